What follows belongs to an exercise in optimizing a design on an open flow for small area, a short achievable clock period and few clock cycles per item; a production flow would make more cautious choices.
RTL that was checked went through simulation tests only; none was proved equivalent to the original.
The runs stand in the order in which they began. Some may have run side by side, so a run need not build on the results above it, and the first need not be the original design.
The series may have gaps, and a smaller design here may also do less where the tests do not look.
Function not checked in runs 16, 18 and 20: the RTL went through the layout flow alone.
The clock cells of runs 11 to 23 come from the design's own scripts or RTL, not from TritonCTS.
The clock port is modelled as an ideal driver, which makes a skipped or thinned clock tree look cheaper than it is; a real chip needs a root buffer or a tree.
No activity file was given, so power comes from the tool's default toggle rates.

**config.mk**
```make
export PLATFORM = sky130hd
export DESIGN_NAME = lfm_calibrator
export DESIGN_NICKNAME = lfm_calibrator
export VERILOG_FILES = /design/flow/design.v
export SDC_FILE = /design/flow/constraint.sdc
export NUM_CORES = 4
export LEC_CHECK = 0
export CAP_MARGIN = 20
export CORE_MARGIN = 2
export CORE_UTILIZATION = 40
export SLEW_MARGIN = 20
```
**constraint.sdc**
```tcl
create_clock -name core_clock -period 15.0 [get_ports {clk}]
set_input_delay 3.0000 -clock core_clock [delete_from_list [all_inputs] [get_ports {clk}]]
set_output_delay 3.0000 -clock core_clock [all_outputs]
set_load 0.01 [all_outputs]
```
**design.v**
```verilog
module lfm_calibrator (
    input  wire        clk,
    input  wire        rst,
    input  wire        start,
    input  wire [15:0] scan1,
    input  wire [15:0] scan2,
    input  wire        smp_valid,
    output wire        smp_ready,
    input  wire [11:0] smp,
    output reg         done,
    output reg         cal_ok,
    output reg  [43:0] cal_num,
    output reg  [31:0] cal_den
);
    localparam S_IDLE   = 2'd0;
    localparam S_CAL1   = 2'd1;
    localparam S_CAL2   = 2'd2;
    localparam S_FINISH = 2'd3;
    reg [1:0]  state;
    reg [15:0] cnt;           
    reg [15:0] scan2_q;
    reg [11:0] cmin, cmax;
    reg [12:0] mid2;          
    reg [27:0] lo_sum, hi_sum;
    reg [15:0] lo_cnt, hi_cnt;
    assign smp_ready = (state == S_CAL1) || (state == S_CAL2);
    wire take = smp_valid && smp_ready;
    wire [11:0] new_min = (smp < cmin) ? smp : cmin;
    wire [11:0] new_max = (smp > cmax) ? smp : cmax;
    wire [12:0] smp2    = {smp, 1'b0};
    always @(posedge clk) begin
        if (rst) begin
            state <= S_IDLE;
            done  <= 1'b0;
        end else begin
            done <= 1'b0;
            case (state)
                S_IDLE: begin
                    if (start) begin
                        cnt     <= scan1;
                        scan2_q <= scan2;
                        cmin    <= 12'hFFF;
                        cmax    <= 12'h000;
                        lo_sum  <= 28'd0;
                        hi_sum  <= 28'd0;
                        lo_cnt  <= 16'd0;
                        hi_cnt  <= 16'd0;
                        state   <= S_CAL1;
                    end
                end
                S_CAL1: begin
                    if (take) begin
                        cmin <= new_min;
                        cmax <= new_max;
                        cnt  <= cnt - 1'b1;
                        if (cnt == 16'd1) begin
                            mid2  <= {1'b0, new_min} + {1'b0, new_max};
                            cnt   <= scan2_q;
                            state <= S_CAL2;
                        end
                    end
                end
                S_CAL2: begin
                    if (take) begin
                        if (smp2 < mid2) begin
                            lo_sum <= lo_sum + smp;
                            lo_cnt <= lo_cnt + 1'b1;
                        end else if (smp2 > mid2) begin
                            hi_sum <= hi_sum + smp;
                            hi_cnt <= hi_cnt + 1'b1;
                        end
                        cnt <= cnt - 1'b1;
                        if (cnt == 16'd1)
                            state <= S_FINISH;
                    end
                end
                S_FINISH: begin
                    done <= 1'b1;
                    if (lo_cnt == 16'd0 || hi_cnt == 16'd0) begin
                        cal_ok  <= 1'b0;
                        cal_num <= 44'd0;
                        cal_den <= 32'd1;
                    end else begin
                        cal_ok  <= 1'b1;
                        cal_num <= lo_sum * hi_cnt + hi_sum * lo_cnt;
                        cal_den <= (lo_cnt * hi_cnt) << 1;
                    end
                    state <= S_IDLE;
                end
            endcase
        end
    end
endmodule
```
**run.sh**
```bash
#!/bin/bash
# synth_recipe.tcl (not shown) runs the flow's synth.tcl, then flattens the netlist and writes it again
# the make line also repeats each setting of config.mk as NAME=value (left out here)
make -C /OpenROAD-flow-scripts/flow DESIGN_CONFIG=/design/flow/config.mk WORK_HOME=/design/flow/orfs CLKGATE_MAP_FILE= SYNTH_SCRIPT=/design/flow/synth_recipe.tcl finish
```
==> summary.txt, run 1 <==
- Status: timing/DRC/antenna clean
- Post-synthesis sequential element count: between 200 and 250
- Most frequent cells in the layout: 1197 x inv_1, 1002 x fa_1, 772 x nand2_1
- Final Wtd Congestion: between 0.8 and 0.9
- CTS Sinks: 237
- Buffers on Ports: roughly 130
- YS warnings: 1
- Largest net degree at the start of global routing: 53
- Width of the die: 359 um
- Clk buf depth: 3
- Slew @ Worst Pin: 1090 ps
- Syn nets: 6876
- Post-Synthesis Cell Area: 50300 um^2
- Initial Util: 40.1%
- Cells after synthesis: 5441
- Global-route wire length before repair: around 220000 um
- Tcrit/Tclk final: 56.7%
- NumNets Final: 6804
- Total grt overflow: 0
- CTS clk-pin slew, worst paths: ~60 ps
- Most used cell, CP: fa_1
- Hold-fix buffers, CTS: 0
- Crit path capture type: flip-flop
- # diodes: 0
- F_max: 118 MHz
- Top Ports: 127
- Via density: 5.16
- Initial antenna violation count: 1
- Initial DRT Pass Iterations: 6
- Critical Path Slowest Stage Cell: edfxtp_1
- Hold Crit Class: reg -> reg
- Latest clock arrival within the worst-skew pair: 610 ps
- Synth area leaders: fa_1 40%, edfxtp_1 14%, ha_1 9.6%
- Yosys top cell by area: fa_1
- Remaining DRCs: 0
- CTS tree: done
- Register area share after synthesis: 14.1%
- EDFF count, synth: 234
- Slew HR: roughly a quarter
- Fillers: ~12000
- Finished Cell Area: 54100 um^2
- Crit path max-delay family: adder cells
- CTS-repair resized insts: 0
- Die height: 359 um
- Setup violators final: 0
- Avg WL per Cell: 18.8 um
- Critical path's largest stage delay: about 850 ps
- RSZ-0062 raised after global routing: no
- Placed Area: 53000 um^2
- Critical Path Source Type: flip-flop
- CTS Buf Count: 34
- Final HPWL DP: between 100000 and 150000 um
- Top-area cell type share of the netlist area: 39.9%
- WP buf/inv: 3
- Post-CTS setup buffer count: 0
- Tot GR Track Use: 21.3%
- Core area: ~130000 um^2
- Setup WS pre-CTS: 6550 ps
- Hold_ws: about 560 ps
- WL final: around 130000 um
- Drt initial violations: 2347
- Worst Skew: 30.6 ps
- Arrival time at the worst endpoint: 8840 ps
- Max-slew violation count: 0
- H-tree levels: 2
- Final Hold Fails: 0
- Yosys cell types: between 80 and 90
- Syn-to-layout area delta: 7.59%
- Leading cell type in the layout, fill and taps excluded: inv_1
- Worst path cell trace: buf_4 -> and2_1 -> fa_1 -> fa_1 -> inv_1 -> fa_1 -> fa_1 -> inv_1 -> fa_1 -> fa_1 -> fa_1 -> fa_1 -> ha_1 -> nand4_1 -> nor3_1 -> o21ai_1 -> nor3b_1 -> or4_4 -> and3_1 -> o2111ai_1 -> nand4_1
- Max-Cap Viols: 0
- Top FF cell, synth: edfxtp_1
- Final Critical Period: 8510 ps
- Share of layout cells above drive strength 1: approximately 3.3%
- Setup_tns: 0 ps
- WS Path Type: reg -> reg
- Vias in the first global route: 38850
- Post-route ant nets: 0
- Mean post-synth cell area: 9.24 um^2
- Setup slack after layout: 6490 ps
- Post-synth ARST share: 0%
- Die area: 129000 um^2
- Via count: 36323
- Root buf cell: clkbuf_16
- CP max FO: 30
- Rows: 130
- WP data required: 15330 ps
==> path summary, 6_finish.rpt <==
path,slack [ps],end,cells after the start,from
min reg2reg,560,state[0],2,state[0]
max,6490,cal_num[39],21,hi_cnt[14]
max reg2reg,6490,cal_num[39],21,hi_cnt[14]
min,560,state[0],2,state[0]
==> area by class of cell <==
class,instances,area (um^2),area share (%)
clock buffer,44,888,1.64
sequential,237,7090,13.1
clock inverter,17,231,0.428
inverter,1199,4500,8.32
timing repair buffer,187,1720,3.18
tap,1650,2060,3.82
multi-input combinational,3710,37600,69.5
==> metal layers <==
| metal | track usage (%) | share of wire (%) | vias up |
|---|---|---|---|
| li1 | - | - | 16280 |
| met1 | 29.0 | 43 | 18781 |
| met2 | 35.7 | 48 | 1022 |
| met3 | 2.29 | 5.0 | 238 |
| met4 | 6.95 | 3.4 | 2 |
| met5 | 0 | 0.0098 | - |
==> registers in the layout, summed over array words and instances, names as in the netlist, 2 cells and up <==
| register | count |
|---|---|
| cal_num | 44 |
| cal_den | 32 |
| hi_sum | 28 |
| lo_sum | 28 |
| cnt | 16 |
| hi_cnt | 16 |
| lo_cnt | 16 |
| scan2_q | 16 |
| mid2 | 13 |
| cmax | 12 |
| cmin | 12 |
| state | 2 |
==> worst reg2reg max path: cells and delay by family (launching register included) <==
family | cells | cell delay (ps)
adders and majority gates | 9 | 4370
and+or+nand+nor | 7 | 1940
DFF | 1 | 850
buffers and inverters | 3 | 610
AOI/OAI and AO/OA | 2 | 510
==> cells in the mapped netlist (13+ instances only) <==
master	number
buf_1	27
a21oi_1	136
nand2_1	773
o21a_1	22
or3_1	27
fa_1	1002
a21o_1	51
mux2_2	13
nand4_1	40
xor2_1	66
clkbuf_1	254
mux2i_1	21
xnor2_1	61
nand2b_1	19
and3_1	40
nor2_1	203
inv_1	1198
ha_1	385
o21ai_0	66
edfxtp_1	234
a211oi_1	16
nand3_1	61
nor2b_1	18
o211ai_1	20
and2_1	462
nor3_1	57
==> kinds of logic after synthesis <==
group	share of synthesized area, %
DFF	14.1
xor gates and xnor gates	2.21
buffers and inverters	11.2
adders and majority gates	49.5
and+or+nand+nor	16.9
AOI/OAI and AO/OA	5.07
muxes	0.978
==> per-stage QoR <==
stage / cells / util [%]
4_1_cts: 7044 / 43.2
5_1_grt: 7044 / 43.2
3_3_place_gp: 6983 / 42.3
2_1_floorplan: 5441 / -
3_5_place_dp: 6983 / 42.3
6_report: 7044 / 43.2
Testbench counts, summed over its fixed seeds: cycles 231,049, items 96.
Power of run 1 is not shown: default switching activity piles up to over one toggle a cycle in this logic, so the estimate is an artifact.
==> run 2, diff against run 1 <==
==> design.v (replaced) <==
module lfm_calibrator (
    input  wire        clk,
    input  wire        rst,
    input  wire        start,
    input  wire [15:0] scan1,
    input  wire [15:0] scan2,
    input  wire        smp_valid,
    output reg         smp_ready,
    input  wire [11:0] smp,
    output reg         done,
    output reg         cal_ok,
    output wire [43:0] cal_num,
    output wire [31:0] cal_den
);
    function [6:0] add6(input [5:0] a, input [5:0] b, input ci);
        integer i;
        reg c;
        begin
            c = ci;
            for (i = 0; i < 6; i = i + 1) begin
                add6[i] = a[i] ^ b[i] ^ c;
                c = (a[i] & b[i]) | (c & (a[i] ^ b[i]));
            end
            add6[6] = c;
        end
    endfunction
    function [8:0] inc8(input [7:0] a, input ci);
        integer i;
        reg c;
        begin
            c = ci;
            for (i = 0; i < 8; i = i + 1) begin
                inc8[i] = a[i] ^ c;
                c = a[i] & c;
            end
            inc8[8] = c;
        end
    endfunction
    reg st_idle;              
    reg st_c1;                
    reg st_c1b;               
    reg st_c1c;               
    reg st_c2;                
    reg st_fl;                
    reg st_num;               
    reg st_den;               
    reg        v_q;           
    reg [11:0] s_q;           
    reg [15:0] cnt;           
    reg [11:0] cmin, cmax;    
    reg        m2top;         
    reg [27:0] lo_sum, hi_sum;
    reg [2:0]  lo_pc, hi_pc;  
    reg [15:0] lo_cnt, hi_cnt;  
    reg        lo_cpc, hi_cpc;  
    reg [5:0]  k;             
    reg        mb_l, mb_h;    
    assign cal_num = {hi_sum[27:12], lo_sum};
    assign cal_den = {cnt[14:0], hi_cnt, 1'b0};
    wire        last  = (cnt == 16'd1);
    wire        take  = smp_valid && smp_ready;
    wire        last1 = st_c1 && smp_valid && (v_q ? (cnt == 16'd2) : last);
    wire        lt_min = s_q < cmin;
    wire        gt_max = s_q > cmax;
    wire [12:0] mid2_nx = {1'b0, cmin} + {1'b0, cmax};
    wire [12:0] mid2 = {m2top, cmin};
    wire [12:0] smp2 = {s_q, 1'b0};
    wire        cls   = st_c2 && v_q;
    wire        is_lo = cls && (smp2 < mid2);
    wire        is_hi = cls && (smp2 > mid2);
    wire [11:0] sb = st_c2 ? s_q : 12'd0;
    wire [6:0]  lo_a = add6(lo_sum[5:0],  sb[5:0],  1'b0);
    wire [6:0]  lo_b = add6(lo_sum[11:6], sb[11:6], lo_pc[0]);
    wire [8:0]  lo_c = inc8(lo_sum[19:12], lo_pc[1]);
    wire [8:0]  lo_d = inc8(lo_sum[27:20], lo_pc[2]);
    wire [6:0]  hi_a = add6(hi_sum[5:0],  sb[5:0],  1'b0);
    wire [6:0]  hi_b = add6(hi_sum[11:6], sb[11:6], hi_pc[0]);
    wire [8:0]  hi_c = inc8(hi_sum[19:12], hi_pc[1]);
    wire [8:0]  hi_d = inc8(hi_sum[27:20], hi_pc[2]);
    wire [8:0]  lc_a = inc8(lo_cnt[7:0],  ~st_fl);
    wire [8:0]  lc_b = inc8(lo_cnt[15:8], lo_cpc);
    wire [8:0]  hc_a = inc8(hi_cnt[7:0],  ~st_fl);
    wire [8:0]  hc_b = inc8(hi_cnt[15:8], hi_cpc);
    wire [16:0] nsum = {1'b0, cnt} + (mb_l ? {1'b0, hi_cnt} : 17'd0)
                                   + (mb_h ? {1'b0, lo_cnt} : 17'd0);
    wire        fl_end  = st_fl && (k == 6'd2);
    wire        num_end = st_num && (k == 6'd30);
    wire        den_end = st_den && (k == 6'd46);
    always @(posedge clk) begin
        s_q <= smp;
        v_q <= take;
        if (rst) begin
            st_idle   <= 1'b1;
            st_c1     <= 1'b0;
            st_c1b    <= 1'b0;
            st_c1c    <= 1'b0;
            st_c2     <= 1'b0;
            st_fl     <= 1'b0;
            st_num    <= 1'b0;
            st_den    <= 1'b0;
            smp_ready <= 1'b1;
            done      <= 1'b0;
        end else begin
            st_idle   <= (st_idle && !start) || den_end;
            st_c1     <= (st_idle && start) || (st_c1 && !last1);
            st_c1b    <= last1;
            st_c1c    <= st_c1b;
            st_c2     <= st_c1c || (st_c2 && !(v_q && last));
            st_fl     <= (st_c2 && v_q && last) || (st_fl && !fl_end);
            st_num    <= fl_end || (st_num && !num_end);
            st_den    <= num_end || (st_den && !den_end);
            smp_ready <= !last1;
            done      <= den_end;
        end
        if (st_idle) begin
            cnt    <= scan1;
            hi_cnt <= scan2;
            hi_cpc <= 1'b0;
            cmin   <= 12'hFFF;
            cmax   <= 12'h000;
            lo_sum <= 28'd0;
            hi_sum <= 28'd0;
            lo_pc  <= 3'd0;
            hi_pc  <= 3'd0;
            lo_cnt <= 16'd0;
            lo_cpc <= 1'b0;
            k      <= 6'd0;
        end
        if ((st_c1 || st_c2) && v_q)
            cnt <= cnt - 1'b1;
        if ((st_c1 || st_c1b) && v_q) begin
            if (lt_min) cmin <= s_q;
            if (gt_max) cmax <= s_q;
        end
        if (st_c1b) begin
            cnt    <= hi_cnt;
            hi_cnt <= 16'd0;
        end
        if (st_c1c) begin
            cmin  <= mid2_nx[11:0];
            m2top <= mid2_nx[12];
        end
        if (is_lo || st_fl) begin
            lo_sum <= {lo_d[7:0], lo_c[7:0], lo_b[5:0], lo_a[5:0]};
            lo_pc  <= {lo_c[8], lo_b[6], lo_a[6]};
            lo_cnt <= {lc_b[7:0], lc_a[7:0]};
            lo_cpc <= lc_a[8];
        end
        if (is_hi || st_fl) begin
            hi_sum <= {hi_d[7:0], hi_c[7:0], hi_b[5:0], hi_a[5:0]};
            hi_pc  <= {hi_c[8], hi_b[6], hi_a[6]};
            hi_cnt <= {hc_b[7:0], hc_a[7:0]};
            hi_cpc <= hc_a[8];
        end
        if (st_fl || st_num || st_den)
            k <= k + 1'b1;
        mb_l <= (fl_end && lo_sum[0]) || (st_num && !num_end && lo_sum[1]);
        mb_h <= (fl_end && hi_sum[0]) || (st_num && !num_end && hi_sum[1])
             || (num_end && hi_cnt[0]) || (st_den && hi_cnt[1]);
        if (st_num) begin
            cnt    <= num_end ? 16'd0 : nsum[16:1];
            lo_sum <= {nsum[0], lo_sum[27:1]};
            hi_sum <= {num_end ? nsum[16:1] : {1'b0, hi_sum[27:13]}, hi_sum[12:1]};
            cal_ok <= (lo_cnt != 16'd0) && (hi_cnt != 16'd0);
        end
        if (st_den) begin
            cnt    <= nsum[16:1];
            hi_cnt <= {nsum[0], hi_cnt[15:1]};
        end
    end
endmodule
==> flow/run.sh (new file) <==
#!/bin/bash
# The standard layout, with every port buffered by a plain buf_1 instead of
# the delay buffer buffer_ports picks by default.
set -euo pipefail
export BUFFER_PORTS_ARGS="-buffer_cell sky130_fd_sc_hd__buf_1"
bash standard.sh > standard.log 2>&1
==> standard.sh (new file) <==
#!/bin/bash
# synth_recipe.tcl (not shown) runs the flow's synth.tcl, then flattens the netlist and writes it again
# the make line also repeats each setting of config.mk as NAME=value (left out here)
make -C /OpenROAD-flow-scripts/flow DESIGN_CONFIG=/design/flow/config.mk WORK_HOME=/design/flow/orfs CLKGATE_MAP_FILE= SYNTH_SCRIPT=/design/flow/synth_recipe.tcl "${@:-finish}"
removed: run.sh
==> run 2 against run 1 <==
Non-clock buffer count down 48. Routed wire length down 77%. Design area is 76% lower. Largest cell class unchanged. Synthesized cell count shrank 78%.
==> summary.txt, run 2 <==
- Status: timing/DRC/antenna clean
- Initial Util: 40.5% (+0.32 points)
- CTS tree: done
- Hold-fix buffers, CTS: 0 (unchanged)
- Tcrit/Tclk final: 28.2% (-29 points)
- Area of the multi-input gates: 6490 um^2 (-83%)
- Total grt overflow: 0 (unchanged)
- Arrival time at the worst endpoint: 1230 ps (-7610 ps)
- Crit path capture type: primary output
- Core area: 29600 um^2 (-76%)
- Syn nets: 1439 (-79%)
- WS Path Type: reg -> out
- WL final: 30800 um (-77%)
- Crit path max-delay family: flip-flops
- CP max FO: 6 (-80%)
- FF-to-FF setup slack: 11220 ps (+4730 ps)
- Final HPWL DP: 23000 um (-77%)
- Drt initial violations: 607 (-74%)
- Power Dens Cells: 90.6 nW/um^2
- Tot GR Track Use: 20.3% (-1.0 points)
- Synth area leaders: edfxtp_1 30%, ha_1 13%, dfxtp_1 8.2%
- Combinational cell fraction of total power: 13.8%
- Share of layout cells above drive strength 1: 6.05% (+2.8 points)
- Worst Hold End: st_c2
- Regs by FF count: hi_sum: 28 flops, lo_sum: 28 flops
- Final Critical Period: 4230 ps (-4280 ps)
- Die area: 31300 um^2 (-76%)
- Setup_tns: 0 ps (unchanged)
- Cells after synthesis: 1222 (-78%)
- Placed Cells: 1662 (-76%)
- Hold Path Depth: 2 (unchanged)
- Rows: 63 (-52%)
- Commonest cells post-synth: 148 x nand2_1, 129 x ha_1, 120 x edfxtp_1
- Post-CTS setup buffer count: 0 (unchanged)
- Leading cell type in the layout, fill and taps excluded: nand2_1
- Post-synth ARST share: 0% (unchanged)
- Initial DRT Pass Iterations: 5 (-1)
- Cell Int Power: 0.000852 W
- Yosys top cell by area: edfxtp_1
- Critical path's largest stage delay: 590 ps (-260 ps)
- Register area share after synthesis: 38.3% (+24 points)
- Worst VDD drop: 0.0775 mV
- # diodes: 0 (unchanged)
- Top Ports: 127 (unchanged)
- RSZ-0062 raised after global routing: no
- Switching portion of total power: about 29%
- Worst Reg-to-Reg Cells: 11 (-48%)
- Hold_sp: st_c1c
- Avg WL per Cell: 18.2 um (-3.2%)
- Top FF cell, synth: edfxtp_1
- Worst Skew: 14.4 ps (-16.2 ps)
- Vias in the first global route: 8959 (-77%)
- H-tree levels: 4 (+2)
- Hold Crit Class: reg -> reg
- Slew HR: 28.8% (+2.2 points)
- EDFF count, synth: 120 (-49%)
- Sequential cell area: 4590 um^2 (-35%)
- Critical Path Source Type: flip-flop
- Yosys cell types: 69 (-16%)
- R2r endpoint: hi_sum[24]
- YS warnings: 1 (unchanged)
- Via count: 9194 (-75%)
- CTS-repair resized insts: 0 (unchanged)
- Setup violators final: 0 (unchanged)
- Final Wtd Congestion: 0.848 (-2.1%)
- Initial antenna violation count: 0 (-1)
- Sequential share of power: 47.2%
- Fillers: 2906 (-76%)
- Die height: 177 um (-51%)
- CTS clk-pin slew, worst paths: 70 ps (about the same)
- Final Hold Fails: 0 (unchanged)
- WP data required: 12000 ps (-3330 ps)
- Count leader, synth: nand2_1
- P_leak: 5.50 nW
- Max-slew violation count: 0 (unchanged)
- NumNets Final: 1509 (-78%)
- Largest net degree at the start of global routing: 90 (+70%)
- Sw power: 0.000342 W
- Post-Synthesis Cell Area: 12000 um^2 (-76%)
- Root buf cell: clkbuf_16
- Buffers on Ports: 125 (-0.79%)
- Latest clock arrival within the worst-skew pair: 440 ps (-170 ps)
- Via density: 5.42 (+5.2%)
- Mean post-synth cell area: 9.79 um^2 (+5.9%)
- Critical Path Slowest Stage Cell: edfxtp_1
- Clk buf depth: 2 (-1)
- Post-Layout Cell Count: 1695 (-76%)
- Post-route ant nets: 0 (unchanged)
- Global-route wire length before repair: 49500 um (-77%)
- Slew @ Worst Pin: 1060 ps (-31.2 ps)
- Clock power frac: a little under 40%
- F_max: 237 MHz (+100%)
- Max-Cap Viols: 0 (unchanged)
- Remaining DRCs: 0 (unchanged)
- Post-synthesis sequential element count: 169 (-29%)
- Width of the die: 177 um (-51%)
- Worst path cell trace: buf_1
- Top-area cell type share of the netlist area: 30.1% (-9.8 points)
- WP buf/inv: 1 (-2)
- Post-Route Utilization: 44.6% (+1.4 points)
- FF-to-FF Start: mb_l
- CTS Buf Count: 17 (-50%)
- Syn-to-layout area delta: 10.2%
- CTS Sinks: 169 (-29%)
- Most frequent cells in the layout: 148 x nand2_1, 129 x ha_1, 125 x buf_1
run 2: cell count changes after synthesis, sizes merged, moves of 52 or more:
cell	before	now
fa	1002	40
clkbuf	254	48
edfxtp	234	120
ha	385	129
inv	1199	114
and2	462	41
nor2	204	57
a21oi	140	51
xor2	66	14
nand2	773	148
run 2: area by class of cell:
| cell class | instances | share of cell area [%] |
|---|---|---|
| Clock buffer | 20 | 3.71 |
| Clock inverter | 12 | 0.940 |
| Sequential cell | 169 | 34.8 |
| Inverter | 114 | 3.25 |
| Timing Repair Buffer | 139 | 4.39 |
| Multi-Input combinational cell | 851 | 49.2 |
| Tap cell | 390 | 3.70 |
run 2: power by group through the flow:
stage	combinational [W]	clock, W	sequential, W
finish	0.000164	0.000466	0.000564
global route	0.000187	0.000487	0.000568
detailed placement	0.000165	0	0.000574
CTS	0.000165	0.000473	0.000564
floorplan	0.000123	0	0.000563
global placement	0.000162	0	0.000574
run 2: tightest hold or removal path: cells and delay by family, from the launching register on:
family | cells | cell delay [ps]
DFF | 1 | 330
AOI/OAI and AO/OA | 1 | 40
and+or+nand+nor | 1 | 70
run 2: kinds of logic after synthesis:
group / synth area share (%)
and+or+nand+nor: 15.5
DFF: 38.3
muxes: 0.178
adders and majority gates: 20.2
buffers and inverters: 7.54
xor gates and xnor gates: 3.22
AOI/OAI and AO/OA: 15.1
other: 0.0314
run 2: worst max-delay path by stage:
stage,from,depth (start not counted),end,slack [ps]
after floorplan,cnt[13],1,cal_den[30],11360
after global placement,scan1[10],5,cnt[10],11160
after detailed placement,scan1[13],5,cnt[13],11160
after CTS,hi_cnt[1],1,cal_den[2],10780
after global routing,hi_cnt[13],1,cal_den[14],10740
final,hi_cnt[12],1,cal_den[13],10770
run 2: metal layers:
layer	part of all wire, %	global-route usage (%)	vias up	routed length [um]
met5	0	0	-	0
li1	-	-	4460	-
met3	4.6	2.96	35	1430
met1	47	28.6	4456	14600
met4	1.9	5.75	0	587
met2	46	32.6	243	14200
run 2: through the flow:
step | power, W | hold slack [ps] | setup WS [ps] | area, um^2
2_1_floorplan | 0.000686 | 432 | 11360 | 12000
3_3_place_gp | 0.000736 | 452 | 11160 | 12600
3_5_place_dp | 0.000739 | 461 | 11160 | 12600
4_1_cts | 0.00120 | 479 | 10780 | 13200
5_1_grt | 0.00124 | 500 | 10740 | 13200
6_report | 0.00119 | 473 | 10770 | 13200
Testbench counts for the RTL of run 2, summed over its fixed seeds: cycles 235,657, items 96.
==> run 3, diff against run 2 <==
==> flow/run.sh (replaced) <==
#!/bin/bash
# The standard layout, with every port buffered by a plain buf_1 instead of
# the delay buffer buffer_ports picks by default, and the timing repair
# after CTS and global routing asked to leave 11 ns of setup slack.
set -euo pipefail
export BUFFER_PORTS_ARGS="-buffer_cell sky130_fd_sc_hd__buf_1"
export SETUP_SLACK_MARGIN=11
bash standard.sh > standard.log 2>&1
--- a/config.mk
+++ b/config.mk
@@ -9,3 +9,4 @@
 export CORE_MARGIN = 2
-export CORE_UTILIZATION = 40
+export CORE_UTILIZATION = 55
+export CTS_BUF_LIST = sky130_fd_sc_hd__clkbuf_4 sky130_fd_sc_hd__clkbuf_8
 export SLEW_MARGIN = 20
==> run 3 against run 2 <==
Setup slack better by 110 ps. Worst hold slack better by 23 ps. Area after synthesis unchanged. First-iteration DRC count down 9.2%. Core utilization up 20 points. Largest cell class unchanged. Clock-buffer cell count down 3. Register-to-register slack better by 50 ps. Sequential cell count unchanged. Die area down 27%. Total power down 7.6%. Design area up 3.8%. Highest routed layer unchanged. Sequential share of layout area down 1.3 points.
==> summary.txt, run 3 <==
- Max-Cap Viols: 0 (unchanged)
- Tot GR Track Use: 27.6% (+7.3 points)
- Initial DRT Pass Iterations: 5 (unchanged)
- Tcrit/Tclk final: 27.4% (-0.75 points)
- Remaining DRCs: 0 (unchanged)
- Post-synth ARST share: 0% (unchanged)
- CTS Buf Count: 17 (unchanged)
- NumNets Final: 1605 (+6.4%)
- Critical Path Source Type: flip-flop
- Top-area cell type share of the netlist area: 30.1% (unchanged)
- Power Dens Cells: 80.6 nW/um^2 (-11%)
- Hold_sp: smp_ready
- Largest family of logic cells by synthesized area: adder cells
- Initial antenna violation count: 0 (unchanged)
- Global-route wire length before repair: 48100 um (-2.7%)
- Worst Hold End: v_q
- Root buf cell: clkbuf_8
- Final Wtd Congestion: 0.876 (+3.3%)
- Clk buf depth: 2 (unchanged)
- Final HPWL DP: 22000 um (-4.3%)
- Slew @ Worst Pin: 929 ps (-129 ps)
- Arrival time at the worst endpoint: 1110 ps (-120 ps)
- FF-to-FF setup slack: 11270 ps (+50 ps)
- Adder-cell share of the synthesized area: 20.2% (unchanged)
- Critical path's largest stage delay: 470 ps (-120 ps)
- Worst VDD drop: 0.0576 mV (-26%)
- Drt initial violations: 551 (-9.2%)
- Setup_tns: 0 ps (unchanged)
- Largest net degree at the start of global routing: 90 (unchanged)
- Latest clock arrival within the worst-skew pair: 490 ps (+50 ps)
- CP max FO: 2 (-4)
- Syn nets: 1439 (unchanged)
- FF-to-FF Start: hi_cnt[1]
- Critical Path Slowest Stage Cell: edfxtp_1
- Width of the die: 151 um (-14%)
- Core area: 21200 um^2 (-28%)
- Register area share after synthesis: 38.3% (unchanged)
- Post-route ant nets: 0 (unchanged)
- Count leader, synth: nand2_1
- Total grt overflow: 0 (unchanged)
- Avg WL per Cell: 18.3 um (+0.72%)
- Regs by FF count: hi_sum: 28 flops, lo_sum: 28 flops
- Max-slew violation count: 0 (unchanged)
- Synth area leaders: edfxtp_1 30%, ha_1 13%, dfxtp_1 8.2%
- CTS Sinks: 169 (unchanged)
- Leading cell type in the layout, fill and taps excluded: nand2_1
- Yosys top cell by area: edfxtp_1
- YS warnings: 1 (unchanged)
- Hold Crit Class: reg -> reg
- # diodes: 0 (unchanged)
- Initial Util: 56.5% (+16 points)
- Worst path cell trace: clkbuf_2
- WL final: 30700 um (-0.41%)
- Via count: 9415 (+2.4%)
- Yosys cell types: 69 (unchanged)
- R2r endpoint: cnt[14]
- Hold-fix buffers, CTS: 0 (unchanged)
- Top FF cell, synth: edfxtp_1
- Post-Synthesis Cell Area: 12000 um^2 (unchanged)
- Mean post-synth cell area: 9.79 um^2 (unchanged)
- Commonest cells post-synth: 148 x nand2_1, 129 x ha_1, 120 x edfxtp_1
- Top Ports: 127 (unchanged)
- Share of layout cells above drive strength 1: 17.8% (+12 points)
- Worst Reg-to-Reg Cells: 12 (+1)
- Die height: 151 um (-14%)
- Rows: 53 (-16%)
- Mux contribution to synthesized area: 0.178% (unchanged)
- Final Hold Fails: 0 (unchanged)
- Syn-to-layout area delta: 14.4%
- WP data required: 12000 ps (about the same)
- Most frequent cells in the layout: 148 x nand2_1, 129 x ha_1, 120 x edfxtp_1
- Worst Skew: 24.8 ps (+10.3 ps)
- Post-Route Utilization: 64.7% (+20 points)
- Die area: 22900 um^2 (-27%)
- Via density: 5.62 (+3.6%)
- Cells after synthesis: 1222 (unchanged)
- Slew HR: 38.1% (+9.3 points)
- XOR/XNOR Fraction of Synth Area: 3.22% (unchanged)
- Status: timing/DRC/antenna clean
- Post-synthesis sequential element count: 169 (unchanged)
- Buffers on Ports: 125 (unchanged)
- EDFF count, synth: 120 (unchanged)
- Setup violators final: 0 (unchanged)
- H-tree levels: 4 (unchanged)
- WP buf/inv: 1 (unchanged)
- Crit path capture type: primary output
- Compound-Gate Fraction of Synth Area: 15.1% (unchanged)
- RSZ-0062 raised after global routing: yes
- Simple-gate area share of the yosys netlist: 15.5% (unchanged)
- Vias in the first global route: 8984 (+0.28%)
- CTS clk-pin slew, worst paths: 100 ps (+30 ps)
- Final Critical Period: 4110 ps (-113 ps)
- Hold Path Depth: 1 (-1)
- Fillers: 1790 (-38%)
- CTS tree: done
- F_max: 243 MHz (+2.7%)
- P_leak: 6.10 nW (+11%)
- Crit path max-delay family: flip-flops
- WS Path Type: reg -> out
run 3: cell counts after synthesis:
No cell type changed its count.
run 3: cells by family after synthesis:
family,after synthesis
AO/OA/AOI/OAI,256
flip-flops,169
XOR/XNOR,44
other,1
AND/OR/NAND/NOR,379
buffers and inverters,202
multiplexers,2
adder cells (fa/ha/maj),169
run 3: cell type report:
cell class	instances	area, um^2	area share [%]
sequential	169	4590	33.5
timing repair buffer	235	1430	10.4
multi-input combinational	851	6490	47.4
clock inverter	15	174	1.27
tap	275	344	2.51
inverter	114	428	3.13
clock buffer	17	234	1.71
run 3: stage by stage:
stage                     total power [W]  std cells  setup WS (ps)  hold slack, ps  instance area (um^2)
after global routing              0.00115       1676          10850             514                 13700
after detailed placement         0.000737       1548          11160             468                 12400
after floorplan                  0.000686       1222          11360             432                 12000
after CTS                         0.00110       1653          10860             491                 13400
after global placement           0.000734       1548          11190             469                 12400
final                             0.00110       1676          10890             496                 13700
run 3: metal layers:
metal | global-route usage (%) | share of wire (%) | up-vias
li1 | - | - | 4655
met1 | 40.7 | 49 | 4478
met2 | 42.4 | 45 | 241
met3 | 3.89 | 4.8 | 41
met4 | 7.85 | 1.7 | 0
met5 | 0 | 0 | -
run 3: timing repair:
item,in CTS,in global routing
hold endpoints to repair,0,0
gates resized for setup,8,73
endpoints found under the setup margin,77,85
setup buffers,73,22
gates cloned,0,0
pin swaps,0,0
run 3: power by group:
group          switching, W  total (W)  internal [W]
logic              0.000117   0.000208     0.0000903
registers         0.0000225   0.000550      0.000528
clock network      0.000204   0.000345      0.000141
total              0.000344    0.00110      0.000759
run 3: how the worst max path moves through the flow:
stage / startpoint / end / slack (ps) / cells past startpoint
after floorplan: cnt[13] / cal_den[30] / 11360 / 1
after global routing: hi_sum[16] / cal_num[32] / 10850 / 1
final: hi_sum[16] / cal_num[32] / 10890 / 1
after CTS: hi_sum[16] / cal_num[32] / 10860 / 1
after detailed placement: mb_l / cnt[14] / 11160 / 11
after global placement: scan1[15] / cnt[15] / 11190 / 5
==> run 4, diff against run 3 <==
==> flow/run.sh (replaced) <==
#!/bin/bash
# The standard layout, with every port buffered by a plain buf_1 instead of
# the delay buffer buffer_ports picks by default; the timing repair after
# CTS and global routing may only resize or swap cells, and aims for 11.2 ns
# of setup slack.
set -euo pipefail
export BUFFER_PORTS_ARGS="-buffer_cell sky130_fd_sc_hd__buf_1"
export SETUP_SLACK_MARGIN=11.2
export SETUP_MOVE_SEQUENCE="sizeup,swap"
bash standard.sh > standard.log 2>&1
--- a/config.mk
+++ b/config.mk
@@ -9,4 +9,3 @@
 export CORE_MARGIN = 2
-export CORE_UTILIZATION = 55
-export CTS_BUF_LIST = sky130_fd_sc_hd__clkbuf_4 sky130_fd_sc_hd__clkbuf_8
+export CORE_UTILIZATION = 40
 export SLEW_MARGIN = 20
==> run 4 against run 3 <==
Still clean on timing, DRC and antenna. Total power increased by 8.7%. Register-to-register slack improved by 150 ps. Global-route usage shrank 7.3 points. Combinational power is 19% lower. Final cell count up 1.1%.
==> summary.txt, run 4 <==
- Status: timing/DRC/antenna clean
- Area of the multi-input gates: 6490 um^2 (about the same)
- Initial DRT Pass Iterations: 5 (unchanged)
- Leading cell type in the layout, fill and taps excluded: nand2_1
- WL final: 30900 um (+0.63%)
- Fillers: 2892 (+62%)
- Core area: 29600 um^2 (+40%)
- Largest net degree at the start of global routing: 90 (unchanged)
- Top-area cell type share of the netlist area: 30.1% (unchanged)
- Top FF cell, synth: edfxtp_1
- Tcrit/Tclk final: 28.1% (+0.72 points)
- WS Path Type: reg -> out
- Yosys cell types: 69 (unchanged)
- WP buf/inv: 1 (unchanged)
- Clk buf depth: 2 (unchanged)
- Most frequent cells in the layout: 148 x nand2_1, 129 x ha_1, 120 x edfxtp_1
- Slew HR: 30.5% (-7.6 points)
- Via count: 9175 (-2.5%)
- Met1 Use GR: 28.5% (-12 points)
- Regs by FF count: hi_sum: 28 flops, lo_sum: 28 flops
- Die height: 177 um (+17%)
- FF-to-FF Start: hi_cnt[1]
- Critical path's largest stage delay: 590 ps (+120 ps)
- Setup violators final: 0 (unchanged)
- Vias in the first global route: 8970 (-0.16%)
- YS warnings: 1 (unchanged)
- Syn nets: 1439 (unchanged)
- Remaining DRCs: 0 (unchanged)
- P_leak: 5.67 nW (-7.1%)
- Crit path capture type: primary output
- Root buf cell: clkbuf_16
- CP max FO: 6 (+4)
- Post-CTS setup buffer count: 0 (-100%)
- CTS tree: done
- Slew @ Worst Pin: 1030 ps (+104 ps)
- Final Critical Period: 4220 ps (+108 ps)
- R2r endpoint: hi_sum[20]
- Count leader, synth: nand2_1
- H-tree levels: 4 (unchanged)
- CP Launch Point: hi_cnt[15]
- Yosys top cell by area: edfxtp_1
- FF-to-FF setup slack: 11420 ps (+150 ps)
- # diodes: 0 (unchanged)
- Hold Crit Class: reg -> reg
- Max-slew violation count: 0 (unchanged)
- Buffers on Ports: 125 (unchanged)
- GRT met3 Usage: 3.03% (-0.86 points)
- F_max: 237 MHz (-2.6%)
- Post-Route Utilization: 45.1% (-20 points)
- Total grt overflow: 0 (unchanged)
- Post-route ant nets: 0 (unchanged)
- Final Wtd Congestion: 0.848 (-3.2%)
- Initial Util: 40.5% (-16 points)
- Critical Path Slowest Stage Cell: edfxtp_1
- RSZ-0062 raised after global routing: yes
- Rows: 63 (+19%)
- Post-Synthesis Cell Area: 12000 um^2 (unchanged)
- Final Hold Fails: 0 (unchanged)
- Post-synthesis sequential element count: 169 (unchanged)
- Synth area leaders: edfxtp_1 30%, ha_1 13%, dfxtp_1 8.2%
- Cells after synthesis: 1222 (unchanged)
- WP data required: 12000 ps (about the same)
- Sequential cell area: 4590 um^2 (about the same)
- EDFF count, synth: 120 (unchanged)
- Setup_tns: 0 ps (unchanged)
- Drt initial violations: 619 (+12%)
- Top Ports: 127 (unchanged)
- Share of layout cells above drive strength 1: 10.0% (-7.7 points)
- Worst path cell trace: buf_1
- GR Util met2: 32.6% (-9.9 points)
- Worst Skew: 13.8 ps (-11.0 ps)
- Die area: 31300 um^2 (+36%)
- NumNets Final: 1509 (-6.0%)
- CTS clk-pin slew, worst paths: 70 ps (-30 ps)
- Arrival time at the worst endpoint: 1220 ps (+110 ps)
- Post-synth ARST share: 0% (unchanged)
- Critical Path Source Type: flip-flop
- Power Dens Cells: 89.9 nW/um^2 (+12%)
- WP depth: 1 (unchanged)
- Via density: 5.41 (-3.6%)
- Commonest cells post-synth: 148 x nand2_1, 129 x ha_1, 120 x edfxtp_1
- Avg WL per Cell: 18.2 um (-0.50%)
- Latest clock arrival within the worst-skew pair: 440 ps (-50 ps)
- Max-Cap Viols: 0 (unchanged)
- Syn-to-layout area delta: 11.5%
- Mean post-synth cell area: 9.79 um^2 (unchanged)
- Worst Reg-to-Reg Cells: 11 (-1)
- CTS Buf Count: 17 (unchanged)
- Width of the die: 177 um (+17%)
- Initial antenna violation count: 0 (unchanged)
- Worst VDD drop: 0.0779 mV (+35%)
- Final HPWL DP: 23000 um (+4.5%)
- Crit path max-delay family: flip-flops
- Register area share after synthesis: 38.3% (unchanged)
- Global-route wire length before repair: 49500 um (+2.8%)
- Top Usage Layer GRT: met2
- Tot GR Track Use: 20.3% (-7.3 points)
- CP endpoint: cal_den[16]
- CTS Sinks: 169 (unchanged)
[run 4: cell counts after synthesis]
No cell type changed its count.
[run 4: cells by family (layout without fill, tap and decap cells)]
family / count (synthesis) / count (layout) / synth area share (%)
adder cells (fa/ha/maj): 169 / 169 / 20.2
multiplexers: 2 / 2 / 0.178
AO/OA/AOI/OAI: 256 / 256 / 15.1
AND/OR/NAND/NOR: 379 / 379 / 15.5
other: 1 / 1 / 0.0314
flip-flops: 169 / 169 / 38.3
XOR/XNOR: 44 / 44 / 3.22
buffers and inverters: 202 / 285 / 7.54
[run 4: how the worst min path moves through the flow]
stage | startpoint | endpoint | slack [ps] | cells after the start
floorplan | st_num | cal_ok | 430 | 0
global placement | st_c1c | st_c2 | 450 | 2
detailed placement | st_c1c | st_c2 | 460 | 2
CTS | st_c1c | st_c2 | 480 | 2
global route | st_c1c | st_c2 | 500 | 2
finish | st_c1c | st_c2 | 470 | 2
[run 4: power breakdown]
part / internal (W) / total, W / switching (W)
Combinational: 0.0000688 / 0.000168 / 0.0000996
Sequential: 0.000529 / 0.000565 / 0.0000359
Clock: 0.000259 / 0.000466 / 0.000207
Total: 0.000856 / 0.00120 / 0.000343
[run 4: final cells by class]
class                   count  area share (%)
clock buffers              20            3.67
inverters                 114            3.21
multi-input cells         851            48.7
well taps                 390            3.66
clock inverters            12           0.929
flip-flops and latches    169            34.4
repair buffers            139            5.42
[run 4: worst register-to-register path, stage by stage (launching register included)]
cell and delay [ps]:
edfxtp_1 560, and2_1 250, fa_1 450, ha_1 230, fa_1 410, a21o_1 170
a21oi_1 260, o21ai_0 190, nand2_1 120, xor2_1 350, a21oi_1 120, a31o_2 230
[run 4: through the flow]
step	instance area (um^2)	hold WS [ps]	cells	worst slack (ps)	total power [W]
floorplan	12000	432	1222	11360	0.000686
global placement	12600	452	1662	11160	0.000736
detailed placement	12600	461	1662	11160	0.000739
CTS	13300	479	1694	10780	0.00120
global route	13300	500	1695	10740	0.00125
finish	13300	473	1695	10780	0.00120
[run 4: metal layers]
layer,share of wire (%),vias to the layer above,wire [um]
met4,1.9,0,592
met1,47,4450,14600
li1,-,4461,-
met5,0,-,0
met2,46,231,14300
met3,4.6,33,1410
[run 4: repair_timing]
action	in CTS	in global routing
gates resized for setup	32	40
pin swaps	0	1
hold buffers	0	0
endpoints found under the setup margin	78	106
==> run 5, diff against run 4 <==
==> flow/run.sh (replaced) <==
#!/bin/bash
# The standard layout, with every port buffered by a plain buf_1 instead of
# the delay buffer buffer_ports picks by default.
set -euo pipefail
export BUFFER_PORTS_ARGS="-buffer_cell sky130_fd_sc_hd__buf_1"
bash standard.sh > standard.log 2>&1
--- a/config.mk
+++ b/config.mk
@@ -10,2 +10,3 @@
 export CORE_UTILIZATION = 40
+export CTS_BUF_LIST = sky130_fd_sc_hd__clkbuf_8
 export SLEW_MARGIN = 20
==> run 5 against run 4 <==
Design area is 2.6% lower. Highest routed layer unchanged. Clock-buffer cell count is 2 lower. Still clean. Global-route usage hardly changed. Critical endpoint unchanged. Non-clock buffer count stayed put.
==> summary.txt, run 5 <==
- Final Hold Fails: 0 (unchanged)
- Vias in the first global route: 9004 (+0.38%)
- Arrival time at the worst endpoint: 1270 ps (+50 ps)
- WP buf/inv: 1 (unchanged)
- Yosys top cell by area: edfxtp_1
- Clk buf depth: 2 (unchanged)
- Top Ports: 127 (unchanged)
- Via count: 9152 (-0.25%)
- Crit path capture type: primary output
- Register area share after synthesis: 38.3% (unchanged)
- Total grt overflow: 0 (unchanged)
- Via density: 5.40 (-0.25%)
- # diodes: 0 (unchanged)
- Final Wtd Congestion: 0.848 (unchanged)
- Tot Pwr: 0.00110 W (-8.6%)
- Worst path cell trace: buf_1
- Avg WL per Cell: 18.1 um (-0.40%)
- EDFF count, synth: 120 (unchanged)
- Simple-gate area share of the yosys netlist: 15.5% (unchanged)
- Root buf cell: clkbuf_8
- CP max FO: 6 (unchanged)
- Mux contribution to synthesized area: 0.178% (unchanged)
- Setup_tns: 0 ps (unchanged)
- Critical Path Source Type: flip-flop
- Post-synth ARST share: 0% (unchanged)
- CTS Buf Count: 17 (unchanged)
- WS Path Type: reg -> out
- P_leak: 5.41 nW (-4.5%)
- Drt initial violations: 676 (+9.2%)
- Power Dens Cells: 84.3 nW/um^2 (-6.2%)
- Hold_ws: 479 ps (+5.68 ps)
- Placed Area: 12600 um^2 (unchanged)
- Core area: 29600 um^2 (unchanged)
- Commonest cells post-synth: 148 x nand2_1, 129 x ha_1, 120 x edfxtp_1
- Slew HR: 26.5% (-4.0 points)
- CTS-repair resized insts: 0 (-100%)
- Synth area leaders: edfxtp_1 30%, ha_1 13%, dfxtp_1 8.2%
- Compound-Gate Fraction of Synth Area: 15.1% (unchanged)
- Most frequent cells in the layout: 148 x nand2_1, 129 x ha_1, 125 x buf_1
- Hold Crit Class: reg -> reg
- F_max: 234 MHz (-1.2%)
- Largest net degree at the start of global routing: 90 (unchanged)
- CTS Sinks: 169 (unchanged)
- Rows: 63 (unchanged)
- Largest family of logic cells by synthesized area: adder cells
- Post-synthesis sequential element count: 169 (unchanged)
- Critical Path Slowest Stage Cell: edfxtp_1
- Adder-cell share of the synthesized area: 20.2% (unchanged)
- Initial Util: 40.5% (unchanged)
- Setup violators final: 0 (unchanged)
- Share of layout cells above drive strength 1: 6.05% (-4.0 points)
- Top-area cell type share of the netlist area: 30.1% (unchanged)
- Remaining DRCs: 0 (unchanged)
- Die height: 177 um (unchanged)
- Finished Cell Area: 13000 um^2 (-2.6%)
- Critical path's largest stage delay: 600 ps (about the same)
- Post-CTS setup buffer count: 0 (unchanged)
- Final HPWL DP: 23000 um (unchanged)
- Final Critical Period: 4270 ps (+52.1 ps)
- H-tree levels: 4 (unchanged)
- Buffers on Ports: 125 (unchanged)
- CTS clk-pin slew, worst paths: 100 ps (+30 ps)
- Top FF cell, synth: edfxtp_1
- Leading cell type in the layout, fill and taps excluded: nand2_1
- Fillers: 2923 (+1.1%)
- CTS tree: done
- Latest clock arrival within the worst-skew pair: 480 ps (+40 ps)
- Regs by FF count: hi_sum: 28 flops, lo_sum: 28 flops
- Post-route ant nets: 0 (unchanged)
- Width of the die: 177 um (unchanged)
- Initial antenna violation count: 0 (unchanged)
- YS warnings: 1 (unchanged)
- Crit path max-delay family: flip-flops
- Syn nets: 1439 (unchanged)
- WL final: 30700 um (-0.40%)
- Global-route wire length before repair: 49400 um (-0.18%)
- Max-slew violation count: 0 (unchanged)
- Count leader, synth: nand2_1
- RSZ-0062 raised after global routing: no
- Worst VDD drop: 0.0522 mV (-33%)
- WP data required: 12000 ps (about the same)
- Status: timing/DRC/antenna clean
- Hold-fix buffers, CTS: 0 (unchanged)
- Post-Synthesis Cell Area: 12000 um^2 (unchanged)
- NumNets Final: 1509 (unchanged)
- Yosys cell types: 69 (unchanged)
- Cells after synthesis: 1222 (unchanged)
- Syn-to-layout area delta: 8.67%
- Tcrit/Tclk final: 28.5% (+0.35 points)
- Worst Skew: 19.6 ps (+5.87 ps)
- Initial DRT Pass Iterations: 5 (unchanged)
- Mean post-synth cell area: 9.79 um^2 (unchanged)
- Die area: 31300 um^2 (unchanged)
- Tot GR Track Use: 20.3% (about the same)
- Slew @ Worst Pin: 1090 ps (+59.7 ps)
- XOR/XNOR Fraction of Synth Area: 3.22% (unchanged)
- Max-Cap Viols: 0 (unchanged)
-- run 5: cell counts after synthesis --
No cell type changed its count.
-- run 5: tightest hold or removal path: cells and delay by family, from the launching register on --
kind / cells / cell delay (ps)
compound gates: 1 / 40
simple gates: 1 / 70
flops: 1 / 340
-- run 5: layout make-up --
type | count | area (um^2) | area share [%]
repair buffers | 139 | 578 | 4.45
clock inverters | 14 | 184 | 1.42
well taps | 390 | 488 | 3.75
inverters | 114 | 428 | 3.29
clock buffers | 18 | 248 | 1.91
flip-flops and latches | 169 | 4590 | 35.3
multi-input cells | 851 | 6490 | 49.9
-- run 5: where the power goes --
group          internal (W)  leakage, nW  switching [W]
registers          0.000528         1.68      0.0000354
clock network      0.000175        0.224       0.000193
logic             0.0000649         3.51      0.0000992
total              0.000768         5.41       0.000328
-- run 5: cell families (layout without fill, tap and decap cells) --
family | after synthesis | count (layout)
and+or+nand+nor | 379 | 379
AOI/OAI and AO/OA | 256 | 256
buffers and inverters | 202 | 285
adders and majority gates | 169 | 169
DFF | 169 | 169
xor gates and xnor gates | 44 | 44
muxes | 2 | 2
other | 1 | 1
-- run 5: routing by layer --
layer  GRT usage (%)  up-vias  routed length (um)
li1                -     4455                   -
met1            28.6     4434               14700
met2            32.1      225               14000
met3            2.99       38                1290
met4            6.61        0                 707
met5               0        -                   0
-- run 5: final timing paths --
check	start	end	slack, ps	depth (start not counted)
max reg2reg	mb_l	hi_sum[24]	11230	11
min reg2reg	st_c1c	st_c2	480	2
max	hi_cnt[15]	cal_den[16]	10730	1
min	st_c1c	st_c2	480	2
-- run 5: metrics by stage --
| stage | std cells | worst slack (ps) | util (%) |
|---|---|---|---|
| 2_1_floorplan | 1222 | 11360 | - |
| 3_3_place_gp | 1662 | 11160 | 42.5 |
| 3_5_place_dp | 1662 | 11160 | 42.5 |
| 4_1_cts | 1694 | 10720 | 43.9 |
| 5_1_grt | 1695 | 10700 | 44.0 |
| 6_report | 1695 | 10730 | 44.0 |
==> run 6, diff against run 5 <==
==> design.v (replaced) <==
module lfm_calibrator (
    input  wire        clk,
    input  wire        rst,
    input  wire        start,
    input  wire [15:0] scan1,
    input  wire [15:0] scan2,
    input  wire        smp_valid,
    output reg         smp_ready,
    input  wire [11:0] smp,
    output reg         done,
    output reg         cal_ok,
    output reg  [43:0] cal_num,
    output reg  [31:0] cal_den
);
    function [6:0] add6(input [5:0] a, input [5:0] b, input ci);
        integer i;
        reg c;
        begin
            c = ci;
            for (i = 0; i < 6; i = i + 1) begin
                add6[i] = a[i] ^ b[i] ^ c;
                c = (a[i] & b[i]) | (c & (a[i] ^ b[i]));
            end
            add6[6] = c;
        end
    endfunction
    function [8:0] inc8(input [7:0] a, input ci);
        integer i;
        reg c;
        begin
            c = ci;
            for (i = 0; i < 8; i = i + 1) begin
                inc8[i] = a[i] ^ c;
                c = a[i] & c;
            end
            inc8[8] = c;
        end
    endfunction
    reg st_idle;              
    reg st_c1;                
    reg st_c1b;               
    reg st_c1c;               
    reg st_c1d;               
    reg st_c1e;               
    reg st_c1f;               
    reg st_c2;                
    reg st_fl;                
    reg st_num;               
    reg        v_q;           
    reg [11:0] s_q;           
    reg        cnt15;
    reg [11:0] hs_lo;
    wire [15:0] cnt    = {cnt15, cal_den[31:17]};  
    wire [27:0] lo_sum = cal_num[27:0];           
    wire [15:0] hi_cnt = cal_den[16:1];
    reg [12:0] mid2;          
    reg [2:0]  lo_pc, hi_pc;  
    reg [15:0] lo_cnt;
    reg        lo_any, hi_any;  
    reg [5:0]  k;             
    reg        mb_l, mb_h;    
    wire        last  = (cnt == 16'd1);
    wire        take  = smp_valid && smp_ready;
    wire        last1 = st_c1 && smp_valid && (v_q ? (hi_cnt == 16'hFFFD) : (hi_cnt == 16'hFFFE));
    wire        lt_min = s_q < ~hs_lo;
    wire        gt_max = s_q > lo_sum[11:0];
    wire [12:0] smp2 = {s_q, 1'b0};
    wire        cls   = st_c2 && v_q;
    wire        is_lo = cls && (smp2 < mid2);
    wire        is_hi = cls && (smp2 > mid2);
    wire [11:0] sb = st_c2 ? s_q : st_c1c ? ~hs_lo : 12'd0;
    wire [6:0]  lo_a = add6(lo_sum[5:0],  sb[5:0],  1'b0);
    wire [6:0]  lo_b = add6(lo_sum[11:6], sb[11:6], lo_pc[0]);
    wire [8:0]  lo_c = inc8(lo_sum[19:12], lo_pc[1]);
    wire [8:0]  lo_d = inc8(lo_sum[27:20], lo_pc[2]);
    wire [6:0]  hi_a = add6(hs_lo[5:0],  sb[5:0],  1'b0);
    wire [6:0]  hi_b = add6(hs_lo[11:6], sb[11:6], hi_pc[0]);
    wire [8:0]  hi_c = inc8(cal_num[35:28], hi_pc[1]);
    wire [8:0]  hi_d = inc8(cal_num[43:36], hi_pc[2]);
    wire [16:0] nsum = {1'b0, cnt} + (mb_l ? {1'b0, hi_cnt} : 17'd0)
                                   + (mb_h ? {1'b0, lo_cnt} : 17'd0);
    wire        fl_end  = st_fl && (k == 6'd2);
    wire        num_end = st_num && (k == 6'd30);
    wire        den_end = cal_den[0] && (k == 6'd46);
    always @(posedge clk) begin
        s_q <= smp;
        v_q <= take;
        if (rst) begin
            st_idle   <= 1'b1;
            st_c1     <= 1'b0;
            st_c1b    <= 1'b0;
            st_c1c    <= 1'b0;
            st_c1d    <= 1'b0;
            st_c1e    <= 1'b0;
            st_c1f    <= 1'b0;
            st_c2     <= 1'b0;
            st_fl     <= 1'b0;
            st_num    <= 1'b0;
            cal_den[0]    <= 1'b0;
            smp_ready <= 1'b1;
            done      <= 1'b0;
        end else begin
            st_idle   <= (st_idle && !start) || den_end;
            st_c1     <= (st_idle && start) || (st_c1 && !last1);
            st_c1b    <= last1;
            st_c1c    <= st_c1b;
            st_c1d    <= st_c1c;
            st_c1e    <= st_c1d;
            st_c1f    <= st_c1e;
            st_c2     <= st_c1f || (st_c2 && !(v_q && last));
            st_fl     <= (st_c2 && v_q && last) || (st_fl && !fl_end);
            st_num    <= fl_end || (st_num && !num_end);
            cal_den[0]    <= num_end || (cal_den[0] && !den_end);
            smp_ready <= !(last1 || st_c1b || st_c1c || st_c1d);
            done      <= den_end;
        end
        if (st_idle) begin
            {cnt15, cal_den[31:17]}    <= scan2;
            cal_den[16:1] <= ~scan1;
            lo_any <= 1'b0;
            hi_any <= 1'b0;
            cal_num[27:0] <= 28'd0;
            {cal_num[43:28], hs_lo} <= 28'd0;
            lo_pc  <= 3'd0;
            hi_pc  <= 3'd0;
            lo_cnt <= 16'd0;
            k      <= 6'd0;
        end
        if (st_c2 && v_q)
            {cnt15, cal_den[31:17]} <= cnt - 1'b1;
        if (((st_c1 || st_c1b) && v_q) || st_c1c || is_hi)
            cal_den[16:1] <= hi_cnt + 1'b1;
        if (is_lo) begin
            lo_cnt <= lo_cnt + 1'b1;
            lo_any <= 1'b1;
        end
        if (is_hi)
            hi_any <= 1'b1;
        if ((st_c1 || st_c1b) && v_q) begin
            if (lt_min) hs_lo <= ~s_q;
            if (gt_max) cal_num[11:0] <= s_q;
        end
        if (st_c1f) begin
            mid2   <= lo_sum[12:0];
            cal_num[27:0] <= 28'd0;
            {cal_num[43:28], hs_lo} <= 28'd0;
        end
        if (is_lo || st_fl || st_c1c || st_c1d || st_c1e) begin
            cal_num[27:0] <= {lo_d[7:0], lo_c[7:0], lo_b[5:0], lo_a[5:0]};
            lo_pc  <= {lo_c[8], lo_b[6], lo_a[6]};
        end
        if (is_hi || st_fl) begin
            {cal_num[43:28], hs_lo} <= {hi_d[7:0], hi_c[7:0], hi_b[5:0], hi_a[5:0]};
            hi_pc  <= {hi_c[8], hi_b[6], hi_a[6]};
        end
        if (st_fl || st_num || cal_den[0])
            k <= k + 1'b1;
        mb_l <= (fl_end && lo_sum[0]) || (st_num && !num_end && lo_sum[1]);
        mb_h <= (fl_end && hs_lo[0]) || (st_num && !num_end && hs_lo[1])
             || (num_end && hi_cnt[0]) || (cal_den[0] && hi_cnt[1]);
        if (st_num) begin
            {cnt15, cal_den[31:17]}    <= num_end ? 16'd0 : nsum[16:1];
            cal_num[27:0] <= {nsum[0], lo_sum[27:1]};
            {cal_num[43:28], hs_lo} <= {num_end ? nsum[16:1] : {1'b0, cal_num[43:29]}, {cal_num[28], hs_lo[11:1]}};
            cal_ok <= lo_any && hi_any;
        end
        if (cal_den[0]) begin
            {cnt15, cal_den[31:17]}    <= nsum[16:1];
            cal_den[16:1] <= {nsum[0], hi_cnt[15:1]};
        end
    end
endmodule
--- a/config.mk
+++ b/config.mk
@@ -10,3 +10,2 @@
 export CORE_UTILIZATION = 40
-export CTS_BUF_LIST = sky130_fd_sc_hd__clkbuf_8
 export SLEW_MARGIN = 20
==> run 6 against run 5 <==
Area after synthesis is 10% lower. Total power is 2.4% lower. Design area is 7.7% lower. Non-clock buffer count is 7 lower. Synthesized cell count is 9.2% lower. Still clean on timing, DRC and antenna. Sequential power is 5.5% lower. Global-route usage is 0.75 points higher.
==> summary.txt, run 6 <==
- CP Launch Point: cal_den[0]
- Die area: 28200 um^2 (-10%)
- Initial DRT Pass Iterations: 5 (unchanged)
- Vias in the first global route: 8228 (-8.6%)
- Final Critical Period: 4330 ps (+57.2 ps)
- Yosys cell types: 71 (+2.9%)
- Sequential share of power: 49.8% (-1.7 points)
- EDFF count, synth: 106 (-12%)
- Share of layout cells above drive strength 1: 4.81% (-1.2 points)
- Switching portion of total power: 27.8% (-2.1 points)
- Final Wtd Congestion: 0.861 (+1.5%)
- # diodes: 0 (unchanged)
- Max reg flops: 44
- Max-slew violation count: 0 (unchanged)
- Sw power: 0.000298 W (-9.1%)
- WP data required: 12000 ps (about the same)
- Setup_tns: 0 ps (unchanged)
- P_leak: 4.81 nW (-11%)
- Crit path capture type: primary output
- Tot GR Track Use: 21.0% (+0.75 points)
- Register area share after synthesis: 39.7% (+1.4 points)
- Reg with most FFs: cal_num
- Avg WL per Cell: 18.9 um (+4.0%)
- Width of the die: 168 um (-5.1%)
- Synth area leaders: edfxtp_1 30%, ha_1 10%, dfxtp_1 10%
- Slew HR: 28.1% (+1.7 points)
- Global-route wire length before repair: 46200 um (-6.4%)
- CTS-repair resized insts: 0 (unchanged)
- FF-to-FF Start: st_c1c
- WL final: 29500 um (-4.2%)
- Tot Pwr: 0.00107 W (-2.4%)
- Total grt overflow: 0 (unchanged)
- Final Hold Fails: 0 (unchanged)
- Die height: 168 um (-5.1%)
- Tcrit/Tclk final: 28.9% (+0.38 points)
- Remaining DRCs: 0 (unchanged)
- Hold_ws: 455 ps (-23.5 ps)
- Post-synth ARST share: 0% (unchanged)
- Hold-fix buffers, CTS: 0 (unchanged)
- Status: timing/DRC/antenna clean
- Buffers on Ports: 126 (+0.80%)
- Post-Synthesis Cell Area: 10700 um^2 (-10%)
- Clk buf depth: 2 (unchanged)
- CTS tree: done
- Worst Skew: 14.4 ps (-5.24 ps)
- Hold_sp: hi_any
- Mean post-synth cell area: 9.67 um^2 (-1.2%)
- Critical Path Source Type: flip-flop
- CTS Sinks: 160 (-5.3%)
- Fillers: 2556 (-13%)
- Combinational cell fraction of total power: 10.2% (-4.8 points)
- Post-route ant nets: 0 (unchanged)
- Arrival time at the worst endpoint: 1330 ps (+60 ps)
- Regs by FF count: cal_num: 44 flops, cal_den: 32 flops, lo_cnt: 16 flops
- Final HPWL DP: 21800 um (-5.2%)
- Post-synthesis sequential element count: 160 (-5.3%)
- Cell Int Power: 0.000771 W (+0.45%)
- NumNets Final: 1389 (-8.0%)
- Syn-to-layout area delta: 11.8%
- Power Dens Cells: 89.1 nW/um^2 (+5.7%)
- Leading cell type in the layout, fill and taps excluded: buf_1
- Slew @ Worst Pin: 1070 ps (-18.7 ps)
- Post-Route Utilization: 45.8% (+1.8 points)
- Max-Cap Viols: 0 (unchanged)
- Latest clock arrival within the worst-skew pair: 440 ps (-40 ps)
- RSZ-0062 raised after global routing: no
- Hold Crit Class: reg -> reg
- Drt initial violations: 664 (-1.8%)
- Core area: 26200 um^2 (-11%)
- Most frequent cells in the layout: 126 x buf_1, 111 x nand2_1, 106 x edfxtp_1
- Clock power frac: 40.0% (+6.5 points)
- Syn nets: 1285 (-11%)
- YS warnings: 1 (unchanged)
- Post-CTS setup buffer count: 0 (unchanged)
- Cells after synthesis: 1110 (-9.2%)
- Top Ports: 127 (unchanged)
- H-tree levels: 4 (unchanged)
- Top FF cell, synth: edfxtp_1
- Top-area cell type share of the netlist area: 29.6% (-0.48 points)
- F_max: 231 MHz (-1.3%)
- Rows: 59 (-6.3%)
- CTS clk-pin slew, worst paths: 70 ps (-30 ps)
- CP max FO: 44 (+38)
- Commonest cells post-synth: 111 x nand2_1, 106 x edfxtp_1, 101 x inv_1
- Setup violators final: 0 (unchanged)
- Worst VDD drop: 0.0536 mV (+2.6%)
- Via count: 8563 (-6.4%)
- Root buf cell: clkbuf_16
- CTS Buf Count: 17 (unchanged)
- WS Path Type: reg -> out
- Initial Util: 41.0% (+0.51 points)
- Largest net degree at the start of global routing: 64 (-29%)
- Via density: 5.48 (+1.5%)
- Initial antenna violation count: 0 (unchanged)
- Count leader, synth: nand2_1
- Yosys top cell by area: edfxtp_1
-- run 6: worst paths after layout --
path                end  slack, ps  cells past startpoint
max          cal_den[0]      10670                      2
max reg2reg   hs_lo[11]      11100                     14
min              hi_any        460                      1
min reg2reg      hi_any        460                      1
-- run 6: worst max-delay path: stages, from the launching register on --
cell and delay [ps]:
dfxtp_1 310, buf_4 380, buf_1 200
-- run 6: area by class of cell --
cell class              count  area, um^2  share of cell area [%]
clock buffers              19         433                    3.61
repair buffers            132         518                    4.32
inverters                 102         383                    3.19
multi-input cells         801        5860                    48.8
clock inverters            13         125                    1.04
flip-flops and latches    160        4270                    35.5
well taps                 335         419                    3.49
-- run 6: power groups by stage --
stage	registers (W)	logic, W	clock network [W]
2_1_floorplan	0.000533	0.0000694	0
3_3_place_gp	0.000541	0.000107	0
3_5_place_dp	0.000541	0.000109	0
4_1_cts	0.000532	0.000110	0.000434
5_1_grt	0.000536	0.000124	0.000449
6_report	0.000533	0.000109	0.000427
-- run 6: logic make-up after synthesis --
group / count (synthesis) / synth area share (%)
flops: 160 / 39.7
xor+xnor: 55 / 4.49
fa+ha+maj: 127 / 17.5
simple gates: 345 / 15.3
mux: 15 / 1.40
buf+inv: 149 / 5.86
compound gates: 259 / 15.7
-- run 6: through the flow --
| stage | instances | cell area [um^2] | worst slack [ps] |
|---|---|---|---|
| 5_1_grt | 1562 | 12000 | 10590 |
| 3_5_place_dp | 1529 | 11400 | 10830 |
| 3_3_place_gp | 1529 | 11400 | 10850 |
| 2_1_floorplan | 1110 | 10700 | 11120 |
| 4_1_cts | 1561 | 12000 | 10660 |
| 6_report | 1562 | 12000 | 10670 |
-- run 6: routing by layer --
layer	vias to the layer above	global-route usage, %	wire, um
met5	-	0	0
met4	0	5.67	376
met3	21	3.67	1770
met2	232	32.6	13300
met1	4162	30.4	14000
li1	4148	-	-
Testbench counts for the RTL of run 6, summed over its fixed seeds: cycles 235,945, items 96.
==> run 7, diff against run 6 <==
--- a/config.mk
+++ b/config.mk
@@ -10,2 +10,3 @@
 export CORE_UTILIZATION = 40
+export CTS_BUF_LIST = sky130_fd_sc_hd__clkbuf_8
 export SLEW_MARGIN = 20
==> run 7 against run 6 <==
Via count shrank 0.12%. Worst hold slack better by 6.4 ps. Combinational power is essentially flat. Critical path type unchanged. Setup slack got worse by 37 ps. Clock skew up 4.7 ps. Clock power shrank 26%. Non-clock buffer count down 1. Largest power group unchanged. First-iteration DRC count is 7.4% higher. Routed wire length is 0.59% lower.
==> summary.txt, run 7 <==
- Power Dens Cells: 80.9 nW/um^2 (-9.2%)
- Post-synth ARST share: 0% (unchanged)
- Synth area leaders: edfxtp_1 30%, ha_1 10%, dfxtp_1 10%
- Syn-to-layout area delta: 9.91%
- Root buf cell: clkbuf_8
- CTS-repair resized insts: 0 (unchanged)
- WP buf/inv: 2 (unchanged)
- Syn nets: 1285 (unchanged)
- Arrival time at the worst endpoint: 1370 ps (+40 ps)
- Hold Crit Class: reg -> reg
- Initial DRT Pass Iterations: 5 (unchanged)
- Worst Skew: 19.1 ps (+4.68 ps)
- Drt initial violations: 713 (+7.4%)
- CTS clk-pin slew, worst paths: 100 ps (+30 ps)
- Clk buf depth: 2 (unchanged)
- Reg with most FFs: cal_num
- Crit path capture type: primary output
- # diodes: 0 (unchanged)
- Avg WL per Cell: 18.8 um (-0.53%)
- CP max FO: 44 (unchanged)
- FF-to-FF setup slack: 11100 ps (about the same)
- Core area: 26200 um^2 (unchanged)
- Buffers on Ports: 126 (unchanged)
- Register area share after synthesis: 39.7% (unchanged)
- CTS Buf Count: 17 (unchanged)
- Critical Path Source Type: flip-flop
- Mean post-synth cell area: 9.67 um^2 (unchanged)
- Largest net degree at the start of global routing: 64 (unchanged)
- Hold Path Depth: 1 (unchanged)
- Final Hold Fails: 0 (unchanged)
- Critical path's largest stage delay: 370 ps (about the same)
- EDFF count, synth: 106 (unchanged)
- Top FF cell, synth: edfxtp_1
- FF-to-FF Start: st_c2
- WP data required: 12000 ps (about the same)
- Die area: 28200 um^2 (unchanged)
- Hold-fix buffers, CTS: 0 (unchanged)
- Latest clock arrival within the worst-skew pair: 470 ps (+30 ps)
- Remaining DRCs: 0 (unchanged)
- Via count: 8553 (-0.12%)
- Finished Cell Area: 11800 um^2 (-1.7%)
- Max-Cap Viols: 0 (unchanged)
- Post-Route Utilization: 45.0% (-0.76 points)
- Vias in the first global route: 8195 (-0.40%)
- Setup violators final: 0 (unchanged)
- R2r endpoint: hs_lo[11]
- Initial antenna violation count: 0 (unchanged)
- Initial Util: 41.0% (unchanged)
- Die height: 168 um (unchanged)
- Yosys top cell by area: edfxtp_1
- RSZ-0062 raised after global routing: no
- WS Path Type: reg -> out
- Worst Reg-to-Reg Cells: 14 (unchanged)
- Cells after synthesis: 1110 (unchanged)
- Regs by FF count: cal_num: 44 flops, cal_den: 32 flops, lo_cnt: 16 flops
- Placed Cells: 1529 (unchanged)
- Post-synthesis sequential element count: 160 (unchanged)
- Via density: 5.48 (about the same)
- CTS tree: done
- Worst VDD drop: 0.0397 mV (-26%)
- Post-Layout Cell Count: 1561 (-0.064%)
- Commonest cells post-synth: 111 x nand2_1, 106 x edfxtp_1, 101 x inv_1
- NumNets Final: 1388 (-0.072%)
- Crit path max-delay family: buffers and inverters
- Total grt overflow: 0 (unchanged)
- Tcrit/Tclk final: 29.1% (+0.25 points)
- Top-area cell type share of the netlist area: 29.6% (unchanged)
- Final Wtd Congestion: 0.861 (unchanged)
- Post-route ant nets: 0 (unchanged)
- P_leak: 4.72 nW (-1.8%)
- Count leader, synth: nand2_1
- Slew HR: 23.2% (-5.0 points)
- Yosys cell types: 71 (unchanged)
- CTS Sinks: 160 (unchanged)
- Max reg flops: 44 (unchanged)
- Global-route wire length before repair: 46100 um (-0.28%)
- Worst path cell trace: buf_4 -> buf_1
- Setup_tns: 0 ps (unchanged)
- Tot GR Track Use: 21.0% (-0.056 points)
- Max-slew violation count: 0 (unchanged)
- Critical Path Slowest Stage Cell: buf_4
- Slew @ Worst Pin: 1150 ps (+78.5 ps)
- Most frequent cells in the layout: 126 x buf_1, 111 x nand2_1, 106 x edfxtp_1
- Width of the die: 168 um (unchanged)
- H-tree levels: 4 (unchanged)
- Hold_ws: 462 ps (+6.45 ps)
- Fillers: 2577 (+0.82%)
- WL final: 29300 um (-0.59%)
- Leading cell type in the layout, fill and taps excluded: buf_1
- Top Ports: 127 (unchanged)
- Worst Hold End: hi_any
- F_max: 229 MHz (-0.85%)
- Share of layout cells above drive strength 1: 4.73% (-0.078 points)
- Placed Area: 11400 um^2 (unchanged)
- Hold_sp: hi_any
- Post-CTS setup buffer count: 0 (unchanged)
- Rows: 59 (unchanged)
- Status: timing/DRC/antenna clean
- Post-Synthesis Cell Area: 10700 um^2 (unchanged)
- YS warnings: 1 (unchanged)
- Final HPWL DP: 21800 um (unchanged)
- Final Critical Period: 4370 ps (+37.1 ps)
[run 7: changes by cell type in the layout (fill, tap and decap cells not counted)]
cell       delta
clkbuf_1      -2
inv_1         +2
clkbuf_16    -17
buf_4         -1
clkbuf_8     +17
[run 7: cell type report]
type | count | area [um^2] | share of cell area (%)
Multi-Input combinational cell | 801 | 5860 | 49.6
Inverter | 102 | 383 | 3.24
Clock inverter | 15 | 133 | 1.12
Sequential cell | 160 | 4270 | 36.1
Clock buffer | 17 | 234 | 1.98
Tap cell | 335 | 419 | 3.55
Timing Repair Buffer | 131 | 510 | 4.33
[run 7: cell families after synthesis]
logic type	count (synthesis)	share of synthesized area, %
flip-flops	160	39.7
AND/OR/NAND/NOR	345	15.3
AO/OA/AOI/OAI	259	15.7
multiplexers	15	1.40
adder cells (fa/ha/maj)	127	17.5
XOR/XNOR	55	4.49
buffers and inverters	149	5.86
[run 7: how the worst max path moves through the flow]
stage / start / end / cells past startpoint
floorplan: smp_valid / st_c1 / 5
global placement: smp_valid / st_c1 / 6
detailed placement: smp_valid / st_c1 / 6
CTS: cal_den[0] / cal_den[0] / 2
global route: cal_den[0] / cal_den[0] / 2
finish: cal_den[0] / cal_den[0] / 2
[run 7: power by group]
part / switching (W) / internal (W) / total (W)
clock: 0.000181 / 0.000133 / 0.000314
combinational: 0.0000648 / 0.0000440 / 0.000109
sequential: 0.0000373 / 0.000494 / 0.000532
[run 7: through the flow]
step	total power, W	worst slack (ps)
3_3_place_gp	0.000648	10850
4_1_cts	0.000962	10610
2_1_floorplan	0.000602	11120
5_1_grt	0.000995	10540
6_report	0.000955	10630
3_5_place_dp	0.000650	10830
[run 7: layer usage]
| layer | GRT usage, % | part of all wire (%) | up-vias |
|---|---|---|---|
| met5 | 0 | 0 | - |
| met4 | 6.35 | 1.7 | 0 |
| met3 | 4.07 | 5.7 | 27 |
| met2 | 32.1 | 45 | 235 |
| met1 | 30.1 | 48 | 4137 |
| li1 | - | - | 4154 |
==> run 8, diff against run 7 <==
--- a/config.mk
+++ b/config.mk
@@ -10,3 +10,4 @@
 export CORE_UTILIZATION = 40
-export CTS_BUF_LIST = sky130_fd_sc_hd__clkbuf_8
+export CTS_CLUSTER_DIAMETER = 300
+export CTS_CLUSTER_SIZE = 50
 export SLEW_MARGIN = 20
==> run 8 against run 7 <==
Sequential cell count unchanged. Area after synthesis unchanged. Total power increased by 12%. Maximum frequency increased by 0.86%. Routed wire length increased by 0.59%. First-iteration DRC count decreased by 6.9%. Critical endpoint unchanged. Global-route usage increased by 0.056 points. Sequential power about the same. Highest routed layer unchanged. Die area unchanged. Clock skew decreased by 4.7 ps.
==> summary.txt, run 8 <==
- Status: timing/DRC/antenna clean
- Initial antenna violation count: 0 (unchanged)
- Largest net degree at the start of global routing: 64 (unchanged)
- Slew @ Worst Pin: 1070 ps (-78.5 ps)
- Avg WL per Cell: 18.9 um (+0.53%)
- CTS-repair resized insts: 0 (unchanged)
- Worst VDD drop: 0.0536 mV (+35%)
- Mux contribution to synthesized area: 1.40% (unchanged)
- Post-Route Utilization: 45.8% (+0.76 points)
- Global-route wire length before repair: 46200 um (+0.28%)
- Via density: 5.48 (about the same)
- Top FF cell, synth: edfxtp_1
- Slew HR: 28.1% (+5.0 points)
- Combinational cell fraction of total power: 10.2% (-1.2 points)
- Clk buf depth: 2 (unchanged)
- Synth area leaders: edfxtp_1 30%, ha_1 10%, dfxtp_1 10%
- Syn-to-layout area delta: 11.8%
- H-tree levels: 4 (unchanged)
- Regs by FF count: cal_num: 44 flops, cal_den: 32 flops, lo_cnt: 16 flops
- Hold_ws: 455 ps (-6.45 ps)
- Post-synth ARST share: 0% (unchanged)
- Compound-Gate Fraction of Synth Area: 15.7% (unchanged)
- Leading cell type in the layout, fill and taps excluded: buf_1
- Die height: 168 um (unchanged)
- Final Hold Fails: 0 (unchanged)
- YS warnings: 1 (unchanged)
- Largest family of logic cells by synthesized area: adder cells
- Remaining DRCs: 0 (unchanged)
- F_max: 231 MHz (+0.86%)
- Cells after synthesis: 1110 (unchanged)
- Reg with most FFs: cal_num
- Final HPWL DP: 21800 um (unchanged)
- Via count: 8563 (+0.12%)
- Initial Util: 41.0% (unchanged)
- Yosys top cell by area: edfxtp_1
- Adder-cell share of the synthesized area: 17.5% (unchanged)
- Setup_tns: 0 ps (unchanged)
- Switching portion of total power: 27.8% (-1.8 points)
- Final Critical Period: 4330 ps (-37.1 ps)
- Tcrit/Tclk final: 28.9% (-0.25 points)
- Cell Int Power: 0.000771 W (+15%)
- CP max FO: 44 (unchanged)
- Share of layout cells above drive strength 1: 4.81% (+0.078 points)
- Post-CTS setup buffer count: 0 (unchanged)
- Tot Pwr: 0.00107 W (+12%)
- Drt initial violations: 664 (-6.9%)
- Max reg flops: 44 (unchanged)
- Buffers on Ports: 126 (unchanged)
- Count leader, synth: nand2_1
- XOR/XNOR Fraction of Synth Area: 4.49% (unchanged)
- Power Dens Cells: 89.1 nW/um^2 (+10%)
- Setup violators final: 0 (unchanged)
- EDFF count, synth: 106 (unchanged)
- Post-Layout Cell Count: 1562 (+0.064%)
- Commonest cells post-synth: 111 x nand2_1, 106 x edfxtp_1, 101 x inv_1
- Width of the die: 168 um (unchanged)
- Sw power: 0.000298 W (+5.2%)
- Crit path capture type: primary output
- Yosys cell types: 71 (unchanged)
- Arrival time at the worst endpoint: 1330 ps (-40 ps)
- Die area: 28200 um^2 (unchanged)
- Post-route ant nets: 0 (unchanged)
- Clock power frac: 40.0% (+7.1 points)
- Core area: 26200 um^2 (unchanged)
- Fillers: 2556 (-0.81%)
- Root buf cell: clkbuf_16
- Syn nets: 1285 (unchanged)
- P_leak: 4.81 nW (+1.8%)
- Post-Synthesis Cell Area: 10700 um^2 (unchanged)
- Max-slew violation count: 0 (unchanged)
- Total grt overflow: 0 (unchanged)
- Initial DRT Pass Iterations: 5 (unchanged)
- Hold Crit Class: reg -> reg
- Mean post-synth cell area: 9.67 um^2 (unchanged)
- WS Path Type: reg -> out
- Simple-gate area share of the yosys netlist: 15.3% (unchanged)
- WP data required: 12000 ps (about the same)
- Post-synthesis sequential element count: 160 (unchanged)
- Hold-fix buffers, CTS: 0 (unchanged)
- Register area share after synthesis: 39.7% (unchanged)
- Top-area cell type share of the netlist area: 29.6% (unchanged)
- Max-Cap Viols: 0 (unchanged)
- Rows: 59 (unchanged)
- Placed Cells: 1529 (unchanged)
- Final Wtd Congestion: 0.861 (unchanged)
- Sequential share of power: 49.8% (-5.9 points)
- Top Ports: 127 (unchanged)
- CTS tree: done
- RSZ-0062 raised after global routing: no
- WL final: 29500 um (+0.59%)
- Tot GR Track Use: 21.0% (+0.056 points)
- Most frequent cells in the layout: 126 x buf_1, 111 x nand2_1, 106 x edfxtp_1
- Latest clock arrival within the worst-skew pair: 440 ps (-30 ps)
- Worst Skew: 14.4 ps (-4.68 ps)
- CTS Sinks: 160 (unchanged)
- Critical Path Source Type: flip-flop
- Vias in the first global route: 8228 (+0.40%)
- # diodes: 0 (unchanged)
- CTS clk-pin slew, worst paths: 70 ps (-30 ps)
- NumNets Final: 1389 (+0.072%)
- CTS Buf Count: 17 (unchanged)
-- run 8: cell counts after synthesis --
Identical to the previous run, type by type.
-- run 8: power groups by stage --
stage / clock [W] / sequential (W) / combinational [W]
6_report: 0.000427 / 0.000533 / 0.000109
5_1_grt: 0.000449 / 0.000536 / 0.000124
4_1_cts: 0.000434 / 0.000532 / 0.000110
3_5_place_dp: 0 / 0.000541 / 0.000109
3_3_place_gp: 0 / 0.000541 / 0.000107
2_1_floorplan: 0 / 0.000533 / 0.0000694
-- run 8: per-stage QoR --
stage,area (um^2),setup WS [ps]
6_report,12000,10670
3_5_place_dp,11400,10830
3_3_place_gp,11400,10850
5_1_grt,12000,10590
2_1_floorplan,10700,11120
4_1_cts,12000,10660
-- run 8: cell families (layout without fill, tap and decap cells) --
group	count (synthesis)	count (layout)
buffers and inverters	149	266
xor gates and xnor gates	55	55
adders and majority gates	127	127
AOI/OAI and AO/OA	259	259
muxes	15	15
and+or+nand+nor	345	345
DFF	160	160
-- run 8: path summary, 6_finish.rpt --
path	startpoint	depth (start not counted)	slack, ps	end
min reg2reg	hi_any	1	460	hi_any
min	hi_any	1	460	hi_any
max	cal_den[0]	2	10670	cal_den[0]
max reg2reg	st_c1c	14	11100	hs_lo[11]
-- run 8: critical path: stages, from the launching register on --
cell and delay (ps):
dfxtp_1 310, buf_4 380, buf_1 200
-- run 8: area by class of cell --
class	instances	area, um^2	area share [%]
tap	335	419	3.49
clock inverter	13	125	1.04
multi-input combinational	801	5860	48.8
timing repair buffer	132	518	4.32
clock buffer	19	433	3.61
sequential	160	4270	35.5
inverter	102	383	3.19
-- run 8: routing by layer --
layer	part of all wire [%]	GRT usage (%)	wire [um]	vias to the layer above
met1	48	30.4	14000	4162
met2	45	32.6	13300	232
met5	0	0	0	-
met3	6.0	3.67	1770	21
li1	-	-	-	4148
met4	1.3	5.67	376	0
==> run 9, diff against run 8 <==
--- a/design.v
+++ b/design.v
@@ -43,3 +43,2 @@
     reg st_c1d;               
-    reg st_c1e;               
     reg st_c1f;               
@@ -48,2 +47,3 @@
     reg st_num;               
+    reg st_den;               
     reg        v_q;           
@@ -83,3 +83,3 @@
     wire        num_end = st_num && (k == 6'd30);
-    wire        den_end = cal_den[0] && (k == 6'd46);
+    wire        den_end = st_den && (k == 6'd46);
     always @(posedge clk) begin
@@ -93,3 +93,3 @@
             st_c1d    <= 1'b0;
-            st_c1e    <= 1'b0;
+            cal_den[0]    <= 1'b0;
             st_c1f    <= 1'b0;
@@ -98,3 +98,3 @@
             st_num    <= 1'b0;
-            cal_den[0]    <= 1'b0;
+            st_den    <= 1'b0;
             smp_ready <= 1'b1;
@@ -107,4 +107,4 @@
             st_c1d    <= st_c1c;
-            st_c1e    <= st_c1d;
-            st_c1f    <= st_c1e;
+            cal_den[0]    <= st_c1d;
+            st_c1f    <= cal_den[0];
             st_c2     <= st_c1f || (st_c2 && !(v_q && last));
@@ -112,3 +112,3 @@
             st_num    <= fl_end || (st_num && !num_end);
-            cal_den[0]    <= num_end || (cal_den[0] && !den_end);
+            st_den    <= num_end || (st_den && !den_end);
             smp_ready <= !(last1 || st_c1b || st_c1c || st_c1d);
@@ -147,3 +147,3 @@
         end
-        if (is_lo || st_fl || st_c1c || st_c1d || st_c1e) begin
+        if (is_lo || st_fl || st_c1c || st_c1d || cal_den[0]) begin
             cal_num[27:0] <= {lo_d[7:0], lo_c[7:0], lo_b[5:0], lo_a[5:0]};
@@ -155,3 +155,3 @@
         end
-        if (st_fl || st_num || cal_den[0])
+        if (st_fl || st_num || st_den)
             k <= k + 1'b1;
@@ -159,3 +159,3 @@
         mb_h <= (fl_end && hs_lo[0]) || (st_num && !num_end && hs_lo[1])
-             || (num_end && hi_cnt[0]) || (cal_den[0] && hi_cnt[1]);
+             || (num_end && hi_cnt[0]) || (st_den && hi_cnt[1]);
         if (st_num) begin
@@ -166,3 +166,3 @@
         end
-        if (cal_den[0]) begin
+        if (st_den) begin
             {cnt15, cal_den[31:17]}    <= nsum[16:1];
--- a/config.mk
+++ b/config.mk
@@ -10,4 +10,2 @@
 export CORE_UTILIZATION = 40
-export CTS_CLUSTER_DIAMETER = 300
-export CTS_CLUSTER_SIZE = 50
 export SLEW_MARGIN = 20
==> run 9 against run 8 <==
Register-to-register slack gained 40 ps. Die area grew 2.7%. Still clean on timing, DRC and antenna. Clock skew shrank 2.7 ps.
==> summary.txt, run 9 <==
- Power Dens Cells: 88.6 nW/um^2 (-0.50%)
- Mean post-synth cell area: 9.56 um^2 (-1.2%)
- WP buf/inv: 1 (-1)
- Cells after synthesis: 1155 (+4.1%)
- Worst Skew: 11.7 ps (-2.74 ps)
- Post-route ant nets: 0 (unchanged)
- Rows: 60 (+1.7%)
- Setup violators final: 0 (unchanged)
- Leading cell type in the layout, fill and taps excluded: buf_1
- Switching portion of total power: 29.4% (+1.5 points)
- Regs by FF count: cal_num: 44 flops, cal_den: 32 flops, lo_cnt: 16 flops
- Post-synthesis sequential element count: 160 (unchanged)
- Crit path capture type: primary output
- Syn nets: 1330 (+3.5%)
- Tcrit/Tclk final: 28.0% (-0.85 points)
- Core area: 27000 um^2 (+3.1%)
- Clock power frac: 40.8% (+0.8 points)
- Syn-to-layout area delta: 12.0%
- CTS-repair resized insts: 0 (unchanged)
- Yosys top cell by area: edfxtp_1
- FF-to-FF Start: st_c2
- Worst path cell trace: buf_1
- Synth area leaders: edfxtp_1 29%, ha_1 10%, dfxtp_1 9.8%
- Count leader, synth: nor2_1
- Initial DRT Pass Iterations: 5 (unchanged)
- Post-Synthesis Cell Area: 11000 um^2 (+2.8%)
- Commonest cells post-synth: 112 x nor2_1, 111 x inv_1, 106 x edfxtp_1
- Root buf cell: clkbuf_16
- Latest clock arrival within the worst-skew pair: 440 ps (about the same)
- Reg with most FFs: cal_num
- EDFF count, synth: 106 (unchanged)
- Final Hold Fails: 0 (unchanged)
- Drt initial violations: 800 (+20%)
- Die height: 170 um (+1.4%)
- Most frequent cells in the layout: 126 x buf_1, 112 x nor2_1, 111 x inv_1
- Top Ports: 127 (unchanged)
- Max-Cap Viols: 0 (unchanged)
- Post-synth ARST share: 0% (unchanged)
- WS Path Type: reg -> out
- Tot Pwr: 0.00110 W (+2.5%)
- Remaining DRCs: 0 (unchanged)
- Critical Path Slowest Stage Cell: edfxtp_1
- Cell Int Power: 0.000774 W (+0.33%)
- Highest routed metal layer: met4
- Die area: 28900 um^2 (+2.7%)
- Slew @ Worst Pin: 983 ps (-91.3 ps)
- Yosys cell types: 69 (-2.8%)
- CTS tree: done
- Hold-fix buffers, CTS: 0 (unchanged)
- Sw power: 0.000322 W (+8.0%)
- CTS Buf Count: 17 (unchanged)
- Global-route wire length before repair: 49200 um (+6.5%)
- Slew HR: 34.4% (+6.3 points)
- Max-slew violation count: 0 (unchanged)
- Crit path max-delay family: flip-flops
- Max reg flops: 44 (unchanged)
- Worst VDD drop: 0.0707 mV (+32%)
- CTS Sinks: 160 (unchanged)
- Setup_tns: 0 ps (unchanged)
- # diodes: 0 (unchanged)
- Clk buf depth: 2 (unchanged)
- Buffers on Ports: 126 (unchanged)
- Routed wl met3: 1860 um (+5.3%)
- Final HPWL DP: 23000 um (+5.5%)
- Metal2 WL: 14500 um (+9.0%)
- Total grt overflow: 0 (unchanged)
- Final Wtd Congestion: 0.866 (+0.55%)
- Largest net degree at the start of global routing: 43 (-33%)
- Hold_sp: cal_num[9]
- Vias in the first global route: 8666 (+5.3%)
- Status: timing/DRC/antenna clean
- CTS clk-pin slew, worst paths: 70 ps (about the same)
- Tot GR Track Use: 22.0% (+0.99 points)
- Share of layout cells above drive strength 1: 4.27% (-0.54 points)
- WP data required: 12000 ps (about the same)
- Post-CTS setup buffer count: 0 (unchanged)
- Width of the die: 170 um (+1.4%)
- RSZ-0062 raised after global routing: no
- Sequential share of power: 48.3% (-1.5 points)
- Arrival time at the worst endpoint: 1200 ps (-130 ps)
- Register area share after synthesis: 38.6% (-1.1 points)
- F_max: 238 MHz (+3.0%)
- NumNets Final: 1426 (+2.7%)
- Avg WL per Cell: 19.6 um (+3.8%)
- Top-area cell type share of the netlist area: 28.8% (-0.81 points)
- Initial antenna violation count: 0 (unchanged)
- YS warnings: 1 (unchanged)
- Via count: 9084 (+6.1%)
- Final Critical Period: 4200 ps (-127 ps)
- Via density: 5.66 (+3.2%)
- Combinational cell fraction of total power: 10.9% (+0.7 points)
- P_leak: 4.90 nW (+2.0%)
- Critical Path Source Type: flip-flop
- H-tree levels: 4 (unchanged)
- Critical path's largest stage delay: 570 ps (+190 ps)
- Hold Crit Class: reg -> reg
- Top FF cell, synth: edfxtp_1
- CP Launch Point: cal_den[1]
- CP max FO: 9 (-80%)
- WL met1: 14700 um (+4.3%)
- Initial Util: 40.8% (-0.13 points)
- WL final: 31400 um (+6.7%)
[run 9: cell count changes after synthesis, moves of 8 or more]
cell,before,now
nand2b_1,4,17
a31oi_1,14,3
clkbuf_1,35,49
xor2_1,24,33
o211ai_1,3,14
a22o_1,30,21
nand2_1,111,98
nor2_1,96,112
mux2i_1,15,23
o21ai_0,53,38
inv_1,101,111
[run 9: worst paths after layout]
path / endpoint / depth (start not counted) / slack, ps
setup reg to reg: hs_lo[11] / 14 / 11140
hold / removal: mid2[9] / 0 / 460
setup / recovery: cal_den[1] / 1 / 10800
hold reg to reg: mid2[9] / 0 / 460
[run 9: layout make-up]
cell class / count / area (um^2)
fill: 2624 / 14700
multi-input combinational: 827 / 6130
sequential: 160 / 4270
timing repair buffer: 134 / 533
clock buffer: 18 / 450
tap: 341 / 427
inverter: 111 / 417
clock inverter: 14 / 136
[run 9: logic make-up after synthesis]
group / Yosys count / share of synthesized area, %
XOR/XNOR: 61 / 4.84
buffers and inverters: 168 / 5.92
flip-flops: 160 / 38.6
adder cells (fa/ha/maj): 127 / 17.0
AND/OR/NAND/NOR: 370 / 16.0
multiplexers: 28 / 2.60
AO/OA/AOI/OAI: 241 / 14.9
[run 9: routing by layer]
metal,vias to the layer above,track usage (%)
met5,-,0
met3,34,3.86
li1,4306,-
met4,0,5.28
met1,4436,31.4
met2,308,34.8
[run 9: power by group through the flow]
| stage | registers, W | clock network (W) | logic [W] |
|---|---|---|---|
| after global placement | 0.000537 | 0 | 0.000118 |
| after global routing | 0.000532 | 0.000473 | 0.000135 |
| after detailed placement | 0.000538 | 0 | 0.000119 |
| final | 0.000529 | 0.000447 | 0.000120 |
| after floorplan | 0.000532 | 0 | 0.0000758 |
| after CTS | 0.000528 | 0.000456 | 0.000120 |
[run 9: metrics by stage]
| stage | worst slack [ps] | cell area, um^2 | cells | hold slack, ps | utilization (%) |
|---|---|---|---|---|---|
| after floorplan | 11380 | 11000 | 1155 | 437 | - |
| after global placement | 11210 | 11800 | 1573 | 443 | 43.6 |
| after detailed placement | 11170 | 11800 | 1573 | 447 | 43.6 |
| after CTS | 10790 | 12400 | 1605 | 468 | 45.7 |
| after global routing | 10740 | 12400 | 1605 | 474 | 45.7 |
| final | 10800 | 12400 | 1605 | 464 | 45.7 |
Testbench counts for the RTL of run 9, summed over its fixed seeds: cycles 235,945, items 96.
==> run 10, diff against run 9 <==
--- a/config.mk
+++ b/config.mk
@@ -9,3 +9,3 @@
 export CORE_MARGIN = 2
-export CORE_UTILIZATION = 40
+export CORE_UTILIZATION = 65
 export SLEW_MARGIN = 20
==> run 10 against run 9 <==
First-iteration DRC count increased by 16%. Clock-buffer cell count decreased by 1. Clock power decreased by 0.9%. Worst hold slack got worse by 5.2 ps. Critical endpoint is now cal_den[2]. Non-clock buffer count unchanged.
==> summary.txt, run 10 <==
- Final HPWL DP: 20500 um (-11%)
- Setup violators final: 0 (unchanged)
- Tot Pwr: 0.00109 W (-0.64%)
- Finished Cell Area: 12200 um^2 (-1.1%)
- Die height: 134 um (-21%)
- F_max: 240 MHz (+0.83%)
- Post-synth ARST share: 0% (unchanged)
- WP data required: 12000 ps (about the same)
- Area of the multi-input gates: 6130 um^2 (unchanged)
- Max reg flops: 44 (unchanged)
- CTS clk-pin slew, worst paths: 70 ps (about the same)
- Post-synthesis sequential element count: 160 (unchanged)
- Via count: 9048 (-0.40%)
- Sequential share of power: 48.4% (about the same)
- Avg WL per Cell: 19.0 um (-2.8%)
- Total grt overflow: 0 (unchanged)
- Leading cell type in the layout, fill and taps excluded: buf_1
- Synth area leaders: edfxtp_1 29%, ha_1 10%, dfxtp_1 9.8%
- Cells after synthesis: 1155 (unchanged)
- Most frequent cells in the layout: 126 x buf_1, 112 x nor2_1, 111 x inv_1
- Buffers on Ports: 126 (unchanged)
- Post-Synthesis Cell Area: 11000 um^2 (unchanged)
- Final Critical Period: 4170 ps (-34.7 ps)
- Width of the die: 134 um (-21%)
- Top FF cell, synth: edfxtp_1
- RSZ-0062 raised after global routing: no
- Core area: 16600 um^2 (-39%)
- Placed Cells: 1452 (-7.7%)
- Worst Skew: 12.2 ps (+0.575 ps)
- Vias in the first global route: 8396 (-3.1%)
- Syn-to-layout area delta: 10.7%
- Sw power: 0.000308 W (-4.1%)
- Post-route ant nets: 0 (unchanged)
- YS warnings: 1 (unchanged)
- Top Ports: 127 (unchanged)
- Critical Path Slowest Stage Cell: edfxtp_1
- WP buf/inv: 1 (unchanged)
- WL final: 28200 um (-10%)
- Yosys top cell by area: edfxtp_1
- Slew HR: 34.4% (about the same)
- Yosys cell types: 69 (unchanged)
- Register area share after synthesis: 38.6% (unchanged)
- Initial DRT Pass Iterations: 5 (unchanged)
- EDFF count, synth: 106 (unchanged)
- Max-Cap Viols: 0 (unchanged)
- Max-slew violation count: 0 (unchanged)
- Largest net degree at the start of global routing: 46 (+7.0%)
- Initial antenna violation count: 0 (unchanged)
- # diodes: 0 (unchanged)
- Critical Path Source Type: flip-flop
- Placed Area: 11600 um^2 (-1.3%)
- Root buf cell: clkbuf_16
- CTS Sinks: 160 (unchanged)
- Syn nets: 1330 (unchanged)
- CTS Buf Count: 17 (unchanged)
- NumNets Final: 1426 (unchanged)
- Arrival time at the worst endpoint: 1170 ps (-30 ps)
- Regs by FF count: cal_num: 44 flops, cal_den: 32 flops, lo_cnt: 16 flops
- Tcrit/Tclk final: 27.8% (-0.23 points)
- CTS tree: done
- Fillers: 1278 (-51%)
- Switching portion of total power: 28.3% (-1.0 points)
- Tot GR Track Use: 32.1% (+10 points)
- Worst path cell trace: buf_1
- Critical path's largest stage delay: 530 ps (-40 ps)
- Via density: 6.10 (+7.7%)
- Commonest cells post-synth: 112 x nor2_1, 111 x inv_1, 106 x edfxtp_1
- Setup_tns: 0 ps (unchanged)
- CP max FO: 9 (unchanged)
- Clk buf depth: 2 (unchanged)
- Hold-fix buffers, CTS: 0 (unchanged)
- Slew @ Worst Pin: 983 ps (-0.0705 ps)
- Status: timing/DRC/antenna clean
- Die area: 18000 um^2 (-38%)
- WS Path Type: reg -> out
- Drt initial violations: 926 (+16%)
- Hold_ws: 459 ps (-5.18 ps)
- Cell Int Power: 0.000780 W (+0.79%)
- Hold Crit Class: reg -> reg
- CTS-repair resized insts: 0 (unchanged)
- Post-Layout Cell Count: 1484 (-7.5%)
- P_leak: 4.90 nW (about the same)
- Reg with most FFs: cal_num
- Mean post-synth cell area: 9.56 um^2 (unchanged)
- Final Hold Fails: 0 (unchanged)
- Latest clock arrival within the worst-skew pair: 440 ps (about the same)
- Count leader, synth: nor2_1
- Combinational cell fraction of total power: 10.9% (about the same)
- Crit path capture type: primary output
- Crit path max-delay family: flip-flops
- Worst VDD drop: 0.0896 mV (+27%)
- H-tree levels: 4 (unchanged)
- Clock power frac: 40.7% (about the same)
- Post-CTS setup buffer count: 0 (unchanged)
- Sequential cell area: 4270 um^2 (unchanged)
- Share of layout cells above drive strength 1: 4.27% (unchanged)
- Power Dens Cells: 89.1 nW/um^2 (+0.48%)
- Remaining DRCs: 0 (unchanged)
- Global-route wire length before repair: 45000 um (-8.6%)
- Top-area cell type share of the netlist area: 28.8% (unchanged)
- Final Wtd Congestion: 0.953 (+10%)
- Rows: 47 (-22%)
- Initial Util: 66.6% (+26 points)
==> run 10: logic make-up after synthesis <==
kind of cell               count (synthesis)  share of synthesized area (%)
and+or+nand+nor                          370                           16.0
AOI/OAI and AO/OA                        241                           14.9
buffers and inverters                    168                           5.92
DFF                                      160                           38.6
adders and majority gates                127                           17.0
xor gates and xnor gates                  61                           4.84
muxes                                     28                           2.60
==> run 10: power groups by stage <==
stage	Combinational, W	Sequential, W	Clock, W
floorplan	0.0000758	0.000532	0
global route	0.000132	0.000530	0.000466
CTS	0.000118	0.000526	0.000445
finish	0.000118	0.000527	0.000443
detailed placement	0.000116	0.000535	0
global placement	0.000114	0.000534	0
==> run 10: metrics by stage <==
stage	setup WS [ps]	util, %
6_report	10830	73.7
5_1_grt	10780	73.7
4_1_cts	10830	73.7
3_5_place_dp	11140	70.1
3_3_place_gp	11230	70.1
2_1_floorplan	11380	-
==> run 10: path summary, 6_finish.rpt <==
check / from / depth (start not counted) / end / slack (ps)
worst max-delay path: cal_den[2] / 1 / cal_den[2] / 10830
worst min-delay path: cal_num[6] / 0 / mid2[6] / 460
worst max register to register: st_c2 / 14 / cal_num[11] / 11140
worst min register to register: cal_num[6] / 0 / mid2[6] / 460
==> run 10: area by class of cell <==
| cell class | count | area share [%] |
|---|---|---|
| multi-input combinational | 827 | 50.2 |
| sequential | 160 | 34.9 |
| timing repair buffer | 134 | 4.36 |
| clock buffer | 17 | 3.48 |
| inverter | 111 | 3.41 |
| tap | 220 | 2.25 |
| clock inverter | 15 | 1.43 |
==> run 10: metal layers <==
metal | up-vias | track usage (%) | wire (um)
met1 | 4301 | 48.7 | 12900
met4 | 0 | 6.73 | 341
met3 | 31 | 7.52 | 2530
met2 | 410 | 47.2 | 12400
li1 | 4306 | - | -
met5 | - | 0 | 0
==> run 11, diff against run 10 <==
==> flow/run.sh (replaced) <==
#!/bin/bash
# The standard layout, with two changes:
# - every port is buffered by a plain buf_1 instead of the delay buffer
#   buffer_ports picks by default;
# - after CTS, flow/myclk.tcl replaces the clock tree CTS built (a root
#   buffer under the port feeding an H-tree of leaf buffers) by two balanced
#   levels of clkbuf_8: four buffers under the port, each feeding buffers at
#   the centres of clusters of flip-flops.
set -euo pipefail
export BUFFER_PORTS_ARGS="-buffer_cell sky130_fd_sc_hd__buf_1"
export POST_CTS_TCL="$PWD/flow/myclk.tcl"
bash standard.sh > standard.log 2>&1
==> flow/myclk.tcl (new file) <==
# Rebuild the clock tree as two balanced levels of buffers under the clock
# port: NL1 buffers driven by the port, each driving NL2/NL1 buffers placed at
# the centres of k-means clusters of the flip-flops.
set nl1 [expr {[info exists ::env(MYCLK_NL1)] ? $::env(MYCLK_NL1) : 4}]
set nl2 [expr {[info exists ::env(MYCLK_NL2)] ? $::env(MYCLK_NL2) : 12}]
set bm1 [expr {[info exists ::env(MYCLK_BUF1)] ? $::env(MYCLK_BUF1) : "sky130_fd_sc_hd__clkbuf_8"}]
set bm2 [expr {[info exists ::env(MYCLK_BUF2)] ? $::env(MYCLK_BUF2) : "sky130_fd_sc_hd__clkbuf_8"}]
set block [ord::get_db_block]
set db [ord::get_db]
set clknet [$block findNet clk]

# 1. undo the tree CTS built: every cell on a clock net other than a register
set sinks {}
set kill {}
set knets {}
foreach net [$block getNets] {
  if {[$net getSigType] != "CLOCK" && $net != $clknet} { continue }
  set isclk 0
  if {$net == $clknet || [string match "clknet*" [$net getName]]} { set isclk 1 }
  if {!$isclk} { continue }
  if {$net != $clknet} { lappend knets $net }
  foreach it [$net getITerms] {
    set inst [$it getInst]
    set m [[$inst getMaster] getName]
    if {[string match "*df*" $m] && [[$it getMTerm] getName] == "CLK"} {
      lappend sinks $it
    } else {
      if {[lsearch -exact $kill $inst] < 0} { lappend kill $inst }
    }
  }
}
puts "myclk: [llength $sinks] sinks, removing [llength $kill] cells and [llength $knets] nets"
foreach it $sinks { $it disconnect }
foreach inst $kill { odb::dbInst_destroy $inst }
foreach net $knets { odb::dbNet_destroy $net }

proc centre {it} {
  set b [[$it getInst] getBBox]
  return [list [expr {([$b xMin] + [$b xMax]) / 2.0}] [expr {([$b yMin] + [$b yMax]) / 2.0}]]
}
# k-means of points {obj x y} into k groups; returns list of {cx cy members}
proc kmeans {pts k} {
  set n [llength $pts]
  set sx [lsort -real -index 1 $pts]
  set cents {}
  for {set i 0} {$i < $k} {incr i} {
    set p [lindex $sx [expr {int(($i + 0.5) * $n / $k)}]]
    lappend cents [list [lindex $p 1] [lindex $p 2]]
  }
  for {set iter 0} {$iter < 50} {incr iter} {
    set groups [lrepeat $k {}]
    foreach p $pts {
      set best 0; set bd 1e30
      for {set i 0} {$i < $k} {incr i} {
        set c [lindex $cents $i]
        set d [expr {abs([lindex $p 1] - [lindex $c 0]) + abs([lindex $p 2] - [lindex $c 1])}]
        if {$d < $bd} { set bd $d; set best $i }
      }
      lset groups $best [concat [lindex $groups $best] [list $p]]
    }
    set cents {}
    for {set i 0} {$i < $k} {incr i} {
      set g [lindex $groups $i]
      set m [llength $g]
      if {$m == 0} { lappend cents [list 0 0]; continue }
      set ax 0; set ay 0
      foreach p $g { set ax [expr {$ax + [lindex $p 1]}]; set ay [expr {$ay + [lindex $p 2]}] }
      lappend cents [list [expr {$ax / $m}] [expr {$ay / $m}]]
    }
  }
  set out {}
  for {set i 0} {$i < $k} {incr i} {
    if {[llength [lindex $groups $i]] == 0} { continue }
    lappend out [list {*}[lindex $cents $i] [lindex $groups $i]]
  }
  return $out
}
proc addbuf {block db mname name x y innet} {
  set inst [odb::dbInst_create $block [$db findMaster $mname] $name]
  $inst setLocation [expr {int($x)}] [expr {int($y)}]
  $inst setPlacementStatus PLACED
  set net [odb::dbNet_create $block "${name}_net"]
  $net setSigType CLOCK
  [$inst findITerm A] connect $innet
  [$inst findITerm X] connect $net
  return [list $inst $net]
}

set pts {}
foreach it $sinks { lappend pts [list $it {*}[centre $it]] }
set g2 [kmeans $pts $nl2]
# level 2 buffers, then group them under level 1 buffers
set l2 {}
set i 0
foreach g $g2 {
  lappend l2 [list $i [lindex $g 0] [lindex $g 1] [lindex $g 2]]
  incr i
}
set g1 [kmeans $l2 $nl1]
set j 0
foreach grp $g1 {
  lassign $grp cx cy members
  lassign [addbuf $block $db $bm1 "myclk_l1_$j" $cx $cy $clknet] b1 n1
  foreach m $members {
    lassign $m idx mx my sinkpts
    lassign [addbuf $block $db $bm2 "myclk_l2_$idx" $mx $my $n1] b2 n2
    foreach p $sinkpts { [lindex $p 0] connect $n2 }
    puts "myclk: l1 $j l2 $idx drives [llength $sinkpts] sinks"
  }
  incr j
}
detailed_placement
check_placement
--- a/config.mk
+++ b/config.mk
@@ -9,3 +9,3 @@
 export CORE_MARGIN = 2
-export CORE_UTILIZATION = 65
+export CORE_UTILIZATION = 40
 export SLEW_MARGIN = 20
==> run 11 against run 10 <==
Still clean. Area after synthesis unchanged. Sequential share of layout area up 0.67 points. Routed wire length up 10%. Sequential cell count unchanged. Setup slack better by 64 ps. Global-route usage down 10 points. Register-to-register slack better by 30 ps. First-iteration DRC count down 35%. Total power down 18%. Synthesized cell count unchanged. Critical path depth unchanged. Critical endpoint unchanged.
==> summary.txt, run 11 <==
- Final Wtd Congestion: 0.866 (-9.1%)
- Avg WL per Cell: 19.6 um (+3.0%)
- Initial Util: 40.8% (-26 points)
- Width of the die: 170 um (+27%)
- Worst path cell trace: buf_1
- CTS Sinks: 160 (unchanged)
- Post-Route Utilization: 44.4% (-29 points)
- Tcrit/Tclk final: 27.4% (-0.43 points)
- Syn-to-layout area delta: 8.64%
- Mux contribution to synthesized area: 2.60% (unchanged)
- Setup violators final: 0 (unchanged)
- WP data required: 12000 ps (about the same)
- Commonest cells post-synth: 112 x nor2_1, 111 x inv_1, 106 x edfxtp_1
- Final Critical Period: 4110 ps (-64.2 ps)
- Max-slew violation count: 0 (unchanged)
- Syn nets: 1330 (unchanged)
- Adder-cell share of the synthesized area: 17.0% (unchanged)
- Latest clock arrival within the worst-skew pair: 330 ps (-110 ps)
- P_leak: 4.72 nW (-3.6%)
- Slew HR: 35.9% (+1.5 points)
- CP Launch Point: cal_den[2]
- EDFF count, synth: 106 (unchanged)
- Via count: 9015 (-0.36%)
- Initial DRT Pass Iterations: 5 (unchanged)
- YS warnings: 1 (unchanged)
- Arrival time at the worst endpoint: 1110 ps (-60 ps)
- Simple-gate area share of the yosys netlist: 16.0% (unchanged)
- CP endpoint: cal_den[2]
- Top FF cell, synth: edfxtp_1
- Core area: 27000 um^2 (+63%)
- Reg with most FFs: cal_num
- Share of layout cells above drive strength 1: 3.04% (-1.2 points)
- XOR/XNOR Fraction of Synth Area: 4.84% (unchanged)
- Via density: 5.67 (-6.9%)
- Mean post-synth cell area: 9.56 um^2 (unchanged)
- Regs by FF count: cal_num: 44 flops, cal_den: 32 flops, lo_cnt: 16 flops
- Rows: 60 (+28%)
- Global-route wire length before repair: 48700 um (+8.3%)
- Final HPWL DP: 23000 um (+12%)
- NumNets Final: 1425 (-0.070%)
- R2r endpoint: hs_lo[11]
- Worst Skew: 41.5 ps (+29.2 ps)
- Post-synth ARST share: 0% (unchanged)
- CTS clk-pin slew, worst paths: 110 ps (+40 ps)
- RSZ-0062 raised after global routing: no
- Top Ports: 127 (unchanged)
- Post-route ant nets: 0 (unchanged)
- WP buf/inv: 1 (unchanged)
- Initial antenna violation count: 0 (unchanged)
- Compound-Gate Fraction of Synth Area: 14.9% (unchanged)
- Top-area cell type share of the netlist area: 28.8% (unchanged)
- Setup slack after layout: 10890 ps (+64.2 ps)
- Die height: 170 um (+27%)
- WS Path Type: reg -> out
- Tot Pwr: 0.000888 W (-18%)
- Post-synthesis sequential element count: 160 (unchanged)
- F_max: 244 MHz (+1.6%)
- Worst VDD drop: 0.0389 mV (-57%)
- Leading cell type in the layout, fill and taps excluded: buf_1
- Setup WS pre-CTS: 11170 ps (+29.3 ps)
- Slew @ Worst Pin: 960 ps (-22.9 ps)
- Max reg flops: 44 (unchanged)
- Setup_tns: 0 ps (unchanged)
- FF-to-FF Start: st_c2
- Most frequent cells in the layout: 126 x buf_1, 112 x nor2_1, 111 x inv_1
- Critical Path Slowest Stage Cell: edfxtp_1
- Largest net degree at the start of global routing: 43 (-6.5%)
- Vias in the first global route: 8670 (+3.3%)
- Critical Path Source Type: flip-flop
- Count leader, synth: nor2_1
- Max-Cap Viols: 0 (unchanged)
- Power Dens Cells: 74.0 nW/um^2 (-17%)
- Drt initial violations: 600 (-35%)
- Die area: 28900 um^2 (+60%)
- WP depth: 1 (unchanged)
- Yosys top cell by area: edfxtp_1
- Synth area leaders: edfxtp_1 29%, ha_1 10%, dfxtp_1 9.8%
- Post-Synthesis Cell Area: 11000 um^2 (unchanged)
- Crit path max-delay family: flip-flops
- Tot GR Track Use: 21.6% (-10 points)
- Final Hold Fails: 0 (unchanged)
- Remaining DRCs: 0 (unchanged)
- Hold Crit Class: reg -> reg
- Total grt overflow: 0 (unchanged)
- CP max FO: 9 (unchanged)
- Buffers on Ports: 126 (unchanged)
- Status: timing/DRC/antenna clean
- Worst Reg-to-Reg Cells: 14 (unchanged)
- Critical path's largest stage delay: 580 ps (+50 ps)
- Crit path capture type: primary output
- WL final: 31100 um (+10%)
- Largest family of logic cells by synthesized area: adder cells
- FF-to-FF setup slack: 11170 ps (+30 ps)
- Cells after synthesis: 1155 (unchanged)
- # diodes: 0 (unchanged)
- Register area share after synthesis: 38.6% (unchanged)
- Yosys cell types: 69 (unchanged)
run 11: cell counts after synthesis:
Identical to the previous run, type by type.
run 11: cell families (layout without fill, tap and decap cells):
group / count (synthesis) / in the layout
flops: 160 / 160
mux: 28 / 28
simple gates: 370 / 370
buf+inv: 168 / 261
fa+ha+maj: 127 / 127
xor+xnor: 61 / 61
compound gates: 241 / 241
run 11: area by class of cell:
| class | instances | area [um^2] |
|---|---|---|
| inverter | 111 | 417 |
| tap | 341 | 427 |
| multi-input combinational | 827 | 6130 |
| sequential | 160 | 4270 |
| timing repair buffer | 134 | 533 |
| fill | 2676 | 15000 |
| buffer | 16 | 220 |
run 11: power by group:
group | internal, W | total (W) | switching [W]
registers | 0.000495 | 0.000529 | 0.0000339
clock network | 0.0000969 | 0.000240 | 0.000143
logic | 0.0000471 | 0.000119 | 0.0000723
total | 0.000639 | 0.000888 | 0.000249
run 11: how the worst min path moves through the flow:
stage	slack, ps	from	depth (start not counted)	to
after global routing	480	cal_num[6]	0	mid2[6]
final	470	cal_num[9]	0	mid2[9]
after floorplan	440	hi_any	2	hi_any
after detailed placement	450	cal_num[4]	0	mid2[4]
after global placement	440	cal_num[9]	0	mid2[9]
run 11: per-stage QoR:
stage	std cells	instance area, um^2	hold WS, ps
2_1_floorplan	1155	11000	437
3_3_place_gp	1573	11800	443
3_5_place_dp	1573	11800	447
5_1_grt	1589	12000	477
6_report	1589	12000	466
run 11: per-layer routing:
metal	wire, um	vias up	track usage, %
met1	14300	4370	30.7
met2	13900	309	33.5
met5	0	-	0
met4	944	0	7.88
li1	-	4283	-
met3	1900	53	3.14
==> run 12, diff against run 11 <==
--- a/design.v
+++ b/design.v
@@ -40,3 +40,2 @@
     reg st_c1;                
-    reg st_c1b;               
     reg st_c1c;               
@@ -50,9 +49,7 @@
     reg [11:0] s_q;           
-    reg        cnt15;
-    reg [11:0] hs_lo;
-    wire [15:0] cnt    = {cnt15, cal_den[31:17]};  
-    wire [27:0] lo_sum = cal_num[27:0];           
-    wire [15:0] hi_cnt = cal_den[16:1];
+    reg        cnt15;         
+    reg [11:0] hs_lo;         
     reg [12:0] mid2;          
     reg [2:0]  lo_pc, hi_pc;  
+    reg        hc_pc;         
     reg [15:0] lo_cnt;
@@ -61,5 +58,10 @@
     reg        mb_l, mb_h;    
+    wire [15:0] cnt    = {cnt15, cal_den[31:17]};
+    wire [27:0] lo_sum = cal_num[27:0];    
+    wire [15:0] hi_cnt = cal_den[16:1];    
+    wire        st_c1e = cal_den[0];
     wire        last  = (cnt == 16'd1);
     wire        take  = smp_valid && smp_ready;
-    wire        last1 = st_c1 && smp_valid && (v_q ? (hi_cnt == 16'hFFFD) : (hi_cnt == 16'hFFFE));
+    wire        pre1  = v_q ? (lo_cnt == 16'hFFFD) : (lo_cnt == 16'hFFFE);
+    wire        last1 = smp_valid && pre1;
     wire        lt_min = s_q < ~hs_lo;
@@ -70,3 +72,3 @@
     wire        is_hi = cls && (smp2 > mid2);
-    wire [11:0] sb = st_c2 ? s_q : st_c1c ? ~hs_lo : 12'd0;
+    wire [11:0] sb = st_c1c ? ~hs_lo : s_q;
     wire [6:0]  lo_a = add6(lo_sum[5:0],  sb[5:0],  1'b0);
@@ -79,2 +81,4 @@
     wire [8:0]  hi_d = inc8(cal_num[43:36], hi_pc[2]);
+    wire [8:0]  hc_a = inc8(hi_cnt[7:0],  st_c2);
+    wire [8:0]  hc_b = inc8(hi_cnt[15:8], hc_pc);
     wire [16:0] nsum = {1'b0, cnt} + (mb_l ? {1'b0, hi_cnt} : 17'd0)
@@ -85,36 +89,37 @@
     always @(posedge clk) begin
-        s_q <= smp;
+        s_q <= take ? smp : 12'd0;
         v_q <= take;
         if (rst) begin
-            st_idle   <= 1'b1;
-            st_c1     <= 1'b0;
-            st_c1b    <= 1'b0;
-            st_c1c    <= 1'b0;
-            st_c1d    <= 1'b0;
-            cal_den[0]    <= 1'b0;
-            st_c1f    <= 1'b0;
-            st_c2     <= 1'b0;
-            st_fl     <= 1'b0;
-            st_num    <= 1'b0;
-            st_den    <= 1'b0;
-            smp_ready <= 1'b1;
-            done      <= 1'b0;
+            st_idle    <= 1'b1;
+            st_c1      <= 1'b0;
+            st_c1c     <= 1'b0;
+            st_c1d     <= 1'b0;
+            cal_den[0] <= 1'b0;
+            st_c1f     <= 1'b0;
+            st_c2      <= 1'b0;
+            st_fl      <= 1'b0;
+            st_num     <= 1'b0;
+            st_den     <= 1'b0;
+            smp_ready  <= 1'b0;
+            done       <= 1'b0;
         end else begin
-            st_idle   <= (st_idle && !start) || den_end;
-            st_c1     <= (st_idle && start) || (st_c1 && !last1);
-            st_c1b    <= last1;
-            st_c1c    <= st_c1b;
-            st_c1d    <= st_c1c;
-            cal_den[0]    <= st_c1d;
-            st_c1f    <= cal_den[0];
-            st_c2     <= st_c1f || (st_c2 && !(v_q && last));
-            st_fl     <= (st_c2 && v_q && last) || (st_fl && !fl_end);
-            st_num    <= fl_end || (st_num && !num_end);
-            st_den    <= num_end || (st_den && !den_end);
-            smp_ready <= !(last1 || st_c1b || st_c1c || st_c1d);
-            done      <= den_end;
+            st_idle    <= (st_idle && !start) || den_end;
+            st_c1      <= (st_idle && start) || (st_c1 && smp_ready);
+            st_c1c     <= st_c1 && !smp_ready;
+            st_c1d     <= st_c1c;
+            cal_den[0] <= st_c1d;
+            st_c1f     <= st_c1e;
+            st_c2      <= st_c1f || (st_c2 && !(v_q && last));
+            st_fl      <= (st_c2 && v_q && last) || (st_fl && !fl_end);
+            st_num     <= fl_end || (st_num && !num_end);
+            st_den     <= num_end || (st_den && !den_end);
+            smp_ready  <= (st_idle && start) || (st_c1 && smp_ready && !last1)
+                       || st_c1e || st_c1f || (st_c2 && !(v_q && last));
+            done       <= den_end;
         end
         if (st_idle) begin
-            {cnt15, cal_den[31:17]}    <= scan2;
-            cal_den[16:1] <= ~scan1;
+            {cnt15, cal_den[31:17]} <= scan2;
+            cal_den[16:1] <= 16'd0;
+            hc_pc  <= 1'b0;
+            lo_cnt <= ~scan1;
             lo_any <= 1'b0;
@@ -125,3 +130,2 @@
             hi_pc  <= 3'd0;
-            lo_cnt <= 16'd0;
             k      <= 6'd0;
@@ -130,11 +134,9 @@
             {cnt15, cal_den[31:17]} <= cnt - 1'b1;
-        if (((st_c1 || st_c1b) && v_q) || st_c1c || is_hi)
-            cal_den[16:1] <= hi_cnt + 1'b1;
-        if (is_lo) begin
+        if ((st_c1 && v_q) || st_c1c || is_lo)
             lo_cnt <= lo_cnt + 1'b1;
+        if (is_lo)
             lo_any <= 1'b1;
-        end
         if (is_hi)
             hi_any <= 1'b1;
-        if ((st_c1 || st_c1b) && v_q) begin
+        if (st_c1 && v_q) begin
             if (lt_min) hs_lo <= ~s_q;
@@ -147,3 +149,3 @@
         end
-        if (is_lo || st_fl || st_c1c || st_c1d || cal_den[0]) begin
+        if (is_lo || st_fl || st_c1c || st_c1d || st_c1e) begin
             cal_num[27:0] <= {lo_d[7:0], lo_c[7:0], lo_b[5:0], lo_a[5:0]};
@@ -154,2 +156,4 @@
             hi_pc  <= {hi_c[8], hi_b[6], hi_a[6]};
+            cal_den[16:1] <= {hc_b[7:0], hc_a[7:0]};
+            hc_pc  <= hc_a[8];
         end
@@ -161,5 +165,6 @@
         if (st_num) begin
-            {cnt15, cal_den[31:17]}    <= num_end ? 16'd0 : nsum[16:1];
+            {cnt15, cal_den[31:17]} <= num_end ? 16'd0 : nsum[16:1];
             cal_num[27:0] <= {nsum[0], lo_sum[27:1]};
-            {cal_num[43:28], hs_lo} <= {num_end ? nsum[16:1] : {1'b0, cal_num[43:29]}, {cal_num[28], hs_lo[11:1]}};
+            {cal_num[43:28], hs_lo} <= {num_end ? nsum[16:1] : {1'b0, cal_num[43:29]},
+                                        cal_num[28], hs_lo[11:1]};
             cal_ok <= lo_any && hi_any;
@@ -167,3 +172,3 @@
         if (st_den) begin
-            {cnt15, cal_den[31:17]}    <= nsum[16:1];
+            {cnt15, cal_den[31:17]} <= nsum[16:1];
             cal_den[16:1] <= {nsum[0], hi_cnt[15:1]};
--- a/flow/myclk.tcl
+++ b/flow/myclk.tcl
@@ -70,6 +70,32 @@
   }
+  # final assignment with a cap on the group size, nearest pairs first
+  set cap [expr {int(ceil(1.1 * $n / $k))}]
+  set pairs {}
+  set pi 0
+  foreach p $pts {
+    for {set i 0} {$i < $k} {incr i} {
+      set c [lindex $cents $i]
+      lappend pairs [list [expr {abs([lindex $p 1] - [lindex $c 0]) + abs([lindex $p 2] - [lindex $c 1])}] $pi $i]
+    }
+    incr pi
+  }
+  set pairs [lsort -real -index 0 $pairs]
+  set taken [lrepeat $n 0]
+  set size [lrepeat $k 0]
+  set groups [lrepeat $k {}]
+  foreach pr $pairs {
+    lassign $pr d pi i
+    if {[lindex $taken $pi] || [lindex $size $i] >= $cap} { continue }
+    lset taken $pi 1
+    lset size $i [expr {[lindex $size $i] + 1}]
+    lset groups $i [concat [lindex $groups $i] [list [lindex $pts $pi]]]
+  }
   set out {}
   for {set i 0} {$i < $k} {incr i} {
-    if {[llength [lindex $groups $i]] == 0} { continue }
-    lappend out [list {*}[lindex $cents $i] [lindex $groups $i]]
+    set g [lindex $groups $i]
+    set m [llength $g]
+    if {$m == 0} { continue }
+    set ax 0; set ay 0
+    foreach p $g { set ax [expr {$ax + [lindex $p 1]}]; set ay [expr {$ay + [lindex $p 2]}] }
+    lappend out [list [expr {$ax / $m}] [expr {$ay / $m}] $g]
   }
==> run 12 against run 11 <==
Critical path type unchanged. Sequential share of layout area is 1.0 points higher. Design area shrank 2.6%. Still clean on timing, DRC and antenna. Worst hold slack worse by 30 ps. Register-to-register slack worse by 190 ps. First-iteration DRC count up 44%. Maximum frequency down 0.68%. Clock power rose by 4%. Setup slack got worse by 28 ps. Final cell count decreased by 1.2%. Synthesized cell count shrank 1.2%.
==> summary.txt, run 12 <==
- Commonest cells post-synth: 147 x nand2_1, 107 x edfxtp_1, 102 x ha_1
- CTS Sinks: 160 (unchanged)
- CP max FO: 8 (-1)
- Post-synth ARST share: 0% (unchanged)
- Via count: 8649 (-4.1%)
- Die area: 28200 um^2 (-2.7%)
- YS warnings: 1 (unchanged)
- Syn-to-layout area delta: 8.76%
- Setup_tns: 0 ps (unchanged)
- Remaining DRCs: 0 (unchanged)
- RSZ-0062 raised after global routing: no
- Post-Synthesis Cell Area: 10700 um^2 (-2.7%)
- Top FF cell, synth: edfxtp_1
- Crit path capture type: primary output
- Status: timing/DRC/antenna clean
- Width of the die: 168 um (-1.3%)
- Hold Crit Class: reg -> reg
- Critical Path Slowest Stage Cell: edfxtp_1
- Worst Hold End: cal_den[0]
- Core area: 26200 um^2 (-3.0%)
- Reg with most FFs: cal_num
- Tot GR Track Use: 20.7% (-0.88 points)
- Setup violators final: 0 (unchanged)
- Crit path max-delay family: flip-flops
- P_leak: 4.70 nW (-0.49%)
- Placed Cells: 1553 (-1.3%)
- Global-route wire length before repair: 45700 um (-6.3%)
- Count leader, synth: nand2_1
- Leading cell type in the layout, fill and taps excluded: nand2_1
- Mean post-synth cell area: 9.41 um^2 (-1.5%)
- FF-to-FF setup slack: 10980 ps (-190 ps)
- Final Wtd Congestion: 0.907 (+4.8%)
- Latest clock arrival within the worst-skew pair: 330 ps (about the same)
- Total grt overflow: 0 (unchanged)
- Final Critical Period: 4130 ps (+28.0 ps)
- WL final: 29400 um (-5.5%)
- Most frequent cells in the layout: 146 x nand2_1, 126 x buf_1, 107 x edfxtp_1
- Top Ports: 127 (unchanged)
- Critical Path Source Type: flip-flop
- EDFF count, synth: 107 (+0.94%)
- Power Dens Cells: 75.9 nW/um^2 (+2.5%)
- Max-slew violation count: 0 (unchanged)
- Worst Skew: 40.5 ps (-0.984 ps)
- Drt initial violations: 861 (+44%)
- Top-area cell type share of the netlist area: 29.9% (+1.1 points)
- Vias in the first global route: 7981 (-7.9%)
- Post-route ant nets: 0 (unchanged)
- Initial Util: 41.0% (+0.14 points)
- Worst VDD drop: 0.0477 mV (+23%)
- Hold_sp: st_c1d
- Post-Layout Cell Count: 1570 (-1.2%)
- Max reg flops: 44 (unchanged)
- Final Hold Fails: 0 (unchanged)
- Slew @ Worst Pin: 1120 ps (+156 ps)
- Via density: 5.51 (-2.9%)
- Max-Cap Viols: 0 (unchanged)
- CTS clk-pin slew, worst paths: 120 ps (about the same)
- # diodes: 0 (unchanged)
- Post-synthesis sequential element count: 160 (unchanged)
- Initial DRT Pass Iterations: 5 (unchanged)
- Rows: 59 (-1.7%)
- Cells after synthesis: 1141 (-1.2%)
- Worst path cell trace: buf_1
- Largest net degree at the start of global routing: 89 (+110%)
- FF-to-FF Start: st_c1c
- Yosys cell types: 58 (-16%)
- WP data required: 12000 ps (about the same)
- Die height: 168 um (-1.3%)
- Regs by FF count: cal_num: 44 flops, cal_den: 32 flops, lo_cnt: 16 flops
- Slew HR: 25.1% (-11 points)
- Share of layout cells above drive strength 1: 2.59% (-0.45 points)
- Final HPWL DP: 21600 um (-6.0%)
- Register area share after synthesis: 39.8% (+1.2 points)
- Arrival time at the worst endpoint: 1130 ps (+20 ps)
- Hold Path Depth: 1 (+1)
- R2r endpoint: hs_lo[11]
- F_max: 242 MHz (-0.68%)
- Worst Reg-to-Reg Cells: 12 (-2)
- Buffers on Ports: 126 (unchanged)
- Tcrit/Tclk final: 27.6% (+0.19 points)
- Synth area leaders: edfxtp_1 30%, ha_1 12%, dfxtp_1 9.9%
- Avg WL per Cell: 18.7 um (-4.4%)
- NumNets Final: 1426 (+0.070%)
- Yosys top cell by area: edfxtp_1
- Critical path's largest stage delay: 610 ps (+30 ps)
- WP buf/inv: 1 (unchanged)
- WS Path Type: reg -> out
- Initial antenna violation count: 0 (unchanged)
- Fillers: 2573 (-3.8%)
- Syn nets: 1330 (unchanged)
## run 12: cell count changes after synthesis, sizes merged, moves of 12 or more
cell    change
xor2       -19
nor2       -23
o31ai      -12
ha         +14
a22o       -18
o21ai      +43
nand2      +49
nand2b     -16
## run 12: final cells by class
type	instances	area, um^2	share of cell area [%]
tap	335	419	3.59
timing repair buffer	132	518	4.43
multi-input combinational	826	5870	50.2
sequential	160	4280	36.6
buffer	16	220	1.89
inverter	101	379	3.25
## run 12: worst max-delay path by stage
stage                start  depth (start not counted)          end
6_report       cal_den[17]                          1  cal_den[17]
5_1_grt          smp_ready                          1    smp_ready
3_5_place_dp     smp_valid                          5    smp_ready
3_3_place_gp     smp_valid                          5    smp_ready
2_1_floorplan    smp_valid                          4    smp_ready
## run 12: report_power, final
| part | internal [W] | total (W) | switching (W) |
|---|---|---|---|
| Sequential | 0.000496 | 0.000527 | 0.0000308 |
| Combinational | 0.0000408 | 0.000110 | 0.0000696 |
| Clock | 0.0000972 | 0.000249 | 0.000152 |
## run 12: kinds of logic (layout without fill, tap and decap cells)
group / count (synthesis) / after routing / share of synthesized area [%]
mux: 23 / 23 / 2.14
compound gates: 232 / 232 / 13.1
fa+ha+maj: 141 / 141 / 19.2
buf+inv: 155 / 249 / 5.64
xor+xnor: 44 / 44 / 3.59
flops: 160 / 160 / 39.8
simple gates: 386 / 386 / 16.5
## run 12: through the flow
stage	util (%)	area (um^2)	worst slack (ps)	hold slack [ps]	total power, W
after floorplan	-	10700	11180	423	0.000600
after global placement	43.7	11400	10740	449	0.000645
after detailed placement	43.7	11400	10650	440	0.000646
after global routing	44.6	11700	10790	437	0.000927
final	44.6	11700	10870	437	0.000886
## run 12: layer usage
| layer | wire length [um] | GRT usage (%) | up-vias |
|---|---|---|---|
| met5 | 0 | 0 | - |
| met4 | 431 | 4.08 | 0 |
| met3 | 1700 | 3.01 | 29 |
| met2 | 13100 | 32.0 | 262 |
| met1 | 14200 | 31.2 | 4182 |
| li1 | - | - | 4176 |
Testbench counts for the RTL of run 12, summed over its fixed seeds: cycles 235,945, items 96.
==> run 13, diff against run 12 <==
--- a/config.mk
+++ b/config.mk
@@ -9,3 +9,3 @@
 export CORE_MARGIN = 2
-export CORE_UTILIZATION = 40
+export CORE_UTILIZATION = 65
 export SLEW_MARGIN = 20
==> run 13 against run 12 <==
Still clean. First-iteration DRC count grew 3.8%. Routed wire length shrank 9.3%. Via count grew 1.2%. Total power shrank 2.5%. Register-to-register slack gained 110 ps. Critical endpoint unchanged. Highest routed layer unchanged.
==> summary.txt, run 13 <==
- Status: timing/DRC/antenna clean
- Most frequent cells in the layout: 146 x nand2_1, 126 x buf_1, 107 x edfxtp_1
- Mean post-synth cell area: 9.41 um^2 (unchanged)
- Max-slew violation count: 0 (unchanged)
- Worst VDD drop: 0.0698 mV (+46%)
- Final Critical Period: 4080 ps (-49.0 ps)
- Buffers on Ports: 126 (unchanged)
- WP data required: 12000 ps (about the same)
- Post-synth ARST share: 0% (unchanged)
- Worst Reg-to-Reg Cells: 12 (unchanged)
- Worst path cell trace: buf_1
- Critical Path Slowest Stage Cell: edfxtp_1
- Via count: 8749 (+1.2%)
- CP Launch Point: cal_den[17]
- Fillers: 1288 (-50%)
- WL final: 26700 um (-9.3%)
- RSZ-0062 raised after global routing: no
- Vias in the first global route: 8120 (+1.7%)
- Avg WL per Cell: 18.4 um (-1.8%)
- Synth area leaders: edfxtp_1 30%, ha_1 12%, dfxtp_1 9.9%
- Worst Skew: 43.1 ps (+2.66 ps)
- Tot GR Track Use: 30.5% (+9.8 points)
- NumNets Final: 1426 (unchanged)
- Crit path max-delay family: flip-flops
- R2r endpoint: cal_num[11]
- Critical Path Source Type: flip-flop
- Setup_tns: 0 ps (unchanged)
- Final Wtd Congestion: 0.922 (+1.7%)
- Tot Pwr: 0.000864 W (-2.5%)
- Arrival time at the worst endpoint: 1080 ps (-50 ps)
- Yosys cell types: 58 (unchanged)
- Switching portion of total power: 26.7% (-1.8 points)
- Max-Cap Viols: 0 (unchanged)
- Syn-to-layout area delta: 7.38%
- Die height: 133 um (-21%)
- FF-to-FF setup slack: 11090 ps (+110 ps)
- Post-Layout Cell Count: 1451 (-7.6%)
- Global-route wire length before repair: 42600 um (-6.6%)
- Slew @ Worst Pin: 1040 ps (-76.8 ps)
- # diodes: 0 (unchanged)
- CTS clk-pin slew, worst paths: 110 ps (about the same)
- Reg with most FFs: cal_num
- EDFF count, synth: 107 (unchanged)
- Commonest cells post-synth: 147 x nand2_1, 107 x edfxtp_1, 102 x ha_1
- Largest net degree at the start of global routing: 89 (unchanged)
- Post-Synthesis Cell Area: 10700 um^2 (unchanged)
- Slew HR: 30.6% (+5.5 points)
- Core area: 16000 um^2 (-39%)
- Sw power: 0.000231 W (-8.6%)
- Final Hold Fails: 0 (unchanged)
- Initial antenna violation count: 0 (unchanged)
- CP endpoint: cal_den[17]
- Initial DRT Pass Iterations: 6 (+1)
- Regs by FF count: cal_num: 44 flops, cal_den: 32 flops, lo_cnt: 16 flops
- Die area: 17600 um^2 (-38%)
- Yosys top cell by area: edfxtp_1
- Cells after synthesis: 1141 (unchanged)
- F_max: 245 MHz (+1.2%)
- Hold_ws: 456 ps (+19.5 ps)
- Drt initial violations: 894 (+3.8%)
- Rows: 46 (-22%)
- Share of layout cells above drive strength 1: 2.59% (unchanged)
- FF-to-FF Start: st_c1c
- Crit path capture type: primary output
- Count leader, synth: nand2_1
- Setup slack after layout: 10920 ps (+49.0 ps)
- Setup WS pre-CTS: 10760 ps (+111 ps)
- Combinational cell fraction of total power: 12.7% (+0.2 points)
- P_leak: 4.70 nW (unchanged)
- Max reg flops: 44 (unchanged)
- WP buf/inv: 1 (unchanged)
- Total grt overflow: 0 (unchanged)
- Post-synthesis sequential element count: 160 (unchanged)
- Final HPWL DP: 19600 um (-9.1%)
- Top FF cell, synth: edfxtp_1
- Leading cell type in the layout, fill and taps excluded: nand2_1
- Sequential share of power: 60.8% (+1.4 points)
- WS Path Type: reg -> out
- Placed Cells: 1434 (-7.7%)
- Setup violators final: 0 (unchanged)
- YS warnings: 1 (unchanged)
- Hold Crit Class: reg -> reg
- Width of the die: 133 um (-21%)
- Via density: 6.03 (+9.5%)
- Cell Int Power: 0.000634 W (about the same)
- Power Dens Cells: 75.0 nW/um^2 (-1.2%)
- WP depth: 1 (unchanged)
- Tcrit/Tclk final: 27.2% (-0.33 points)
- Latest clock arrival within the worst-skew pair: 310 ps (-20 ps)
- Remaining DRCs: 0 (unchanged)
- Syn nets: 1330 (unchanged)
- Top Ports: 127 (unchanged)
- Clock power frac: 26.5% (-1.6 points)
- Post-route ant nets: 0 (unchanged)
- Critical path's largest stage delay: 580 ps (-30 ps)
- Register area share after synthesis: 39.8% (unchanged)
- Initial Util: 67.1% (+26 points)
- CP max FO: 8 (unchanged)
- Top-area cell type share of the netlist area: 29.9% (unchanged)
- CTS Sinks: 160 (unchanged)
-- run 13: cell counts in the layout (fill, tap and decap cells not counted) --
Identical to the previous run, type by type.
-- run 13: power groups by stage --
stage | registers, W | clock network, W | logic, W
6_report | 0.000525 | 0.000229 | 0.000110
3_5_place_dp | 0.000535 | 0 | 0.000109
3_3_place_gp | 0.000534 | 0 | 0.000106
5_1_grt | 0.000529 | 0.000248 | 0.000124
2_1_floorplan | 0.000530 | 0 | 0.0000692
-- run 13: kinds of logic after synthesis --
| kind of cell | after synthesis | share of synthesized area [%] |
|---|---|---|
| simple gates | 386 | 16.5 |
| compound gates | 232 | 13.1 |
| buf+inv | 155 | 5.64 |
| xor+xnor | 44 | 3.59 |
| mux | 23 | 2.14 |
| fa+ha+maj | 141 | 19.2 |
| flops | 160 | 39.8 |
-- run 13: final cells by class --
cell class / count / area (um^2) / share of cell area [%]
multi-input cells: 826 / 5870 / 50.9
flip-flops and latches: 160 / 4280 / 37.1
repair buffers: 132 / 518 / 4.49
inverters: 101 / 379 / 3.29
well taps: 216 / 270 / 2.34
plain buffers: 16 / 220 / 1.91
-- run 13: worst min-delay path by stage --
| stage | start | to | slack (ps) | depth (start not counted) |
|---|---|---|---|---|
| 6_report | hi_any | hi_any | 460 | 1 |
| 5_1_grt | hi_any | hi_any | 480 | 1 |
| 3_5_place_dp | hi_any | hi_any | 440 | 1 |
| 3_3_place_gp | hi_any | hi_any | 430 | 1 |
| 2_1_floorplan | hi_any | hi_any | 420 | 1 |
-- run 13: per-stage QoR --
stage | utilization (%) | cell area (um^2)
global route | 72.1 | 11500
floorplan | - | 10700
global placement | 70.6 | 11300
finish | 72.1 | 11500
detailed placement | 70.6 | 11300
-- run 13: per-layer routing --
metal | vias to the layer above | routed length (um) | track usage, %
li1 | 4170 | - | -
met1 | 4115 | 11800 | 45.7
met2 | 410 | 11900 | 46.6
met3 | 54 | 2290 | 4.48
met4 | 0 | 629 | 8.24
met5 | - | 0 | 0
==> run 14, diff against run 13 <==
--- a/flow/myclk.tcl
+++ b/flow/myclk.tcl
@@ -4,3 +4,3 @@
 set nl1 [expr {[info exists ::env(MYCLK_NL1)] ? $::env(MYCLK_NL1) : 4}]
-set nl2 [expr {[info exists ::env(MYCLK_NL2)] ? $::env(MYCLK_NL2) : 12}]
+set nl2 [expr {[info exists ::env(MYCLK_NL2)] ? $::env(MYCLK_NL2) : 14}]
 set bm1 [expr {[info exists ::env(MYCLK_BUF1)] ? $::env(MYCLK_BUF1) : "sky130_fd_sc_hd__clkbuf_8"}]
@@ -41,3 +41,3 @@
 # k-means of points {obj x y} into k groups; returns list of {cx cy members}
-proc kmeans {pts k} {
+proc kmeans {pts k {slack 1.2}} {
   set n [llength $pts]
@@ -71,3 +71,3 @@
   # final assignment with a cap on the group size, nearest pairs first
-  set cap [expr {int(ceil(1.1 * $n / $k))}]
+  set cap [expr {int(ceil($slack * $n / $k))}]
   set pairs {}
@@ -124,3 +124,3 @@
 }
-set g1 [kmeans $l2 $nl1]
+set g1 [kmeans $l2 $nl1 1.0]
 set j 0
@@ -137,2 +137,13 @@
 }
+# the input buffer of smp_valid feeds many gates: give it more drive
+foreach pname {smp_valid} {
+  set pnet [$block findNet $pname]
+  foreach it [$pnet getITerms] {
+    set inst [$it getInst]
+    if {[string match "*buf_1" [[$inst getMaster] getName]]} {
+      $inst swapMaster [$db findMaster sky130_fd_sc_hd__buf_4]
+      puts "myclk: $pname buffer [$inst getName] is now buf_4"
+    }
+  }
+}
 detailed_placement
==> run 14 against run 13 <==
Final cell count up 0.14%. Sequential share of layout area decreased by 0.10 points. Combinational power barely moved. Worst hold slack is essentially flat. Clock power increased by 7%. First-iteration DRC count increased by 1.1%. Still clean. Sequential cell count did not move. Design area rose by 0.27%. Total power grew 2.0%. Global-route usage rose by 0.099 points. Synthesized cell count stayed put. Largest cell class unchanged.
==> summary.txt, run 14 <==
- Status: timing/DRC/antenna clean
- Die area: 17600 um^2 (unchanged)
- Clock power frac: 27.9% (+1.4 points)
- Critical Path Slowest Stage Cell: dfxtp_1
- Mean post-synth cell area: 9.41 um^2 (unchanged)
- Max reg flops: 44 (unchanged)
- Worst path cell trace: buf_1
- WP buf/inv: 1 (unchanged)
- Core area: 16000 um^2 (unchanged)
- Crit path max-delay family: flip-flops
- Commonest cells post-synth: 147 x nand2_1, 107 x edfxtp_1, 102 x ha_1
- Count leader, synth: nand2_1
- CP max FO: 17 (+9)
- Arrival time at the worst endpoint: 1070 ps (about the same)
- Vias in the first global route: 8156 (+0.44%)
- Slew @ Worst Pin: 1050 ps (+7.25 ps)
- Final Wtd Congestion: 0.922 (unchanged)
- Remaining DRCs: 0 (unchanged)
- Final HPWL DP: 19600 um (unchanged)
- Max-slew violation count: 0 (unchanged)
- Initial Util: 67.1% (unchanged)
- Post-synth ARST share: 0% (unchanged)
- CTS Sinks: 160 (unchanged)
- Synth area leaders: edfxtp_1 30%, ha_1 12%, dfxtp_1 9.9%
- Critical Path Source Type: flip-flop
- Width of the die: 133 um (unchanged)
- Max-Cap Viols: 0 (unchanged)
- Post-Layout Cell Count: 1453 (+0.14%)
- Finished Cell Area: 11600 um^2 (+0.27%)
- P_leak: 4.72 nW (+0.38%)
- WL final: 26600 um (-0.37%)
- Power Dens Cells: 76.3 nW/um^2 (+1.7%)
- WS Path Type: reg -> out
- Yosys cell types: 58 (unchanged)
- Latest clock arrival within the worst-skew pair: 330 ps (+20 ps)
- Final Hold Fails: 0 (unchanged)
- Post-synthesis sequential element count: 160 (unchanged)
- Buffers on Ports: 126 (unchanged)
- Sw power: 0.000236 W (+2.4%)
- NumNets Final: 1428 (+0.14%)
- Combinational cell fraction of total power: 12.5% (-0.2 points)
- Cells after synthesis: 1141 (unchanged)
- Fillers: 1279 (-0.70%)
- EDFF count, synth: 107 (unchanged)
- Via count: 8743 (-0.069%)
- Final Critical Period: 4070 ps (-12.2 ps)
- Share of layout cells above drive strength 1: 2.83% (+0.24 points)
- Regs by FF count: cal_num: 44 flops, cal_den: 32 flops, lo_cnt: 16 flops
- Placed Area: 11300 um^2 (unchanged)
- Rows: 46 (unchanged)
- Worst VDD drop: 0.0682 mV (-2.2%)
- Post-route ant nets: 0 (unchanged)
- Worst Skew: 55.1 ps (+12.0 ps)
- Leading cell type in the layout, fill and taps excluded: nand2_1
- Reg with most FFs: cal_num
- Tcrit/Tclk final: 27.2% (-0.081 points)
- Post-Synthesis Cell Area: 10700 um^2 (unchanged)
- Setup_tns: 0 ps (unchanged)
- Syn nets: 1330 (unchanged)
- Top Ports: 127 (unchanged)
- Total grt overflow: 0 (unchanged)
- Setup slack after layout: 10930 ps (+12.2 ps)
- Placed Cells: 1434 (unchanged)
- Crit path capture type: primary output
- Initial DRT Pass Iterations: 7 (+1)
- Yosys top cell by area: edfxtp_1
- Cell Int Power: 0.000645 W (+1.9%)
- Tot GR Track Use: 30.6% (+0.099 points)
- Setup WS pre-CTS: 10760 ps (unchanged)
- Drt initial violations: 904 (+1.1%)
- Die height: 133 um (unchanged)
- Via density: 6.02 (-0.21%)
- Switching portion of total power: 26.8% (+0.099 points)
- CTS clk-pin slew, worst paths: 80 ps (-30 ps)
- Register area share after synthesis: 39.8% (unchanged)
- Most frequent cells in the layout: 146 x nand2_1, 125 x buf_1, 107 x edfxtp_1
- Hold_ws: 456 ps (+0.200 ps)
- WP data required: 12000 ps (about the same)
- Hold Crit Class: reg -> reg
- Initial antenna violation count: 0 (unchanged)
- Largest net degree at the start of global routing: 89 (unchanged)
- Slew HR: 30.1% (-0.48 points)
- F_max: 246 MHz (+0.30%)
- Critical path's largest stage delay: 570 ps (about the same)
- Top FF cell, synth: edfxtp_1
- Avg WL per Cell: 18.3 um (-0.51%)
- Top-area cell type share of the netlist area: 29.9% (unchanged)
- Syn-to-layout area delta: 7.67%
- # diodes: 0 (unchanged)
- Global-route wire length before repair: 42700 um (+0.24%)
- YS warnings: 1 (unchanged)
- Setup violators final: 0 (unchanged)
- RSZ-0062 raised after global routing: no
- Sequential share of power: 59.6% (-1.2 points)
-- run 14: cell count changes in the layout (fill, tap and decap cells not counted) --
cell | before | now
clkbuf_8 | 16 | 18
buf_4 | 6 | 7
buf_1 | 126 | 125
-- run 14: cell families after synthesis --
group                    share of synthesized area (%)
XOR/XNOR                                          3.59
AO/OA/AOI/OAI                                     13.1
multiplexers                                      2.14
adder cells (fa/ha/maj)                           19.2
buffers and inverters                             5.64
flip-flops                                        39.8
AND/OR/NAND/NOR                                   16.5
-- run 14: power groups by stage --
stage                     Combinational, W  Clock [W]  Sequential (W)
after global placement            0.000106          0        0.000534
final                             0.000110   0.000246        0.000525
after floorplan                  0.0000692          0        0.000530
after detailed placement          0.000109          0        0.000535
after global routing              0.000124   0.000263        0.000529
-- run 14: final timing paths --
path | depth (start not counted) | from | slack [ps] | to
setup / recovery | 1 | smp_ready | 10930 | smp_ready
hold / removal | 1 | hi_any | 460 | hi_any
setup reg to reg | 12 | st_c1c | 11110 | cal_num[11]
hold reg to reg | 1 | hi_any | 460 | hi_any
-- run 14: metal layers --
layer | global-route usage [%] | vias to the layer above | share of wire, %
met5 | 0 | - | 0
met4 | 8.72 | 0 | 2.5
met3 | 5.67 | 52 | 8.5
met2 | 46.3 | 372 | 44
met1 | 45.3 | 4140 | 45
li1 | - | 4179 | -
-- run 14: metrics by stage --
step | total power [W] | utilization, %
after floorplan | 0.000600 | -
after global placement | 0.000640 | 70.6
after detailed placement | 0.000644 | 70.6
after global routing | 0.000917 | 72.3
final | 0.000882 | 72.3
-- run 14: cell type report --
class	instances	area, um^2	area share [%]
multi-input combinational	826	5870	50.8
sequential	160	4280	37.0
timing repair buffer	132	522	4.51
inverter	101	379	3.28
tap	216	270	2.34
buffer	18	248	2.14
-- run 14: worst register-to-register path: cells and delay by family (launching register included) --
family / cells / cell delay (ps)
AO/OA/AOI/OAI: 2 / 480
adder cells (fa/ha/maj): 6 / 2150
AND/OR/NAND/NOR: 1 / 90
flip-flops: 1 / 870
buffers and inverters: 3 / 200
==> run 15, diff against run 14 <==
--- a/design.v
+++ b/design.v
@@ -42,2 +42,3 @@
     reg st_c1d;               
+    reg st_c1e;               
     reg st_c1f;               
@@ -52,3 +53,4 @@
     reg [12:0] mid2;          
-    reg [2:0]  lo_pc, hi_pc;  
+    reg [2:0]  lo_pc;         
+    reg [1:0]  hi_pc;         
     reg        hc_pc;         
@@ -61,3 +63,3 @@
     wire [15:0] hi_cnt = cal_den[16:1];    
-    wire        st_c1e = cal_den[0];
+    wire [2:0]  hi_pc3 = {cal_den[0], hi_pc};
     wire        last  = (cnt == 16'd1);
@@ -78,5 +80,5 @@
     wire [6:0]  hi_a = add6(hs_lo[5:0],  sb[5:0],  1'b0);
-    wire [6:0]  hi_b = add6(hs_lo[11:6], sb[11:6], hi_pc[0]);
-    wire [8:0]  hi_c = inc8(cal_num[35:28], hi_pc[1]);
-    wire [8:0]  hi_d = inc8(cal_num[43:36], hi_pc[2]);
+    wire [6:0]  hi_b = add6(hs_lo[11:6], sb[11:6], hi_pc3[0]);
+    wire [8:0]  hi_c = inc8(cal_num[35:28], hi_pc3[1]);
+    wire [8:0]  hi_d = inc8(cal_num[43:36], hi_pc3[2]);
     wire [8:0]  hc_a = inc8(hi_cnt[7:0],  st_c2);
@@ -96,3 +98,3 @@
             st_c1d     <= 1'b0;
-            cal_den[0] <= 1'b0;
+            st_c1e     <= 1'b0;
             st_c1f     <= 1'b0;
@@ -109,3 +111,3 @@
             st_c1d     <= st_c1c;
-            cal_den[0] <= st_c1d;
+            st_c1e     <= st_c1d;
             st_c1f     <= st_c1e;
@@ -129,3 +131,3 @@
             lo_pc  <= 3'd0;
-            hi_pc  <= 3'd0;
+            {cal_den[0], hi_pc} <= 3'd0;
             k      <= 6'd0;
@@ -155,3 +157,3 @@
             {cal_num[43:28], hs_lo} <= {hi_d[7:0], hi_c[7:0], hi_b[5:0], hi_a[5:0]};
-            hi_pc  <= {hi_c[8], hi_b[6], hi_a[6]};
+            {cal_den[0], hi_pc} <= {hi_c[8], hi_b[6], hi_a[6]};
             cal_den[16:1] <= {hc_b[7:0], hc_a[7:0]};
==> run 15 against run 14 <==
Still clean on timing, DRC and antenna. Global-route usage grew 0.80 points. Largest cell class unchanged. Via count shrank 0.56%. Critical path type unchanged. Clock skew shrank 4.1 ps. Routed wire length grew 2.6%. Clock power is essentially flat. Combinational power grew 4%. Maximum frequency shrank 3.0%. Register-to-register slack lost 40 ps.
==> summary.txt, run 15 <==
- Cells after synthesis: 1148 (+0.61%)
- RSZ-0062 raised after global routing: no
- F_max: 238 MHz (-3.0%)
- Syn nets: 1337 (+0.53%)
- Post-Synthesis Cell Area: 10900 um^2 (+1.2%)
- Critical path's largest stage delay: 690 ps (+120 ps)
- Post-route ant nets: 0 (unchanged)
- Setup_tns: 0 ps (unchanged)
- Total grt overflow: 0 (unchanged)
- Yosys top cell by area: edfxtp_1
- Count leader, synth: nand2_1
- WP buf/inv: 1 (unchanged)
- Max-slew violation count: 0 (unchanged)
- Regs by FF count: cal_num: 44 flops, cal_den: 32 flops, lo_cnt: 16 flops
- Highest routed metal layer: met4
- Final Wtd Congestion: 0.950 (+3.1%)
- Core area: 16500 um^2 (+2.9%)
- WL met1: 12300 um (+3.4%)
- Top FF cell, synth: edfxtp_1
- # diodes: 0 (unchanged)
- Syn-to-layout area delta: 7.78%
- Synth area leaders: edfxtp_1 30%, ha_1 12%, dfxtp_1 9.8%
- Routed wl met3: 2250 um (-0.40%)
- Hold Crit Class: reg -> reg
- Global-route wire length before repair: 44000 um (+2.9%)
- WP data required: 12000 ps (about the same)
- Initial DRT Pass Iterations: 5 (-2)
- Mean post-synth cell area: 9.47 um^2 (+0.62%)
- Initial Util: 66.0% (-1.1 points)
- Top-area cell type share of the netlist area: 29.6% (-0.36 points)
- Top Ports: 127 (unchanged)
- Share of layout cells above drive strength 1: 3.68% (+0.85 points)
- Metal2 WL: 12200 um (+3.4%)
- Post-Route Utilization: 71.2% (-1.1 points)
- R2r endpoint: cal_num[40]
- Post-synthesis sequential element count: 160 (unchanged)
- Latest clock arrival within the worst-skew pair: 310 ps (-20 ps)
- Register area share after synthesis: 39.3% (-0.49 points)
- Tot GR Track Use: 31.4% (+0.80 points)
- Via density: 5.91 (-1.7%)
- YS warnings: 1 (unchanged)
- CP max FO: 17 (unchanged)
- CTS clk-pin slew, worst paths: 80 ps (about the same)
- Leading cell type in the layout, fill and taps excluded: nand2_1
- Largest net degree at the start of global routing: 64 (-28%)
- Slew HR: 23.8% (-6.3 points)
- Status: timing/DRC/antenna clean
- FF-to-FF setup slack: 11070 ps (-40 ps)
- Yosys cell types: 62 (+6.9%)
- Avg WL per Cell: 18.6 um (+1.4%)
- Initial antenna violation count: 0 (unchanged)
- Buffers on Ports: 126 (unchanged)
- Power Dens Cells: 75.5 nW/um^2 (-1.0%)
- Worst path cell trace: buf_1
- WS Path Type: reg -> out
- Via count: 8694 (-0.56%)
- Final Hold Fails: 0 (unchanged)
- Worst Reg-to-Reg Cells: 13 (+1)
- Slew @ Worst Pin: 1140 ps (+97.3 ps)
- Worst Hold End: st_c1e
- Finished Cell Area: 11700 um^2 (+1.3%)
- Post-synth ARST share: 0% (unchanged)
- CTS Sinks: 160 (unchanged)
- FF-to-FF Start: mb_l
- Die area: 17800 um^2 (+1.2%)
- Hold Path Depth: 1 (unchanged)
- Vias in the first global route: 8157 (+0.012%)
- Drt initial violations: 808 (-11%)
- Placed Cells: 1452 (+1.3%)
- Remaining DRCs: 0 (unchanged)
- Crit path max-delay family: flip-flops
- Critical Path Slowest Stage Cell: dfxtp_1
- Commonest cells post-synth: 155 x nand2_1, 107 x edfxtp_1, 102 x ha_1
- Max reg flops: 44 (unchanged)
- Final Critical Period: 4200 ps (+128 ps)
- P_leak: 4.98 nW (+5.7%)
- WL final: 27300 um (+2.6%)
- Worst VDD drop: 0.0736 mV (+7.8%)
- Critical Path Source Type: flip-flop
- Reg with most FFs: cal_num
- Hold_sp: st_c1d
- Width of the die: 133 um (+0.60%)
- EDFF count, synth: 107 (unchanged)
- Rows: 47 (+2.2%)
- Tcrit/Tclk final: 28.0% (+0.85 points)
- Die height: 133 um (+0.60%)
- Arrival time at the worst endpoint: 1200 ps (+130 ps)
- Worst Skew: 51.0 ps (-4.10 ps)
- Placed Area: 11500 um^2 (+1.5%)
- Post-Layout Cell Count: 1470 (+1.2%)
- Crit path capture type: primary output
- Setup violators final: 0 (unchanged)
- NumNets Final: 1441 (+0.91%)
- Final HPWL DP: 20200 um (+3.1%)
- Most frequent cells in the layout: 155 x nand2_1, 125 x buf_1, 107 x edfxtp_1
- Max-Cap Viols: 0 (unchanged)
[run 15: worst max path at each step]
stage / from / end / depth (start not counted)
final: smp_ready / smp_ready / 1
after global routing: smp_ready / smp_ready / 1
after detailed placement: smp_valid / smp_ready / 5
after global placement: smp_valid / smp_ready / 5
after floorplan: smp_valid / smp_ready / 4
[run 15: final cells by class]
type                    count  area (um^2)
multi-input cells         839         6010
fillers                  1364         4750
flip-flops and latches    160         4280
repair buffers            134          537
inverters                  99          372
well taps                 220          275
plain buffers              18          248
[run 15: cell families after synthesis]
logic type,share of synthesized area (%)
adders and majority gates,18.9
DFF,39.3
buffers and inverters,5.43
xor gates and xnor gates,3.46
muxes,2.58
AOI/OAI and AO/OA,13.4
and+or+nand+nor,16.9
[run 15: stage by stage]
stage / worst slack, ps / hold WS [ps] / power [W]
final: 10800 / 469 / 0.000884
after global routing: 10750 / 483 / 0.000920
after floorplan: 11260 / 432 / 0.000602
after detailed placement: 10660 / 458 / 0.000646
after global placement: 10720 / 451 / 0.000643
[run 15: per-layer routing]
layer	vias up	global-route usage (%)
li1	4225	-
met5	-	0
met4	0	7.33
met2	340	46.8
met3	48	6.01
met1	4081	47.8
[run 15: report_power, final]
part           leakage [nW]  internal [W]  switching, W
Combinational          3.31     0.0000429     0.0000710
Sequential             1.55      0.000496     0.0000285
Clock                 0.129      0.000108      0.000138
Total                  4.98      0.000647      0.000238
Testbench counts for the RTL of run 15, summed over its fixed seeds: cycles 235,945, items 96.
==> run 16, diff against run 15 <==
--- a/design.v
+++ b/design.v
@@ -56,2 +56,3 @@
     reg        hc_pc;         
+    reg        sgate;         
     reg [15:0] lo_cnt;
@@ -65,3 +66,3 @@
     wire        last  = (cnt == 16'd1);
-    wire        take  = smp_valid && smp_ready;
+    wire        take  = smp_valid && sgate;
     wire        pre1  = v_q ? (lo_cnt == 16'hFFFD) : (lo_cnt == 16'hFFFE);
@@ -90,2 +91,5 @@
     wire        den_end = st_den && (k == 6'd46);
+    wire        rdy_nx  = (st_idle && start) || (st_c1 && smp_ready && !last1)
+                       || st_c1e || st_c1f || (st_c2 && !(v_q && last));
+    wire        idle_nx = (st_idle && !start) || den_end;
     always @(posedge clk) begin
@@ -105,5 +109,6 @@
             smp_ready  <= 1'b0;
+            sgate      <= 1'b1;
             done       <= 1'b0;
         end else begin
-            st_idle    <= (st_idle && !start) || den_end;
+            st_idle    <= idle_nx;
             st_c1      <= (st_idle && start) || (st_c1 && smp_ready);
@@ -117,4 +122,4 @@
             st_den     <= num_end || (st_den && !den_end);
-            smp_ready  <= (st_idle && start) || (st_c1 && smp_ready && !last1)
-                       || st_c1e || st_c1f || (st_c2 && !(v_q && last));
+            smp_ready  <= rdy_nx;
+            sgate      <= rdy_nx || idle_nx;
             done       <= den_end;
==> run 16 against run 15 <==
Global-route usage is 0.59 points lower. Critical endpoint is now cal_den[17]. Critical path type unchanged. Combinational power is 31% higher. Still clean on timing, DRC and antenna. Clock power hardly changed. Largest power group unchanged. Highest routed layer unchanged. Die area is 0.53% higher. Worst hold slack worse by 18 ps. Synthesized cell count is 0.17% lower. Sequential share of layout area hardly changed. Final cell count stayed put.
==> summary.txt, run 16 <==
- Status: timing/DRC/antenna clean
- # diodes: 0 (unchanged)
- Area of the multi-input gates: 6050 um^2 (+0.73%)
- Commonest cells post-synth: 156 x nand2_1, 107 x edfxtp_1, 102 x ha_1
- Most frequent cells in the layout: 156 x nand2_1, 125 x buf_1, 107 x edfxtp_1
- Top FF cell, synth: edfxtp_1
- Via count: 8786 (+1.1%)
- F_max: 248 MHz (+4.3%)
- Top-area cell type share of the netlist area: 29.4% (-0.16 points)
- Avg WL per Cell: 18.4 um (-0.92%)
- Setup violators final: 0 (unchanged)
- Syn-to-layout area delta: 7.75% (about the same)
- Worst path cell trace: buf_1
- Rows: 47 (unchanged)
- Leading cell type in the layout, fill and taps excluded: nand2_1
- Top Ports: 127 (unchanged)
- Via density: 5.98 (+1.1%)
- Count leader, synth: nand2_1
- Final HPWL DP: 20200 um (about the same)
- Die area: 17900 um^2 (+0.53%)
- Max-slew violation count: 0 (unchanged)
- Vias in the first global route: 8172 (+0.18%)
- Post-synthesis sequential element count: 161 (+0.63%)
- Final Hold Fails: 0 (unchanged)
- Yosys cell types: 63 (+1.6%)
- Share of layout cells above drive strength 1: 3.36% (-0.32 points)
- P_leak: 5.03 nW (+0.82%)
- Reg with most FFs: cal_num
- Buffers on Ports: 126 (unchanged)
- Critical path's largest stage delay: 540 ps (-150 ps)
- Die height: 134 um (+0.26%)
- Core area: 16500 um^2 (+0.36%)
- Final Critical Period: 4030 ps (-174 ps)
- Synth area leaders: edfxtp_1 29%, ha_1 12%, dfxtp_1 9.9%
- Initial Util: 66.1% (+0.12 points)
- Regs by FF count: cal_num: 44 flops, cal_den: 32 flops, lo_cnt: 16 flops
- Tot GR Track Use: 30.8% (-0.59 points)
- WP data required: 12000 ps (about the same)
- YS warnings: 1 (unchanged)
- Final Wtd Congestion: 0.929 (-2.2%)
- Sequential cell area: 4300 um^2 (+0.47%)
- Slew HR: 29.0% (+5.2 points)
- CTS clk-pin slew, worst paths: 90 ps (about the same)
- Tot Pwr: 0.000936 W (+5.8%)
- Width of the die: 134 um (+0.26%)
- Drt initial violations: 876 (+8.4%)
- Post-synth ARST share: 0% (unchanged)
- Critical Path Source Type: flip-flop
- Post-route ant nets: 0 (unchanged)
- Worst VDD drop: 0.0815 mV (+11%)
- Setup_tns: 0 ps (unchanged)
- Largest net degree at the start of global routing: 100 (+56%)
- Post-Route Utilization: 71.3% (+0.11 points)
- Yosys top cell by area: edfxtp_1
- Syn nets: 1335 (-0.15%)
- Remaining DRCs: 0 (unchanged)
- Hold Crit Class: reg -> reg
- Cells after synthesis: 1146 (-0.17%)
- Register area share after synthesis: 39.3% (about the same)
- Critical Path Slowest Stage Cell: edfxtp_1
- Post-Synthesis Cell Area: 10900 um^2 (+0.54%)
- Hold_ws: 451 ps (-18.3 ps)
- WP buf/inv: 1 (unchanged)
- Mean post-synth cell area: 9.54 um^2 (+0.72%)
- Power Dens Cells: 79.5 nW/um^2 (+5.3%)
- EDFF count, synth: 107 (unchanged)
- NumNets Final: 1441 (unchanged)
- Tcrit/Tclk final: 26.8% (-1.2 points)
- Max reg flops: 44 (unchanged)
- Max-Cap Viols: 0 (unchanged)
- Crit path capture type: primary output
- Slew @ Worst Pin: 1060 ps (-80.7 ps)
- RSZ-0062 raised after global routing: no
- Global-route wire length before repair: 43200 um (-1.8%)
- Arrival time at the worst endpoint: 1030 ps (-170 ps)
- Fillers: 1310 (-4.0%)
- Latest clock arrival within the worst-skew pair: 320 ps (about the same)
- WS Path Type: reg -> out
- Initial antenna violation count: 0 (unchanged)
- WL final: 27000 um (-0.92%)
- Total grt overflow: 0 (unchanged)
- CTS Sinks: 161 (+0.63%)
- Crit path max-delay family: flip-flops
- Initial DRT Pass Iterations: 5 (unchanged)
- CP max FO: 7 (-10)
- Worst Skew: 55.2 ps (+4.23 ps)
## run 16: cell count changes after synthesis, moves of 5 or more
cell      previous run  this run
buf_2                0         7
clkbuf_1            44        36
nand3_1             18        25
nand4_1             11         6
nor2_1              80        75
o21ai_0             79        65
o21ai_1              1        15
or2_2                8         3
## run 16: area by class of cell
cell class                      instances  share of cell area [%]
Timing Repair Buffer                  134                    4.56
Buffer                                 18                    2.10
Multi-Input combinational cell        839                    51.4
Tap cell                              220                    2.34
Sequential cell                       161                    36.5
Inverter                               98                    3.12
## run 16: power by group
group	internal, W	leakage (nW)	switching, W
Clock	0.000108	0.129	0.000137
Sequential	0.000505	1.55	0.0000369
Combinational	0.0000585	3.34	0.0000905
## run 16: final timing paths
| path | startpoint | endpoint | slack, ps | depth (start not counted) |
|---|---|---|---|---|
| max | cal_den[17] | cal_den[17] | 10970 | 1 |
| min reg2reg | st_c1e | st_c1f | 450 | 1 |
| min | st_c1e | st_c1f | 450 | 1 |
| max reg2reg | mb_h | cal_num[40] | 11260 | 13 |
## run 16: through the flow
stage / instances / worst slack [ps] / area, um^2
final: 1470 / 10970 / 11800
after global routing: 1470 / 10930 / 11800
after detailed placement: 1452 / 10920 / 11500
after global placement: 1452 / 10980 / 11500
after floorplan: 1146 / 11300 / 10900
## run 16: cell families after synthesis
kind of cell	after synthesis	synth area share (%)
multiplexers	31	2.84
AND/OR/NAND/NOR	388	17.0
AO/OA/AOI/OAI	237	13.3
XOR/XNOR	42	3.37
flip-flops	161	39.3
adder cells (fa/ha/maj)	141	18.8
buffers and inverters	146	5.39
## run 16: layer usage
layer,up-vias,global-route usage (%),part of all wire [%]
met5,-,0,0
met4,0,9.10,2.6
met3,50,4.79,7.4
met2,388,45.7,44
met1,4131,46.9,46
li1,4217,-,-
==> run 17, diff against run 16 <==
==> design.v: back to that of run 12 <==
--- a/config.mk
+++ b/config.mk
@@ -9,3 +9,3 @@
 export CORE_MARGIN = 2
-export CORE_UTILIZATION = 65
+export CORE_UTILIZATION = 80
 export SLEW_MARGIN = 20
==> run 17 against run 16 <==
Still clean on timing, DRC and antenna. Total power shrank 5.4%. Combinational power fell by 23%. Synthesized cell count shrank 0.44%. Sequential power is 3% lower. Final cell count fell by 4.0%. Design area shrank 2.4%. Global-route usage is 10 points higher. Routed wire length is 6.3% higher. Core utilization up 16 points. Register-to-register slack got worse by 240 ps. Via count is 6.6% higher. Critical path type unchanged.
==> summary.txt, run 17 <==
- Tcrit/Tclk final: 27.4% (+0.54 points)
- Tot Pwr: 0.000886 W (-5.4%)
- Initial Util: 81.4% (+15 points)
- NumNets Final: 1426 (-1.0%)
- Placed Area: 11200 um^2 (-2.5%)
- Most frequent cells in the layout: 146 x nand2_1, 125 x buf_1, 107 x edfxtp_1
- Finished Cell Area: 11500 um^2 (-2.4%)
- # diodes: 0 (unchanged)
- Slew @ Worst Pin: 1080 ps (+17.2 ps)
- Leading cell type in the layout, fill and taps excluded: nand2_1
- RSZ-0062 raised after global routing: no
- Final HPWL DP: 20000 um (-1.0%)
- Cells after synthesis: 1141 (-0.44%)
- Share of layout cells above drive strength 1: 2.59% (-0.77 points)
- Power Dens Cells: 77.0 nW/um^2 (-3.0%)
- Remaining DRCs: 0 (unchanged)
- Post-synth ARST share: 0% (unchanged)
- Fillers: 642 (-51%)
- Worst Hold End: cal_den[0]
- Worst Skew: 52.3 ps (-2.94 ps)
- Register area share after synthesis: 39.8% (+0.51 points)
- FF-to-FF Start: st_c1c
- Via count: 9367 (+6.6%)
- Initial antenna violation count: 0 (unchanged)
- Tot GR Track Use: 40.8% (+10 points)
- Top-area cell type share of the netlist area: 29.9% (+0.52 points)
- Crit path capture type: primary output
- Post-synthesis sequential element count: 160 (-0.62%)
- Worst path cell trace: buf_1
- Global-route wire length before repair: 45600 um (+5.4%)
- Count leader, synth: nand2_1
- WL final: 28700 um (+6.3%)
- F_max: 243 MHz (-2.0%)
- Post-Route Utilization: 87.2% (+16 points)
- Total grt overflow: 0 (unchanged)
- Largest net degree at the start of global routing: 89 (-11%)
- Post-Synthesis Cell Area: 10700 um^2 (-1.8%)
- Syn-to-layout area delta: 7.05%
- Syn nets: 1330 (-0.37%)
- Latest clock arrival within the worst-skew pair: 310 ps (about the same)
- WP buf/inv: 1 (unchanged)
- Arrival time at the worst endpoint: 1110 ps (+80 ps)
- Max-Cap Viols: 0 (unchanged)
- Worst VDD drop: 0.0714 mV (-12%)
- R2r endpoint: cal_num[11]
- CTS Sinks: 160 (-0.62%)
- Drt initial violations: 1462 (+67%)
- CP max FO: 8 (+1)
- WP data required: 12000 ps (about the same)
- Final Wtd Congestion: 0.962 (+3.5%)
- Critical path's largest stage delay: 600 ps (+60 ps)
- Rows: 42 (-11%)
- Buffers on Ports: 126 (unchanged)
- EDFF count, synth: 107 (unchanged)
- Max reg flops: 44 (unchanged)
- Top FF cell, synth: edfxtp_1
- Critical Path Source Type: flip-flop
- Commonest cells post-synth: 147 x nand2_1, 107 x edfxtp_1, 102 x ha_1
- Crit path max-delay family: flip-flops
- Critical Path Slowest Stage Cell: edfxtp_1
- Hold_sp: st_c1d
- Die area: 14400 um^2 (-20%)
- Post-route ant nets: 0 (unchanged)
- Core area: 13200 um^2 (-20%)
- Top Ports: 127 (unchanged)
- Synth area leaders: edfxtp_1 30%, ha_1 12%, dfxtp_1 9.9%
- Initial DRT Pass Iterations: 9 (+4)
- Final Critical Period: 4110 ps (+80.8 ps)
- Worst Reg-to-Reg Cells: 12 (-1)
- Yosys top cell by area: edfxtp_1
- FF-to-FF setup slack: 11020 ps (-240 ps)
- Setup_tns: 0 ps (unchanged)
- Via density: 6.64 (+11%)
- Hold Path Depth: 1 (unchanged)
- Max-slew violation count: 0 (unchanged)
- Hold Crit Class: reg -> reg
- Reg with most FFs: cal_num
- Vias in the first global route: 8837 (+8.1%)
- Width of the die: 120 um (-10%)
- Regs by FF count: cal_num: 44 flops, cal_den: 32 flops, lo_cnt: 16 flops
- YS warnings: 1 (unchanged)
- Die height: 120 um (-10%)
- Status: timing/DRC/antenna clean
- Avg WL per Cell: 20.4 um (+11%)
- Mean post-synth cell area: 9.41 um^2 (-1.3%)
- CTS clk-pin slew, worst paths: 90 ps (about the same)
- WS Path Type: reg -> out
- WP depth: 1 (unchanged)
- Setup violators final: 0 (unchanged)
- P_leak: 4.71 nW (-6.3%)
- Final Hold Fails: 0 (unchanged)
- Yosys cell types: 58 (-7.9%)
- Slew HR: 27.8% (-1.1 points)
-- run 17: kinds of logic after synthesis --
group / synth area share [%]
adders and majority gates: 19.2
muxes: 2.14
buffers and inverters: 5.64
AOI/OAI and AO/OA: 13.1
DFF: 39.8
and+or+nand+nor: 16.5
xor gates and xnor gates: 3.59
-- run 17: worst max path at each step --
stage                      from          end  slack, ps
floorplan             smp_valid    smp_ready      11180
global placement      smp_valid    smp_ready      10800
detailed placement    smp_valid    smp_ready      10770
global route             st_c1c    hs_lo[11]      10840
finish              cal_den[17]  cal_den[17]      10890
-- run 17: metal layers --
layer	up-vias	track usage (%)	share of wire, %	routed length [um]
met5	-	0	0	0
met1	4365	55.2	38	10900
li1	4181	-	-	-
met2	691	65.3	46	13400
met3	130	7.75	11	3270
met4	0	16.7	4.3	1240
-- run 17: area by class of cell --
cell class                 count  area (um^2)  share of cell area (%)
timing repair buffer         130          507                    4.41
multi-input combinational    826         5870                    51.0
tap                          176          220                    1.92
inverter                     101          379                    3.30
sequential                   160         4280                    37.2
buffer                        18          248                    2.15
-- run 17: report_power, final --
part           leakage [nW]  internal, W  switching (W)  total, W
logic                  3.03    0.0000417      0.0000719  0.000114
registers              1.55     0.000496      0.0000308  0.000527
clock network         0.129     0.000108       0.000137  0.000245
total                  4.71     0.000646       0.000240  0.000886
-- run 17: per-stage QoR --
stage          setup WS, ps  hold WS, ps  std cells
3_3_place_gp          10800          430       1393
2_1_floorplan         11180          423       1141
6_report              10890          478       1411
5_1_grt               10840          491       1411
3_5_place_dp          10770          437       1393
Testbench counts for the RTL of run 17, summed over its fixed seeds: cycles 235,945, items 96.
==> run 18, diff against run 17 <==
==> design.v: back to that of run 16 <==
==> run 18 against run 17 <==
Clock power grew 5%. Global-route usage grew 1.7 points. Synthesized cell count grew 0.44%. Maximum frequency grew 1.8%. Setup slack gained 74 ps.
==> summary.txt, run 18 <==
- Status: timing/DRC/antenna clean
- Via count: 9676 (+3.3%)
- Worst VDD drop: 0.0897 mV (+26%)
- Hold Path Depth: 1 (unchanged)
- R2r endpoint: cal_num[40]
- Slew @ Worst Pin: 1120 ps (+41.3 ps)
- Regs by FF count: cal_num: 44 flops, cal_den: 32 flops, lo_cnt: 16 flops
- Global-route wire length before repair: 47900 um (+5.3%)
- Max-Cap Viols: 0 (unchanged)
- Critical Path Slowest Stage Cell: edfxtp_1
- Slew HR: 25.1% (-2.7 points)
- Tot GR Track Use: 42.4% (+1.7 points)
- Yosys top cell by area: edfxtp_1
- Drt initial violations: 1267 (-13%)
- P_leak: 5.03 nW (+6.7%)
- Latest clock arrival within the worst-skew pair: 330 ps (+20 ps)
- Leading cell type in the layout, fill and taps excluded: nand2_1
- Die height: 121 um (+0.86%)
- RSZ-0062 raised after global routing: no
- Post-Synthesis Cell Area: 10900 um^2 (+1.8%)
- WP data required: 12000 ps (about the same)
- CTS clk-pin slew, worst paths: 110 ps (+20 ps)
- Top Ports: 127 (unchanged)
- Post-route ant nets: 0 (unchanged)
- Tcrit/Tclk final: 26.9% (-0.50 points)
- Worst Skew: 43.9 ps (-8.34 ps)
- Post-Layout Cell Count: 1426 (+1.1%)
- WL final: 30500 um (+6.2%)
- WP buf/inv: 1 (unchanged)
- CTS Sinks: 161 (+0.63%)
- Area of the multi-input gates: 6050 um^2 (+3.1%)
- Arrival time at the worst endpoint: 1030 ps (-80 ps)
- Max-slew violation count: 0 (unchanged)
- Most frequent cells in the layout: 156 x nand2_1, 125 x buf_1, 107 x edfxtp_1
- Syn-to-layout area delta: 7.20%
- Setup_tns: 0 ps (unchanged)
- Top-area cell type share of the netlist area: 29.4% (-0.52 points)
- Final Wtd Congestion: 0.928 (-3.5%)
- Buffers on Ports: 126 (unchanged)
- CP max FO: 4 (-4)
- Register area share after synthesis: 39.3% (-0.51 points)
- Via density: 6.79 (+2.2%)
- Remaining DRCs: 0 (unchanged)
- Total grt overflow: 0 (unchanged)
- Initial DRT Pass Iterations: 6 (-3)
- Share of layout cells above drive strength 1: 3.20% (+0.61 points)
- Cells after synthesis: 1146 (+0.44%)
- Max reg flops: 44 (unchanged)
- Reg with most FFs: cal_num
- Worst path cell trace: buf_1
- Setup slack after layout: 10970 ps (+74.4 ps)
- Post-synthesis sequential element count: 161 (+0.63%)
- EDFF count, synth: 107 (unchanged)
- Crit path capture type: primary output
- Initial Util: 82.2% (+0.80 points)
- Crit path max-delay family: flip-flops
- Finished Cell Area: 11700 um^2 (+1.9%)
- Worst Reg-to-Reg Cells: 13 (+1)
- Mean post-synth cell area: 9.54 um^2 (+1.3%)
- Hold Crit Class: reg -> reg
- Setup WS pre-CTS: 10910 ps (+137 ps)
- WS Path Type: reg -> out
- Hold_sp: st_c1d
- YS warnings: 1 (unchanged)
- FF-to-FF setup slack: 11150 ps (+130 ps)
- Core area: 13300 um^2 (+0.80%)
- Syn nets: 1335 (+0.38%)
- Critical Path Source Type: flip-flop
- # diodes: 0 (unchanged)
- Width of the die: 121 um (+0.86%)
- Sequential cell area: 4300 um^2 (+0.53%)
- Vias in the first global route: 9405 (+6.4%)
- NumNets Final: 1441 (+1.1%)
- Post-synth ARST share: 0% (unchanged)
- Placed Cells: 1408 (+1.1%)
- Final Critical Period: 4030 ps (-74.4 ps)
- FF-to-FF Start: mb_l
- WP depth: 1 (unchanged)
- Setup violators final: 0 (unchanged)
- Final HPWL DP: 20600 um (+3.0%)
- Critical path's largest stage delay: 500 ps (-100 ps)
- Top FF cell, synth: edfxtp_1
- Worst Hold End: st_c1e
- Final Hold Fails: 0 (unchanged)
- Synth area leaders: edfxtp_1 29%, ha_1 12%, dfxtp_1 9.9%
- Placed Area: 11500 um^2 (+2.0%)
- Initial antenna violation count: 0 (unchanged)
- Die area: 14600 um^2 (+1.7%)
- Commonest cells post-synth: 156 x nand2_1, 107 x edfxtp_1, 102 x ha_1
- Yosys cell types: 63 (+8.6%)
- Largest net degree at the start of global routing: 62 (-30%)
- Count leader, synth: nand2_1
- Rows: 42 (unchanged)
- Avg WL per Cell: 21.4 um (+5.1%)
- F_max: 248 MHz (+1.8%)
- Fillers: 643 (+0.16%)
- Power Dens Cells: 81.8 nW/um^2 (+6.2%)
-- run 18: cell type report --
cell class	instances	area share [%]
Multi-Input combinational cell	839	51.6
Sequential cell	161	36.7
Timing Repair Buffer	134	4.58
Inverter	98	3.14
Buffer	18	2.11
Tap cell	176	1.88
-- run 18: cells by family (layout without fill, tap and decap cells) --
logic type               count (synthesis)  in the layout  synth area share, %
buffers and inverters                  146            250                 5.39
AND/OR/NAND/NOR                        388            388                 17.0
XOR/XNOR                                42             42                 3.37
AO/OA/AOI/OAI                          237            237                 13.3
adder cells (fa/ha/maj)                141            141                 18.8
flip-flops                             161            161                 39.3
multiplexers                            31             31                 2.84
-- run 18: worst max path at each step --
stage / from / slack, ps / endpoint
2_1_floorplan: st_c1c / 11300 / hs_lo[11]
3_3_place_gp: smp_valid / 11010 / sgate
3_5_place_dp: smp_valid / 10910 / smp_ready
5_1_grt: cal_den[17] / 10940 / cal_den[17]
6_report: cal_den[1] / 10970 / cal_den[1]
-- run 18: worst register-to-register path, stage by stage, from the launching register on --
cell and delay (ps):
dfxtp_1 670, nand2_1 170, fa_1 530, inv_1 50
ha_1 210, inv_1 70, fa_1 210, nor2b_1 90
o31a_1 280, o311a_1 350, o41ai_2 370, xor2_1 310
o21ai_0 130, a22o_1 190
-- run 18: where the power goes --
group | internal, W | switching (W)
registers | 0.000505 | 0.0000389
clock network | 0.000109 | 0.000148
logic | 0.0000599 | 0.0000978
-- run 18: stage by stage --
stage	total power [W]	utilization, %	hold WS, ps
finish	0.000958	88.1	484
global route	0.000985	88.1	477
detailed placement	0.000699	86.2	469
global placement	0.000689	86.2	446
floorplan	0.000643	-	432
-- run 18: metal layers --
layer | GRT usage, % | wire [um] | up-vias
met5 | 0 | 0 | -
met4 | 20.1 | 1530 | 0
li1 | - | - | 4226
met2 | 66.6 | 14000 | 757
met3 | 8.41 | 3630 | 141
met1 | 57.1 | 11300 | 4552
==> run 19, diff against run 18 <==
==> design.v: back to that of run 12 <==
--- a/flow/myclk.tcl
+++ b/flow/myclk.tcl
@@ -148,2 +148,24 @@
 }
+# flip-flops of cell dfxtp_1 that drive an output port (through its buffer)
+# and also four or more other pins: give them the stronger dfxtp_2 or _4
+foreach port [$block getBTerms] {
+  if {[$port getIoType] != "OUTPUT"} { continue }
+  set onet [$port getNet]
+  set drv [$onet getFirstOutput]
+  if {$drv == "NULL"} { continue }
+  set obuf [$drv getInst]
+  set inet [[$obuf findITerm A] getNet]
+  if {$inet == "NULL"} { continue }
+  set fdrv [$inet getFirstOutput]
+  if {$fdrv == "NULL"} { continue }
+  set ff [$fdrv getInst]
+  if {[[$ff getMaster] getName] != "sky130_fd_sc_hd__dfxtp_1"} { continue }
+  set fo [expr {[llength [$inet getITerms]] - 1}]
+  if {$fo >= 8} {
+    $ff swapMaster [$db findMaster sky130_fd_sc_hd__dfxtp_4]
+  } elseif {$fo >= 4} {
+    $ff swapMaster [$db findMaster sky130_fd_sc_hd__dfxtp_2]
+  } else { continue }
+  puts "myclk: [$ff getName] (fanout $fo) drives [$port getName]: now [[$ff getMaster] getName]"
+}
 detailed_placement
--- a/config.mk
+++ b/config.mk
@@ -9,3 +9,3 @@
 export CORE_MARGIN = 2
-export CORE_UTILIZATION = 80
+export CORE_UTILIZATION = 65
 export SLEW_MARGIN = 20
==> run 19 against run 18 <==
Worst hold slack got worse by 39 ps. Combinational power fell by about 30%. Synthesized cell count fell by 0.44%. Clock power fell by 4%. Sequential share of layout area rose by 0.41 points. Maximum frequency fell by 0.36%. Global-route usage fell by 12 points. Setup slack got worse by 15 ps. Sequential power fell by 3%. Area after synthesis fell by 1.8%. Sequential cell count fell by 1. Critical endpoint is now cal_den[17]. Highest routed layer unchanged.
==> summary.txt, run 19 <==
- Status: timing/DRC/antenna clean
- Power Dens Cells: 76.2 nW/um^2 (-6.9%)
- Final Wtd Congestion: 0.922 (-0.60%)
- RSZ-0062 raised after global routing: no
- Synth area leaders: edfxtp_1 30%, ha_1 12%, dfxtp_1 9.9%
- Final HPWL DP: 19600 um (-4.9%)
- Avg WL per Cell: 18.4 um (-14%)
- Share of layout cells above drive strength 1: 3.96% (+0.76 points)
- Width of the die: 133 um (+9.6%)
- Total grt overflow: 0 (unchanged)
- Die height: 133 um (+9.6%)
- P_leak: 4.73 nW (-6.0%)
- Worst VDD drop: 0.0679 mV (-24%)
- WP depth: 1 (unchanged)
- Top-area cell type share of the netlist area: 29.9% (+0.52 points)
- Crit path max-delay family: flip-flops
- CTS clk-pin slew, worst paths: 100 ps (about the same)
- F_max: 247 MHz (-0.36%)
- FF-to-FF setup slack: 11120 ps (-30 ps)
- Finished Cell Area: 11600 um^2 (-1.2%)
- Syn-to-layout area delta: 7.85%
- Latest clock arrival within the worst-skew pair: 330 ps (about the same)
- Remaining DRCs: 0 (unchanged)
- Drt initial violations: 894 (-29%)
- Mean post-synth cell area: 9.41 um^2 (-1.3%)
- Slew @ Worst Pin: 1050 ps (-66.4 ps)
- Metal2 WL: 11800 um (-16%)
- Most frequent cells in the layout: 146 x nand2_1, 125 x buf_1, 107 x edfxtp_1
- Count leader, synth: nand2_1
- Cells after synthesis: 1141 (-0.44%)
- Initial antenna violation count: 0 (unchanged)
- FF-to-FF Start: st_c1c
- Post-synthesis sequential element count: 160 (-0.62%)
- Tot GR Track Use: 30.6% (-12 points)
- Setup_tns: 0 ps (unchanged)
- Crit path capture type: primary output
- Worst path cell trace: buf_1
- Tot Pwr: 0.000882 W (-7.9%)
- Final Critical Period: 4050 ps (+14.7 ps)
- Initial Util: 67.1% (-15 points)
- Vias in the first global route: 8158 (-13%)
- Worst Hold End: cal_num[5]
- Hold Crit Class: reg -> reg
- Hold Path Depth: 2 (+1)
- Placed Area: 11300 um^2 (-1.5%)
- Post-Synthesis Cell Area: 10700 um^2 (-1.8%)
- Core area: 16000 um^2 (+20%)
- Top FF cell, synth: edfxtp_1
- Post-synth ARST share: 0% (unchanged)
- Worst Reg-to-Reg Cells: 12 (-1)
- Largest net degree at the start of global routing: 89 (+44%)
- Yosys cell types: 58 (-7.9%)
- Routed wl met3: 2250 um (-38%)
- Hold_sp: cal_num[6]
- Initial DRT Pass Iterations: 6 (unchanged)
- Worst Skew: 56.9 ps (+13.0 ps)
- Highest routed metal layer: met4
- CP Launch Point: cal_den[17]
- Register area share after synthesis: 39.8% (+0.51 points)
- NumNets Final: 1428 (-0.90%)
- Via count: 8739 (-9.7%)
- WP buf/inv: 1 (unchanged)
- Regs by FF count: cal_num: 44 flops, cal_den: 32 flops, lo_cnt: 16 flops
- Critical Path Slowest Stage Cell: edfxtp_1
- WS Path Type: reg -> out
- Die area: 17600 um^2 (+20%)
- WL met1: 12000 um (+5.8%)
- CTS Sinks: 160 (-0.62%)
- Max-Cap Viols: 0 (unchanged)
- Yosys top cell by area: edfxtp_1
- Global-route wire length before repair: 42800 um (-11%)
- Tcrit/Tclk final: 27.0% (+0.098 points)
- YS warnings: 1 (unchanged)
- # diodes: 0 (unchanged)
- R2r endpoint: cal_num[11]
- Arrival time at the worst endpoint: 1050 ps (+20 ps)
- Rows: 46 (+9.5%)
- Slew HR: 29.5% (+4.4 points)
- Buffers on Ports: 126 (unchanged)
- Leading cell type in the layout, fill and taps excluded: nand2_1
- WL final: 26800 um (-12%)
- Commonest cells post-synth: 147 x nand2_1, 107 x edfxtp_1, 102 x ha_1
- Reg with most FFs: cal_num
- Via density: 6.01 (-11%)
- Post-route ant nets: 0 (unchanged)
- Max reg flops: 44 (unchanged)
- Max-slew violation count: 0 (unchanged)
- Syn nets: 1330 (-0.37%)
- EDFF count, synth: 107 (unchanged)
- Final Hold Fails: 0 (unchanged)
- Top Ports: 127 (unchanged)
- Critical path's largest stage delay: 560 ps (+60 ps)
- Critical Path Source Type: flip-flop
- WP data required: 12000 ps (about the same)
- Setup violators final: 0 (unchanged)
- CP max FO: 8 (+4)
run 19: layer usage:
layer	GRT usage, %	vias up
met5	0	-
met4	8.72	0
met3	5.67	56
met2	46.3	383
met1	45.4	4121
li1	-	4179
run 19: per-stage QoR:
stage               utilization [%]  hold slack [ps]  worst slack [ps]  cells
finish                         72.4              445             10950   1453
floorplan                         -              423             11180   1141
global route                   72.4              470             10880   1453
global placement               70.6              432             10780   1434
detailed placement             70.6              436             10760   1434
run 19: where the power goes:
| part | total (W) | leakage (nW) | switching [W] | internal (W) |
|---|---|---|---|---|
| registers | 0.000526 | 1.56 | 0.0000296 | 0.000496 |
| clock network | 0.000246 | 0.129 | 0.000138 | 0.000108 |
| logic | 0.000110 | 3.04 | 0.0000690 | 0.0000412 |
| total | 0.000882 | 4.73 | 0.000237 | 0.000646 |
run 19: logic make-up after synthesis:
family	after synthesis	share of synthesized area (%)
XOR/XNOR	44	3.59
multiplexers	23	2.14
AO/OA/AOI/OAI	232	13.1
flip-flops	160	39.8
buffers and inverters	155	5.64
adder cells (fa/ha/maj)	141	19.2
AND/OR/NAND/NOR	386	16.5
run 19: worst max-delay path by stage:
stage / end / slack (ps)
final: cal_den[17] / 10950
after global routing: hs_lo[11] / 10880
after detailed placement: smp_ready / 10760
after global placement: smp_ready / 10780
after floorplan: smp_ready / 11180
run 19: cell type report:
cell class                 instances  area (um^2)
multi-input combinational        826         5870
fill                            1274         4420
sequential                       160         4300
timing repair buffer             132          522
inverter                         101          379
tap                              216          270
buffer                            18          248
Testbench counts for the RTL of run 19, summed over its fixed seeds: cycles 235,945, items 96.
==> run 20, diff against run 19 <==
==> design.v: back to that of run 16 <==
==> run 20 against run 19 <==
Die area up 1.7%. Worst hold slack better by 7.9 ps. Still clean. Final cell count up 1.2%.
==> summary.txt, run 20 <==
- Status: timing/DRC/antenna clean
- Synth area leaders: edfxtp_1 29%, ha_1 12%, dfxtp_1 9.9%
- EDFF count, synth: 107 (unchanged)
- Via density: 5.95 (-1.0%)
- Initial Util: 66.1% (-0.97 points)
- Via count: 8751 (+0.14%)
- P_leak: 5.03 nW (+6.5%)
- Vias in the first global route: 8183 (+0.31%)
- Rows: 47 (+2.2%)
- Post-synth ARST share: 0% (unchanged)
- Max reg flops: 44 (unchanged)
- Final Wtd Congestion: 0.929 (+0.81%)
- Mean post-synth cell area: 9.54 um^2 (+1.3%)
- Initial DRT Pass Iterations: 5 (-1)
- NumNets Final: 1441 (+0.91%)
- Post-synthesis sequential element count: 161 (+0.63%)
- Max-Cap Viols: 0 (unchanged)
- Worst VDD drop: 0.0816 mV (+20%)
- Top Ports: 127 (unchanged)
- Yosys top cell by area: edfxtp_1
- Crit path capture type: primary output
- Syn nets: 1335 (+0.38%)
- Width of the die: 134 um (+0.86%)
- Cells after synthesis: 1146 (+0.44%)
- Drt initial violations: 899 (+0.56%)
- WP data required: 12000 ps (about the same)
- Remaining DRCs: 0 (unchanged)
- Hold Crit Class: reg -> reg
- Total grt overflow: 0 (unchanged)
- Tcrit/Tclk final: 26.8% (-0.16 points)
- Slew HR: 29.4% (-0.099 points)
- Max-slew violation count: 0 (unchanged)
- CTS clk-pin slew, worst paths: 80 ps (-20 ps)
- Tot GR Track Use: 30.8% (+0.20 points)
- Power Dens Cells: 79.3 nW/um^2 (+4.1%)
- Share of layout cells above drive strength 1: 4.40% (+0.44 points)
- Finished Cell Area: 11800 um^2 (+1.8%)
- Placed Area: 11500 um^2 (+2.0%)
- Largest net degree at the start of global routing: 100 (+12%)
- Critical path's largest stage delay: 540 ps (-20 ps)
- Critical Path Slowest Stage Cell: edfxtp_1
- Setup_tns: 0 ps (unchanged)
- Crit path max-delay family: flip-flops
- Die area: 17900 um^2 (+1.7%)
- Core area: 16500 um^2 (+3.3%)
- Global-route wire length before repair: 43200 um (+1.1%)
- RSZ-0062 raised after global routing: no
- Yosys cell types: 63 (+8.6%)
- Regs by FF count: cal_num: 44 flops, cal_den: 32 flops, lo_cnt: 16 flops
- Register area share after synthesis: 39.3% (-0.51 points)
- YS warnings: 1 (unchanged)
- Critical Path Source Type: flip-flop
- WL final: 26900 um (+0.68%)
- Initial antenna violation count: 0 (unchanged)
- Fillers: 1310 (+2.8%)
- # diodes: 0 (unchanged)
- Final Critical Period: 4020 ps (-24.3 ps)
- Avg WL per Cell: 18.3 um (-0.48%)
- Slew @ Worst Pin: 1060 ps (+1.47 ps)
- Buffers on Ports: 126 (unchanged)
- Commonest cells post-synth: 156 x nand2_1, 107 x edfxtp_1, 102 x ha_1
- Worst path cell trace: buf_1
- CP max FO: 7 (-1)
- F_max: 249 MHz (+0.60%)
- Syn-to-layout area delta: 7.90% (about the same)
- Post-Route Utilization: 71.4% (-1.0 points)
- Top FF cell, synth: edfxtp_1
- Post-Synthesis Cell Area: 10900 um^2 (+1.8%)
- WS Path Type: reg -> out
- CTS Sinks: 161 (+0.63%)
- Final HPWL DP: 20200 um (+3.2%)
- Count leader, synth: nand2_1
- Most frequent cells in the layout: 156 x nand2_1, 125 x buf_1, 107 x edfxtp_1
- Final Hold Fails: 0 (unchanged)
- Top-area cell type share of the netlist area: 29.4% (-0.52 points)
- Setup violators final: 0 (unchanged)
- Arrival time at the worst endpoint: 1020 ps (-30 ps)
- Leading cell type in the layout, fill and taps excluded: nand2_1
- Worst Skew: 54.5 ps (-2.39 ps)
- Die height: 134 um (+0.86%)
- Reg with most FFs: cal_num
- Latest clock arrival within the worst-skew pair: 320 ps (about the same)
- WP buf/inv: 1 (unchanged)
- Post-route ant nets: 0 (unchanged)
-- run 20: cell count changes after synthesis, sizes merged, moves of 7 or more --
cell,previous run,this run
nor2,89,75
nand3,43,26
nand2b,2,11
or3,4,11
nand3b,0,14
nand4,14,6
a21oi,60,70
nand2,147,156
mux2i,23,31
-- run 20: path summary, 6_finish.rpt --
kind / from / to / cells after the start / slack [ps]
setup reg to reg: mb_l / cal_num[40] / 13 / 11280
setup / recovery: cal_den[17] / cal_den[17] / 1 / 10980
hold reg to reg: st_c1e / st_c1f / 1 / 450
hold / removal: st_c1e / st_c1f / 1 / 450
-- run 20: cell families after synthesis --
kind of cell               share of synthesized area [%]
adders and majority gates                           18.8
muxes                                               2.84
DFF                                                 39.3
xor gates and xnor gates                            3.37
and+or+nand+nor                                     17.0
AOI/OAI and AO/OA                                   13.3
buffers and inverters                               5.39
-- run 20: stage by stage --
stage               hold WS (ps)  total power, W  setup slack, ps  std cells
floorplan                    432        0.000643            11300       1146
global placement             451        0.000693            10980       1452
detailed placement           456        0.000697            10920       1452
global route                 459        0.000980            10930       1470
finish                       453        0.000936            10980       1470
-- run 20: power breakdown --
part	internal (W)	switching, W
Clock	0.000108	0.000136
Sequential	0.000505	0.0000370
Combinational	0.0000585	0.0000904
Total	0.000672	0.000263
-- run 20: layer usage --
layer  routed length (um)  track usage, %
met5                    0               0
met1                12400            46.9
met3                 2060            4.83
met2                11800            45.7
met4                  696            9.22
-- run 20: cell type report --
class,instances,area (um^2),area share [%]
timing repair buffer,134,537,4.55
multi-input combinational,839,6050,51.3
inverter,98,368,3.12
tap,220,275,2.33
buffer,18,248,2.10
sequential,161,4310,36.6
==> run 21, diff against run 20 <==
==> design.v: back to that of run 12 <==
==> flow/run.sh (replaced) <==
#!/bin/bash
# The standard layout (standard.sh), with these changes:
# - every port is buffered by a plain buf_1 instead of the delay buffer
#   buffer_ports picks by default;
# - after CTS, flow/myclk.tcl (run as ORFS's POST_CTS_TCL hook) replaces the
#   clock tree CTS built (a root buffer under the port feeding an H-tree of
#   leaf buffers) by two balanced levels of clkbuf_8: four buffers under the
#   port, each feeding buffers at the centres of clusters of flip-flops;
#   it also gives the buffer of smp_valid, which feeds many gates, the drive
#   of a buf_4, and the dfxtp_1 flip-flops that drive an output and four or
#   more other pins the drive of a dfxtp_2 (a dfxtp_4 from eight), and the
#   output buffers after enable flip-flops that drive six or more other pins
#   that of a buf_2.
# Each tool's full output is in orfs/logs/ (standard.sh's own in standard.log).
set -euo pipefail
export BUFFER_PORTS_ARGS="-buffer_cell sky130_fd_sc_hd__buf_1"
export POST_CTS_TCL="$PWD/flow/myclk.tcl"
bash standard.sh > standard.log 2>&1
--- a/flow/myclk.tcl
+++ b/flow/myclk.tcl
@@ -161,4 +161,11 @@
   set ff [$fdrv getInst]
+  set fo [expr {[llength [$inet getITerms]] - 1}]
+  # an enable flip-flop has no stronger version: a heavily loaded one gets
+  # a stronger output buffer instead
+  if {[[$ff getMaster] getName] == "sky130_fd_sc_hd__edfxtp_1" && $fo >= 6} {
+    $obuf swapMaster [$db findMaster sky130_fd_sc_hd__buf_2]
+    puts "myclk: [$obuf getName] for [$port getName] (flip-flop fanout $fo) is now buf_2"
+    continue
+  }
   if {[[$ff getMaster] getName] != "sky130_fd_sc_hd__dfxtp_1"} { continue }
-  set fo [expr {[llength [$inet getITerms]] - 1}]
   if {$fo >= 8} {
==> run 21 against run 20 <==
Maximum frequency down 0.90%. Sequential cell count decreased by 1. Area after synthesis decreased by 1.8%. Still clean on timing, DRC and antenna.
==> summary.txt, run 21 <==
- Worst Skew: 56.7 ps (+2.15 ps)
- Mean post-synth cell area: 9.41 um^2 (-1.3%)
- Setup WS pre-CTS: 10760 ps (-162 ps)
- Post-Synthesis Cell Area: 10700 um^2 (-1.8%)
- Syn nets: 1330 (-0.37%)
- Remaining DRCs: 0 (unchanged)
- WL final: 26800 um (-0.66%)
- Core area: 16000 um^2 (-3.2%)
- Top-area cell type share of the netlist area: 29.9% (+0.52 points)
- Die height: 133 um (-0.85%)
- CP max FO: 8 (+1)
- Initial antenna violation count: 0 (unchanged)
- FF-to-FF setup slack: 11120 ps (-160 ps)
- Commonest cells post-synth: 147 x nand2_1, 107 x edfxtp_1, 102 x ha_1
- Post-synth ARST share: 0% (unchanged)
- Slew @ Worst Pin: 1070 ps (+13.0 ps)
- YS warnings: 1 (unchanged)
- Die area: 17600 um^2 (-1.7%)
- Count leader, synth: nand2_1
- Critical Path Source Type: flip-flop
- Max reg flops: 44 (unchanged)
- Worst VDD drop: 0.0679 mV (-17%)
- Most frequent cells in the layout: 146 x nand2_1, 123 x buf_1, 107 x edfxtp_1
- Vias in the first global route: 8158 (-0.31%)
- Initial Util: 67.1% (+0.97 points)
- Final Hold Fails: 0 (unchanged)
- Syn-to-layout area delta: 7.88% (about the same)
- WS Path Type: reg -> out
- Arrival time at the worst endpoint: 1060 ps (+40 ps)
- FF-to-FF Start: st_c1c
- Worst Reg-to-Reg Cells: 12 (-1)
- Crit path max-delay family: flip-flops
- Setup slack after layout: 10940 ps (-36.4 ps)
- CTS Sinks: 160 (-0.62%)
- Top Ports: 127 (unchanged)
- Hold Crit Class: reg -> reg
- Max-slew violation count: 0 (unchanged)
- Reg with most FFs: cal_num
- Synth area leaders: edfxtp_1 30%, ha_1 12%, dfxtp_1 9.9%
- Final HPWL DP: 19600 um (-3.1%)
- WL met1: 12000 um (-2.9%)
- WP buf/inv: 1 (unchanged)
- F_max: 246 MHz (-0.90%)
- Initial DRT Pass Iterations: 6 (+1)
- Via count: 8722 (-0.33%)
- Highest routed metal layer: met4
- Yosys top cell by area: edfxtp_1
- Drt initial violations: 894 (-0.56%)
- Leading cell type in the layout, fill and taps excluded: nand2_1
- Latest clock arrival within the worst-skew pair: 330 ps (about the same)
- EDFF count, synth: 107 (unchanged)
- Critical path's largest stage delay: 560 ps (+20 ps)
- Avg WL per Cell: 18.4 um (+0.50%)
- Fillers: 1272 (-2.9%)
- Regs by FF count: cal_num: 44 flops, cal_den: 32 flops, lo_cnt: 16 flops
- Tcrit/Tclk final: 27.1% (+0.24 points)
- Metal2 WL: 11900 um (+0.30%)
- Largest net degree at the start of global routing: 89 (-11%)
- # diodes: 0 (unchanged)
- WP depth: 1 (unchanged)
- Buffers on Ports: 126 (unchanged)
- Global-route wire length before repair: 42800 um (-1.1%)
- R2r endpoint: cal_num[11]
- Setup violators final: 0 (unchanged)
- NumNets Final: 1428 (-0.90%)
- Rows: 46 (-2.1%)
- Final Wtd Congestion: 0.922 (-0.81%)
- Width of the die: 133 um (-0.85%)
- Register area share after synthesis: 39.8% (+0.51 points)
- CP Launch Point: cal_den[17]
- Setup_tns: 0 ps (unchanged)
- Status: timing/DRC/antenna clean
- Cells after synthesis: 1141 (-0.44%)
- Placed Cells: 1434 (-1.2%)
- CP endpoint: cal_den[17]
- Final Critical Period: 4060 ps (+36.4 ps)
- Yosys cell types: 58 (-7.9%)
- P_leak: 4.73 nW (-6.0%)
- Worst path cell trace: buf_2
- Slew HR: 28.6% (-0.87 points)
- Critical Path Slowest Stage Cell: edfxtp_1
- Top FF cell, synth: edfxtp_1
- Hold_ws: 445 ps (-7.69 ps)
- RSZ-0062 raised after global routing: no
- Crit path capture type: primary output
- Post-route ant nets: 0 (unchanged)
- Total grt overflow: 0 (unchanged)
- Hold_sp: cal_num[6]
- WP data required: 12000 ps (about the same)
- Share of layout cells above drive strength 1: 4.12% (-0.28 points)
- Tot GR Track Use: 30.6% (-0.20 points)
- Via density: 6.00 (+0.83%)
- CTS clk-pin slew, worst paths: 100 ps (+20 ps)
- Routed wl met3: 2220 um (+7.6%)
- Max-Cap Viols: 0 (unchanged)
- Post-Layout Cell Count: 1453 (-1.2%)
- Power Dens Cells: 76.2 nW/um^2 (-3.9%)
- Post-synthesis sequential element count: 160 (-0.62%)
## run 21: cell count changes after synthesis, sizes merged, moves of 6 or more
cell	change
nand3	+17
nand3b	-14
nand4	+8
mux2i	-8
o211ai	+6
nand2	-9
nor2	+14
a21oi	-10
clkbuf	+6
nand2b	-9
or3	-7
a22o	-6
## run 21: worst min-delay path by stage
stage,slack [ps],to,cells after the start
floorplan,420,hi_any,1
global placement,430,hi_any,1
detailed placement,440,hi_any,1
global route,470,mid2[9],0
finish,450,cal_num[5],2
## run 21: logic make-up (layout without fill, tap and decap cells)
logic type      count (synthesis)  in the layout  share of synthesized area, %
buf+inv                       155            251                          5.64
fa+ha+maj                     141            141                          19.2
mux                            23             23                          2.14
flops                         160            160                          39.8
simple gates                  386            386                          16.5
xor+xnor                       44             44                          3.59
compound gates                232            232                          13.1
## run 21: report_power, final
| group | internal [W] | switching (W) | leakage, nW |
|---|---|---|---|
| Combinational | 0.0000413 | 0.0000690 | 3.04 |
| Clock | 0.000108 | 0.000138 | 0.129 |
| Sequential | 0.000496 | 0.0000296 | 1.56 |
## run 21: cell type report
| class | count | area, um^2 | area share [%] |
|---|---|---|---|
| inverter | 101 | 379 | 3.27 |
| buffer | 18 | 248 | 2.14 |
| timing repair buffer | 132 | 524 | 4.53 |
| tap | 216 | 270 | 2.33 |
| multi-input combinational | 826 | 5870 | 50.7 |
| sequential | 160 | 4300 | 37.1 |
## run 21: layer usage
layer | GRT usage (%) | vias up
met2 | 46.3 | 377
met1 | 45.4 | 4114
met5 | 0 | -
met4 | 8.72 | 0
met3 | 5.67 | 51
li1 | - | 4180
## run 21: per-stage QoR
| step | instance area [um^2] | total power, W | utilization, % |
|---|---|---|---|
| 5_1_grt | 11600 | 0.000917 | 72.4 |
| 6_report | 11600 | 0.000883 | 72.4 |
| 3_5_place_dp | 11300 | 0.000644 | 70.6 |
| 2_1_floorplan | 10700 | 0.000600 | - |
| 3_3_place_gp | 11300 | 0.000640 | 70.6 |
Testbench counts for the RTL of run 21, summed over its fixed seeds: cycles 235,945, items 96.
==> run 22, diff against run 21 <==
==> flow/run.sh (replaced) <==
#!/bin/bash
# The standard layout, with two changes:
# - every port is buffered by a plain buf_1 instead of the delay buffer
#   buffer_ports picks by default;
# - after CTS, flow/myclk.tcl replaces the clock tree CTS built (a root
#   buffer under the port feeding an H-tree of leaf buffers) by two balanced
#   levels of clkbuf_8: four buffers under the port, each feeding buffers at
#   the centres of clusters of flip-flops.
set -euo pipefail
export BUFFER_PORTS_ARGS="-buffer_cell sky130_fd_sc_hd__buf_1"
export POST_CTS_TCL="$PWD/flow/myclk.tcl"
bash standard.sh > standard.log 2>&1
--- a/flow/myclk.tcl
+++ b/flow/myclk.tcl
@@ -161,11 +161,4 @@
   set ff [$fdrv getInst]
+  if {[[$ff getMaster] getName] != "sky130_fd_sc_hd__dfxtp_1"} { continue }
   set fo [expr {[llength [$inet getITerms]] - 1}]
-  # an enable flip-flop has no stronger version: a heavily loaded one gets
-  # a stronger output buffer instead
-  if {[[$ff getMaster] getName] == "sky130_fd_sc_hd__edfxtp_1" && $fo >= 6} {
-    $obuf swapMaster [$db findMaster sky130_fd_sc_hd__buf_2]
-    puts "myclk: [$obuf getName] for [$port getName] (flip-flop fanout $fo) is now buf_2"
-    continue
-  }
-  if {[[$ff getMaster] getName] != "sky130_fd_sc_hd__dfxtp_1"} { continue }
   if {$fo >= 8} {
--- a/config.mk
+++ b/config.mk
@@ -10,2 +10,3 @@
 export CORE_UTILIZATION = 65
+export PLACE_DENSITY = 0.9
 export SLEW_MARGIN = 20
==> run 22 against run 21 <==
Sequential share of layout area about the same. Clock skew down 18 ps. Die area is the same. Sequential cell count unchanged. Largest power group unchanged. Clock power up 2%. Critical path type unchanged. Sequential power barely moved. Total power increased by 1.5%. Design area hardly changed. Area after synthesis stayed put. Synthesized cell count did not move. Still clean. Worst hold slack better by 17 ps.
==> summary.txt, run 22 <==
- Combinational cell fraction of total power: 12.8% (+0.3 points)
- Cells after synthesis: 1141 (unchanged)
- Via density: 6.36 (+5.9%)
- Tcrit/Tclk final: 27.3% (+0.26 points)
- Crit path capture type: primary output
- Compound-Gate Fraction of Synth Area: 13.1% (unchanged)
- Worst path cell trace: buf_1
- CTS Sinks: 160 (unchanged)
- Post-Synthesis Cell Area: 10700 um^2 (unchanged)
- XOR/XNOR Fraction of Synth Area: 3.59% (unchanged)
- Reg with most FFs: cal_num
- Initial DRT Pass Iterations: 10 (+4)
- Die area: 17600 um^2 (unchanged)
- Critical path's largest stage delay: 590 ps (+30 ps)
- Cell Int Power: 0.000646 W (about the same)
- Power Dens Cells: 77.3 nW/um^2 (+1.4%)
- Initial antenna violation count: 0 (unchanged)
- Worst Skew: 38.3 ps (-18.4 ps)
- Setup_tns: 0 ps (unchanged)
- Simple-gate area share of the yosys netlist: 16.5% (unchanged)
- Top FF cell, synth: edfxtp_1
- Largest family of logic cells by synthesized area: adder cells
- Remaining DRCs: 0 (unchanged)
- Slew @ Worst Pin: 1110 ps (+38.3 ps)
- CP max FO: 8 (unchanged)
- Post-Route Utilization: 72.4% (about the same)
- Regs by FF count: cal_num: 44 flops, cal_den: 32 flops, lo_cnt: 16 flops
- Total grt overflow: 0 (unchanged)
- Global-route wire length before repair: 45700 um (+6.8%)
- EDFF count, synth: 107 (unchanged)
- Post-synthesis sequential element count: 160 (unchanged)
- YS warnings: 1 (unchanged)
- Mux contribution to synthesized area: 2.14% (unchanged)
- Commonest cells post-synth: 147 x nand2_1, 107 x edfxtp_1, 102 x ha_1
- Status: timing/DRC/antenna clean
- Tot Pwr: 0.000896 W (+1.5%)
- Tot GR Track Use: 32.4% (+1.7 points)
- Vias in the first global route: 8814 (+8.0%)
- Switching portion of total power: 27.8% (+0.99 points)
- Max-slew violation count: 0 (unchanged)
- Final Hold Fails: 0 (unchanged)
- Area of the multi-input gates: 5860 um^2 (about the same)
- Max reg flops: 44 (unchanged)
- Initial Util: 67.1% (unchanged)
- NumNets Final: 1428 (unchanged)
- Synth area leaders: edfxtp_1 30%, ha_1 12%, dfxtp_1 9.9%
- WS Path Type: reg -> out
- Arrival time at the worst endpoint: 1100 ps (+40 ps)
- Core area: 16000 um^2 (unchanged)
- Post-route ant nets: 0 (unchanged)
- Final Critical Period: 4100 ps (+38.9 ps)
- Count leader, synth: nand2_1
- P_leak: 4.73 nW (about the same)
- Worst VDD drop: 0.0634 mV (-6.7%)
- Adder-cell share of the synthesized area: 19.2% (unchanged)
- Post-Layout Cell Count: 1453 (unchanged)
- Max-Cap Viols: 0 (unchanged)
- Largest net degree at the start of global routing: 89 (unchanged)
- Sw power: 0.000249 W (+5.2%)
- Slew HR: 25.6% (-2.9 points)
- RSZ-0062 raised after global routing: no
- Avg WL per Cell: 19.8 um (+7.6%)
- Clock power frac: 28.3% (+0.4 points)
- Top-area cell type share of the netlist area: 29.9% (unchanged)
- Sequential cell area: 4300 um^2 (unchanged)
- Most frequent cells in the layout: 147 x nand2_1, 125 x buf_1, 107 x edfxtp_1
- Setup violators final: 0 (unchanged)
- Rows: 46 (unchanged)
- Syn-to-layout area delta: 7.89% (about the same)
- Placed Area: 11300 um^2 (unchanged)
- Yosys cell types: 58 (unchanged)
- Die height: 133 um (unchanged)
- Hold Crit Class: reg -> reg
- WP data required: 12000 ps (about the same)
- Fillers: 1135 (-11%)
- Post-synth ARST share: 0% (unchanged)
- # diodes: 0 (unchanged)
- Final Wtd Congestion: 0.920 (-0.24%)
- Finished Cell Area: 11600 um^2 (about the same)
- Via count: 9239 (+5.9%)
- Sequential share of power: 58.9% (-0.7 points)
- Critical Path Source Type: flip-flop
- Leading cell type in the layout, fill and taps excluded: nand2_1
- Yosys top cell by area: edfxtp_1
- WP buf/inv: 1 (unchanged)
- WL final: 28800 um (+7.6%)
- Drt initial violations: 1128 (+26%)
- Share of layout cells above drive strength 1: 3.80% (-0.32 points)
- Critical Path Slowest Stage Cell: edfxtp_1
- Register area share after synthesis: 39.8% (unchanged)
- Buffers on Ports: 126 (unchanged)
- F_max: 244 MHz (-0.95%)
- Final HPWL DP: 20100 um (+2.6%)
- Placed Cells: 1434 (unchanged)
- Mean post-synth cell area: 9.41 um^2 (unchanged)
- Syn nets: 1330 (unchanged)
- Latest clock arrival within the worst-skew pair: 330 ps (about the same)
- CTS clk-pin slew, worst paths: 90 ps (about the same)
- Crit path max-delay family: flip-flops
- Width of the die: 133 um (unchanged)
- Top Ports: 127 (unchanged)
## run 22: layout make-up
cell class / instances / share of cell area (%)
Multi-Input combinational cell: 826 / 50.6
Sequential cell: 160 / 37.1
Timing Repair Buffer: 132 / 4.57
Inverter: 101 / 3.27
Tap cell: 216 / 2.33
Buffer: 18 / 2.14
## run 22: path summary, 6_finish.rpt
kind / start / to / slack [ps] / cells past startpoint
setup reg to reg: st_c1c / hs_lo[11] / 10950 / 12
hold / removal: st_c1d / cal_den[0] / 460 / 1
setup / recovery: cal_den[17] / cal_den[17] / 10900 / 1
hold reg to reg: st_c1d / cal_den[0] / 460 / 1
## run 22: cells by family after synthesis
group,after synthesis
and+or+nand+nor,386
AOI/OAI and AO/OA,232
DFF,160
buffers and inverters,155
adders and majority gates,141
xor gates and xnor gates,44
muxes,23
## run 22: power by group through the flow
stage	combinational, W	sequential [W]	clock [W]
floorplan	0.0000692	0.000530	0
global placement	0.000105	0.000534	0
detailed placement	0.000109	0.000535	0
global route	0.000126	0.000530	0.000268
finish	0.000115	0.000528	0.000253
## run 22: per-stage QoR
step                      hold slack [ps]  setup slack (ps)
after floorplan                       423             11180
after global placement                431             10790
after detailed placement              440             10730
after global routing                  468             10760
final                                 462             10900
## run 22: layer usage
layer / up-vias / wire length [um] / share of wire (%) / track usage [%]
li1: 4188 / - / - / -
met5: - / 0 / 0 / 0
met2: 630 / 13100 / 45 / 50.7
met3: 112 / 2960 / 10 / 6.02
met1: 4309 / 11400 / 40 / 44.3
met4: 0 / 1370 / 4.7 / 14.1
==> run 23, diff against run 22 <==
--- a/config.mk
+++ b/config.mk
@@ -9,4 +9,3 @@
 export CORE_MARGIN = 2
-export CORE_UTILIZATION = 65
-export PLACE_DENSITY = 0.9
+export CORE_UTILIZATION = 50
 export SLEW_MARGIN = 20
==> run 23 against run 22 <==
Sequential share of layout area shrank 0.25 points. Largest power group unchanged. Critical path depth unchanged. Worst hold slack worse by 8.0 ps. Core utilization shrank 17 points. Clock skew up 12 ps. Setup slack worse by 20 ps. Final cell count up 4.1%. Maximum frequency decreased by 0.48%. Synthesized cell count stayed put. Highest routed layer unchanged. Design area is 0.67% higher.
==> summary.txt, run 23 <==
- Reg with most FFs: cal_num
- Slew @ Worst Pin: 1070 ps (-37.2 ps)
- Post-synth ARST share: 0% (unchanged)
- P_leak: 4.73 nW (about the same)
- Latest clock arrival within the worst-skew pair: 320 ps (about the same)
- Tot Pwr: 0.000889 W (-0.72%)
- Status: timing/DRC/antenna clean
- Hold_ws: 454 ps (-8.00 ps)
- Count leader, synth: nand2_1
- Critical path's largest stage delay: 600 ps (about the same)
- Cells after synthesis: 1141 (unchanged)
- Final Critical Period: 4120 ps (+19.7 ps)
- Critical Path Source Type: flip-flop
- Via density: 5.62 (-12%)
- Setup_tns: 0 ps (unchanged)
- Initial Util: 51.1% (-16 points)
- Post-Route Utilization: 55.5% (-17 points)
- Die area: 22700 um^2 (+29%)
- Final HPWL DP: 20900 um (+3.9%)
- Yosys top cell by area: edfxtp_1
- WL final: 27900 um (-3.1%)
- Syn nets: 1330 (unchanged)
- Yosys cell types: 58 (unchanged)
- Total grt overflow: 0 (unchanged)
- Critical Path Slowest Stage Cell: edfxtp_1
- Finished Cell Area: 11700 um^2 (+0.67%)
- Commonest cells post-synth: 147 x nand2_1, 107 x edfxtp_1, 102 x ha_1
- Post-Synthesis Cell Area: 10700 um^2 (unchanged)
- Final Hold Fails: 0 (unchanged)
- Tot GR Track Use: 24.8% (-7.6 points)
- WP buf/inv: 1 (unchanged)
- Share of layout cells above drive strength 1: 4.04% (+0.24 points)
- Core area: 21000 um^2 (+31%)
- Placed Area: 11400 um^2 (+0.81%)
- Power Dens Cells: 76.2 nW/um^2 (-1.4%)
- Post-route ant nets: 0 (unchanged)
- Top Ports: 127 (unchanged)
- YS warnings: 1 (unchanged)
- # diodes: 0 (unchanged)
- RSZ-0062 raised after global routing: no
- Slew HR: 28.5% (+2.9 points)
- Final Wtd Congestion: 0.849 (-7.6%)
- Initial DRT Pass Iterations: 5 (-5)
- Die height: 151 um (+14%)
- Leading cell type in the layout, fill and taps excluded: nand2_1
- Syn-to-layout area delta: 8.61%
- Initial antenna violation count: 0 (unchanged)
- Width of the die: 151 um (+14%)
- Crit path max-delay family: flip-flops
- Synth area leaders: edfxtp_1 30%, ha_1 12%, dfxtp_1 9.9%
- Drt initial violations: 541 (-52%)
- F_max: 243 MHz (-0.48%)
- Via count: 8502 (-8.0%)
- Regs by FF count: cal_num: 44 flops, cal_den: 32 flops, lo_cnt: 16 flops
- Worst path cell trace: buf_1
- Worst Skew: 49.9 ps (+11.6 ps)
- Max reg flops: 44 (unchanged)
- Top-area cell type share of the netlist area: 29.9% (unchanged)
- Register area share after synthesis: 39.8% (unchanged)
- CP max FO: 8 (unchanged)
- Hold Crit Class: reg -> reg
- Setup violators final: 0 (unchanged)
- Most frequent cells in the layout: 146 x nand2_1, 125 x buf_1, 107 x edfxtp_1
- EDFF count, synth: 107 (unchanged)
- Remaining DRCs: 0 (unchanged)
- Worst VDD drop: 0.0663 mV (+4.6%)
- WS Path Type: reg -> out
- Rows: 53 (+15%)
- Top FF cell, synth: edfxtp_1
- WP data required: 12000 ps (about the same)
- Arrival time at the worst endpoint: 1120 ps (+20 ps)
- Buffers on Ports: 126 (unchanged)
- Max-Cap Viols: 0 (unchanged)
- Vias in the first global route: 7750 (-12%)
- Post-synthesis sequential element count: 160 (unchanged)
- Tcrit/Tclk final: 27.5% (+0.13 points)
- Max-slew violation count: 0 (unchanged)
- CTS Sinks: 160 (unchanged)
- CTS clk-pin slew, worst paths: 100 ps (about the same)
- Mean post-synth cell area: 9.41 um^2 (unchanged)
- Largest net degree at the start of global routing: 89 (unchanged)
- Avg WL per Cell: 18.4 um (-7.0%)
- Crit path capture type: primary output
- NumNets Final: 1429 (+0.070%)
- Global-route wire length before repair: 43100 um (-5.6%)
-- run 23: cell types whose count changed in the layout (fill, tap and decap cells not counted) --
cell and change:
and3b_2 +1, and3b_1 -1, buf_8 -1, nand2_1 -1
buf_4 +2, nand2_2 +1
-- run 23: final timing paths --
kind | from | endpoint | slack [ps] | cells past startpoint
min reg2reg | cal_num[6] | mid2[6] | 450 | 0
max | cal_den[17] | cal_den[17] | 10880 | 1
min | cal_num[6] | mid2[6] | 450 | 0
max reg2reg | mb_h | cal_den[31] | 11190 | 13
-- run 23: logic make-up after synthesis --
logic type / Yosys count / synth area share [%]
simple gates: 386 / 16.5
compound gates: 232 / 13.1
flops: 160 / 39.8
buf+inv: 155 / 5.64
fa+ha+maj: 141 / 19.2
xor+xnor: 44 / 3.59
mux: 23 / 2.14
-- run 23: power breakdown --
part / total [W] / leakage [nW] / internal, W / switching (W)
clock network: 0.000253 / 0.129 / 0.000108 / 0.000145
logic: 0.000109 / 3.04 / 0.0000410 / 0.0000680
registers: 0.000527 / 1.56 / 0.000496 / 0.0000305
total: 0.000889 / 4.73 / 0.000646 / 0.000243
-- run 23: routing by layer --
| layer | vias to the layer above | track usage [%] | routed length [um] |
|---|---|---|---|
| met1 | 4035 | 37.8 | 13500 |
| met5 | - | 0 | 0 |
| met3 | 32 | 3.55 | 1690 |
| met2 | 249 | 37.0 | 12100 |
| li1 | 4186 | - | - |
| met4 | 0 | 6.08 | 552 |
-- run 23: area by class of cell --
cell class	instances	area, um^2
fillers	1940	9360
repair buffers	133	529
multi-input cells	826	5870
plain buffers	18	248
well taps	275	344
flip-flops and latches	160	4300
inverters	101	379
-- run 23: metrics by stage --
stage          setup WS (ps)  cells
2_1_floorplan          11180   1141
3_3_place_gp           10750   1495
3_5_place_dp           10720   1495
5_1_grt                10870   1513
6_report               10880   1513

separate check: timing with driven ports:
Ports are ideal in the flow. The routed layouts listed here were re-timed in OpenROAD.
Step 1 sets driving cells, clkbuf_16 on the clock port and buf_2 on the other inputs (assumed; they add their load-dependent delay and slew).
Step 2 moves the port delays by t, midway between the first and last clock arrival at a register: inputs arrive t later, outputs are due t later. That takes back most of the time a late clock gives input paths.
a / b / c = ideal ports / drivers / drivers and shift; a / b = the first two.
| run | t, ns | setup slack, ns | hold slack, ns | latest minus earliest clock arrival (ns) |
|---|---|---|---|---|
| run 1 | 0.664 | 6.491 / 6.491 / 6.491 | 0.560 / 0.560 / 0.560 | 0.031 / 0.030 |
| run 2 | 0.483 | 10.773 / 10.723 / 11.144 | 0.473 / 0.473 / 0.473 | 0.015 / 0.015 |
| run 3 | 0.522 | 10.886 / 10.839 / 11.140 | 0.496 / 0.496 / 0.496 | 0.025 / 0.025 |
| run 4 | 0.484 | 10.778 / 10.727 / 11.140 | 0.473 / 0.473 / 0.473 | 0.014 / 0.014 |
| run 5 | 0.519 | 10.726 / 10.678 / 11.149 | 0.479 / 0.479 / 0.479 | 0.020 / 0.020 |
| run 6 | 0.480 | 10.668 / 10.618 / 10.798 | 0.455 / 0.455 / 0.455 | 0.016 / 0.015 |
| run 7 | 0.510 | 10.631 / 10.584 / 10.824 | 0.462 / 0.462 / 0.462 | 0.020 / 0.019 |
| run 8 | 0.480 | 10.668 / 10.618 / 10.798 | 0.455 / 0.455 / 0.455 | 0.016 / 0.015 |
| run 9 | 0.480 | 10.795 / 10.748 / 11.141 | 0.464 / 0.464 / 0.464 | 0.011 / 0.012 |
| run 10 | 0.482 | 10.830 / 10.781 / 11.137 | 0.459 / 0.459 / 0.459 | 0.014 / 0.013 |
| run 11 | 0.389 | 10.894 / 10.810 / 11.167 | 0.466 / 0.466 / 0.466 | 0.042 / 0.042 |
| run 12 | 0.395 | 10.866 / 10.783 / 10.660 | 0.437 / 0.437 / 0.437 | 0.042 / 0.042 |
| run 13 | 0.371 | 10.915 / 10.837 / 10.769 | 0.456 / 0.456 / 0.456 | 0.043 / 0.043 |
| run 14 | 0.378 | 10.927 / 10.851 / 10.978 | 0.456 / 0.456 / 0.456 | 0.055 / 0.055 |
| run 15 | 0.369 | 10.800 / 10.719 / 10.977 | 0.469 / 0.469 / 0.469 | 0.051 / 0.051 |
| run 16 | 0.376 | 10.973 / 10.892 / 11.172 | 0.451 / 0.451 / 0.451 | 0.055 / 0.055 |
| run 17 | 0.370 | 10.893 / 10.812 / 10.991 | 0.478 / 0.478 / 0.478 | 0.052 / 0.053 |
| run 18 | 0.378 | 10.967 / 10.894 / 11.142 | 0.484 / 0.484 / 0.484 | 0.044 / 0.044 |
| run 19 | 0.378 | 10.952 / 10.876 / 10.983 | 0.445 / 0.445 / 0.445 | 0.057 / 0.057 |
| run 20 | 0.376 | 10.977 / 10.895 / 11.175 | 0.453 / 0.453 / 0.453 | 0.055 / 0.055 |
| run 21 | 0.378 | 10.940 / 10.864 / 10.983 | 0.445 / 0.445 / 0.445 | 0.057 / 0.057 |
| run 22 | 0.378 | 10.901 / 10.830 / 10.949 | 0.462 / 0.462 / 0.462 | 0.039 / 0.039 |
| run 23 | 0.377 | 10.882 / 10.801 / 10.968 | 0.454 / 0.454 / 0.454 | 0.050 / 0.050 |
After both steps every run listed still meets setup and hold. The setup slack of run 12, which loses most, moves by -0.083 ns with the drivers and by -0.206 ns with both steps.
